This design comes from an exercise in tuning for small area, a short achievable clock period and few clock cycles per item on the open sky130 flow, not from production work.
RTL that was checked went through simulation tests only; none was proved equivalent to the original.
Order is by start time. A run may have started before the one above it ended, and the first run may already hold edits.
Some runs may be left out. An edit can pass the tests and still lose a function that they never use.
The RTL of runs 2 to 8 was laid out without a check of its function.
Power is estimated from default activity; no workload was simulated.

**constraint.sdc**
```tcl
create_clock -name core_clock -period 11.0 [get_ports {clk}]
set_input_delay 2.2000 -clock core_clock [delete_from_list [all_inputs] [get_ports {clk}]]
set_output_delay 2.2000 -clock core_clock [all_outputs]
set_load 0.01 [all_outputs]
```
**config.mk**
```make
export PLATFORM = sky130hd
export DESIGN_NAME = wacs_locate
export DESIGN_NICKNAME = wacs_locate
export VERILOG_FILES = /design/flow/design.v
export SDC_FILE = /design/flow/constraint.sdc
export NUM_CORES = 4
export LEC_CHECK = 0
export CAP_MARGIN = 20
export CORE_MARGIN = 2
export CORE_UTILIZATION = 40
export SLEW_MARGIN = 20
```
**design.v**
```verilog
module locate_sign (
    input  wire [63:0] phase,
    input  wire        q,
    output wire        e_pos,
    output wire        e_neg,
    output wire        finite
);
    localparam [63:0] T_UNWRAP    = 64'h4005FDBBE9BBA775;   
    localparam [63:0] NEG_DELTA   = 64'hBFD921FB54442D18;   
    localparam [63:0] P_SHIFT_POS = 64'h40178FDB9EFFEA47;   
    function automatic f64_lt(input [63:0] a, input [63:0] b);
        reg a_zero, b_zero;
        begin
            a_zero = (a[62:0] == 63'd0);
            b_zero = (b[62:0] == 63'd0);
            if (a_zero && b_zero)
                f64_lt = 1'b0;
            else if (a[63] != b[63])
                f64_lt = a[63];
            else if (!a[63])
                f64_lt = (a[62:0] < b[62:0]);
            else
                f64_lt = (a[62:0] > b[62:0]);
        end
    endfunction
    function automatic f64_eq(input [63:0] a, input [63:0] b);
        begin
            f64_eq = (a == b) || ((a[62:0] == 63'd0) && (b[62:0] == 63'd0));
        end
    endfunction
    wire shift = f64_lt(T_UNWRAP, phase);
    reg pos, neg;
    always @(*) begin
        if (shift) begin
            pos = !f64_lt(phase, P_SHIFT_POS);
            neg = f64_lt(phase, P_SHIFT_POS);
        end else begin
            pos = f64_lt(NEG_DELTA, phase);
            neg = f64_lt(phase, NEG_DELTA);
        end
    end
    assign e_pos  = q & pos;
    assign e_neg  = q & neg;
    assign finite = (phase[62:52] != 11'h7FF);
endmodule
module locate_corr #(
    parameter KB_MAX = 256,
    parameter KBW    = 9,           
    parameter CW     = 11           
) (
    input  wire                 clk,
    input  wire                 clear,    
    input  wire                 en,       
    input  wire [KBW-1:0]       kb,       
    input  wire                 e_pos,
    input  wire                 e_neg,
    output wire signed [CW-1:0] c_next,   
    output reg  signed [CW-1:0] c
);
    localparam DEPTH = 2 * KB_MAX;
    reg [DEPTH-1:0] hist_pos;
    reg [DEPTH-1:0] hist_neg;
    wire signed [CW-1:0] e_new  = e_pos ? 1 : (e_neg ? -1 : 0);
    wire signed [CW-1:0] e_kb   = hist_pos[kb - 1'b1] ? 1 :
                                  (hist_neg[kb - 1'b1] ? -1 : 0);
    wire signed [CW-1:0] e_2kb  = hist_pos[{kb, 1'b0} - 1'b1] ? 1 :
                                  (hist_neg[{kb, 1'b0} - 1'b1] ? -1 : 0);
    assign c_next = c - e_new + (e_kb <<< 1) - e_2kb;
    always @(posedge clk) begin
        if (clear) begin
            hist_pos <= {DEPTH{1'b0}};
            hist_neg <= {DEPTH{1'b0}};
            c        <= {CW{1'b0}};
        end else if (en) begin
            hist_pos <= {hist_pos[DEPTH-2:0], e_pos};
            hist_neg <= {hist_neg[DEPTH-2:0], e_neg};
            c        <= c_next;
        end
    end
endmodule
module wacs_locate (
    input  wire        clk,
    input  wire        rst,
    input  wire        cmd_valid,
    output wire        cmd_ready,
    input  wire [8:0]  cmd_kb,
    input  wire [15:0] cmd_len,
    input  wire        s_valid,
    output wire        s_ready,
    input  wire [63:0] s_phase,
    input  wire [63:0] s_mask,
    output reg         res_valid,
    output reg  [1:0]  res_code,
    output reg  [15:0] res_k0,
    output reg  [15:0] res_first,
    output reg  [15:0] res_peak
);
    localparam KB_MAX = 256;
    localparam CW     = 11;
    localparam [1:0] CODE_OK           = 2'd0;
    localparam [1:0] CODE_NO_DETECTION = 2'd1;
    localparam [1:0] CODE_INVALID      = 2'd2;
    localparam [1:0] ST_IDLE = 2'd0;
    localparam [1:0] ST_RUN  = 2'd1;
    localparam [1:0] ST_DONE = 2'd2;
    reg  [1:0]  state;
    reg  [8:0]  kb;
    reg  [15:0] len;
    reg  [15:0] n_in;         
    reg         bad;          
    assign cmd_ready = (state == ST_IDLE);
    assign s_ready   = (state == ST_RUN) && (n_in != len);
    wire cmd_fire = cmd_valid && cmd_ready;
    wire s_fire   = s_valid && s_ready;
    wire kb_ok    = (kb != 9'd0) && (kb <= KB_MAX);
    wire q_one  = (s_mask == 64'd1);
    wire q_bad  = (s_mask[63:1] != 63'd0);
    wire e_pos_w, e_neg_w, finite_w;
    locate_sign u_sign (
        .phase  (s_phase),
        .q      (q_one),
        .e_pos  (e_pos_w),
        .e_neg  (e_neg_w),
        .finite (finite_w)
    );
    reg p_valid, p_q, p_pos, p_neg;
    always @(posedge clk) begin
        if (rst) begin
            p_valid <= 1'b0;
        end else begin
            p_valid <= s_fire;
        end
        if (s_fire) begin
            p_q   <= q_one;
            p_pos <= e_pos_w;
            p_neg <= e_neg_w;
        end
    end
    wire signed [CW-1:0] c_next;
    wire signed [CW-1:0] c_unused;
    locate_corr #(.KB_MAX(KB_MAX), .KBW(9), .CW(CW)) u_corr (
        .clk    (clk),
        .clear  (cmd_fire),
        .en     (p_valid),
        .kb     (kb),
        .e_pos  (p_pos),
        .e_neg  (p_neg),
        .c_next (c_next),
        .c      (c_unused)
    );
    reg  [15:0] k;            
    reg         seen;         
    reg  [15:0] first;
    reg  [16:0] win_end;      
    reg         have_best;
    reg  [CW-1:0] best_abs;
    reg  [15:0] best_k;
    reg  signed [CW-1:0] best_c;
    wire        seen_now  = seen || p_q;
    wire [16:0] end_now   = seen ? win_end : ({1'b0, k} + {7'd0, kb, 1'b0});
    wire        in_window = !seen_now || ({1'b0, k} < end_now);
    wire [CW-1:0] c_abs   = c_next[CW-1] ? -c_next : c_next;
    wire        better    = !have_best || (c_abs > best_abs);
    always @(posedge clk) begin
        if (cmd_fire) begin
            k         <= 16'd0;
            seen      <= 1'b0;
            first     <= 16'd0;
            win_end   <= 17'd0;
            have_best <= 1'b0;
            best_abs  <= {CW{1'b0}};
            best_k    <= 16'd0;
            best_c    <= {CW{1'b0}};
        end else if (p_valid) begin
            k <= k + 16'd1;
            if (p_q && !seen) begin
                seen    <= 1'b1;
                first   <= k;
                win_end <= end_now;
            end
            if (in_window && better) begin
                have_best <= 1'b1;
                best_abs  <= c_abs;
                best_k    <= k;
                best_c    <= c_next;
            end
        end
    end
    always @(posedge clk) begin
        if (rst) begin
            state     <= ST_IDLE;
            res_valid <= 1'b0;
        end else begin
            res_valid <= 1'b0;
            case (state)
                ST_IDLE: if (cmd_fire) state <= ST_RUN;
                ST_RUN:  if (n_in == len && !p_valid) state <= ST_DONE;
                ST_DONE: begin
                    res_valid <= 1'b1;
                    state     <= ST_IDLE;
                end
                default: state <= ST_IDLE;
            endcase
        end
    end
    always @(posedge clk) begin
        if (cmd_fire) begin
            kb   <= cmd_kb;
            len  <= cmd_len;
            n_in <= 16'd0;
            bad  <= 1'b0;
        end else if (s_fire) begin
            n_in <= n_in + 16'd1;
            if (!finite_w || q_bad)
                bad <= 1'b1;
        end
    end
    always @(posedge clk) begin
        if (state == ST_DONE) begin
            if (bad || !kb_ok) begin
                res_code  <= CODE_INVALID;
                res_k0    <= 16'd0;
                res_first <= 16'd0;
                res_peak  <= 16'd0;
            end else if (!seen) begin
                res_code  <= CODE_NO_DETECTION;
                res_k0    <= 16'd0;
                res_first <= 16'hFFFF;
                res_peak  <= 16'd0;
            end else begin
                res_code  <= CODE_OK;
                res_k0    <= best_k;
                res_first <= first;
                res_peak  <= {{(16-CW){best_c[CW-1]}}, best_c};
            end
        end
    end
endmodule
```
**run.sh**
```bash
#!/bin/bash
# synth_recipe.tcl (not shown) runs the flow's synth.tcl, then flattens the netlist and writes it again
# the make line also repeats each setting of config.mk as NAME=value (left out here)
make -C /OpenROAD-flow-scripts/flow DESIGN_CONFIG=/design/flow/config.mk WORK_HOME=/design/flow/orfs CLKGATE_MAP_FILE= SYNTH_SCRIPT=/design/flow/synth_recipe.tcl finish
```
==> results of run 1 <==
==> per-stage QoR <==
stage	TNS, ns	setup slack (ns)	hold slack, ns	instance area [µm²]
finish	0	0.5671	0.4527	67210
global route	0	0.02019	0.4685	67210
CTS	0	0.1598	0.4549	67040
detailed placement	-4.951	-0.3039	0.4463	62380
global placement	-3.723	-0.2245	0.4382	62370
floorplan	0	0.2527	0.4293	58530
==> worst max path at each step <==
stage,from,end,slack [ns]
after floorplan,kb[0],best_c[3],0.25
after global placement,kb[2],best_abs[3],-0.22
after detailed placement,kb[2],best_abs[3],-0.30
after CTS,kb[0],best_abs[3],0.16
after global routing,kb[1],best_abs[3],0.02
final,kb[0],best_abs[3],0.57
==> area by class of cell <==
class	count	share of cell area (%)
clock inverters	61	1.091
well taps	1917	3.569
repair buffers	323	4.831
flip-flops and latches	1217	37.34
clock buffers	188	5.835
multi-input cells	3728	46.95
inverters	64	0.3761
==> sequential cells by signal (all words and copies together), names as in the netlist, 2 cells and up <==
signal and count:
u_corr.hist_neg 512, len 16, best_abs 11, res_peak 11, k 16, kb 9, best_k 16, best_c 10
state 2, res_k0 16, u_corr.c 11, n_in 16, first 16, win_end 17, res_first 16, u_corr.hist_pos 512
res_code 2
==> critical path: cells and delay by family (launching register included) <==
kind            cells  cell delay, ns
flops               1            0.56
fa+ha+maj           4            1.72
xor+xnor            3            0.81
buf+inv             7            1.11
compound gates     10            2.42
simple gates       11            3.66
==> logic make-up (layout without fill, tap and decap cells) <==
| kind of cell | after synthesis | count (layout) | share of synthesized area (%) |
|---|---|---|---|
| AND/OR/NAND/NOR | 1741 | 1741 | 12.38 |
| multiplexers | 1515 | 1515 | 34.75 |
| flip-flops | 1217 | 1217 | 42.87 |
| buffers and inverters | 475 | 636 | 3.377 |
| AO/OA/AOI/OAI | 322 | 322 | 3.702 |
| XOR/XNOR | 84 | 84 | 1.340 |
| adder cells (fa/ha/maj) | 66 | 66 | 1.578 |
==> layer usage <==
metal  GRT usage, %  share of wire [%]  vias to the layer above
met3          2.836                4.6                      179
met1          27.60                 48                    20460
met4          4.963                1.8                        0
met2          29.29                 46                      852
met5              0                  0                        -
li1               -                  -                    19600
==> cell usage after synthesis, types with 7 or more instances <==
master | count | area share [%]
nor2_1 | 1257 | 8.1
dfxtp_1 | 1144 | 39
mux2i_1 | 1095 | 19
mux4_2 | 413 | 16
clkbuf_1 | 260 | 1.7
nand2_1 | 186 | 1.2
a21oi_1 | 104 | 0.89
edfxtp_1 | 73 | 3.7
buf_1 | 63 | 0.40
inv_1 | 62 | 0.40
nand3_1 | 62 | 0.53
buf_2 | 59 | 0.50
ha_1 | 53 | 1.1
xnor2_1 | 49 | 0.73
nand4_1 | 46 | 0.49
o21ai_0 | 37 | 0.32
nor3_1 | 36 | 0.31
and2_1 | 32 | 0.34
nor4_1 | 30 | 0.32
xor2_1 | 30 | 0.45
a22oi_1 | 28 | 0.36
buf_4 | 26 | 0.33
or3_1 | 16 | 0.17
nand2b_1 | 15 | 0.16
a211oi_1 | 13 | 0.17
fa_1 | 13 | 0.44
a31oi_1 | 12 | 0.13
nor2b_1 | 12 | 0.13
a21o_1 | 11 | 0.14
o22ai_1 | 11 | 0.12
and3_1 | 10 | 0.11
o2111ai_1 | 9 | 0.13
o31ai_1 | 9 | 0.12
a32oi_1 | 8 | 0.12
o211ai_1 | 8 | 0.10
or4_1 | 8 | 0.10
a41oi_1 | 7 | 0.10
o21bai_1 | 7 | 0.090
==> power by group through the flow <==
stage | sequential [mW] | combinational (mW) | clock [mW]
floorplan | 4.61 | 1.53 | 0
global placement | 4.63 | 2.15 | 0
detailed placement | 4.63 | 2.15 | 0
CTS | 4.54 | 2.16 | 4.80
global route | 4.54 | 2.40 | 4.98
finish | 4.53 | 2.19 | 4.67
==> repair_timing <==
action / 4_1_cts / 5_1_grt
setup buffers: 0 / 12
pin swaps: 0 / 2
resized for setup: 2 / 4
cloned: 0 / 1
setup endpoints to repair: 23 / 37
==> out/results.tsv, run 1 <==
stage	metric	value	unit
hold_path	hp-class	reg -> reg	
pwr	leakagePower	23.12	nW
worst_setup_path	crit_path_top_delay_cell	or4_1	
logic_synthesis	yosys_warnings	3	
pwr	power_frac_clock	41.0	%
pwr	switching_power	3.248	mW
logic_synthesis	synthArstFlopShare	0	%
worst_setup_path	crit_arrival	11.09	ns
timing	clock_skew	0.02806	ns
logic_synthesis	synth_top_flop_cell	dfxtp_1	
pwr	seqPwrFrac	39.8	%
worst_setup_path	r2r_slack	0.57	ns
grt	grt_usage	18.95	%
placement	io_buffers	209	
clock_tree	clkTransAtPathRegs	0.06	ns
pwr	internal_power	8.147	mW
die	core	0.1454	mm²
die	die_area	0.1494	mm²
clock_tree	cts_made_buffers	136	
routing	first_pass_iters	5	
logic_synthesis	syn_area	0.05853	mm²
clock_tree	clock_sinks	1217	
clock_tree	holdBufCountCts	0	
clock_tree	cts_buffer_depth	3	
final_layout	multi_input_area	0.03156	mm²
grt	grt_max_degree	212	
worst_setup_path	r2r_start	kb[0]	
timing	period_share	94.84	%
pwr	power_frac_comb	19.2	%
worst_setup_path	crit_top_cell	buf_4	
worst_setup_path	crit_path_end_kind	flip-flop	
grt	grt_pass1_wl	230.0	mm
clock_tree	cts_tree	done	
worst_setup_path	start_kind	flip-flop	
final_layout	ff_latch_area	0.02510	mm²
placement	dp_hpwl	93.13	mm
placement	place_inst	7236	
grt	grt-ovfl-total	0	
hold_path	whs_path_depth	2	
clock_tree	cts_root_buf	clkbuf_16	
final_layout	drive_gt1_share	14.24	%
routing	via_count	41090	
timing	rsz0062_at_grt	no	
final_layout	final_cells	7498	
pwr	swShare	28.50	%
worst_setup_path	critPathKind	reg -> reg	
routing	drt-initial-drc-count	3248	
job	cap_viol_max_count	0	
hold_path	hp-start	win_end[11]	
logic_synthesis	yosysUniqueCellTypes	83	
timing	fmax	95.85	MHz
timing	slew_violations	0	
grt	antenna_found_initial	0	
clock_tree	worstSkewPairLatency	0.79	ns
hold_path	min_to	win_end[11]	
timing	slew_headroom	21.76	%
routing	vias_per_cell	5.480	
worst_setup_path	slowest_delay	0.64	ns
routing	antenna_left	0	
worst_setup_path	r2r-end	best_abs[3]	
final_layout	final_common_cell	nor2_1	
final_layout	antenna_cells	0	
worst_setup_path	rr_worst_depth	35	
timing	min_period	10.43	ns
timing	worst_pin_slew	1.174	ns
routing	wl_per_cell	19.26	µm
pwr	power.density	169.6	mW/mm²
clock_tree	htree_num_levels	4	
die	rows	140	
die	num_io_pins	210	
pwr	power	11.40	mW
routing	drcViolationCount	0	
outcome	status	complete, no violations	
logic_synthesis	ys_seq_elements	1217	
die	initial_core_util	40.26	%
timing	setup_viol	0	
die	dieWidth	386.5	µm
logic_synthesis	syn-num-nets	5643	
final_layout	fill_cells	13440	
worst_setup_path	worstPathRequired	11.66	ns
final_layout	utilization	46.22	%
pwr	irDropWorstVdd	0.1783	mV
logic_synthesis	synth-seq-area-share	42.87	%
final_layout	final_cell_mix	nor2_1 (1256), dfxtp_1 (1143), mux2i_1 (1095)	
final_layout	layout.nets	5693	
logic_synthesis	synthCells	5420	
logic_synthesis	synth_edf_count	73	
routing	wl	144.4	mm
placement	place.gp.congestion	0.9173	
timing	finalHoldViolations	0	
final_layout	areaGrowthSynthToFinish	14.82	%
logic_synthesis	avgSynthCellArea	10.80	µm²
worst_setup_path	worstPathMaxFanout	33	
grt	grt_pass1_vias	39540	
die	die_h	386.5	µm
Testbench counts, summed over its fixed seeds: cycles 135,428, items 134,660.
==> run 2: changes to the inputs <==
==> design.v (replaced) <==
module locate_sign (
    input  wire [63:0] phase,
    input  wire        q,
    output wire        e_pos,
    output wire        e_neg,
    output wire        finite
);
    localparam [62:0] T_UNWRAP    = 63'h4005FDBBE9BBA775;   
    localparam [62:0] DELTA       = 63'h3FD921FB54442D18;   
    localparam [62:0] P_SHIFT_POS = 63'h40178FDB9EFFEA47;   
    wire [62:0] m = phase[62:0];
    wire        s = phase[63];
    wire neg_band = (m > T_UNWRAP) && (m < P_SHIFT_POS);
    wire lt_delta = (m < DELTA);
    wire gt_delta = (m > DELTA);
    assign e_pos  = q & (s ? lt_delta : !neg_band);
    assign e_neg  = q & (s ? gt_delta : neg_band);
    assign finite = (phase[62:52] != 11'h7FF);
endmodule
module locate_corr #(
    parameter CW = 11               
) (
    input  wire                 clk,
    input  wire                 clear,      
    input  wire                 en,         
    input  wire [7:0]           kbm1,       
    input  wire                 use_tap,    
    input  wire                 e_pos,
    input  wire                 e_neg,
    output reg  signed [CW-1:0] c
);
    localparam DEPTH = 255;
    reg [DEPTH-1:0] line_pos;
    reg [DEPTH-1:0] line_neg;
    reg             tap_pos, tap_neg;
    wire [DEPTH:0] all_pos = {line_pos, e_pos};
    wire [DEPTH:0] all_neg = {line_neg, e_neg};
    always @(posedge clk) begin
        if (en) begin
            line_pos <= {line_pos[DEPTH-2:0], e_pos};
            line_neg <= {line_neg[DEPTH-2:0], e_neg};
            tap_pos  <= all_pos[kbm1];
            tap_neg  <= all_neg[kbm1];
        end
    end
    wire t_pos = use_tap & tap_pos;
    wire t_neg = use_tap & tap_neg;
    wire signed [3:0] tv    = t_pos ? 4'sd2 : (t_neg ? -4'sd2 : 4'sd0);
    wire signed [3:0] ev    = e_pos ? 4'sd1 : (e_neg ? -4'sd1 : 4'sd0);
    wire signed [3:0] delta = tv - ev;
    always @(posedge clk) begin
        if (clear)
            c <= {CW{1'b0}};
        else if (en)
            c <= c + {{(CW-4){delta[3]}}, delta};
    end
endmodule
module wacs_locate (
    input  wire        clk,
    input  wire        rst,
    input  wire        cmd_valid,
    output wire        cmd_ready,
    input  wire [8:0]  cmd_kb,
    input  wire [15:0] cmd_len,
    input  wire        s_valid,
    output wire        s_ready,
    input  wire [63:0] s_phase,
    input  wire [63:0] s_mask,
    output reg         res_valid,
    output wire [1:0]  res_code,
    output wire [15:0] res_k0,
    output wire [15:0] res_first,
    output wire [15:0] res_peak
);
    localparam KB_MAX = 256;
    localparam CW     = 11;
    localparam [1:0] CODE_OK           = 2'd0;
    localparam [1:0] CODE_NO_DETECTION = 2'd1;
    localparam [1:0] CODE_INVALID      = 2'd2;
    reg  [15:0] rem;          
    reg         cmd_rdy;
    reg         s_rdy;
    assign cmd_ready = cmd_rdy;
    assign s_ready   = s_rdy;
    wire cmd_fire = cmd_valid && cmd_rdy;
    wire s_fire   = s_valid && s_rdy;
    wire rem_one  = (rem == 16'd1);
    wire len_zero = (cmd_len == 16'd0);
    always @(posedge clk) begin
        if (rst) begin
            cmd_rdy <= 1'b1;
            s_rdy   <= 1'b0;
        end else if (cmd_fire) begin
            cmd_rdy <= len_zero;
            s_rdy   <= !len_zero;
        end else if (s_fire && rem_one) begin
            cmd_rdy <= 1'b1;
            s_rdy   <= 1'b0;
        end
        if (cmd_fire)
            rem <= cmd_len;
        else if (s_fire)
            rem <= rem - 16'd1;
    end
    wire q_one = (s_mask == 64'd1);
    wire q_bad = (s_mask[63:1] != 63'd0);
    wire e_pos_w, e_neg_w, finite_w;
    locate_sign u_sign (
        .phase  (s_phase),
        .q      (q_one),
        .e_pos  (e_pos_w),
        .e_neg  (e_neg_w),
        .finite (finite_w)
    );
    reg       v0, c0, last0;
    reg       e_pos0, e_neg0, q0, bad0;
    reg       kb_bad0;
    reg [7:0] kbm1;           
    always @(posedge clk) begin
        if (rst) begin
            v0    <= 1'b0;
            c0    <= 1'b0;
            last0 <= 1'b0;
        end else begin
            v0    <= s_fire;
            c0    <= cmd_fire;
            last0 <= (s_fire && rem_one) || (cmd_fire && len_zero);
        end
        e_pos0 <= e_pos_w;
        e_neg0 <= e_neg_w;
        q0     <= q_one;
        bad0   <= !finite_w || q_bad;
        if (cmd_fire) begin
            kbm1    <= cmd_kb[7:0] - 8'd1;
            kb_bad0 <= (cmd_kb == 9'd0) || (cmd_kb > KB_MAX);
        end
    end
    reg  [15:0] kidx;         
    reg         seen;         
    reg  [1:0]  half;         
    reg  [7:0]  h;            
    reg         bad1;         
    reg         v1w, found1, c1, last1;
    wire        active = seen || q0;
    wire signed [CW-1:0] c;
    locate_corr #(.CW(CW)) u_corr (
        .clk     (clk),
        .clear   (c0),
        .en      (v0),
        .kbm1    (kbm1),
        .use_tap (half == 2'd1),
        .e_pos   (e_pos0),
        .e_neg   (e_neg0),
        .c       (c)
    );
    always @(posedge clk) begin
        if (rst) begin
            c1    <= 1'b0;
            last1 <= 1'b0;
        end else begin
            c1    <= c0;
            last1 <= last0;
        end
        v1w    <= v0 && active && (half != 2'd2);
        found1 <= v0 && q0 && !seen;
        if (c0) begin
            kidx <= 16'hFFFF;
            seen <= 1'b0;
            half <= 2'd0;
            h    <= 8'd0;
            bad1 <= kb_bad0;
        end else if (v0) begin
            kidx <= kidx + 16'd1;
            if (bad0)
                bad1 <= 1'b1;
            if (q0)
                seen <= 1'b1;
            if (active) begin
                if (h == kbm1) begin
                    h <= 8'd0;
                    if (half != 2'd2)
                        half <= half + 2'd1;
                end else begin
                    h <= h + 8'd1;
                end
            end
        end
    end
    reg  [9:0]  best_abs;
    reg  [15:0] best_k;
    reg  signed [CW-1:0] best_c;
    reg  [15:0] first;
    reg  [1:0]  code;
    wire [CW-1:0] c_abs  = c[CW-1] ? -c : c;
    wire          better = v1w && (c_abs[9:0] > best_abs);
    always @(posedge clk) begin
        if (rst)
            res_valid <= 1'b0;
        else
            res_valid <= last1;
        if (c1 || bad1) begin
            best_abs <= 10'd0;
            best_k   <= 16'd0;
            best_c   <= {CW{1'b0}};
            first    <= bad1 ? 16'h0000 : 16'hFFFF;
            code     <= bad1 ? CODE_INVALID : CODE_NO_DETECTION;
        end else begin
            if (found1) begin
                first <= kidx;
                code  <= CODE_OK;
            end
            if (better) begin
                best_abs <= c_abs[9:0];
                best_k   <= kidx;
                best_c   <= c;
            end
        end
    end
    assign res_code  = code;
    assign res_k0    = best_k;
    assign res_first = first;
    assign res_peak  = {{(16-CW){best_c[CW-1]}}, best_c};
endmodule
==> run 2 against run 1 <==
Effect of this change:
- largest cell class is now registers
- largest power group is now sequential cells
- sequential share of layout area up 20 points
- register-to-register slack improved by 6.2 ns
- clock-buffer cell count shrank 100
==> out/results.tsv, run 2 <==
stage	metric	value	unit	change
routing	via_count	16040		was 41090
worst_setup_path	r2r_start	kbm1[0]		was kb[0]
clock_tree	cts_root_buf	clkbuf_16		unchanged
clock_tree	clkTransAtPathRegs	0.06	ns	about the same
routing	wl_per_cell	21.80	µm	was 19.26 µm
logic_synthesis	synth_top_area_share	61.80	%	was 39.13%
clock_tree	clock_sinks	644		was 1217
routing	first_pass_iters	5		unchanged
pwr	leakagePower	9.193	nW	was 23.12 nW
routing	drcViolationCount	0		unchanged
grt	antenna_found_initial	1		was 0
logic_synthesis	ys_seq_elements	644		was 1217
final_layout	multi_input_area	0.007886	mm²	was 0.03156 mm²
worst_setup_path	start_kind	flip-flop		unchanged
logic_synthesis	yosysTopAreaCell	edfxtp_1		was dfxtp_1
clock_tree	cts_buffer_depth	3		unchanged
worst_setup_path	path_delay_family	buffers and inverters		was simple AND/OR/NAND/NOR gates
clock_tree	htree_num_levels	3		was 4
final_layout	drive_gt1_share	11.20	%	was 14.24%
timing	slew_headroom	29.60	%	was 21.76%
clock_tree	post_cts_buffers	0		unchanged
grt	grt_pass1_vias	15930		was 39540
grt	grt_use_met1	25.79	%	was 27.60%
logic_synthesis	yosys_warnings	2		was 3
final_layout	areaGrowthSynthToFinish	19.05	%	was 14.82%
pwr	irDropWorstVdd	0.1251	mV	was 0.1783 mV
die	initial_core_util	40.30	%	was 40.26%
final_layout	final_cells	2873		was 7498
grt	met3_usage	3.179	%	was 2.836%
worst_setup_path	cp-endpoint	u_corr.tap_neg		was best_abs[3]
worst_setup_path	worstPathRequired	11.32	ns	was 11.66 ns
worst_setup_path	crit_buf_inv	2		was 7
placement	place.gp.congestion	0.8833		was 0.9173
worst_setup_path	r2r-end	u_corr.tap_neg		was best_abs[3]
outcome	status	complete, no violations		unchanged
final_layout	final_cell_area	0.03216	mm²	was 0.06721 mm²
placement	io_buffers	209		unchanged
final_layout	final_common_cell	edfxtp_1		was nor2_1
worst_setup_path	crit_path_end_kind	flip-flop		unchanged
timing	worst_pin_slew	1.056	ns	was 1.174 ns
logic_synthesis	synth_most_common_cell	edfxtp_1		was nor2_1
routing	vias_per_cell	5.584		was 5.480
final_layout	fill_cells	5750		was 13440
final_layout	antenna_cells	0		unchanged
timing	setup_viol	0		unchanged
timing	clock_skew	0.02259	ns	was 0.02806 ns
placement	place_inst	2745		was 7236
logic_synthesis	synth_top_cells_by_count	edfxtp_1 (556), nor2_1 (105), mux2i_1 (94)		was nor2_1 (1257), dfxtp_1 (1144), mux2i_1 (1095)
timing	slew_violations	0		unchanged
worst_setup_path	worstPathMaxFanout	88		was 33
logic_synthesis	avgSynthCellArea	15.56	µm²	was 10.80 µm²
logic_synthesis	synthArstFlopShare	0	%	unchanged
final_layout	utilization	47.98	%	was 46.22%
worst_setup_path	crit_arrival	4.55	ns	was 11.09 ns
logic_synthesis	synth-seq-area-share	68.32	%	was 42.87%
clock_tree	worstSkewPairLatency	0.62	ns	was 0.79 ns
worst_setup_path	worstSetupPathDepth	8		was 35
final_layout	final_cell_mix	edfxtp_1 (556), clkdlybuf4s50_1 (209), nor2_1 (104)		was nor2_1 (1256), dfxtp_1 (1143), mux2i_1 (1095)
grt	grt_pass1_wl	95.79	mm	was 230.0 mm
hold_path	hp-class	reg -> reg		unchanged
job	cap_viol_max_count	0		unchanged
die	die_area	0.06964	mm²	was 0.1494 mm²
die	rows	95		was 140
final_layout	top_regs	u_corr.line_neg (255), u_corr.line_pos (255)		was u_corr.hist_neg (512), u_corr.hist_pos (512), win_end (17)
die	dieWidth	263.9	µm	was 386.5 µm
final_layout	layout.nets	2133		was 5693
grt	grt-ovfl-total	0		unchanged
grt	grt_max_degree	178		was 212
routing	drt-initial-drc-count	1462		was 3248
worst_setup_path	rr_worst_depth	8		was 35
worst_setup_path	crit_top_cell	nor3_1		was buf_4
clock_tree	holdBufCountCts	0		unchanged
logic_synthesis	synthCells	1736		was 5420
timing	fmax	236.3	MHz	was 95.85 MHz
worst_setup_path	crit_path_top_delay_cell	buf_4		was or4_1
logic_synthesis	syn-num-nets	1925		was 5643
logic_synthesis	synth_edf_count	556		was 73
pwr	power.density	169.3	mW/mm²	was 169.6 mW/mm²
timing	finalHoldViolations	0		unchanged
routing	wl	62.63	mm	was 144.4 mm
grt	grt_usage	17.67	%	was 18.95%
placement	dp_hpwl	39.51	mm	was 93.13 mm
placement	place_area	0.02983	mm²	was 0.06238 mm²
grt	grt_busiest_layer	met2		unchanged
worst_setup_path	slowest_delay	0.81	ns	was 0.64 ns
clock_tree	cts_tree	done		unchanged
grt	met2_usage	26.92	%	was 29.29%
timing	period_share	38.46	%	was 94.84%
logic_synthesis	ys_top_cells_by_area	edfxtp_1 (62%), mux4_2 (7.0%), dfxtp_1 (6.5%)		was dfxtp_1 (39%), mux2i_1 (19%), mux4_2 (16%)
timing	min_period	4.231	ns	was 10.43 ns
final_layout	ff_latch_area	0.01846	mm²	was 0.02510 mm²
die	num_io_pins	210		unchanged
worst_setup_path	cp_cell_sequence	buf_12, buf_4, mux4_2, a22o_1, nor4_1, nor3_1, a311oi_1, nor3_1		
clock_tree	cts_made_buffers	70		was 136
logic_synthesis	syn_area	0.02702	mm²	was 0.05853 mm²
logic_synthesis	synth_top_flop_cell	edfxtp_1		was dfxtp_1
routing	antenna_left	0		unchanged
timing	final.setup.tns	0	ns	unchanged
worst_setup_path	r2r_slack	6.77	ns	was 0.57 ns
die	core	0.06704	mm²	was 0.1454 mm²
worst_setup_path	critPathKind	reg -> reg		unchanged
worst_setup_path	timing.critical_path.from	kbm1[0]		was kb[0]
die	die_h	263.9	µm	was 386.5 µm
clock_tree	cts_resized	0		was 2
logic_synthesis	yosysUniqueCellTypes	71		was 83
timing	rsz0062_at_grt	no		unchanged
run 2: how the worst min path moves through the flow:
stage / from / end / slack (ns) / cells past startpoint
2_1_floorplan: seen / found1 / 0.41 / 1
3_3_place_gp: last0 / last1 / 0.42 / 1
3_5_place_dp: u_corr.line_neg[169] / u_corr.line_neg[170] / 0.43 / 0
4_1_cts: u_corr.line_neg[161] / u_corr.line_neg[162] / 0.43 / 0
5_1_grt: u_corr.line_neg[169] / u_corr.line_neg[170] / 0.45 / 0
6_report: u_corr.line_neg[161] / u_corr.line_neg[162] / 0.43 / 0
run 2: area by class of cell:
class	instances	share of cell area (%)
repair buffers	227	7.041
inverters	34	0.3968
clock buffers	88	5.913
well taps	873	3.396
clock inverters	40	1.330
multi-input cells	967	24.52
flip-flops and latches	644	57.40
run 2: layer usage:
layer / routed length [µm] / part of all wire [%]
met4: 1643 / 2.6
met3: 2916 / 4.7
met2: 29110 / 46
met5: 13 / 0.021
met1: 28950 / 46
run 2: report_power, final:
part	leakage, nW	switching (mW)	internal (mW)	total, mW
logic	3.63	0.198	0.159	0.357
clock network	1.15	0.966	1.40	2.37
registers	4.41	0.0432	2.68	2.72
total	9.19	1.21	4.24	5.44
run 2: cells by family after synthesis:
logic type,share of synthesized area (%)
simple gates,8.248
compound gates,6.382
xor+xnor,2.107
buf+inv,2.557
fa+ha+maj,1.510
mux,10.87
flops,68.32
run 2: per-stage QoR:
stage	power [mW]	worst slack, ns	hold slack, ns
floorplan	2.982	3.068	0.4122
global placement	3.125	6.495	0.4170
detailed placement	3.131	6.444	0.4285
CTS	5.511	6.764	0.4316
global route	5.636	6.540	0.4488
finish	5.445	6.769	0.4336
run 2: worst register-to-register path, delay by kind of cell (launching register included):
| kind | cells | cell delay [ns] |
|---|---|---|
| and+or+nand+nor | 3 | 0.90 |
| buffers and inverters | 2 | 1.45 |
| muxes | 1 | 0.64 |
| AOI/OAI and AO/OA | 2 | 0.61 |
| DFF | 1 | 0.37 |
==> run 3: changes to the inputs <==
==> flow/run.sh (new file) <==
#!/bin/bash
# Standard layout, with timing repair aimed below the clock period.
set -euo pipefail
bash standard.sh finish SETUP_SLACK_MARGIN=7.6 > make_finish.log 2>&1
==> standard.sh (new file) <==
#!/bin/bash
# synth_recipe.tcl (not shown) runs the flow's synth.tcl, then flattens the netlist and writes it again
# the make line also repeats each setting of config.mk as NAME=value (left out here)
make -C /OpenROAD-flow-scripts/flow DESIGN_CONFIG=/design/flow/config.mk WORK_HOME=/design/flow/orfs CLKGATE_MAP_FILE= SYNTH_SCRIPT=/design/flow/synth_recipe.tcl "${@:-finish}"
removed: run.sh
==> run 3 against run 2 <==
Effect of this change:
- clock-buffer cell count increased by 2
- critical endpoint is now res_peak[12]
- largest cell class unchanged
- combinational power increased by 1%
- critical path depth decreased by 6
- flip-flop and latch count unchanged
- via count increased by 0.64%
- first-iteration DRC count decreased by 8.7%
- still clean
- sequential share of layout area decreased by 0.50 points
- clock power decreased by 6%
- final area increased by 0.98%
==> out/results.tsv, run 3 <==
stage	metric	value	unit	change
timing	fin_ws	7.608	ns	was 6.769 ns
routing	first_pass_iters	5		unchanged
placement	dp_hpwl	36.18	mm	was 39.51 mm
job	cap_viol_max_count	0		unchanged
grt	met2_usage	26.04	%	was 26.92%
die	rows	95		unchanged
pwr	leakagePower	9.680	nW	was 9.193 nW
clock_tree	cts_buffer_depth	3		unchanged
timing	hold_ws	0.4368	ns	was 0.4336 ns
logic_synthesis	synth_edf_count	556		unchanged
grt	grt-ovfl-total	0		unchanged
timing	min_period	3.392	ns	was 4.231 ns
routing	drcViolationCount	0		unchanged
timing	rsz0062_at_grt	yes		was no
final_layout	final_cell_area	0.03248	mm²	was 0.03216 mm²
logic_synthesis	synth-seq-area-share	68.32	%	unchanged
timing	fmax	294.8	MHz	was 236.3 MHz
timing	finalHoldViolations	0		unchanged
logic_synthesis	synth_top_cells_by_count	edfxtp_1 (556), nor2_1 (105), mux2i_1 (94)		unchanged
grt	grt_pass1_wl	93.38	mm	was 95.79 mm
worst_setup_path	crit_path_end_kind	output pin		was flip-flop
grt	antenna_found_initial	11		was 1
routing	drt-initial-drc-count	1335		was 1462
clock_tree	cts_root_buf	clkbuf_16		unchanged
logic_synthesis	syn-num-nets	1925		unchanged
logic_synthesis	synth_most_common_cell	edfxtp_1		unchanged
final_layout	final_cells	2897		was 2873
die	dieWidth	263.9	µm	unchanged
worst_setup_path	crit_arrival	1.19	ns	was 4.55 ns
final_layout	drive_gt1_share	17.60	%	was 11.20%
logic_synthesis	synth_top_area_share	61.80	%	unchanged
pwr	irDropWorstVdd	0.1009	mV	was 0.1251 mV
worst_setup_path	r2r_start	kbm1[1]		was kbm1[0]
worst_setup_path	critPathKind	reg -> out		was reg -> reg
final_layout	areaGrowthSynthToFinish	20.21	%	was 19.05%
placement	io_buffers	209		unchanged
logic_synthesis	ys_top_cells_by_area	edfxtp_1 (62%), mux4_2 (7.0%), dfxtp_1 (6.5%)		unchanged
logic_synthesis	syn_area	0.02702	mm²	unchanged
logic_synthesis	synth_top_flop_cell	edfxtp_1		unchanged
clock_tree	clkTransAtPathRegs	0.06	ns	about the same
hold_path	hp-class	reg -> reg		unchanged
grt	grt_busiest_layer	met2		unchanged
final_layout	multi_input_area	0.008254	mm²	was 0.007886 mm²
final_layout	layout.nets	2154		was 2133
grt	grt_use_met1	24.08	%	was 25.79%
final_layout	fill_cells	5803		was 5750
die	die_h	263.9	µm	unchanged
clock_tree	clock_sinks	644		unchanged
routing	wl	61.04	mm	was 62.63 mm
placement	place_inst	2743		was 2745
worst_setup_path	worstPathRequired	8.80	ns	was 11.32 ns
outcome	status	complete, no violations		unchanged
logic_synthesis	ys_seq_elements	644		unchanged
clock_tree	cts_tree	done		unchanged
final_layout	top_regs	u_corr.line_neg (255), u_corr.line_pos (255)		unchanged
routing	antenna_left	0		unchanged
timing	slew_headroom	27.29	%	was 29.60%
timing	worst_pin_slew	1.091	ns	was 1.056 ns
logic_synthesis	yosys_warnings	2		unchanged
placement	place.gp.congestion	0.8532		was 0.8833
pwr	power.density	163.4	mW/mm²	was 169.3 mW/mm²
clock_tree	worstSkewPairLatency	0.60	ns	was 0.62 ns
final_layout	ff_latch_area	0.01848	mm²	was 0.01846 mm²
routing	vias_per_cell	5.573		was 5.584
timing	final.setup.tns	0	ns	unchanged
logic_synthesis	avgSynthCellArea	15.56	µm²	unchanged
routing	via_count	16140		was 16040
routing	wl_per_cell	21.07	µm	was 21.80 µm
logic_synthesis	synthArstFlopShare	0	%	unchanged
die	initial_core_util	40.30	%	unchanged
pwr	power	5.306	mW	was 5.445 mW
clock_tree	cts_made_buffers	69		was 70
grt	grt_usage	16.91	%	was 17.67%
timing	period_share	30.83	%	was 38.46%
clock_tree	htree_num_levels	3		unchanged
timing	setup_viol	0		unchanged
worst_setup_path	start_kind	flip-flop		unchanged
placement	place_area	0.02984	mm²	was 0.02983 mm²
logic_synthesis	yosysUniqueCellTypes	71		unchanged
grt	grt_pass1_vias	16190		was 15930
final_layout	final_cell_mix	edfxtp_1 (556), nor2_1 (99), clkdlybuf4s50_1 (96)		was edfxtp_1 (556), clkdlybuf4s50_1 (209), nor2_1 (104)
hold_path	hp-start	u_corr.line_pos[117]		was u_corr.line_neg[161]
final_layout	final_common_cell	edfxtp_1		unchanged
worst_setup_path	worstPathMaxFanout	5		was 88
logic_synthesis	synthCells	1736		unchanged
die	num_io_pins	210		unchanged
grt	grt_max_degree	220		was 178
logic_synthesis	yosysTopAreaCell	edfxtp_1		unchanged
final_layout	utilization	48.44	%	was 47.98%
timing	clock_skew	0.01437	ns	was 0.02259 ns
grt	met3_usage	3.710	%	was 3.179%
worst_setup_path	timing.critical_path.from	best_c[10]		was kbm1[0]
die	die_area	0.06964	mm²	unchanged
timing	slew_violations	0		unchanged
die	core	0.06704	mm²	unchanged
placement	pre_cts_slack	6.559	ns	was 6.444 ns
run 3: cell types whose count changed in the layout (fill, tap and decap cells not counted), sizes merged, moves of 4 or more:
cell	before	now
dlygate4sd2	0	16
clkbuf	88	105
diode	0	7
bufinv	7	3
clkdlybuf4s15	0	18
buf	18	73
clkdlybuf4s50	209	96
dlymetal6s2s	0	29
clkinv	32	25
run 3: routing by layer:
| layer | vias to the layer above | wire length [µm] |
|---|---|---|
| li1 | 7358 | - |
| met1 | 8290 | 27740 |
| met2 | 382 | 28840 |
| met3 | 106 | 3170 |
| met4 | 8 | 1240 |
| met5 | - | 54 |
run 3: area by class of cell:
cell class | instances | share of cell area (%)
diodes | 7 | 0.05394
flip-flops and latches | 644 | 56.90
multi-input cells | 968 | 25.42
inverters | 34 | 0.4007
clock buffers | 90 | 5.787
well taps | 873 | 3.363
clock inverters | 33 | 0.7937
repair buffers | 248 | 7.285
run 3: critical path, cell delays in order (launching register included):
cell	delay (ns)
dfxtp_4	0.35
buf_12	0.12
buf_2	0.13
run 3: kinds of logic (layout without fill, tap and decap cells):
group	after synthesis	in the layout	share of synthesized area (%)
XOR/XNOR	65	65	2.107
AO/OA/AOI/OAI	266	267	6.382
flip-flops	644	644	68.32
other	0	7	0
multiplexers	182	182	10.87
AND/OR/NAND/NOR	422	422	8.248
buffers and inverters	125	405	2.557
adder cells (fa/ha/maj)	32	32	1.510
run 3: repair_timing:
| action | in CTS | in global routing |
|---|---|---|
| setup buffers | 9 | 10 |
| endpoints found under the setup margin | 119 | 143 |
| gates cloned | 1 | 3 |
| hold buffers | 0 | 0 |
| pin swaps | 21 | 32 |
| resized for setup | 265 | 100 |
run 3: report_power, final:
part / switching, mW / internal, mW / leakage, nW
clock network: 0.945 / 1.28 / 1.05
logic: 0.202 / 0.158 / 4.22
registers: 0.0451 / 2.68 / 4.41
total: 1.19 / 4.11 / 9.68
run 3: path summary, 6_finish.rpt:
| path | end | slack, ns | cells past startpoint |
|---|---|---|---|
| worst min-delay path | u_corr.line_pos[118] | 0.44 | 0 |
| worst max-delay path | res_peak[12] | 7.61 | 2 |
| worst max register to register | u_corr.tap_neg | 7.81 | 8 |
| worst min register to register | u_corr.line_pos[118] | 0.44 | 0 |
==> run 4: changes to the inputs <==
--- a/design.v
+++ b/design.v
@@ -25,4 +25,6 @@
     input  wire                 en,         
     input  wire [7:0]           kbm1,       
+    input  wire                 start,      
+    input  wire                 adv,        
     input  wire                 use_tap,    
     input  wire                 e_pos,
@@ -30,20 +32,110 @@
     output reg  signed [CW-1:0] c
 );
-    localparam DEPTH = 255;
-    reg [DEPTH-1:0] line_pos;
-    reg [DEPTH-1:0] line_neg;
-    reg             tap_pos, tap_neg;
-    wire [DEPTH:0] all_pos = {line_pos, e_pos};
-    wire [DEPTH:0] all_neg = {line_neg, e_neg};
+    localparam NW = 85;             
+    function automatic [4:0] pack(input [1:0] t0, input [1:0] t1, input [1:0] t2);
+        case ({t2, t1, t0})
+            {2'b00, 2'b00, 2'b00}: pack = 5'd0;
+            {2'b00, 2'b00, 2'b01}: pack = 5'd1;
+            {2'b00, 2'b00, 2'b10}: pack = 5'd2;
+            {2'b00, 2'b01, 2'b00}: pack = 5'd3;
+            {2'b00, 2'b01, 2'b01}: pack = 5'd4;
+            {2'b00, 2'b01, 2'b10}: pack = 5'd5;
+            {2'b00, 2'b10, 2'b00}: pack = 5'd6;
+            {2'b00, 2'b10, 2'b01}: pack = 5'd7;
+            {2'b00, 2'b10, 2'b10}: pack = 5'd8;
+            {2'b01, 2'b00, 2'b00}: pack = 5'd9;
+            {2'b01, 2'b00, 2'b01}: pack = 5'd10;
+            {2'b01, 2'b00, 2'b10}: pack = 5'd11;
+            {2'b01, 2'b01, 2'b00}: pack = 5'd12;
+            {2'b01, 2'b01, 2'b01}: pack = 5'd13;
+            {2'b01, 2'b01, 2'b10}: pack = 5'd14;
+            {2'b01, 2'b10, 2'b00}: pack = 5'd15;
+            {2'b01, 2'b10, 2'b01}: pack = 5'd16;
+            {2'b01, 2'b10, 2'b10}: pack = 5'd17;
+            {2'b10, 2'b00, 2'b00}: pack = 5'd18;
+            {2'b10, 2'b00, 2'b01}: pack = 5'd19;
+            {2'b10, 2'b00, 2'b10}: pack = 5'd20;
+            {2'b10, 2'b01, 2'b00}: pack = 5'd21;
+            {2'b10, 2'b01, 2'b01}: pack = 5'd22;
+            {2'b10, 2'b01, 2'b10}: pack = 5'd23;
+            {2'b10, 2'b10, 2'b00}: pack = 5'd24;
+            {2'b10, 2'b10, 2'b01}: pack = 5'd25;
+            {2'b10, 2'b10, 2'b10}: pack = 5'd26;
+            default: pack = 5'd0;
+        endcase
+    endfunction
+    function automatic [5:0] unpack(input [4:0] w);
+        case (w)
+            5'd0: unpack = {2'b00, 2'b00, 2'b00};
+            5'd1: unpack = {2'b00, 2'b00, 2'b01};
+            5'd2: unpack = {2'b00, 2'b00, 2'b10};
+            5'd3: unpack = {2'b00, 2'b01, 2'b00};
+            5'd4: unpack = {2'b00, 2'b01, 2'b01};
+            5'd5: unpack = {2'b00, 2'b01, 2'b10};
+            5'd6: unpack = {2'b00, 2'b10, 2'b00};
+            5'd7: unpack = {2'b00, 2'b10, 2'b01};
+            5'd8: unpack = {2'b00, 2'b10, 2'b10};
+            5'd9: unpack = {2'b01, 2'b00, 2'b00};
+            5'd10: unpack = {2'b01, 2'b00, 2'b01};
+            5'd11: unpack = {2'b01, 2'b00, 2'b10};
+            5'd12: unpack = {2'b01, 2'b01, 2'b00};
+            5'd13: unpack = {2'b01, 2'b01, 2'b01};
+            5'd14: unpack = {2'b01, 2'b01, 2'b10};
+            5'd15: unpack = {2'b01, 2'b10, 2'b00};
+            5'd16: unpack = {2'b01, 2'b10, 2'b01};
+            5'd17: unpack = {2'b01, 2'b10, 2'b10};
+            5'd18: unpack = {2'b10, 2'b00, 2'b00};
+            5'd19: unpack = {2'b10, 2'b00, 2'b01};
+            5'd20: unpack = {2'b10, 2'b00, 2'b10};
+            5'd21: unpack = {2'b10, 2'b01, 2'b00};
+            5'd22: unpack = {2'b10, 2'b01, 2'b01};
+            5'd23: unpack = {2'b10, 2'b01, 2'b10};
+            5'd24: unpack = {2'b10, 2'b10, 2'b00};
+            5'd25: unpack = {2'b10, 2'b10, 2'b01};
+            5'd26: unpack = {2'b10, 2'b10, 2'b10};
+            default: unpack = 6'd0;
+        endcase
+    endfunction
+    reg [1:0]    s0, s1;            
+    reg [1:0]    ph;                
+    reg [NW-1:0] plane [0:4];       
+    reg [6:0]    rd_w;              
+    reg [1:0]    rd_p;              
+    reg [1:0]    tap;
+    wire [1:0] e_new = {e_neg, e_pos};
+    wire       push  = (ph == 2'd2);
+    wire [4:0] w_new = pack(s1, s0, e_new);
+    wire [4:0] w_rd  = {plane[4][rd_w], plane[3][rd_w], plane[2][rd_w],
+                        plane[1][rd_w], plane[0][rd_w]};
+    wire [5:0] t_rd  = unpack(w_rd);
+    integer i;
     always @(posedge clk) begin
         if (en) begin
-            line_pos <= {line_pos[DEPTH-2:0], e_pos};
-            line_neg <= {line_neg[DEPTH-2:0], e_neg};
-            tap_pos  <= all_pos[kbm1];
-            tap_neg  <= all_neg[kbm1];
-        end
-    end
-    wire t_pos = use_tap & tap_pos;
-    wire t_neg = use_tap & tap_neg;
+            ph <= push ? 2'd0 : ph + 2'd1;
+            s0 <= e_new;
+            s1 <= s0;
+            if (push) begin
+                for (i = 0; i < 5; i = i + 1)
+                    plane[i] <= {plane[i][NW-2:0], w_new[i]};
+            end
+            if (start) begin
+                rd_w <= push ? 7'd0 : 7'h7F;
+                rd_p <= ph;
+            end else begin
+                rd_w <= rd_w + {6'd0, push} - {6'd0, adv && rd_p == 2'd2};
+                if (adv)
+                    rd_p <= (rd_p == 2'd2) ? 2'd0 : rd_p + 2'd1;
+            end
+            case (kbm1)
+                8'd0:    tap <= e_new;
+                8'd1:    tap <= s0;
+                8'd2:    tap <= s1;
+                default: tap <= (rd_p == 2'd0) ? t_rd[1:0] :
+                                (rd_p == 2'd1) ? t_rd[3:2] : t_rd[5:4];
+            endcase
+        end
+    end
+    wire t_pos = use_tap & tap[0];
+    wire t_neg = use_tap & tap[1];
     wire signed [3:0] tv    = t_pos ? 4'sd2 : (t_neg ? -4'sd2 : 4'sd0);
     wire signed [3:0] ev    = e_pos ? 4'sd1 : (e_neg ? -4'sd1 : 4'sd0);
@@ -149,4 +241,6 @@
         .en      (v0),
         .kbm1    (kbm1),
+        .start   (q0 && !seen),
+        .adv     (half != 2'd0 || h == kbm1),
         .use_tap (half == 2'd1),
         .e_pos   (e_pos0),
--- a/config.mk
+++ b/config.mk
@@ -8,4 +8,5 @@
 export CAP_MARGIN = 20
 export CORE_MARGIN = 2
-export CORE_UTILIZATION = 40
+export CORE_UTILIZATION = 60
+export CTS_BUF_LIST = sky130_fd_sc_hd__clkbuf_8
 export SLEW_MARGIN = 20
==> run 4 against run 3 <==
Effect of this change:
- flip-flop and latch count decreased by 70
- global-route usage grew 8.5 points
- core utilization increased by 26 points
- synthesized cell count shrank 1.6%
- synthesized area fell by 6.6%
- clock power decreased by 22%
- cell count shrank 8.4%
- first-iteration DRC count is 6.1% lower
- setup slack worse by 0.18 ns
- largest cell class unchanged
- largest power group unchanged
==> out/results.tsv, run 4 <==
stage	metric	value	unit	change
logic_synthesis	synth_top_cells_by_count	edfxtp_1 (486), nor2_1 (159), mux2i_1 (91)		was edfxtp_1 (556), nor2_1 (105), mux2i_1 (94)
final_layout	final_cell_mix	edfxtp_1 (486), nor2_1 (154), clkdlybuf4s50_1 (110)		was edfxtp_1 (556), nor2_1 (99), clkdlybuf4s50_1 (96)
grt	grt_max_degree	100		was 220
die	num_io_pins	210		unchanged
routing	wl	57.69	mm	was 61.04 mm
worst_setup_path	path_delay_family	compound AO/OA/AOI/OAI gates		was flip-flops
logic_synthesis	synth-seq-area-share	64.83	%	was 68.32%
final_layout	antenna_cells	0		was 7
timing	rsz0062_at_grt	yes		unchanged
worst_setup_path	slowest_delay	0.59	ns	was 0.35 ns
grt	grt_pass1_wl	86.21	mm	was 93.38 mm
final_layout	areaGrowthSynthToFinish	22.75	%	was 20.21%
timing	fin_ws	7.429	ns	was 7.608 ns
pwr	irDropWorstVdd	0.1265	mV	was 0.1009 mV
logic_synthesis	synth_most_common_cell	edfxtp_1		unchanged
worst_setup_path	crit_path_top_delay_cell	mux4_1		was dfxtp_4
pwr	power.density	142.6	mW/mm²	was 163.4 mW/mm²
worst_setup_path	r2r_start	u_corr.rd_w[0]		was kbm1[1]
final_layout	layout.nets	2249		was 2154
routing	drcViolationCount	0		unchanged
logic_synthesis	yosysUniqueCellTypes	77		was 71
final_layout	drive_gt1_share	24.74	%	was 17.60%
clock_tree	cts_made_buffers	93		was 69
grt	grt_pass1_vias	15940		was 16190
clock_tree	clkTransAtPathRegs	0.06	ns	about the same
job	cap_viol_max_count	0		unchanged
worst_setup_path	r2r_slack	7.43	ns	was 7.81 ns
placement	pre_cts_slack	6.254	ns	was 6.559 ns
timing	slew_headroom	40.04	%	was 27.29%
hold_path	hp-class	reg -> reg		unchanged
grt	grt-ovfl-total	0		unchanged
grt	antenna_found_initial	0		was 11
grt	grt_usage	25.39	%	was 16.91%
die	initial_core_util	60.42	%	was 40.30%
routing	drt-initial-drc-count	1253		was 1335
die	rows	75		was 95
timing	final.setup.tns	0	ns	unchanged
timing	finalHoldViolations	0		unchanged
outcome	status	complete, no violations		unchanged
timing	min_period	3.571	ns	was 3.392 ns
die	die_h	209.1	µm	was 263.9 µm
clock_tree	cts_root_buf	clkbuf_8		was clkbuf_16
pwr	leakagePower	10.35	nW	was 9.680 nW
logic_synthesis	avgSynthCellArea	14.76	µm²	was 15.56 µm²
worst_setup_path	critPathKind	reg -> reg		was reg -> out
logic_synthesis	yosys_warnings	3		was 2
final_layout	largest_reg_flops	425		
routing	first_pass_iters	7		was 5
placement	dp_hpwl	34.34	mm	was 36.18 mm
logic_synthesis	synth_top_flop_cell	edfxtp_1		unchanged
logic_synthesis	ys_top_cells_by_area	edfxtp_1 (58%), mux4_2 (8.0%), dfxtp_1 (7.0%)		was edfxtp_1 (62%), mux4_2 (7.0%), dfxtp_1 (6.5%)
logic_synthesis	synthArstFlopShare	0	%	unchanged
worst_setup_path	worstPathRequired	11.45	ns	was 8.80 ns
worst_setup_path	rr_worst_depth	12		was 8
placement	io_buffers	209		unchanged
worst_setup_path	cp_cell_sequence	buf_4, buf_12, mux4_1, mux4_2, nor2b_1, a31oi_2, o31a_4, xnor2_2, nor2_1, a2111oi_2, a311oi_1, o22a_1		was buf_12, buf_2
final_layout	final_common_cell	edfxtp_1		unchanged
worst_setup_path	crit_arrival	4.02	ns	was 1.19 ns
logic_synthesis	synth_edf_count	486		was 556
worst_setup_path	crit_buf_inv	2		unchanged
routing	wl_per_cell	21.75	µm	was 21.07 µm
clock_tree	holdBufCountCts	0		unchanged
worst_setup_path	worstPathMaxFanout	16		was 5
logic_synthesis	yosysTopAreaCell	edfxtp_1		unchanged
timing	fmax	280.0	MHz	was 294.8 MHz
routing	vias_per_cell	6.067		was 5.573
die	dieWidth	209.1	µm	was 263.9 µm
timing	worst_pin_slew	0.8976	ns	was 1.091 ns
timing	slew_violations	0		unchanged
die	die_area	0.04370	mm²	was 0.06964 mm²
logic_synthesis	syn_area	0.02523	mm²	was 0.02702 mm²
worst_setup_path	start_kind	flip-flop		unchanged
routing	via_count	16100		was 16140
logic_synthesis	syn-num-nets	1916		was 1925
clock_tree	clock_sinks	574		was 644
worst_setup_path	r2r-end	u_corr.tap[1]		was u_corr.tap_neg
clock_tree	cts_tree	done		unchanged
routing	antenna_left	0		unchanged
hold_path	whs_path_depth	0		unchanged
clock_tree	htree_num_levels	3		unchanged
timing	setup_viol	0		unchanged
timing	clock_skew	0.03924	ns	was 0.01437 ns
hold_path	min_to	u_corr.plane[4][21]		was u_corr.line_pos[118]
hold_path	hp-start	u_corr.plane[4][20]		was u_corr.line_pos[117]
logic_synthesis	synthCells	1709		was 1736
die	core	0.04176	mm²	was 0.06704 mm²
final_layout	top_register	u_corr.plane		
placement	place.gp.congestion	0.8665		was 0.8532
worst_setup_path	crit_path_end_kind	flip-flop		was output pin
logic_synthesis	synth_top_area_share	57.85	%	was 61.80%
timing	period_share	32.46	%	was 30.83%
clock_tree	worstSkewPairLatency	0.69	ns	was 0.60 ns
logic_synthesis	ys_seq_elements	574		was 644
clock_tree	cts_buffer_depth	3		unchanged
==> run 4: cell count changes after synthesis, moves of 20 or more <==
cell / previous run / this run
o22ai_1: 34 / 5
inv_1: 33 / 57
edfxtp_1: 556 / 486
nor2_1: 105 / 159
nand3_1: 50 / 30
==> run 4: logic make-up (layout without fill, tap and decap cells) <==
family | Yosys count | count (layout) | share of synthesized area, %
xor gates and xnor gates | 67 | 67 | 2.326
buffers and inverters | 138 | 542 | 2.842
muxes | 189 | 189 | 12.36
AOI/OAI and AO/OA | 250 | 250 | 6.502
adders and majority gates | 50 | 50 | 2.539
and+or+nand+nor | 441 | 442 | 8.604
DFF | 574 | 574 | 64.83
==> run 4: how the worst max path moves through the flow <==
| stage | startpoint | to | slack, ns | cells after the start |
|---|---|---|---|---|
| 6_report | u_corr.rd_w[0] | u_corr.tap[1] | 7.43 | 12 |
| 5_1_grt | u_corr.rd_w[0] | u_corr.tap[1] | 7.29 | 12 |
| 4_1_cts | u_corr.rd_w[0] | u_corr.tap[1] | 7.35 | 14 |
| 3_5_place_dp | u_corr.rd_w[0] | u_corr.tap[1] | 6.25 | 15 |
| 3_3_place_gp | u_corr.rd_w[0] | u_corr.tap[1] | 6.41 | 15 |
| 2_1_floorplan | v0 | u_corr.plane[0][0] | 6.85 | 3 |
==> run 4: cell type report <==
class	instances	area, µm²
Tap cell	539	674.4
Clock inverter	70	395.4
Clock buffer	97	1335
Timing Repair Buffer	316	3162
Multi-Input combinational cell	998	8756
Inverter	59	239.0
Sequential cell	574	16410
Fill cell	2686	10790
==> run 4: through the flow <==
step	power [mW]	area, µm²	cells	hold WS (ns)	util (%)
detailed placement	2.703	27660	2392	0.4204	66.24
floorplan	2.584	25360	1709	0.4138	-
global route	4.575	30970	2653	0.4262	74.16
finish	4.418	30970	2653	0.4203	74.16
CTS	4.441	29860	2594	0.4083	71.52
global placement	2.696	27660	2392	0.4230	66.24
==> run 4: report_power, final <==
group,internal [mW],switching [mW]
clock,0.892,0.843
sequential,2.37,0.0418
combinational,0.139,0.129
total,3.40,1.01
==> run 4: repair_timing <==
| item | in CTS | in global routing |
|---|---|---|
| pin swaps | 29 | 69 |
| resized for setup | 361 | 141 |
| gates cloned | 7 | 8 |
| setup endpoints to repair | 222 | 192 |
| setup buffers | 28 | 51 |
==> run 4: routing by layer <==
| metal | track usage, % | part of all wire (%) |
|---|---|---|
| met1 | 34.71 | 43 |
| met2 | 41.15 | 49 |
| met3 | 4.884 | 5.6 |
| met4 | 9.163 | 2.9 |
| met5 | 0 | 0 |
==> run 5: changes to the inputs <==
--- a/config.mk
+++ b/config.mk
@@ -8,5 +8,4 @@
 export CAP_MARGIN = 20
 export CORE_MARGIN = 2
-export CORE_UTILIZATION = 60
-export CTS_BUF_LIST = sky130_fd_sc_hd__clkbuf_8
+export CORE_UTILIZATION = 40
 export SLEW_MARGIN = 20
==> run 5 against run 4 <==
Effect of this change:
- still clean on timing, DRC and antenna
- cell count up 8.9%
- global-route usage down 7.4 points
- clock-buffer cell count down 23
- first-iteration DRC count down 1.2%
- critical path type unchanged
- critical endpoint unchanged
==> out/results.tsv, run 5 <==
stage	metric	value	unit	change
pwr	switching_power	1.011	mW	was 1.014 mW
routing	drt-initial-drc-count	1238		was 1253
logic_synthesis	syn-num-nets	1916		unchanged
hold_path	hp-class	reg -> reg		unchanged
logic_synthesis	ys_seq_elements	574		unchanged
final_layout	drive_gt1_share	22.37	%	was 24.74%
placement	pre_cts_slack	6.029	ns	was 6.254 ns
worst_setup_path	cp_cell_sequence	buf_6, buf_12, buf_16, mux4_2, mux4_2, nor2b_1, a31oi_2, o31a_4, xnor2_2, nor2_1, a2111oi_2, a311oi_1, o22a_1		was buf_4, buf_12, mux4_1, mux4_2, nor2b_1, a31oi_2, o31a_4, xnor2_2, nor2_1, a2111oi_2, a311oi_1, o22a_1
placement	io_buffers	209		unchanged
routing	via_count	15750		was 16100
clock_tree	worstSkewPairLatency	0.62	ns	was 0.69 ns
final_layout	utilization	49.62	%	was 74.16%
final_layout	fill_cells	5307		was 2686
worst_setup_path	worstPathMaxFanout	18		was 16
timing	worst_pin_slew	0.9417	ns	was 0.8976 ns
timing	slew_headroom	37.22	%	was 40.04%
worst_setup_path	crit_top_cell	mux4_2		
timing	hold_ws	0.4322	ns	was 0.4203 ns
final_layout	final_common_cell	edfxtp_1		unchanged
pwr	power.density	148.1	mW/mm²	was 142.6 mW/mm²
clock_tree	cts_buffer_depth	3		unchanged
pwr	power	4.610	mW	was 4.418 mW
die	die_h	255.1	µm	was 209.1 µm
hold_path	whs_path_depth	0		unchanged
final_layout	largest_reg_flops	425		unchanged
logic_synthesis	synth_edf_count	486		unchanged
logic_synthesis	synthCells	1709		unchanged
placement	place_inst	2701		was 2392
pwr	power_frac_comb	5.8	%	was 6.1%
grt	grt_pass1_vias	15840		was 15940
final_layout	layout.nets	2203		was 2249
final_layout	final_cell_area	0.03113	mm²	was 0.03097 mm²
routing	wl	59.32	mm	was 57.69 mm
worst_setup_path	crit_path_end_kind	flip-flop		unchanged
worst_setup_path	timing.critical_path.from	u_corr.rd_w[0]		unchanged
timing	clock_skew	0.01426	ns	was 0.03924 ns
timing	rsz0062_at_grt	yes		unchanged
worst_setup_path	worstSetupPathDepth	13		was 12
routing	antenna_left	0		unchanged
logic_synthesis	yosys_warnings	3		unchanged
logic_synthesis	synthArstFlopShare	0	%	unchanged
worst_setup_path	critPathKind	reg -> reg		unchanged
pwr	swShare	21.92	%	was 22.95%
placement	dp_hpwl	36.74	mm	was 34.34 mm
logic_synthesis	synth_top_cells_by_count	edfxtp_1 (486), nor2_1 (159), mux2i_1 (91)		unchanged
logic_synthesis	synth_most_common_cell	edfxtp_1		unchanged
hold_path	hp-start	u_corr.plane[0][22]		was u_corr.plane[4][20]
routing	wl_per_cell	20.53	µm	was 21.75 µm
grt	grt_pass1_wl	91.28	mm	was 86.21 mm
die	initial_core_util	40.22	%	was 60.42%
logic_synthesis	yosysUniqueCellTypes	77		unchanged
worst_setup_path	slowest_delay	0.51	ns	was 0.59 ns
placement	place_area	0.02806	mm²	was 0.02766 mm²
worst_setup_path	r2r_start	u_corr.rd_w[0]		unchanged
final_layout	top_register	u_corr.plane		unchanged
timing	fin_ws	7.340	ns	was 7.429 ns
worst_setup_path	crit_arrival	4.04	ns	was 4.02 ns
routing	drcViolationCount	0		unchanged
pwr	internal_power	3.600	mW	was 3.404 mW
timing	min_period	3.660	ns	was 3.571 ns
clock_tree	clkTransAtPathRegs	0.06	ns	about the same
die	rows	92		was 75
die	die_area	0.06510	mm²	was 0.04370 mm²
clock_tree	cts_root_buf	clkbuf_16		was clkbuf_8
placement	place.gp.congestion	0.8489		was 0.8665
pwr	seqPwrFrac	52.3	%	was 54.7%
final_layout	final_cell_mix	edfxtp_1 (486), nor2_1 (156), clkdlybuf4s50_1 (112)		was edfxtp_1 (486), nor2_1 (154), clkdlybuf4s50_1 (110)
logic_synthesis	syn_area	0.02523	mm²	unchanged
clock_tree	cts_made_buffers	58		was 93
timing	slew_violations	0		unchanged
worst_setup_path	worstPathRequired	11.38	ns	was 11.45 ns
final_layout	areaGrowthSynthToFinish	23.38	%	was 22.75%
timing	fmax	273.2	MHz	was 280.0 MHz
logic_synthesis	synth_top_flop_cell	edfxtp_1		unchanged
grt	antenna_found_initial	0		unchanged
routing	first_pass_iters	5		was 7
pwr	leakagePower	10.18	nW	was 10.35 nW
routing	vias_per_cell	5.453		was 6.067
timing	period_share	33.27	%	was 32.46%
clock_tree	clock_sinks	574		unchanged
grt	grt_usage	18.02	%	was 25.39%
pwr	power_frac_clock	41.9	%	was 39.3%
worst_setup_path	rr_worst_depth	13		was 12
die	core	0.06274	mm²	was 0.04176 mm²
pwr	irDropWorstVdd	0.1155	mV	was 0.1265 mV
logic_synthesis	yosysTopAreaCell	edfxtp_1		unchanged
final_layout	antenna_cells	0		unchanged
worst_setup_path	path_delay_family	compound AO/OA/AOI/OAI gates		unchanged
job	cap_viol_max_count	0		unchanged
outcome	status	complete, no violations		unchanged
timing	setup_viol	0		unchanged
timing	final.setup.tns	0	ns	unchanged
grt	grt_max_degree	176		was 100
logic_synthesis	ys_top_cells_by_area	edfxtp_1 (58%), mux4_2 (8.0%), dfxtp_1 (7.0%)		unchanged
logic_synthesis	synth-seq-area-share	64.83	%	unchanged
final_layout	final_cells	2889		was 2653
grt	grt-ovfl-total	0		unchanged
worst_setup_path	start_kind	flip-flop		unchanged
logic_synthesis	avgSynthCellArea	14.76	µm²	unchanged
die	num_io_pins	210		unchanged
clock_tree	htree_num_levels	2		was 3
worst_setup_path	crit_path_top_delay_cell	mux4_2		was mux4_1
worst_setup_path	crit_buf_inv	3		was 2
die	dieWidth	255.1	µm	was 209.1 µm
timing	finalHoldViolations	0		unchanged
logic_synthesis	synth_top_area_share	57.85	%	unchanged
clock_tree	cts_tree	done		unchanged
==> run 5: kinds of logic (layout without fill, tap and decap cells) <==
logic type	after synthesis	count (layout)	share of synthesized area (%)
buf+inv	138	471	2.842
simple gates	441	442	8.604
compound gates	250	250	6.502
mux	189	189	12.36
fa+ha+maj	50	50	2.539
flops	574	574	64.83
xor+xnor	67	67	2.326
==> run 5: path summary, 6_finish.rpt <==
kind                         endpoint  slack, ns
setup reg to reg        u_corr.tap[1]       7.34
setup / recovery        u_corr.tap[1]       7.34
hold / removal    u_corr.plane[0][23]       0.43
hold reg to reg   u_corr.plane[0][23]       0.43
==> run 5: metal layers <==
metal  vias up  GRT usage, %  wire (µm)
li1       7225             -          -
met3        92         3.071       3254
met5         -             0          0
met1      7962         24.16      25690
met2       475         30.19      28970
met4         0         5.213       1401
==> run 5: final cells by class <==
class | instances | area [µm²] | share of cell area [%]
clock buffers | 74 | 1554 | 4.992
clock inverters | 33 | 280.3 | 0.9004
multi-input cells | 998 | 8705 | 27.96
inverters | 59 | 230.2 | 0.7396
flip-flops and latches | 574 | 16380 | 52.63
repair buffers | 305 | 2917 | 9.369
well taps | 846 | 1059 | 3.400
==> run 5: worst reg2reg max path, delay by kind of cell (launching register included) <==
family | cells | cell delay [ns]
buffers and inverters | 3 | 0.48
and+or+nand+nor | 2 | 0.24
AOI/OAI and AO/OA | 5 | 1.19
xor gates and xnor gates | 1 | 0.13
DFF | 1 | 0.37
muxes | 2 | 1.02
==> run 5: power by group through the flow <==
stage,sequential (mW),clock (mW),combinational (mW)
CTS,2.41,1.98,0.259
detailed placement,2.46,0,0.247
finish,2.41,1.93,0.268
global placement,2.46,0,0.243
global route,2.42,2.07,0.293
floorplan,2.45,0,0.138
==> run 5: timing repair <==
action,in CTS,in global routing
setup endpoints to repair,200,166
setup buffers,44,27
hold buffers,0,0
pin swaps,42,52
gates resized for setup,343,119
cloned,9,1
==> run 6: changes to the inputs <==
--- a/design.v
+++ b/design.v
@@ -102,15 +102,17 @@
     reg [6:0]    rd_w;              
     reg [1:0]    rd_p;              
-    reg [1:0]    tap;
+    reg [4:0]    tap_w;             
+    reg [1:0]    tap_p;             
     wire [1:0] e_new = {e_neg, e_pos};
-    wire       push  = (ph == 2'd2);
+    wire       push  = ph[1];      
     wire [4:0] w_new = pack(s1, s0, e_new);
     wire [4:0] w_rd  = {plane[4][rd_w], plane[3][rd_w], plane[2][rd_w],
                         plane[1][rd_w], plane[0][rd_w]};
-    wire [5:0] t_rd  = unpack(w_rd);
+    wire       kb_small = (kbm1 < 8'd3);
+    wire [1:0] t_sm  = (kbm1 == 8'd0) ? e_new : ((kbm1 == 8'd1) ? s0 : s1);
     integer i;
     always @(posedge clk) begin
         if (en) begin
-            ph <= push ? 2'd0 : ph + 2'd1;
+            ph <= push ? 2'd0 : (ph[0] ? 2'd2 : 2'd1);
             s0 <= e_new;
             s1 <= s0;
@@ -123,17 +125,15 @@
                 rd_p <= ph;
             end else begin
-                rd_w <= rd_w + {6'd0, push} - {6'd0, adv && rd_p == 2'd2};
+                rd_w <= rd_w + {6'd0, push} - {6'd0, adv && rd_p[1]};
                 if (adv)
-                    rd_p <= (rd_p == 2'd2) ? 2'd0 : rd_p + 2'd1;
+                    rd_p <= rd_p[1] ? 2'd0 : (rd_p[0] ? 2'd2 : 2'd1);
             end
-            case (kbm1)
-                8'd0:    tap <= e_new;
-                8'd1:    tap <= s0;
-                8'd2:    tap <= s1;
-                default: tap <= (rd_p == 2'd0) ? t_rd[1:0] :
-                                (rd_p == 2'd1) ? t_rd[3:2] : t_rd[5:4];
-            endcase
+            tap_w <= kb_small ? pack(t_sm, 2'b00, 2'b00) : w_rd;
+            tap_p <= kb_small ? 2'd0 : rd_p;
         end
     end
+    wire [5:0] t_rd  = unpack(tap_w);
+    wire [1:0] tap   = (tap_p == 2'd0) ? t_rd[1:0] :
+                       ((tap_p == 2'd1) ? t_rd[3:2] : t_rd[5:4]);
     wire t_pos = use_tap & tap[0];
     wire t_neg = use_tap & tap[1];
@@ -281,5 +281,4 @@
         end
     end
-    reg  [9:0]  best_abs;
     reg  [15:0] best_k;
     reg  signed [CW-1:0] best_c;
@@ -287,5 +286,6 @@
     reg  [1:0]  code;
     wire [CW-1:0] c_abs  = c[CW-1] ? -c : c;
-    wire          better = v1w && (c_abs[9:0] > best_abs);
+    wire [CW-1:0] b_abs  = best_c[CW-1] ? -best_c : best_c;
+    wire          better = v1w && (c_abs > b_abs);
     always @(posedge clk) begin
         if (rst)
@@ -294,5 +294,4 @@
             res_valid <= last1;
         if (c1 || bad1) begin
-            best_abs <= 10'd0;
             best_k   <= 16'd0;
             best_c   <= {CW{1'b0}};
@@ -305,5 +304,4 @@
             end
             if (better) begin
-                best_abs <= c_abs[9:0];
                 best_k   <= kidx;
                 best_c   <= c;
==> flow/run.sh (replaced) <==
#!/bin/bash
# Standard layout, with timing repair aimed below the clock period and
# minimum-size port buffers (timing repair resizes the ones that matter).
set -euo pipefail
bash standard.sh finish SETUP_SLACK_MARGIN=7.6 \
    "BUFFER_PORTS_ARGS=-buffer_cell sky130_fd_sc_hd__buf_1" > make_finish.log 2>&1
==> run 6 against run 5 <==
Effect of this change:
- fmax is 9.6% lower
- worst hold slack worse by 0.0021 ns
- non-clock buffer count is 43 lower
- via count is 0.23% lower
- combinational power is 23% lower
- clock power is 2% higher
- final area is 4.8% lower
- critical endpoint is now u_corr.c[9]
- core utilization is 1.8 points lower
- global-route usage is 0.54 points lower
- wire length is 3.6% lower
==> out/results.tsv, run 6 <==
stage	metric	value	unit	change
pwr	leakagePower	9.233	nW	was 10.18 nW
final_layout	largest_reg_flops	425		unchanged
worst_setup_path	crit_path_top_delay_cell	edfxtp_1		was mux4_2
outcome	status	complete, no violations		unchanged
grt	grt_pass1_wl	89.20	mm	was 91.28 mm
worst_setup_path	worstPathRequired	11.47	ns	was 11.38 ns
routing	wl	57.18	mm	was 59.32 mm
logic_synthesis	ys_seq_elements	570		was 574
pwr	irDropWorstVdd	0.1145	mV	was 0.1155 mV
final_layout	areaGrowthSynthToFinish	17.73	%	was 23.38%
logic_synthesis	syn-num-nets	1959		was 1916
timing	period_share	36.81	%	was 33.27%
timing	final.setup.tns	0	ns	unchanged
die	dieWidth	254.8	µm	was 255.1 µm
worst_setup_path	slowest_delay	0.41	ns	was 0.51 ns
clock_tree	worstSkewPairLatency	0.62	ns	about the same
worst_setup_path	path_delay_family	compound AO/OA/AOI/OAI gates		unchanged
timing	min_period	4.049	ns	was 3.660 ns
die	initial_core_util	40.64	%	was 40.22%
clock_tree	holdBufCountCts	0		unchanged
timing	rsz0062_at_grt	yes		unchanged
timing	worst_pin_slew	1.059	ns	was 0.9417 ns
grt	grt-ovfl-total	0		unchanged
worst_setup_path	worstPathMaxFanout	2		was 18
clock_tree	clock_sinks	570		was 574
timing	setup_viol	0		unchanged
routing	drt-initial-drc-count	1233		was 1238
worst_setup_path	worstSetupPathDepth	20		was 13
worst_setup_path	crit_arrival	4.52	ns	was 4.04 ns
logic_synthesis	ys_top_cells_by_area	edfxtp_1 (59%), mux4_2 (7.2%), dfxtp_1 (6.3%)		was edfxtp_1 (58%), mux4_2 (8.0%), dfxtp_1 (7.0%)
final_layout	fill_cells	5429		was 5307
grt	grt_usage	17.48	%	was 18.02%
routing	via_count	15720		was 15750
worst_setup_path	crit_path_end_kind	flip-flop		unchanged
logic_synthesis	yosysTopAreaCell	edfxtp_1		unchanged
clock_tree	cts_root_buf	clkbuf_16		unchanged
logic_synthesis	synthCells	1750		was 1709
pwr	seqPwrFrac	52.6	%	was 52.3%
logic_synthesis	synth_top_cells_by_count	edfxtp_1 (491), nor2_1 (144), nand2_1 (107)		was edfxtp_1 (486), nor2_1 (159), mux2i_1 (91)
worst_setup_path	critPathKind	reg -> reg		unchanged
worst_setup_path	cp_cell_sequence	inv_2, buf_6, ha_4, nor2b_4, a21o_1, a221oi_2, o32ai_2, nand2_1, nand2_2, ha_4, xor2_2, ha_1, a21o_1, a21o_1, a2111o_1, a31oi_2, nor2b_1, o21ai_2, mux2i_1, o311ai_1		was buf_6, buf_12, buf_16, mux4_2, mux4_2, nor2b_1, a31oi_2, o31a_4, xnor2_2, nor2_1, a2111oi_2, a311oi_1, o22a_1
timing	fin_ws	6.951	ns	was 7.340 ns
placement	dp_hpwl	36.55	mm	was 36.74 mm
worst_setup_path	start_kind	flip-flop		unchanged
placement	pre_cts_slack	6.781	ns	was 6.029 ns
die	num_io_pins	210		unchanged
worst_setup_path	rr_worst_depth	20		was 13
logic_synthesis	synth_edf_count	491		was 486
final_layout	layout.nets	2206		was 2203
pwr	power_frac_comb	4.5	%	was 5.8%
worst_setup_path	crit_buf_inv	2		was 3
timing	finalHoldViolations	0		unchanged
logic_synthesis	synth_most_common_cell	edfxtp_1		unchanged
die	rows	91		was 92
die	core	0.06194	mm²	was 0.06274 mm²
logic_synthesis	yosys_warnings	3		unchanged
logic_synthesis	synth-seq-area-share	64.86	%	was 64.83%
final_layout	antenna_cells	0		unchanged
clock_tree	cts_buffer_depth	3		unchanged
logic_synthesis	avgSynthCellArea	14.38	µm²	was 14.76 µm²
pwr	internal_power	3.597	mW	was 3.600 mW
routing	first_pass_iters	7		was 5
routing	drcViolationCount	0		unchanged
hold_path	whs_path_depth	0		unchanged
pwr	power_frac_clock	42.9	%	was 41.9%
placement	place.gp.congestion	0.9535		was 0.8489
timing	clock_skew	0.01971	ns	was 0.01426 ns
die	die_area	0.06495	mm²	was 0.06510 mm²
logic_synthesis	syn_area	0.02517	mm²	was 0.02523 mm²
die	die_h	254.8	µm	was 255.1 µm
job	cap_viol_max_count	0		unchanged
pwr	switching_power	0.9975	mW	was 1.011 mW
clock_tree	cts_tree	done		unchanged
worst_setup_path	crit_top_cell	a21o_1		was mux4_2
final_layout	drive_gt1_share	16.78	%	was 22.37%
clock_tree	cts_made_buffers	57		was 58
hold_path	hp-class	reg -> reg		unchanged
timing	slew_violations	0		unchanged
logic_synthesis	yosysUniqueCellTypes	73		was 77
timing	fmax	247.0	MHz	was 273.2 MHz
pwr	power	4.594	mW	was 4.610 mW
final_layout	final_common_cell	edfxtp_1		unchanged
grt	grt_pass1_vias	16070		was 15840
placement	io_buffers	209		unchanged
grt	antenna_found_initial	1		was 0
routing	vias_per_cell	5.456		was 5.453
logic_synthesis	synth_top_flop_cell	edfxtp_1		unchanged
worst_setup_path	r2r_slack	6.95	ns	was 7.34 ns
routing	antenna_left	0		unchanged
logic_synthesis	synthArstFlopShare	0	%	unchanged
grt	grt_max_degree	106		was 176
pwr	swShare	21.71	%	was 21.92%
clock_tree	clkTransAtPathRegs	0.06	ns	about the same
timing	slew_headroom	29.37	%	was 37.22%
routing	wl_per_cell	19.85	µm	was 20.53 µm
logic_synthesis	synth_top_area_share	58.58	%	was 57.85%
clock_tree	htree_num_levels	2		unchanged
final_layout	top_register	u_corr.plane		unchanged
pwr	power.density	155.1	mW/mm²	was 148.1 mW/mm²
final_layout	final_cell_mix	edfxtp_1 (491), buf_1 (188), nor2_1 (142)		was edfxtp_1 (486), nor2_1 (156), clkdlybuf4s50_1 (112)
==> run 6: changes by cell type in the layout (fill, tap and decap cells not counted), moves of 19 or more <==
cell             change
buf_1              +188
clkdlybuf4s50_1    -112
buf_2               -46
buf_4               -39
nand2_1             +38
o21ai_0             +35
dlymetal6s2s_1      -19
==> run 6: worst paths after layout <==
check / to / from
max: u_corr.c[9] / u_corr.tap_w[1]
min: u_corr.plane[0][55] / u_corr.plane[0][54]
max reg2reg: u_corr.c[9] / u_corr.tap_w[1]
min reg2reg: u_corr.plane[0][55] / u_corr.plane[0][54]
==> run 6: worst register-to-register path, stage by stage, from the launching register on <==
cell,delay (ns)
edfxtp_1,0.41
inv_2,0.08
buf_6,0.12
ha_4,0.15
nor2b_4,0.12
a21o_1,0.16
a221oi_2,0.29
o32ai_2,0.11
nand2_1,0.12
nand2_2,0.09
ha_4,0.26
xor2_2,0.18
ha_1,0.29
a21o_1,0.15
a21o_1,0.19
a2111o_1,0.39
a31oi_2,0.20
nor2b_1,0.09
o21ai_2,0.15
mux2i_1,0.24
o311ai_1,0.12
==> run 6: cell type report <==
type	count	area, µm²	share of cell area [%]
clock buffers	65	1456	4.915
clock inverters	41	432.9	1.461
inverters	46	181.4	0.6123
multi-input cells	1060	8796	29.69
flip-flops and latches	570	16340	55.16
well taps	837	1047	3.534
repair buffers	262	1373	4.632
==> run 6: repair_timing <==
item / in CTS / in global routing
gates resized for setup: 62 / 66
setup endpoints to repair: 143 / 165
cloned: 1 / 1
pin swaps: 28 / 43
setup buffers: 22 / 12
==> run 6: through the flow <==
step	hold WS, ns	utilization, %	std cells	cell area [µm²]
global route	0.4486	47.84	2881	29630
floorplan	0.4138	-	1750	25280
global placement	0.4253	43.47	2739	26920
finish	0.4301	47.84	2881	29630
CTS	0.4362	47.23	2868	29260
detailed placement	0.4279	43.47	2739	26920
==> run 6: kinds of logic after synthesis <==
group / synth area share [%]
AOI/OAI and AO/OA: 6.930
adders and majority gates: 2.645
muxes: 11.22
xor gates and xnor gates: 2.679
DFF: 64.86
buffers and inverters: 2.033
and+or+nand+nor: 9.629
==> run 6: power groups by stage <==
stage               clock network, mW  registers [mW]  logic (mW)
floorplan                           0            2.45       0.128
global placement                    0            2.46       0.192
detailed placement                  0            2.47       0.197
CTS                              2.03            2.42       0.203
global route                     2.10            2.42       0.230
finish                           1.97            2.42       0.206
==> run 6: metal layers <==
layer	GRT usage, %	wire length [µm]	vias up
li1	-	-	7289
met1	23.43	25010	7903
met2	28.96	27710	429
met3	3.051	3029	95
met4	5.681	1418	2
met5	0	13	-
==> run 7: changes to the inputs <==
--- a/design.v
+++ b/design.v
@@ -22,6 +22,6 @@
 ) (
     input  wire                 clk,
-    input  wire                 clear,      
     input  wire                 en,         
+    input  wire                 clear,      
     input  wire [7:0]           kbm1,       
     input  wire                 start,      
@@ -34,5 +34,5 @@
     localparam NW = 85;             
     function automatic [4:0] pack(input [1:0] t0, input [1:0] t1, input [1:0] t2);
-        case ({t2, t1, t0})
+        case ({t2[1], t2[0] & !t2[1], t1[1], t1[0] & !t1[1], t0[1], t0[0] & !t0[1]})
             {2'b00, 2'b00, 2'b00}: pack = 5'd0;
             {2'b00, 2'b00, 2'b01}: pack = 5'd1;
@@ -141,9 +141,11 @@
     wire signed [3:0] ev    = e_pos ? 4'sd1 : (e_neg ? -4'sd1 : 4'sd0);
     wire signed [3:0] delta = tv - ev;
+    reg signed [3:0] d_r;
     always @(posedge clk) begin
+        d_r <= en ? delta : 4'sd0;
         if (clear)
             c <= {CW{1'b0}};
-        else if (en)
-            c <= c + {{(CW-4){delta[3]}}, delta};
+        else
+            c <= c + {{(CW-4){d_r[3]}}, d_r};
     end
 endmodule
@@ -233,11 +235,12 @@
     reg  [7:0]  h;            
     reg         bad1;         
-    reg         v1w, found1, c1, last1;
+    reg         v1, v1w, found1, c1, last1;
+    reg         v2w, found2, c2, last2, bad2;
     wire        active = seen || q0;
     wire signed [CW-1:0] c;
     locate_corr #(.CW(CW)) u_corr (
         .clk     (clk),
-        .clear   (c0),
         .en      (v0),
+        .clear   (c1),
         .kbm1    (kbm1),
         .start   (q0 && !seen),
@@ -252,12 +255,19 @@
             c1    <= 1'b0;
             last1 <= 1'b0;
+            c2    <= 1'b0;
+            last2 <= 1'b0;
         end else begin
             c1    <= c0;
             last1 <= last0;
+            c2    <= c1;
+            last2 <= last1;
         end
+        v1     <= v0;
         v1w    <= v0 && active && (half != 2'd2);
         found1 <= v0 && q0 && !seen;
+        v2w    <= v1w;
+        found2 <= found1;
+        bad2   <= bad1;
         if (c0) begin
-            kidx <= 16'hFFFF;
             seen <= 1'b0;
             half <= 2'd0;
@@ -265,5 +275,4 @@
             bad1 <= kb_bad0;
         end else if (v0) begin
-            kidx <= kidx + 16'd1;
             if (bad0)
                 bad1 <= 1'b1;
@@ -280,4 +289,8 @@
             end
         end
+        if (c1)
+            kidx <= 16'hFFFF;
+        else if (v1)
+            kidx <= kidx + 16'd1;
     end
     reg  [15:0] best_k;
@@ -287,17 +300,17 @@
     wire [CW-1:0] c_abs  = c[CW-1] ? -c : c;
     wire [CW-1:0] b_abs  = best_c[CW-1] ? -best_c : best_c;
-    wire          better = v1w && (c_abs > b_abs);
+    wire          better = v2w && (c_abs > b_abs);
     always @(posedge clk) begin
         if (rst)
             res_valid <= 1'b0;
         else
-            res_valid <= last1;
-        if (c1 || bad1) begin
+            res_valid <= last2;
+        if (c2 || bad2) begin
             best_k   <= 16'd0;
             best_c   <= {CW{1'b0}};
-            first    <= bad1 ? 16'h0000 : 16'hFFFF;
-            code     <= bad1 ? CODE_INVALID : CODE_NO_DETECTION;
+            first    <= bad2 ? 16'h0000 : 16'hFFFF;
+            code     <= bad2 ? CODE_INVALID : CODE_NO_DETECTION;
         end else begin
-            if (found1) begin
+            if (found2) begin
                 first <= kidx;
                 code  <= CODE_OK;
--- a/config.mk
+++ b/config.mk
@@ -9,3 +9,5 @@
 export CORE_MARGIN = 2
 export CORE_UTILIZATION = 40
+export CTS_CLUSTER_DIAMETER = 70
+export CTS_CLUSTER_SIZE = 25
 export SLEW_MARGIN = 20
==> run 7 against run 6 <==
Effect of this change:
- synthesized area is 0.89% higher
- via count is 0.21% lower
- synthesized cell count is 0.46% higher
- sequential share of layout area is 2.5 points higher
- largest cell class unchanged
- register-to-register slack better by 0.71 ns
- setup slack better by 0.37 ns
- clock skew is 0.012 ns higher
- global-route usage is 0.84 points lower
- flip-flop and latch count is 10 higher
==> out/results.tsv, run 7 <==
stage	metric	value	unit	change
outcome	status	complete, no violations		unchanged
routing	drcViolationCount	0		unchanged
worst_setup_path	r2r_slack	7.66	ns	was 6.95 ns
grt	grt_usage	16.63	%	was 17.48%
die	rows	92		was 91
final_layout	final_common_cell	edfxtp_1		unchanged
grt	grt_max_degree	209		was 106
final_layout	layout.nets	2170		was 2206
hold_path	hp-class	reg -> reg		unchanged
worst_setup_path	path_delay_family	simple AND/OR/NAND/NOR gates		was compound AO/OA/AOI/OAI gates
final_layout	largest_reg_flops	425		unchanged
timing	slew_headroom	27.04	%	was 29.37%
logic_synthesis	yosys_warnings	3		unchanged
logic_synthesis	synth-seq-area-share	65.08	%	was 64.86%
clock_tree	cts_root_buf	clkbuf_16		unchanged
job	cap_viol_max_count	0		unchanged
worst_setup_path	start_kind	input port		was flip-flop
clock_tree	htree_num_levels	2		unchanged
logic_synthesis	syn-num-nets	1963		was 1959
worst_setup_path	critPathKind	in -> reg		was reg -> reg
clock_tree	worstSkewPairLatency	0.58	ns	was 0.62 ns
pwr	power	4.196	mW	was 4.594 mW
clock_tree	cts_made_buffers	35		was 57
logic_synthesis	synth_edf_count	491		unchanged
routing	antenna_left	0		unchanged
timing	slew_violations	0		unchanged
routing	drt-initial-drc-count	1308		was 1233
placement	dp_hpwl	35.64	mm	was 36.55 mm
timing	setup_viol	0		unchanged
routing	wl	56.14	mm	was 57.18 mm
logic_synthesis	synth_top_area_share	58.06	%	was 58.58%
logic_synthesis	yosysTopAreaCell	edfxtp_1		unchanged
grt	grt-ovfl-total	0		unchanged
worst_setup_path	worstPathRequired	11.45	ns	was 11.47 ns
final_layout	fill_cells	5618		was 5429
final_layout	antenna_cells	0		unchanged
logic_synthesis	ys_top_cells_by_area	edfxtp_1 (58%), mux4_2 (8.4%), dfxtp_1 (7.0%)		was edfxtp_1 (59%), mux4_2 (7.2%), dfxtp_1 (6.3%)
worst_setup_path	cp_cell_sequence	buf_6, or3_4, or4_4, a2111oi_4, o31ai_1, a221o_1, a32o_2, and3_1		was inv_2, buf_6, ha_4, nor2b_4, a21o_1, a221oi_2, o32ai_2, nand2_1, nand2_2, ha_4, xor2_2, ha_1, a21o_1, a21o_1, a2111o_1, a31oi_2, nor2b_1, o21ai_2, mux2i_1, o311ai_1
clock_tree	cts_tree	done		unchanged
die	core	0.06297	mm²	was 0.06194 mm²
grt	grt_pass1_vias	15430		was 16070
worst_setup_path	slowest_delay	0.46	ns	was 0.41 ns
grt	antenna_found_initial	0		was 1
die	num_io_pins	210		unchanged
routing	vias_per_cell	5.537		was 5.456
final_layout	areaGrowthSynthToFinish	12.95	%	was 17.73%
timing	clock_skew	0.03195	ns	was 0.01971 ns
logic_synthesis	synth_top_cells_by_count	edfxtp_1 (491), nor2_1 (128), nand2_1 (102)		was edfxtp_1 (491), nor2_1 (144), nand2_1 (107)
clock_tree	clkTransAtPathRegs	0.09	ns	was 0.06 ns
final_layout	final_cell_mix	edfxtp_1 (491), buf_1 (207), nor2_1 (126)		was edfxtp_1 (491), buf_1 (188), nor2_1 (142)
logic_synthesis	avgSynthCellArea	14.44	µm²	was 14.38 µm²
placement	io_buffers	209		unchanged
worst_setup_path	crit_path_end_kind	flip-flop		unchanged
logic_synthesis	synthArstFlopShare	0	%	unchanged
logic_synthesis	ys_seq_elements	580		was 570
routing	via_count	15690		was 15720
grt	grt_pass1_wl	87.94	mm	was 89.20 mm
die	die_h	256.0	µm	was 254.8 µm
clock_tree	clock_sinks	580		was 570
timing	worst_pin_slew	1.094	ns	was 1.059 ns
pwr	irDropWorstVdd	0.09591	mV	was 0.1145 mV
logic_synthesis	synth_top_flop_cell	edfxtp_1		unchanged
timing	final.setup.tns	0	ns	unchanged
logic_synthesis	yosysUniqueCellTypes	80		was 73
timing	finalHoldViolations	0		unchanged
final_layout	top_register	u_corr.plane		unchanged
clock_tree	cts_buffer_depth	3		unchanged
logic_synthesis	syn_area	0.02539	mm²	was 0.02517 mm²
worst_setup_path	crit_path_top_delay_cell	or4_4		was edfxtp_1
pwr	leakagePower	8.656	nW	was 9.233 nW
logic_synthesis	synthCells	1758		was 1750
final_layout	drive_gt1_share	12.98	%	was 16.78%
timing	rsz0062_at_grt	yes		unchanged
timing	period_share	33.48	%	was 36.81%
routing	first_pass_iters	5		was 7
timing	fmax	271.5	MHz	was 247.0 MHz
timing	min_period	3.683	ns	was 4.049 ns
die	die_area	0.06551	mm²	was 0.06495 mm²
die	initial_core_util	40.33	%	was 40.64%
worst_setup_path	crit_arrival	4.13	ns	was 4.52 ns
logic_synthesis	synth_most_common_cell	edfxtp_1		unchanged
worst_setup_path	crit_buf_inv	1		was 2
worst_setup_path	worstPathMaxFanout	2		unchanged
placement	place.gp.congestion	0.9264		was 0.9535
routing	wl_per_cell	19.82	µm	was 19.85 µm
pwr	power.density	146.3	mW/mm²	was 155.1 mW/mm²
die	dieWidth	256.0	µm	was 254.8 µm
[run 7: cell types whose count changed after synthesis, sizes merged, moves of 8 or more]
| cell | previous run | this run |
|---|---|---|
| a22oi | 3 | 14 |
| o221ai | 9 | 1 |
| mux2i | 92 | 38 |
| dfxtp | 79 | 89 |
| a21boi | 2 | 28 |
| nand3 | 28 | 58 |
| o21ai | 73 | 83 |
| mux4 | 81 | 95 |
| nor2 | 145 | 128 |
| clkbuf | 34 | 47 |
[run 7: what timing repair did]
item	in CTS	in global routing
endpoints found under the setup margin	43	50
hold buffers	0	0
cloned	4	3
resized for setup	32	42
hold endpoints to repair	0	0
setup buffers	9	7
pin swaps	7	4
[run 7: cells by family (layout without fill, tap and decap cells)]
group / after synthesis / in the layout / share of synthesized area, %
DFF: 580 / 580 / 65.08
and+or+nand+nor: 505 / 507 / 10.18
AOI/OAI and AO/OA: 293 / 295 / 7.578
muxes: 134 / 134 / 9.968
buffers and inverters: 120 / 345 / 2.079
xor gates and xnor gates: 78 / 78 / 2.690
adders and majority gates: 48 / 48 / 2.424
[run 7: where the power goes]
part	internal (mW)	total (mW)	switching (mW)
logic	0.110	0.255	0.145
clock network	0.667	1.45	0.779
registers	2.42	2.49	0.0755
total	3.20	4.20	1.00
[run 7: metrics by stage]
step | hold WS (ns) | std cells | area, µm² | utilization, % | setup WS [ns]
final | 0.3447 | 2833 | 28680 | 45.55 | 7.317
after global routing | 0.3507 | 2833 | 28680 | 45.55 | 7.259
after CTS | 0.3483 | 2822 | 28440 | 45.17 | 7.349
after detailed placement | 0.3265 | 2750 | 27060 | 42.97 | 6.671
after global placement | 0.3196 | 2750 | 27060 | 42.97 | 6.674
after floorplan | 0.3096 | 1758 | 25430 | - | 3.713
[run 7: worst register-to-register path, cell delays in order (launching register included)]
cell,delay [ns]
dfxtp_4,0.35
or3_4,0.38
or3b_4,0.41
or4b_4,0.52
ha_4,0.29
nand4_1,0.18
o31ai_4,0.30
buf_6,0.15
a2111oi_4,0.03
buf_4,0.21
buf_6,0.14
o21ai_1,0.15
a21boi_1,0.09
[run 7: path summary, 6_finish.rpt]
| kind | startpoint | end | depth (start not counted) |
|---|---|---|---|
| min | found1 | found2 | 0 |
| max reg2reg | best_c[2] | best_k[4] | 12 |
| max | s_phase[21] | e_neg0 | 8 |
| min reg2reg | found1 | found2 | 0 |
[run 7: cell type report]
cell class                      count  area (µm²)  area share, %
Timing Repair Buffer              246        1176          4.101
Tap cell                          846        1059          3.691
Multi-Input combinational cell   1062        8552          29.82
Timing Repair inverter              1       7.507        0.02617
Clock inverter                     20       266.5         0.9292
Sequential cell                   580       16550          57.69
Clock buffer                       39       922.1          3.215
Inverter                           39       152.6         0.5322
[run 7: metal layers]
metal | vias up | track usage [%] | part of all wire [%]
li1 | 7252 | - | -
met1 | 8007 | 24.67 | 47
met2 | 362 | 25.83 | 47
met3 | 64 | 2.753 | 4.7
met4 | 0 | 3.574 | 1.6
met5 | - | 0 | 0
==> run 8: changes to the inputs <==
--- a/config.mk
+++ b/config.mk
@@ -9,5 +9,5 @@
 export CORE_MARGIN = 2
 export CORE_UTILIZATION = 40
-export CTS_CLUSTER_DIAMETER = 70
-export CTS_CLUSTER_SIZE = 25
+export CTS_CLUSTER_DIAMETER = 60
+export CTS_CLUSTER_SIZE = 30
 export SLEW_MARGIN = 20
==> run 8 against run 7 <==
Effect of this change:
- still clean on timing, DRC and antenna
- sequential share of layout area down 0.56 points
- fmax up 0.32%
- setup slack improved by 0.012 ns
- global-route usage grew 0.10 points
- cell count grew 0.42%
- die area unchanged
- non-clock buffer count shrank 2
- clock power increased by 18%
- critical path depth stayed put
- final area rose by 1.0%
- highest routed layer unchanged
==> out/results.tsv, run 8 <==
stage	metric	value	unit	change
clock_tree	cts_root_buf	clkbuf_16		unchanged
timing	fmax	272.4	MHz	was 271.5 MHz
worst_setup_path	critPathKind	in -> reg		unchanged
routing	via_count	15650		was 15690
timing	final.setup.tns	0	ns	unchanged
worst_setup_path	slowest_delay	0.46	ns	about the same
logic_synthesis	yosysTopAreaCell	edfxtp_1		unchanged
grt	antenna_found_initial	0		unchanged
pwr	internal_power	3.327	mW	was 3.197 mW
logic_synthesis	synthArstFlopShare	0	%	unchanged
final_layout	top_register	u_corr.plane		unchanged
timing	clock_skew	0.03797	ns	was 0.03195 ns
grt	grt_usage	16.74	%	was 16.63%
job	cap_viol_max_count	0		unchanged
timing	rsz0062_at_grt	yes		unchanged
placement	io_buffers	209		unchanged
timing	slew_headroom	23.03	%	was 27.04%
outcome	status	complete, no violations		unchanged
logic_synthesis	yosysUniqueCellTypes	80		unchanged
worst_setup_path	worstPathRequired	11.46	ns	was 11.45 ns
routing	drcViolationCount	0		unchanged
final_layout	final_cells	2845		was 2833
timing	worst_pin_slew	1.155	ns	was 1.094 ns
final_layout	areaGrowthSynthToFinish	14.08	%	was 12.95%
clock_tree	holdBufCountCts	0		unchanged
hold_path	hp-class	reg -> reg		unchanged
logic_synthesis	synth_top_area_share	58.06	%	unchanged
die	die_h	256.0	µm	unchanged
final_layout	largest_reg_flops	425		unchanged
placement	place.gp.congestion	0.9264		unchanged
logic_synthesis	ys_top_cells_by_area	edfxtp_1 (58%), mux4_2 (8.4%), dfxtp_1 (7.0%)		unchanged
routing	drt-initial-drc-count	1409		was 1308
clock_tree	cts_made_buffers	41		was 35
pwr	power_frac_clock	38.4	%	was 34.5%
grt	grt_pass1_vias	15580		was 15430
pwr	power.density	154.0	mW/mm²	was 146.3 mW/mm²
logic_synthesis	avgSynthCellArea	14.44	µm²	unchanged
logic_synthesis	ys_seq_elements	580		unchanged
timing	period_share	33.38	%	was 33.48%
worst_setup_path	crit_arrival	4.13	ns	about the same
die	die_area	0.06551	mm²	unchanged
timing	slew_violations	0		unchanged
pwr	swShare	25.40	%	was 23.82%
clock_tree	worstSkewPairLatency	0.60	ns	was 0.58 ns
final_layout	antenna_cells	0		unchanged
die	initial_core_util	40.33	%	unchanged
grt	grt-ovfl-total	0		unchanged
routing	wl_per_cell	19.80	µm	was 19.82 µm
die	dieWidth	256.0	µm	unchanged
placement	dp_hpwl	35.64	mm	unchanged
logic_synthesis	synth_most_common_cell	edfxtp_1		unchanged
timing	setup_viol	0		unchanged
logic_synthesis	synthCells	1758		unchanged
pwr	seqPwrFrac	55.9	%	was 59.5%
final_layout	final_cell_mix	edfxtp_1 (491), buf_1 (207), nor2_1 (126)		unchanged
logic_synthesis	synth_edf_count	491		unchanged
clock_tree	htree_num_levels	2		unchanged
worst_setup_path	worstPathMaxFanout	2		unchanged
clock_tree	clkTransAtPathRegs	0.09	ns	about the same
die	num_io_pins	210		unchanged
routing	wl	56.33	mm	was 56.14 mm
timing	min_period	3.672	ns	was 3.683 ns
pwr	irDropWorstVdd	0.1002	mV	was 0.09591 mV
logic_synthesis	synth-seq-area-share	65.08	%	unchanged
placement	place_inst	2750		unchanged
timing	finalHoldViolations	0		unchanged
worst_setup_path	crit_path_top_delay_cell	or4_4		unchanged
logic_synthesis	synth_top_flop_cell	edfxtp_1		unchanged
final_layout	drive_gt1_share	13.26	%	was 12.98%
grt	grt_pass1_wl	88.52	mm	was 87.94 mm
routing	antenna_left	0		unchanged
worst_setup_path	cp_cell_sequence	buf_6, or3_4, or4_4, a2111oi_4, o31ai_1, a221o_1, a32o_2, and3_1		unchanged
die	core	0.06297	mm²	unchanged
die	rows	92		unchanged
logic_synthesis	syn-num-nets	1963		unchanged
final_layout	final_common_cell	edfxtp_1		unchanged
pwr	switching_power	1.133	mW	was 0.9996 mW
final_layout	layout.nets	2173		was 2170
routing	first_pass_iters	5		unchanged
clock_tree	cts_buffer_depth	3		unchanged
grt	grt_max_degree	209		unchanged
logic_synthesis	yosys_warnings	3		unchanged
pwr	leakagePower	8.799	nW	was 8.656 nW
logic_synthesis	syn_area	0.02539	mm²	unchanged
logic_synthesis	synth_top_cells_by_count	edfxtp_1 (491), nor2_1 (128), nand2_1 (102)		unchanged
routing	vias_per_cell	5.502		was 5.537
pwr	power_frac_comb	5.7	%	was 6.1%
clock_tree	cts_tree	done		unchanged
worst_setup_path	start_kind	input port		unchanged
clock_tree	clock_sinks	580		unchanged
worst_setup_path	crit_path_end_kind	flip-flop		unchanged
-- run 8: cell counts after synthesis --
Identical to the previous run, type by type.
-- run 8: kinds of logic after synthesis --
| logic type | after synthesis | share of synthesized area, % |
|---|---|---|
| adder cells (fa/ha/maj) | 48 | 2.424 |
| flip-flops | 580 | 65.08 |
| multiplexers | 134 | 9.968 |
| XOR/XNOR | 78 | 2.690 |
| buffers and inverters | 120 | 2.079 |
| AO/OA/AOI/OAI | 293 | 7.578 |
| AND/OR/NAND/NOR | 505 | 10.18 |
-- run 8: path summary, 6_finish.rpt --
kind,startpoint,end,slack (ns),cells past startpoint
setup reg to reg,best_c[2],best_k[4],7.70,12
setup / recovery,s_phase[21],e_neg0,7.33,8
hold / removal,found1,found2,0.34,0
hold reg to reg,found1,found2,0.34,0
-- run 8: cell type report --
type,instances,area (µm²)
Multi-Input combinational cell,1061,8519
Clock inverter,33,514.2
Fill cell,5604,34000
Sequential cell,580,16550
Clock buffer,41,1026
Timing Repair Buffer,244,1142
Inverter,39,152.6
Tap cell,846,1059
Timing Repair inverter,1,7.507
-- run 8: power groups by stage --
stage | registers, mW | logic, mW | clock network (mW)
2_1_floorplan | 2.52 | 0.170 | 0
3_3_place_gp | 2.54 | 0.236 | 0
3_5_place_dp | 2.54 | 0.244 | 0
4_1_cts | 2.49 | 0.252 | 1.77
5_1_grt | 2.50 | 0.285 | 1.84
6_report | 2.49 | 0.254 | 1.71
-- run 8: critical path, delay by kind of cell --
| kind | cells | cell delay [ns] |
|---|---|---|
| AO/OA/AOI/OAI | 4 | 0.84 |
| buffers and inverters | 1 | 0.09 |
| AND/OR/NAND/NOR | 3 | 0.99 |
-- run 8: metrics by stage --
stage	worst slack [ns]	area (µm²)	utilization (%)	hold WS (ns)	power [mW]
floorplan	3.713	25430	-	0.3096	2.686
global placement	6.674	27060	42.97	0.3196	2.777
detailed placement	6.671	27060	42.97	0.3265	2.787
CTS	7.371	28810	45.76	0.3495	4.514
global route	7.278	28970	46.01	0.3517	4.634
finish	7.328	28970	46.01	0.3434	4.460
-- run 8: repair_timing --
item                                    in CTS  in global routing
gates resized for setup                     38                 29
setup buffers                                9                  6
pin swaps                                    7                  7
endpoints found under the setup margin      48                 45
cloned                                       5                  1
-- run 8: routing by layer --
layer	up-vias	GRT usage, %	wire, µm
met1	7959	24.55	26530
met3	66	2.862	2763
li1	7254	-	-
met4	0	3.769	853
met5	-	0	0
met2	374	26.15	26190
==> run 9: changes to the inputs <==
--- a/design.v
+++ b/design.v
@@ -1,7 +1,7 @@
 module locate_sign (
+    input  wire        clk,
     input  wire [63:0] phase,
-    input  wire        q,
-    output wire        e_pos,
-    output wire        e_neg,
+    output wire        pos,
+    output wire        neg,
     output wire        finite
 );
@@ -9,11 +9,31 @@
     localparam [62:0] DELTA       = 63'h3FD921FB54442D18;   
     localparam [62:0] P_SHIFT_POS = 63'h40178FDB9EFFEA47;   
-    wire [62:0] m = phase[62:0];
-    wire        s = phase[63];
-    wire neg_band = (m > T_UNWRAP) && (m < P_SHIFT_POS);
-    wire lt_delta = (m < DELTA);
-    wire gt_delta = (m > DELTA);
-    assign e_pos  = q & (s ? lt_delta : !neg_band);
-    assign e_neg  = q & (s ? gt_delta : neg_band);
+    wire [31:0] m_hi = phase[62:31];
+    wire [30:0] m_lo = phase[30:0];
+    reg s;
+    reg t_gt_hi, t_eq_hi, t_gt_lo;              
+    reg p_lt_hi, p_eq_hi, p_lt_lo;              
+    reg d_gt_hi, d_eq_hi, d_gt_lo, d_eq_lo;     
+    always @(posedge clk) begin
+        s       <= phase[63];
+        t_gt_hi <= (m_hi > T_UNWRAP[62:31]);
+        t_eq_hi <= (m_hi == T_UNWRAP[62:31]);
+        t_gt_lo <= (m_lo > T_UNWRAP[30:0]);
+        p_lt_hi <= (m_hi < P_SHIFT_POS[62:31]);
+        p_eq_hi <= (m_hi == P_SHIFT_POS[62:31]);
+        p_lt_lo <= (m_lo < P_SHIFT_POS[30:0]);
+        d_gt_hi <= (m_hi > DELTA[62:31]);
+        d_eq_hi <= (m_hi == DELTA[62:31]);
+        d_gt_lo <= (m_lo > DELTA[30:0]);
+        d_eq_lo <= (m_lo == DELTA[30:0]);
+    end
+    wire gt_t     = t_gt_hi || (t_eq_hi && t_gt_lo);
+    wire lt_p     = p_lt_hi || (p_eq_hi && p_lt_lo);
+    wire neg_band = gt_t && lt_p;
+    wire gt_delta = d_gt_hi || (d_eq_hi && d_gt_lo);
+    wire eq_delta = d_eq_hi && d_eq_lo;
+    wire lt_delta = !gt_delta && !eq_delta;
+    assign pos    = s ? lt_delta : !neg_band;
+    assign neg    = s ? gt_delta : neg_band;
     assign finite = (phase[62:52] != 11'h7FF);
 endmodule
@@ -106,4 +126,5 @@
     wire [1:0] e_new = {e_neg, e_pos};
     wire       push  = ph[1];      
+    wire       back  = adv && rd_p[1];   
     wire [4:0] w_new = pack(s1, s0, e_new);
     wire [4:0] w_rd  = {plane[4][rd_w], plane[3][rd_w], plane[2][rd_w],
@@ -125,5 +146,5 @@
                 rd_p <= ph;
             end else begin
-                rd_w <= rd_w + {6'd0, push} - {6'd0, adv && rd_p[1]};
+                rd_w <= rd_w + {{6{back && !push}}, back ^ push};
                 if (adv)
                     rd_p <= rd_p[1] ? 2'd0 : (rd_p[0] ? 2'd2 : 2'd1);
@@ -199,14 +220,16 @@
     wire q_one = (s_mask == 64'd1);
     wire q_bad = (s_mask[63:1] != 63'd0);
-    wire e_pos_w, e_neg_w, finite_w;
+    wire pos0, neg0, finite_w;
     locate_sign u_sign (
+        .clk    (clk),
         .phase  (s_phase),
-        .q      (q_one),
-        .e_pos  (e_pos_w),
-        .e_neg  (e_neg_w),
+        .pos    (pos0),
+        .neg    (neg0),
         .finite (finite_w)
     );
     reg       v0, c0, last0;
-    reg       e_pos0, e_neg0, q0, bad0;
+    reg       q0, bad0;
+    wire      e_pos0 = q0 && pos0;
+    wire      e_neg0 = q0 && neg0;
     reg       kb_bad0;
     reg [7:0] kbm1;           
@@ -221,6 +244,4 @@
             last0 <= (s_fire && rem_one) || (cmd_fire && len_zero);
         end
-        e_pos0 <= e_pos_w;
-        e_neg0 <= e_neg_w;
         q0     <= q_one;
         bad0   <= !finite_w || q_bad;
--- a/config.mk
+++ b/config.mk
@@ -8,6 +8,6 @@
 export CAP_MARGIN = 20
 export CORE_MARGIN = 2
-export CORE_UTILIZATION = 40
-export CTS_CLUSTER_DIAMETER = 60
-export CTS_CLUSTER_SIZE = 30
+export CORE_UTILIZATION = 55
+export CTS_CLUSTER_DIAMETER = 70
+export CTS_CLUSTER_SIZE = 25
 export SLEW_MARGIN = 20
==> run 9 against run 8 <==
Effect of this change:
- combinational power is 3% lower
- still clean on timing, DRC and antenna
- die area decreased by 26%
- clock-buffer cell count is the same
- cell count fell by 8.5%
- sequential power about the same
- global-route usage grew 4.1 points
- first-iteration DRC count down 12%
- synthesized area up 1.4%
- core utilization increased by 16 points
- wire length down 8.1%
- final area shrank 1.5%
- critical path depth decreased by 7
==> out/results.tsv, run 9 <==
stage	metric	value	unit	change
pwr	power.density	150.2	mW/mm²	was 154.0 mW/mm²
timing	slew_headroom	29.85	%	was 23.03%
routing	via_count	15480		was 15650
final_layout	final_cell_mix	edfxtp_1 (491), buf_1 (205), nand2_1 (135)		was edfxtp_1 (491), buf_1 (207), nor2_1 (126)
routing	drt-initial-drc-count	1233		was 1409
die	dieWidth	220.4	µm	was 256.0 µm
clock_tree	cts_buffer_depth	3		unchanged
logic_synthesis	synth_top_cells_by_count	edfxtp_1 (491), nand2_1 (135), nor2_1 (120)		was edfxtp_1 (491), nor2_1 (128), nand2_1 (102)
grt	grt_usage	20.85	%	was 16.74%
timing	min_period	3.356	ns	was 3.672 ns
worst_setup_path	worstPathRequired	8.80	ns	was 11.46 ns
placement	place.gp.congestion	0.8292		was 0.9264
final_layout	final_common_cell	edfxtp_1		unchanged
placement	io_buffers	209		unchanged
clock_tree	clock_sinks	589		was 580
logic_synthesis	syn_area	0.02575	mm²	was 0.02539 mm²
final_layout	areaGrowthSynthToFinish	10.84	%	was 14.08%
routing	vias_per_cell	5.947		was 5.502
clock_tree	holdBufCountCts	0		unchanged
timing	rsz0062_at_grt	yes		unchanged
timing	clock_skew	0.04695	ns	was 0.03797 ns
grt	antenna_found_initial	0		unchanged
timing	hold_ws	0.3338	ns	was 0.3434 ns
logic_synthesis	synth_most_common_cell	edfxtp_1		unchanged
logic_synthesis	syn-num-nets	1976		was 1963
worst_setup_path	slowest_delay	0.41	ns	was 0.46 ns
routing	wl_per_cell	19.88	µm	was 19.80 µm
pwr	leakagePower	8.786	nW	was 8.799 nW
logic_synthesis	synth_top_area_share	57.26	%	was 58.06%
final_layout	ff_latch_area	0.01673	mm²	was 0.01655 mm²
final_layout	antenna_cells	0		unchanged
placement	dp_hpwl	32.47	mm	was 35.64 mm
logic_synthesis	ys_top_cells_by_area	edfxtp_1 (57%), dfxtp_1 (7.6%), mux4_2 (5.7%)		was edfxtp_1 (58%), mux4_2 (8.4%), dfxtp_1 (7.0%)
routing	wl	51.76	mm	was 56.33 mm
logic_synthesis	ys_seq_elements	589		was 580
routing	antenna_left	0		unchanged
final_layout	top_register	u_corr.plane		unchanged
final_layout	layout.nets	2170		was 2173
logic_synthesis	synthArstFlopShare	0	%	unchanged
final_layout	drive_gt1_share	11.77	%	was 13.26%
final_layout	utilization	61.57	%	was 46.01%
final_layout	fill_cells	3595		was 5604
worst_setup_path	start_kind	flip-flop		was input port
logic_synthesis	yosysUniqueCellTypes	83		was 80
grt	grt_max_degree	175		was 209
hold_path	hp-class	reg -> reg		unchanged
worst_setup_path	critPathKind	reg -> out		was in -> reg
timing	final.setup.tns	0	ns	unchanged
logic_synthesis	synthCells	1776		was 1758
routing	m1WireLength	24.76	mm	was 26.53 mm
grt	grt_pass1_vias	14520		was 15580
clock_tree	cts_made_buffers	37		was 41
worst_setup_path	cp_cell_sequence	buf_2		was buf_6, or3_4, or4_4, a2111oi_4, o31ai_1, a221o_1, a32o_2, and3_1
routing	drcViolationCount	0		unchanged
logic_synthesis	avgSynthCellArea	14.50	µm²	was 14.44 µm²
logic_synthesis	synth_edf_count	491		unchanged
logic_synthesis	yosys_warnings	4		was 3
worst_setup_path	worstPathMaxFanout	4		was 2
worst_setup_path	crit_buf_inv	1		unchanged
worst_setup_path	crit_arrival	1.16	ns	was 4.13 ns
routing	met2_length	23.42	mm	was 26.19 mm
clock_tree	cts_tree	done		unchanged
final_layout	largest_reg_flops	425		unchanged
timing	period_share	30.50	%	was 33.38%
clock_tree	clkTransAtPathRegs	0.09	ns	about the same
logic_synthesis	synth_top_flop_cell	edfxtp_1		unchanged
die	die_area	0.04857	mm²	was 0.06551 mm²
die	num_io_pins	210		unchanged
routing	wl_met3	2.769	mm	was 2.763 mm
clock_tree	cts_root_buf	clkbuf_16		unchanged
timing	finalHoldViolations	0		unchanged
grt	grt-ovfl-total	0		unchanged
final_layout	multi_input_area	0.008532	mm²	was 0.008519 mm²
job	cap_viol_max_count	0		unchanged
logic_synthesis	yosysTopAreaCell	edfxtp_1		unchanged
die	core	0.04636	mm²	was 0.06297 mm²
timing	fmax	298.0	MHz	was 272.4 MHz
timing	worst_pin_slew	1.052	ns	was 1.155 ns
logic_synthesis	synth-seq-area-share	64.88	%	was 65.08%
die	die_h	220.4	µm	was 256.0 µm
routing	first_pass_iters	5		unchanged
pwr	irDropWorstVdd	0.1450	mV	was 0.1002 mV
grt	grt_pass1_wl	79.40	mm	was 88.52 mm
timing	setup_viol	0		unchanged
worst_setup_path	crit_path_end_kind	output pin		was flip-flop
timing	slew_violations	0		unchanged
worst_setup_path	crit_path_top_delay_cell	dfxtp_1		was or4_4
die	initial_core_util	55.55	%	was 40.33%
outcome	status	complete, no violations		unchanged
clock_tree	htree_num_levels	2		unchanged
die	rows	79		was 92
routing	topRoutingLayerUsed	met4		unchanged
worst_setup_path	path_delay_family	flip-flops		was simple AND/OR/NAND/NOR gates
clock_tree	worstSkewPairLatency	0.58	ns	was 0.60 ns
## run 9: changes by cell type after synthesis, sizes merged, moves of 11 or more
cell,delta
a21boi,-25
mux4,-15
o21ai,-47
o22ai,+18
a221oi,+11
buf,+11
mux2i,+29
nand3,-33
nor3,+16
mux2,+30
nand2,+33
## run 9: timing repair
action | CTS | global route
pin swaps | 0 | 1
setup endpoints to repair | 48 | 41
cloned | 0 | 1
gates resized for setup | 16 | 16
setup buffers | 1 | 7
## run 9: worst paths after layout
| path | end | slack, ns | startpoint | depth (start not counted) |
|---|---|---|---|---|
| hold reg to reg | v2w | 0.33 | v1w | 0 |
| setup reg to reg | u_corr.rd_w[6] | 7.78 | kbm1[2] | 15 |
| hold / removal | v2w | 0.33 | v1w | 0 |
| setup / recovery | res_peak[3] | 7.64 | best_c[3] | 1 |
## run 9: metal layers
| metal | up-vias | GRT usage, % |
|---|---|---|
| met5 | - | 0 |
| met3 | 63 | 3.533 |
| met2 | 380 | 31.25 |
| met4 | 0 | 4.474 |
| met1 | 7763 | 32.22 |
| li1 | 7275 | - |
## run 9: cell type report
class / count / area share (%)
Clock inverter: 24 / 0.9907
Tap cell: 607 / 2.661
Multi-Input combinational cell: 1069 / 29.89
Timing Repair Buffer: 237 / 3.858
Sequential cell: 589 / 58.61
Clock buffer: 41 / 3.520
Inverter: 36 / 0.4734
## run 9: cells by family (layout without fill, tap and decap cells)
logic type	count (synthesis)	in the layout	share of synthesized area (%)
muxes	178	178	11.18
xor gates and xnor gates	75	75	2.551
DFF	589	589	64.88
AOI/OAI and AO/OA	252	253	6.666
and+or+nand+nor	520	520	10.15
buffers and inverters	119	338	2.463
adders and majority gates	43	43	2.118
## run 9: metrics by stage
step | instance area (µm²) | cells | total power [mW] | worst slack [ns]
finish | 28540 | 2603 | 4.287 | 7.644
global route | 28540 | 2603 | 4.452 | 7.521
CTS | 28330 | 2593 | 4.336 | 7.501
detailed placement | 26990 | 2527 | 2.801 | 7.163
global placement | 26990 | 2527 | 2.794 | 7.185
floorplan | 25800 | 1776 | 2.714 | 6.920
## run 9: power breakdown
group / internal [mW] / total, mW / switching (mW)
registers: 2.45 / 2.51 / 0.0562
logic: 0.106 / 0.247 / 0.141
clock network: 0.745 / 1.53 / 0.788
Testbench counts for the RTL of run 9, summed over its fixed seeds: cycles 134,876, items 134,660.
==> run 10: changes to the inputs <==
==> flow/run.sh (replaced) <==
#!/bin/bash
# Standard layout, with timing repair aimed below the clock period and
# minimum-size port buffers (timing repair resizes the ones that matter).
set -euo pipefail
bash standard.sh finish SETUP_SLACK_MARGIN=7.8 \
    "BUFFER_PORTS_ARGS=-buffer_cell sky130_fd_sc_hd__buf_1" > make_finish.log 2>&1
--- a/config.mk
+++ b/config.mk
@@ -8,5 +8,5 @@
 export CAP_MARGIN = 20
 export CORE_MARGIN = 2
-export CORE_UTILIZATION = 55
+export CORE_UTILIZATION = 40
 export CTS_CLUSTER_DIAMETER = 70
 export CTS_CLUSTER_SIZE = 25
==> run 10 against run 9 <==
Effect of this change:
- clock power shrank about 10%
- die area grew 37%
- non-clock buffer count grew 23
- total power down 3.5%
- first-iteration DRC count rose by 1.1%
- worst hold slack improved by 0.0086 ns
- synthesized cell count is the same
- wire length increased by 4.0%
- register-to-register slack improved by 0.06 ns
- fmax up 1.7%
- combinational power increased by 3%
==> out/results.tsv, run 10 <==
stage	metric	value	unit	change
outcome	status	complete, no violations		unchanged
logic_synthesis	synth_top_flop_cell	edfxtp_1		unchanged
logic_synthesis	synth_compound_area_share	6.666	%	unchanged
grt	grt_pass1_wl	84.39	mm	was 79.40 mm
final_layout	top_register	u_corr.plane		unchanged
logic_synthesis	syn_area	0.02575	mm²	unchanged
timing	min_period	3.300	ns	was 3.356 ns
grt	grt_usage	15.62	%	was 20.85%
grt	antenna_found_initial	0		unchanged
placement	place.gp.congestion	0.8274		was 0.8292
die	dieWidth	257.7	µm	was 220.4 µm
timing	setup_viol	0		unchanged
routing	drt-initial-drc-count	1247		was 1233
logic_synthesis	synth_most_common_cell	edfxtp_1		unchanged
timing	rsz0062_at_grt	yes		unchanged
clock_tree	worstSkewPairLatency	0.57	ns	was 0.58 ns
logic_synthesis	synthCells	1776		unchanged
worst_setup_path	crit_path_end_kind	output pin		unchanged
worst_setup_path	critPathKind	reg -> out		unchanged
logic_synthesis	yosysUniqueCellTypes	83		unchanged
clock_tree	htree_num_levels	2		unchanged
timing	slew_violations	0		unchanged
hold_path	hp-start	found1		was v1w
logic_synthesis	synth-xor-area-share	2.551	%	unchanged
logic_synthesis	synth_comb_area_leader	multiplexers		unchanged
grt	grt-ovfl-total	0		unchanged
worst_setup_path	slowest_delay	0.40	ns	was 0.41 ns
logic_synthesis	yosys_warnings	4		unchanged
routing	first_pass_iters	7		was 5
die	initial_core_util	40.24	%	was 55.55%
die	die_area	0.06642	mm²	was 0.04857 mm²
final_layout	final_common_cell	edfxtp_1		unchanged
routing	via_count	15620		was 15480
pwr	irDropWorstVdd	0.08187	mV	was 0.1450 mV
logic_synthesis	synthSimpleGateAreaFrac	10.15	%	unchanged
logic_synthesis	synth-seq-area-share	64.88	%	unchanged
routing	antenna_left	0		unchanged
timing	worst_pin_slew	1.030	ns	was 1.052 ns
worst_setup_path	r2r_start	u_corr.c[0]		was kbm1[2]
clock_tree	cts_made_buffers	34		was 37
routing	wl_per_cell	18.78	µm	was 19.88 µm
timing	slew_headroom	31.32	%	was 29.85%
worst_setup_path	worstPathRequired	8.80	ns	about the same
logic_synthesis	syn-num-nets	1976		unchanged
placement	dp_hpwl	33.85	mm	was 32.47 mm
final_layout	areaGrowthSynthToFinish	13.93	%	was 10.84%
worst_setup_path	timing.critical_path.from	first[9]		was best_c[3]
logic_synthesis	synth_edf_count	491		unchanged
logic_synthesis	ys_top_cells_by_area	edfxtp_1 (57%), dfxtp_1 (7.6%), mux4_2 (5.7%)		unchanged
logic_synthesis	ys_seq_elements	589		unchanged
clock_tree	clock_sinks	589		unchanged
worst_setup_path	cp_cell_sequence	clkbuf_2		was buf_2
timing	fmax	303.0	MHz	was 298.0 MHz
final_layout	layout.nets	2190		was 2170
clock_tree	clkTransAtPathRegs	0.10	ns	was 0.09 ns
logic_synthesis	yosysTopAreaCell	edfxtp_1		unchanged
job	cap_viol_max_count	0		unchanged
routing	vias_per_cell	5.450		was 5.947
worst_setup_path	start_kind	flip-flop		unchanged
clock_tree	holdBufCountCts	0		unchanged
die	die_h	257.7	µm	was 220.4 µm
die	core	0.06400	mm²	was 0.04636 mm²
logic_synthesis	synth.area.mux_share	11.18	%	unchanged
logic_synthesis	synth_fa_ha_area_share	2.118	%	unchanged
timing	final.setup.tns	0	ns	unchanged
timing	clock_skew	0.02592	ns	was 0.04695 ns
worst_setup_path	worstPathMaxFanout	1		was 4
final_layout	largest_reg_flops	425		unchanged
grt	grt_max_degree	204		was 175
final_layout	drive_gt1_share	17.11	%	was 11.77%
pwr	leakagePower	9.048	nW	was 8.786 nW
die	rows	93		was 79
logic_synthesis	synth_top_area_share	57.26	%	unchanged
logic_synthesis	synthArstFlopShare	0	%	unchanged
worst_setup_path	r2r_slack	7.84	ns	was 7.78 ns
worst_setup_path	path_delay_family	flip-flops		unchanged
clock_tree	cts_tree	done		unchanged
logic_synthesis	synth_top_cells_by_count	edfxtp_1 (491), nand2_1 (135), nor2_1 (120)		unchanged
timing	finalHoldViolations	0		unchanged
logic_synthesis	avgSynthCellArea	14.50	µm²	unchanged
timing	period_share	30.00	%	was 30.50%
hold_path	hp-class	reg -> reg		unchanged
worst_setup_path	crit_buf_inv	1		unchanged
final_layout	final_cell_mix	edfxtp_1 (491), buf_1 (161), nand2_1 (128)		was edfxtp_1 (491), buf_1 (205), nand2_1 (135)
routing	drcViolationCount	0		unchanged
clock_tree	cts_buffer_depth	3		unchanged
die	num_io_pins	210		unchanged
pwr	power	4.138	mW	was 4.287 mW
placement	io_buffers	209		unchanged
pwr	power.density	141.1	mW/mm²	was 150.2 mW/mm²
routing	wl	53.83	mm	was 51.76 mm
final_layout	antenna_cells	0		unchanged
worst_setup_path	crit_arrival	1.10	ns	was 1.16 ns
worst_setup_path	crit_path_top_delay_cell	edfxtp_1		was dfxtp_1
clock_tree	cts_root_buf	clkbuf_16		unchanged
grt	grt_pass1_vias	15380		was 14520
-- run 10: what timing repair did --
action,CTS,global route
setup buffers,16,15
pin swaps,1,6
gates resized for setup,119,66
gates cloned,1,3
endpoints found under the setup margin,189,160
hold endpoints to repair,0,0
-- run 10: worst paths after layout --
check | endpoint | depth (start not counted)
worst max-delay path | res_first[9] | 1
worst min-delay path | found2 | 0
worst max register to register | best_k[10] | 11
worst min register to register | found2 | 0
-- run 10: per-stage QoR --
stage	cells	hold slack (ns)	cell area, µm²	worst slack, ns	utilization (%)
finish	2866	0.3424	29340	7.700	45.84
global route	2866	0.3545	29340	7.632	45.84
CTS	2847	0.3497	28920	7.511	45.18
detailed placement	2773	0.3185	27350	6.856	42.73
global placement	2773	0.3117	27350	6.845	42.73
floorplan	1776	0.3096	25870	6.920	-
-- run 10: logic make-up after synthesis --
| family | Yosys count |
|---|---|
| xor+xnor | 75 |
| buf+inv | 119 |
| simple gates | 520 |
| mux | 178 |
| flops | 589 |
| fa+ha+maj | 43 |
| compound gates | 252 |
-- run 10: power by group --
part / total, mW / switching [mW] / internal [mW] / leakage [nW]
Sequential: 2.51 / 0.0637 / 2.45 / 4.67
Clock: 1.37 / 0.749 / 0.623 / 0.519
Combinational: 0.254 / 0.142 / 0.112 / 3.86
Total: 4.14 / 0.955 / 3.18 / 9.05
-- run 10: routing by layer --
metal	share of wire (%)	vias up	GRT usage [%]
met5	0	-	0
met4	1.5	0	3.645
met3	4.5	48	1.737
met2	47	358	24.82
met1	47	7906	23.12
li1	-	7308	-
-- run 10: cell type report --
type / instances / area (µm²)
clock buffers: 40 / 915.9
clock inverters: 17 / 153.9
fillers: 5706 / 34660
inverters: 36 / 142.6
multi-input cells: 1069 / 8707
flip-flops and latches: 589 / 16770
well taps: 855 / 1070
repair buffers: 260 / 1573
==> run 11: changes to the inputs <==
==> flow/run.sh (replaced) <==
#!/bin/bash
# Standard layout, with timing repair aimed below the clock period and
# minimum-size port buffers (timing repair resizes the ones that matter).
set -euo pipefail
bash standard.sh finish SETUP_SLACK_MARGIN=7.6 \
    "BUFFER_PORTS_ARGS=-buffer_cell sky130_fd_sc_hd__buf_1" > make_finish.log 2>&1
--- a/config.mk
+++ b/config.mk
@@ -9,5 +9,5 @@
 export CORE_MARGIN = 2
 export CORE_UTILIZATION = 40
-export CTS_CLUSTER_DIAMETER = 70
-export CTS_CLUSTER_SIZE = 25
+export CTS_CLUSTER_DIAMETER = 60
+export CTS_CLUSTER_SIZE = 20
 export SLEW_MARGIN = 20
==> run 11 against run 10 <==
Effect of this change:
- still clean
- total power grew 9.1%
- setup slack got worse by 0.050 ns
- non-clock buffer count is 30 lower
- synthesized area stayed put
- clock-buffer cell count rose by 12
- synthesized cell count unchanged
- first-iteration DRC count shrank 5.9%
- fmax shrank 1.5%
- clock power is 28% higher
- register-to-register slack worse by 0.06 ns
- wire length decreased by 0.35%
- largest cell class unchanged
- largest power group unchanged
==> out/results.tsv, run 11 <==
stage	metric	value	unit	change
timing	hold_ws	0.3302	ns	was 0.3424 ns
timing	period_share	30.46	%	was 30.00%
timing	fmax	298.5	MHz	was 303.0 MHz
worst_setup_path	r2r-end	u_corr.tap_w[1]		was best_k[10]
final_layout	final_cells	2861		was 2866
timing	min_period	3.350	ns	was 3.300 ns
logic_synthesis	syn-num-nets	1976		unchanged
timing	final.setup.tns	0	ns	unchanged
final_layout	final_common_cell	edfxtp_1		unchanged
logic_synthesis	synthCells	1776		unchanged
worst_setup_path	crit_buf_inv	1		unchanged
clock_tree	cts_root_buf	clkbuf_16		unchanged
worst_setup_path	crit_path_top_delay_cell	dfxtp_2		was edfxtp_1
logic_synthesis	synth_top_flop_cell	edfxtp_1		unchanged
worst_setup_path	worstPathRequired	8.80	ns	about the same
logic_synthesis	avgSynthCellArea	14.50	µm²	unchanged
pwr	power.density	155.6	mW/mm²	was 141.1 mW/mm²
grt	grt_pass1_wl	84.86	mm	was 84.39 mm
logic_synthesis	yosysUniqueCellTypes	83		unchanged
placement	io_buffers	209		unchanged
worst_setup_path	start_kind	flip-flop		unchanged
timing	slew_violations	0		unchanged
final_layout	ff_latch_area	0.01673	mm²	was 0.01677 mm²
outcome	status	complete, no violations		unchanged
routing	drcViolationCount	0		unchanged
clock_tree	cts_tree	done		unchanged
final_layout	areaGrowthSynthToFinish	12.71	%	was 13.93%
final_layout	layout.nets	2171		was 2190
final_layout	antenna_cells	0		unchanged
hold_path	hp-start	found1		unchanged
pwr	irDropWorstVdd	0.1005	mV	was 0.08187 mV
clock_tree	cts_buffer_depth	3		unchanged
logic_synthesis	yosys_warnings	4		unchanged
logic_synthesis	synth_edf_count	491		unchanged
final_layout	top_register	u_corr.plane		unchanged
worst_setup_path	crit_arrival	1.15	ns	was 1.10 ns
logic_synthesis	synth_top_area_share	57.26	%	unchanged
logic_synthesis	synth_most_common_cell	edfxtp_1		unchanged
timing	finalHoldViolations	0		unchanged
pwr	power	4.516	mW	was 4.138 mW
placement	dp_hpwl	33.53	mm	was 33.85 mm
worst_setup_path	slowest_delay	0.38	ns	was 0.40 ns
final_layout	largest_reg_flops	425		unchanged
die	initial_core_util	40.24	%	unchanged
final_layout	final_cell_mix	edfxtp_1 (491), buf_1 (207), nand2_1 (134)		was edfxtp_1 (491), buf_1 (161), nand2_1 (128)
placement	place_inst	2772		was 2773
clock_tree	clock_sinks	589		unchanged
job	cap_viol_max_count	0		unchanged
worst_setup_path	cp_cell_sequence	buf_1		was clkbuf_2
die	dieWidth	257.7	µm	unchanged
worst_setup_path	critPathKind	reg -> out		unchanged
logic_synthesis	synth-seq-area-share	64.88	%	unchanged
final_layout	fill_cells	5651		was 5706
placement	place.gp.congestion	0.8369		was 0.8274
logic_synthesis	syn_area	0.02575	mm²	unchanged
grt	grt_max_degree	204		unchanged
routing	first_pass_iters	5		was 7
die	rows	93		unchanged
worst_setup_path	r2r_start	u_corr.rd_w[0]		was u_corr.c[0]
routing	antenna_left	0		unchanged
grt	antenna_found_initial	0		unchanged
routing	wl	53.64	mm	was 53.83 mm
final_layout	multi_input_area	0.008502	mm²	was 0.008707 mm²
timing	slew_headroom	24.69	%	was 31.32%
worst_setup_path	path_delay_family	flip-flops		unchanged
logic_synthesis	yosysTopAreaCell	edfxtp_1		unchanged
hold_path	min_to	found2		unchanged
logic_synthesis	ys_seq_elements	589		unchanged
clock_tree	cts_made_buffers	45		was 34
grt	grt-ovfl-total	0		unchanged
grt	grt_usage	15.79	%	was 15.62%
timing	clock_skew	0.02574	ns	was 0.02592 ns
routing	drt-initial-drc-count	1174		was 1247
die	num_io_pins	210		unchanged
hold_path	whs_path_depth	0		unchanged
timing	rsz0062_at_grt	yes		unchanged
routing	wl_per_cell	18.75	µm	was 18.78 µm
routing	vias_per_cell	5.447		was 5.450
clock_tree	worstSkewPairLatency	0.60	ns	was 0.57 ns
worst_setup_path	crit_path_end_kind	output pin		unchanged
grt	grt_pass1_vias	15480		was 15380
worst_setup_path	rr_worst_depth	8		was 11
logic_synthesis	synthArstFlopShare	0	%	unchanged
timing	worst_pin_slew	1.127	ns	was 1.030 ns
clock_tree	clkTransAtPathRegs	0.08	ns	was 0.10 ns
pwr	leakagePower	8.855	nW	was 9.048 nW
die	core	0.06400	mm²	unchanged
routing	via_count	15580		was 15620
timing	setup_viol	0		unchanged
die	die_area	0.06642	mm²	unchanged
logic_synthesis	ys_top_cells_by_area	edfxtp_1 (57%), dfxtp_1 (7.6%), mux4_2 (5.7%)		unchanged
hold_path	hp-class	reg -> reg		unchanged
logic_synthesis	synth_top_cells_by_count	edfxtp_1 (491), nand2_1 (135), nor2_1 (120)		unchanged
worst_setup_path	r2r_slack	7.78	ns	was 7.84 ns
die	die_h	257.7	µm	unchanged
clock_tree	htree_num_levels	2		unchanged
worst_setup_path	worstPathMaxFanout	5		was 1
final_layout	drive_gt1_share	11.86	%	was 17.11%
==> run 11: changes by cell type in the layout (fill, tap and decap cells not counted), moves of 6 or more <==
cell / change
buf_4: -27
inv_8: +8
dfxtp_2: -14
nand2_1: +6
buf_6: -34
clkbuf_16: +9
dfxtp_1: +21
dfxtp_4: -7
buf_1: +46
clkbuf_2: -11
==> run 11: layer usage <==
layer	up-vias	GRT usage (%)	part of all wire, %
met1	7799	22.60	46
met2	420	25.00	47
met5	-	0	0
met4	0	3.950	2.0
met3	81	2.866	5.1
li1	7284	-	-
==> run 11: layout make-up <==
class | count | share of cell area, %
flip-flops and latches | 589 | 57.65
multi-input cells | 1069 | 29.29
clock buffers | 52 | 4.117
well taps | 855 | 3.686
repair buffers | 230 | 3.505
clock inverters | 30 | 1.289
inverters | 36 | 0.4656
==> run 11: worst max path at each step <==
stage	slack (ns)	startpoint	endpoint	depth (start not counted)
finish	7.65	best_c[1]	res_peak[1]	1
global route	7.54	kbm1[6]	u_corr.rd_w[6]	15
CTS	7.60	best_c[7]	res_peak[7]	1
detailed placement	6.77	cmd_valid	rem[5]	3
global placement	6.89	cmd_valid	rem[10]	3
floorplan	6.92	v0	u_corr.plane[0][0]	2
==> run 11: report_power, final <==
part | total, mW | switching, mW | internal, mW
logic | 0.245 | 0.140 | 0.105
clock network | 1.76 | 0.848 | 0.912
registers | 2.51 | 0.0590 | 2.45
total | 4.52 | 1.05 | 3.47
==> run 11: cells by family (layout without fill, tap and decap cells) <==
| family | Yosys count | in the layout | share of synthesized area [%] |
|---|---|---|---|
| DFF | 589 | 589 | 64.88 |
| and+or+nand+nor | 520 | 521 | 10.15 |
| AOI/OAI and AO/OA | 252 | 252 | 6.666 |
| muxes | 178 | 178 | 11.18 |
| buffers and inverters | 119 | 348 | 2.463 |
| xor gates and xnor gates | 75 | 75 | 2.551 |
| adders and majority gates | 43 | 43 | 2.118 |
==> run 11: what timing repair did <==
| item | 4_1_cts | 5_1_grt |
|---|---|---|
| setup endpoints to repair | 128 | 124 |
| cloned | 1 | 1 |
| hold buffers | 0 | 0 |
| pin swaps | 1 | 1 |
| resized for setup | 21 | 14 |
| setup buffers | 3 | 1 |
==> run 11: through the flow <==
step                      utilization [%]  instance area (µm²)  setup WS [ns]
after floorplan                         -                25800          6.920
after global placement              42.62                27270          6.892
after detailed placement            42.62                27280          6.773
after CTS                           45.21                28930          7.604
after global routing                45.35                29020          7.541
final                               45.35                29020          7.650
==> run 12: changes to the inputs <==
--- a/config.mk
+++ b/config.mk
@@ -9,5 +9,5 @@
 export CORE_MARGIN = 2
 export CORE_UTILIZATION = 40
-export CTS_CLUSTER_DIAMETER = 60
-export CTS_CLUSTER_SIZE = 20
+export CTS_CLUSTER_DIAMETER = 70
+export CTS_CLUSTER_SIZE = 25
 export SLEW_MARGIN = 20
==> run 12 against run 11 <==
Effect of this change:
- largest cell class unchanged
- register-to-register slack better by 0.02 ns
- die area unchanged
- still clean on timing, DRC and antenna
- highest routed layer unchanged
- core utilization down 0.61 points
==> out/results.tsv, run 12 <==
stage	metric	value	unit	change
outcome	status	complete, no violations		unchanged
pwr	irDropWorstVdd	0.09150	mV	was 0.1005 mV
pwr	swShare	23.07	%	was 23.19%
clock_tree	worstSkewPairLatency	0.59	ns	was 0.60 ns
clock_tree	htree_num_levels	2		unchanged
worst_setup_path	cp_cell_sequence	buf_1		unchanged
grt	antenna_found_initial	0		unchanged
routing	via_count	15450		was 15580
routing	drt-initial-drc-count	1214		was 1174
routing	drcViolationCount	0		unchanged
clock_tree	clkTransAtPathRegs	0.09	ns	was 0.08 ns
routing	wl_per_cell	18.72	µm	was 18.75 µm
final_layout	drive_gt1_share	11.19	%	was 11.86%
worst_setup_path	slowest_delay	0.39	ns	was 0.38 ns
job	cap_viol_max_count	0		unchanged
timing	slew_violations	0		unchanged
worst_setup_path	crit_arrival	1.14	ns	was 1.15 ns
grt	grt-ovfl-total	0		unchanged
logic_synthesis	synthArstFlopShare	0	%	unchanged
grt	grt_pass1_vias	15320		was 15480
clock_tree	cts_root_buf	clkbuf_16		unchanged
die	initial_core_util	40.24	%	unchanged
timing	worst_pin_slew	1.130	ns	was 1.127 ns
timing	final.setup.tns	0	ns	unchanged
clock_tree	holdBufCountCts	0		unchanged
grt	grt_usage	15.58	%	was 15.79%
die	die_area	0.06642	mm²	unchanged
final_layout	final_common_cell	edfxtp_1		unchanged
timing	finalHoldViolations	0		unchanged
logic_synthesis	syn_area	0.02575	mm²	unchanged
clock_tree	clock_sinks	589		unchanged
placement	io_buffers	209		unchanged
placement	dp_hpwl	33.53	mm	unchanged
logic_synthesis	avgSynthCellArea	14.50	µm²	unchanged
logic_synthesis	synth_top_flop_cell	edfxtp_1		unchanged
logic_synthesis	synth_top_cells_by_count	edfxtp_1 (491), nand2_1 (135), nor2_1 (120)		unchanged
routing	first_pass_iters	7		was 5
worst_setup_path	crit_buf_inv	1		unchanged
clock_tree	cts_buffer_depth	3		unchanged
worst_setup_path	r2r_start	u_corr.rd_w[0]		unchanged
final_layout	top_register	u_corr.plane		unchanged
worst_setup_path	timing.critical_path.from	best_c[1]		unchanged
timing	setup_viol	0		unchanged
worst_setup_path	r2r_slack	7.80	ns	was 7.78 ns
logic_synthesis	synth_edf_count	491		unchanged
logic_synthesis	ys_seq_elements	589		unchanged
pwr	power.density	147.2	mW/mm²	was 155.6 mW/mm²
die	dieWidth	257.7	µm	unchanged
clock_tree	cts_tree	done		unchanged
final_layout	largest_reg_flops	425		unchanged
timing	min_period	3.341	ns	was 3.350 ns
logic_synthesis	yosys_warnings	4		unchanged
final_layout	areaGrowthSynthToFinish	11.19	%	was 12.71%
logic_synthesis	synth-seq-area-share	64.88	%	unchanged
logic_synthesis	ys_top_cells_by_area	edfxtp_1 (57%), dfxtp_1 (7.6%), mux4_2 (5.7%)		unchanged
die	rows	93		unchanged
hold_path	hp-start	found1		unchanged
logic_synthesis	synthCells	1776		unchanged
logic_synthesis	synth_top_area_share	57.26	%	unchanged
pwr	internal_power	3.243	mW	was 3.468 mW
hold_path	hp-class	reg -> reg		unchanged
pwr	power_frac_comb	5.8	%	was 5.4%
die	num_io_pins	210		unchanged
routing	vias_per_cell	5.441		was 5.447
logic_synthesis	yosysTopAreaCell	edfxtp_1		unchanged
pwr	power	4.216	mW	was 4.516 mW
worst_setup_path	start_kind	flip-flop		unchanged
pwr	switching_power	0.9728	mW	was 1.047 mW
timing	period_share	30.37	%	was 30.46%
worst_setup_path	critPathKind	reg -> out		unchanged
placement	place.gp.congestion	0.8369		unchanged
timing	fmax	299.3	MHz	was 298.5 MHz
logic_synthesis	synth_most_common_cell	edfxtp_1		unchanged
routing	antenna_left	0		unchanged
logic_synthesis	yosysUniqueCellTypes	83		unchanged
worst_setup_path	crit_path_end_kind	output pin		unchanged
grt	grt_pass1_wl	83.83	mm	was 84.86 mm
final_layout	antenna_cells	0		unchanged
worst_setup_path	crit_path_top_delay_cell	dfxtp_2		unchanged
worst_setup_path	worstPathRequired	8.80	ns	about the same
timing	rsz0062_at_grt	yes		unchanged
pwr	leakagePower	8.665	nW	was 8.855 nW
die	core	0.06400	mm²	unchanged
worst_setup_path	worstPathMaxFanout	5		unchanged
worst_setup_path	path_delay_family	flip-flops		unchanged
timing	slew_headroom	24.49	%	was 24.69%
logic_synthesis	syn-num-nets	1976		unchanged
die	die_h	257.7	µm	unchanged
grt	grt_max_degree	204		unchanged
clock_tree	cts_made_buffers	36		was 45
final_layout	layout.nets	2162		was 2171
routing	wl	53.14	mm	was 53.64 mm
pwr	seqPwrFrac	59.5	%	was 55.6%
final_layout	final_cell_mix	edfxtp_1 (491), buf_1 (208), nand2_1 (134)		was edfxtp_1 (491), buf_1 (207), nand2_1 (134)
pwr	power_frac_clock	34.6	%	was 39.0%
timing	clock_skew	0.03701	ns	was 0.02574 ns
==> run 12: changes by cell type in the layout (fill, tap and decap cells not counted), moves of 2 or more <==
cell	previous run	this run
bufinv_16	4	1
dfxtp_2	8	11
clkinv_1	4	2
inv_6	4	7
inv_8	9	1
clkbuf_16	48	38
dfxtp_1	86	84
clkbuf_1	5	2
==> run 12: worst paths after layout <==
path | endpoint | cells past startpoint
max | res_peak[1] | 1
min | found2 | 0
max reg2reg | u_corr.tap_w[1] | 8
min reg2reg | found2 | 0
==> run 12: layout make-up <==
cell class,instances,area [µm²]
Clock buffer,40,947.2
Clock inverter,20,234.0
Fill cell,5701,35370
Inverter,36,135.1
Multi-Input combinational cell,1069,8502
Sequential cell,589,16730
Tap cell,855,1070
Timing Repair Buffer,230,1013
==> run 12: power by group through the flow <==
stage | sequential, mW | combinational, mW | clock (mW)
6_report | 2.51 | 0.246 | 1.46
5_1_grt | 2.52 | 0.278 | 1.59
4_1_cts | 2.51 | 0.245 | 1.52
3_5_place_dp | 2.56 | 0.243 | 0
3_3_place_gp | 2.56 | 0.237 | 0
2_1_floorplan | 2.55 | 0.167 | 0
==> run 12: repair_timing <==
action                     4_1_cts  5_1_grt
setup buffers                    3        1
cloned                           1        1
pin swaps                        1        1
setup endpoints to repair      128      121
resized for setup               21       13
==> run 12: metrics by stage <==
| stage | instances | utilization [%] | setup slack (ns) | hold slack [ns] | cell area [µm²] |
|---|---|---|---|---|---|
| after floorplan | 1776 | - | 6.920 | 0.3096 | 25800 |
| after global placement | 2772 | 42.62 | 6.892 | 0.3162 | 27270 |
| after detailed placement | 2772 | 42.62 | 6.773 | 0.3121 | 27280 |
| after CTS | 2836 | 44.60 | 7.612 | 0.3318 | 28540 |
| after global routing | 2839 | 44.74 | 7.545 | 0.3473 | 28630 |
| final | 2839 | 44.74 | 7.659 | 0.3306 | 28630 |
==> run 12: cells by family (layout without fill, tap and decap cells) <==
kind of cell               count (synthesis)  in the layout  share of synthesized area [%]
DFF                                      589            589                          64.88
adders and majority gates                 43             43                          2.118
buffers and inverters                    119            326                          2.463
AOI/OAI and AO/OA                        252            252                          6.666
muxes                                    178            178                          11.18
and+or+nand+nor                          520            521                          10.15
xor gates and xnor gates                  75             75                          2.551
==> run 12: metal layers <==
| metal | up-vias | global-route usage (%) | share of wire (%) |
|---|---|---|---|
| li1 | 7253 | - | - |
| met5 | - | 0 | 0 |
| met2 | 377 | 24.78 | 47 |
| met1 | 7740 | 22.50 | 47 |
| met4 | 0 | 4.640 | 2.3 |
| met3 | 76 | 1.894 | 4.0 |
==> run 13: changes to the inputs <==
==> flow/run.sh (replaced) <==
#!/bin/bash
# Standard layout, with timing repair aimed below the clock period and
# buf_2 port buffers.
set -euo pipefail
bash standard.sh finish SETUP_SLACK_MARGIN=7.6 \
    "BUFFER_PORTS_ARGS=-buffer_cell sky130_fd_sc_hd__buf_2" > make_finish.log 2>&1
==> run 13 against run 12 <==
Effect of this change:
- still clean
- core utilization up 0.39 points
- synthesized area unchanged
- flip-flop and latch count stayed put
- setup slack worse by 0.0044 ns
- clock skew fell by 0.0058 ns
- sequential share of layout area fell by 0.52 points
- critical endpoint is now res_peak[4]
==> out/results.tsv, run 13 <==
stage	metric	value	unit	change
outcome	status	complete, no violations		unchanged
die	core	0.06400	mm²	unchanged
routing	vias_per_cell	5.468		was 5.441
worst_setup_path	cp-endpoint	res_peak[4]		was res_peak[1]
worst_setup_path	crit_path_end_kind	output pin		unchanged
worst_setup_path	crit_buf_inv	1		unchanged
logic_synthesis	synth_top_cells_by_count	edfxtp_1 (491), nand2_1 (135), nor2_1 (120)		unchanged
routing	wl_per_cell	18.84	µm	was 18.72 µm
routing	wl	53.41	mm	was 53.14 mm
logic_synthesis	synth_fa_ha_area_share	2.118	%	unchanged
timing	slew_headroom	25.77	%	was 24.49%
pwr	leakagePower	9.294	nW	was 8.665 nW
final_layout	layout.nets	2161		was 2162
logic_synthesis	ys_seq_elements	589		unchanged
worst_setup_path	rr_worst_depth	15		was 8
hold_path	whs_path_depth	0		unchanged
logic_synthesis	synth_edf_count	491		unchanged
job	cap_viol_max_count	0		unchanged
clock_tree	holdBufCountCts	0		unchanged
final_layout	top_register	u_corr.plane		unchanged
timing	finalHoldViolations	0		unchanged
logic_synthesis	syn_area	0.02575	mm²	unchanged
worst_setup_path	crit_arrival	1.15	ns	was 1.14 ns
timing	slew_violations	0		unchanged
logic_synthesis	yosysTopAreaCell	edfxtp_1		unchanged
worst_setup_path	path_delay_family	flip-flops		unchanged
timing	worst_pin_slew	1.114	ns	was 1.130 ns
grt	antenna_found_initial	0		unchanged
worst_setup_path	r2r-end	u_corr.rd_w[6]		was u_corr.tap_w[1]
logic_synthesis	yosysUniqueCellTypes	83		unchanged
placement	place_inst	2773		was 2772
grt	grt_pass1_wl	85.01	mm	was 83.83 mm
final_layout	drive_gt1_share	21.72	%	was 11.19%
clock_tree	cts_made_buffers	36		unchanged
worst_setup_path	r2r_slack	7.77	ns	was 7.80 ns
worst_setup_path	worstSetupPathDepth	1		unchanged
routing	via_count	15500		was 15450
grt	grt-ovfl-total	0		unchanged
timing	fmax	298.9	MHz	was 299.3 MHz
worst_setup_path	timing.critical_path.from	best_c[4]		was best_c[1]
logic_synthesis	synth-xor-area-share	2.551	%	unchanged
logic_synthesis	synth.area.mux_share	11.18	%	unchanged
placement	dp_hpwl	33.90	mm	was 33.53 mm
routing	antenna_left	0		unchanged
final_layout	areaGrowthSynthToFinish	12.15	%	was 11.19%
timing	min_period	3.345	ns	was 3.341 ns
logic_synthesis	yosys_warnings	4		unchanged
logic_synthesis	ys_top_cells_by_area	edfxtp_1 (57%), dfxtp_1 (7.6%), mux4_2 (5.7%)		unchanged
worst_setup_path	cp_cell_sequence	buf_2		was buf_1
die	dieWidth	257.7	µm	unchanged
grt	grt_usage	15.80	%	was 15.58%
clock_tree	cts_tree	done		unchanged
logic_synthesis	synth_comb_area_leader	multiplexers		unchanged
logic_synthesis	synthSimpleGateAreaFrac	10.15	%	unchanged
final_layout	largest_reg_flops	425		unchanged
placement	place.gp.congestion	0.8373		was 0.8369
pwr	power.density	146.5	mW/mm²	was 147.2 mW/mm²
clock_tree	worstSkewPairLatency	0.58	ns	was 0.59 ns
worst_setup_path	worstPathMaxFanout	5		unchanged
placement	io_buffers	209		unchanged
logic_synthesis	syn-num-nets	1976		unchanged
clock_tree	clkTransAtPathRegs	0.08	ns	was 0.09 ns
hold_path	hp-class	reg -> reg		unchanged
logic_synthesis	synth_most_common_cell	edfxtp_1		unchanged
routing	drcViolationCount	0		unchanged
worst_setup_path	critPathKind	reg -> out		unchanged
final_layout	final_cell_mix	edfxtp_1 (491), buf_2 (209), nand2_1 (133)		was edfxtp_1 (491), buf_1 (208), nand2_1 (134)
routing	first_pass_iters	5		was 7
logic_synthesis	avgSynthCellArea	14.50	µm²	unchanged
logic_synthesis	synthArstFlopShare	0	%	unchanged
timing	clock_skew	0.03118	ns	was 0.03701 ns
routing	drt-initial-drc-count	1248		was 1214
timing	final.setup.tns	0	ns	unchanged
grt	grt_max_degree	88		was 204
worst_setup_path	crit_path_top_delay_cell	dfxtp_1		was dfxtp_2
worst_setup_path	slowest_delay	0.42	ns	was 0.39 ns
worst_setup_path	r2r_start	kbm1[3]		was u_corr.rd_w[0]
final_layout	final_common_cell	edfxtp_1		unchanged
die	die_h	257.7	µm	unchanged
timing	period_share	30.41	%	was 30.37%
die	initial_core_util	40.24	%	unchanged
clock_tree	cts_buffer_depth	3		unchanged
logic_synthesis	synth_top_flop_cell	edfxtp_1		unchanged
final_layout	final_cells	2835		was 2839
timing	setup_viol	0		unchanged
pwr	irDropWorstVdd	0.07662	mV	was 0.09150 mV
logic_synthesis	synth_compound_area_share	6.666	%	unchanged
die	num_io_pins	210		unchanged
logic_synthesis	synth_top_area_share	57.26	%	unchanged
clock_tree	clock_sinks	589		unchanged
timing	rsz0062_at_grt	yes		unchanged
clock_tree	cts_root_buf	clkbuf_16		unchanged
worst_setup_path	start_kind	flip-flop		unchanged
logic_synthesis	synthCells	1776		unchanged
die	die_area	0.06642	mm²	unchanged
worst_setup_path	worstPathRequired	8.80	ns	about the same
clock_tree	htree_num_levels	2		unchanged
logic_synthesis	synth-seq-area-share	64.88	%	unchanged
grt	grt_pass1_vias	15570		was 15320
final_layout	antenna_cells	0		unchanged
die	rows	93		unchanged
==> run 13: cell counts after synthesis <==
Identical to the previous run, type by type.
==> run 13: layout make-up <==
| type | instances | area (µm²) |
|---|---|---|
| clock buffer | 40 | 968.4 |
| clock inverter | 17 | 207.7 |
| fill | 5697 | 35120 |
| inverter | 36 | 135.1 |
| multi-input combinational | 1068 | 8519 |
| sequential | 589 | 16720 |
| tap | 855 | 1070 |
| timing repair buffer | 230 | 1254 |
==> run 13: how the worst min path moves through the flow <==
stage / start / endpoint
finish: found1 / found2
global route: found1 / found2
CTS: found1 / found2
detailed placement: v1w / v2w
global placement: v1w / v2w
floorplan: found1 / found2
==> run 13: power breakdown <==
| group | switching [mW] | internal (mW) | total [mW] |
|---|---|---|---|
| clock network | 0.773 | 0.688 | 1.46 |
| registers | 0.0607 | 2.45 | 2.51 |
| logic | 0.142 | 0.115 | 0.257 |
| total | 0.976 | 3.25 | 4.23 |
==> run 13: kinds of logic after synthesis <==
kind of cell / after synthesis
compound gates: 252
buf+inv: 119
simple gates: 520
flops: 589
fa+ha+maj: 43
mux: 178
xor+xnor: 75
==> run 13: stage by stage <==
stage               hold slack, ns  worst slack [ns]  area [µm²]  utilization, %  power (mW)
floorplan                   0.3096             6.920       25800               -       2.714
global placement            0.3163             6.888       27530           43.02       2.805
detailed placement          0.3121             6.766       27530           43.02       2.817
CTS                         0.3332             7.413       28760           44.94       4.278
global route                0.3418             7.565       28880           45.12       4.398
finish                      0.3307             7.655       28880           45.12       4.230
==> run 13: metal layers <==
| metal | global-route usage, % | vias up | wire length (µm) |
|---|---|---|---|
| met5 | 0 | - | 0 |
| met4 | 4.399 | 0 | 1092 |
| met3 | 2.218 | 78 | 2411 |
| met2 | 25.55 | 383 | 25480 |
| met1 | 22.40 | 7788 | 24430 |
| li1 | - | 7253 | - |
==> run 13: repair_timing <==
| action | 4_1_cts | 5_1_grt |
|---|---|---|
| pin swaps | 0 | 2 |
| setup endpoints to repair | 130 | 105 |
| setup buffers | 1 | 3 |
| resized for setup | 17 | 21 |
==> run 14: changes to the inputs <==
==> flow/run.sh (replaced) <==
#!/bin/bash
# Standard layout, with timing repair aimed below the clock period,
# minimum-size input buffers and buf_4 output buffers.
set -euo pipefail
bash standard.sh finish SETUP_SLACK_MARGIN=7.6 \
    "BUFFER_PORTS_ARGS=-inputs -buffer_cell sky130_fd_sc_hd__buf_1" \
    "POST_GLOBAL_PLACE_TCL=$PWD/flow/outbuf.tcl" > make_finish.log 2>&1
==> flow/outbuf.tcl (new file) <==
# After global placement: a buffer on every output port (the inputs got
# theirs before placement).
buffer_ports -outputs -buffer_cell sky130_fd_sc_hd__buf_4
==> run 14 against run 13 <==
Effect of this change:
- still clean on timing, DRC and antenna
- fmax up 0.52%
- register-to-register slack worse by 0.06 ns
- synthesized cell count stayed put
- clock power is 9.6% higher
- total power up 3.1%
- die area unchanged
- final area increased by 0.36%
- non-clock buffer count up 1
- wire length rose by 0.56%
- critical endpoint is now res_first[5]
- largest power group unchanged
==> out/results.tsv, run 14 <==
stage	metric	value	unit	change
logic_synthesis	yosysUniqueCellTypes	83		unchanged
clock_tree	cts_made_buffers	36		unchanged
timing	slew_violations	0		unchanged
worst_setup_path	crit_arrival	1.13	ns	was 1.15 ns
die	core	0.06400	mm²	unchanged
logic_synthesis	synth-seq-area-share	64.88	%	unchanged
timing	fmax	300.5	MHz	was 298.9 MHz
placement	place_area	0.02749	mm²	was 0.02753 mm²
timing	setup_viol	0		unchanged
logic_synthesis	avgSynthCellArea	14.50	µm²	unchanged
logic_synthesis	syn-num-nets	1976		unchanged
final_layout	areaGrowthSynthToFinish	12.55	%	was 12.15%
final_layout	final_cell_mix	edfxtp_1 (491), buf_1 (156), nand2_1 (133)		was edfxtp_1 (491), buf_2 (209), nand2_1 (133)
timing	rsz0062_at_grt	yes		unchanged
final_layout	final_common_cell	edfxtp_1		unchanged
worst_setup_path	critPathKind	reg -> out		unchanged
clock_tree	clkTransAtPathRegs	0.09	ns	was 0.08 ns
worst_setup_path	crit_path_top_delay_cell	edfxtp_1		was dfxtp_1
grt	grt_pass1_vias	15630		was 15570
logic_synthesis	synthCells	1776		unchanged
clock_tree	cts_root_buf	clkbuf_16		unchanged
worst_setup_path	worstPathRequired	8.80	ns	about the same
die	num_io_pins	210		unchanged
final_layout	top_register	u_corr.plane		unchanged
timing	clock_skew	0.01991	ns	was 0.03118 ns
clock_tree	cts_tree	done		unchanged
worst_setup_path	start_kind	flip-flop		unchanged
routing	drt-initial-drc-count	1217		was 1248
clock_tree	cts_buffer_depth	3		unchanged
routing	via_count	15670		was 15500
clock_tree	htree_num_levels	2		unchanged
die	initial_core_util	40.24	%	unchanged
hold_path	hp-class	reg -> reg		unchanged
die	dieWidth	257.7	µm	unchanged
final_layout	layout.nets	2163		was 2161
logic_synthesis	synth_most_common_cell	edfxtp_1		unchanged
worst_setup_path	worstPathMaxFanout	1		was 5
final_layout	final_cell_area	0.02898	mm²	was 0.02888 mm²
routing	drcViolationCount	0		unchanged
logic_synthesis	ys_top_cells_by_area	edfxtp_1 (57%), dfxtp_1 (7.6%), mux4_2 (5.7%)		unchanged
logic_synthesis	yosysTopAreaCell	edfxtp_1		unchanged
timing	finalHoldViolations	0		unchanged
die	die_h	257.7	µm	unchanged
routing	first_pass_iters	5		unchanged
grt	grt_max_degree	203		was 88
timing	final.setup.tns	0	ns	unchanged
pwr	leakagePower	8.961	nW	was 9.294 nW
timing	worst_pin_slew	1.110	ns	was 1.114 ns
logic_synthesis	synth_top_cells_by_count	edfxtp_1 (491), nand2_1 (135), nor2_1 (120)		unchanged
worst_setup_path	path_delay_family	flip-flops		unchanged
timing	slew_headroom	25.97	%	was 25.77%
worst_setup_path	crit_path_end_kind	output pin		unchanged
outcome	status	complete, no violations		unchanged
routing	antenna_left	0		unchanged
grt	grt-ovfl-total	0		unchanged
final_layout	antenna_cells	0		unchanged
grt	antenna_found_initial	0		unchanged
grt	grt_pass1_wl	85.09	mm	was 85.01 mm
logic_synthesis	synth_top_flop_cell	edfxtp_1		unchanged
clock_tree	clock_sinks	589		unchanged
routing	wl	53.71	mm	was 53.41 mm
clock_tree	worstSkewPairLatency	0.58	ns	about the same
pwr	irDropWorstVdd	0.09405	mV	was 0.07662 mV
logic_synthesis	synthArstFlopShare	0	%	unchanged
routing	wl_per_cell	18.88	µm	was 18.84 µm
final_layout	largest_reg_flops	425		unchanged
worst_setup_path	cp_cell_sequence	buf_4		was buf_2
placement	dp_hpwl	34.14	mm	was 33.90 mm
grt	grt_usage	15.75	%	was 15.80%
timing	min_period	3.328	ns	was 3.345 ns
clock_tree	holdBufCountCts	0		unchanged
job	cap_viol_max_count	0		unchanged
placement	io_buffers	209		unchanged
die	rows	93		unchanged
worst_setup_path	crit_buf_inv	1		unchanged
logic_synthesis	yosys_warnings	4		unchanged
routing	vias_per_cell	5.508		was 5.468
timing	period_share	30.26	%	was 30.41%
final_layout	drive_gt1_share	13.77	%	was 21.72%
logic_synthesis	syn_area	0.02575	mm²	unchanged
logic_synthesis	ys_seq_elements	589		unchanged
logic_synthesis	synth_edf_count	491		unchanged
die	die_area	0.06642	mm²	unchanged
worst_setup_path	slowest_delay	0.40	ns	was 0.42 ns
logic_synthesis	synth_top_area_share	57.26	%	unchanged
pwr	power.density	150.5	mW/mm²	was 146.5 mW/mm²
final_layout	fill_cells	5693		was 5697
-- run 14: layer usage --
metal | share of wire (%) | wire [µm] | GRT usage [%] | vias to the layer above
met5 | 0 | 0 | 0 | -
met4 | 1.8 | 947 | 3.918 | 0
met3 | 4.5 | 2395 | 2.042 | 69
met2 | 48 | 25580 | 25.66 | 419
met1 | 46 | 24790 | 22.45 | 7921
li1 | - | - | - | 7261
-- run 14: timing repair --
action / in CTS / in global routing
gates resized for setup: 15 / 12
endpoints found under the setup margin: 204 / 98
pin swaps: 1 / 0
cloned: 1 / 0
setup buffers: 4 / 0
-- run 14: cell type report --
class,count,area [µm²],share of cell area (%)
clock inverters,26,394.1,1.360
well taps,855,1070,3.691
clock buffers,39,954.7,3.294
inverters,36,135.1,0.4662
repair buffers,231,1216,4.196
multi-input cells,1069,8488,29.29
flip-flops and latches,589,16720,57.71
-- run 14: worst paths after layout --
path                                from  cells past startpoint        endpoint  slack (ns)
worst max register to register   kbm1[1]                     15  u_corr.rd_w[6]        7.71
worst max-delay path            first[5]                      1    res_first[5]        7.67
worst min register to register    found1                      0          found2        0.34
worst min-delay path              found1                      0          found2        0.34
-- run 14: stage by stage --
step	util (%)	hold WS [ns]	cells	setup WS, ns	power (mW)
global placement	42.33	0.3152	2721	6.865	2.792
detailed placement	42.95	0.3150	2774	6.740	2.813
finish	45.29	0.3371	2845	7.672	4.361
floorplan	-	0.3096	1776	6.920	2.714
CTS	45.18	0.3370	2844	7.601	4.409
global route	45.29	0.3419	2845	7.429	4.532
-- run 14: cells by family after synthesis --
group	share of synthesized area, %
compound gates	6.666
xor+xnor	2.551
fa+ha+maj	2.118
buf+inv	2.463
flops	64.88
mux	11.18
simple gates	10.15
-- run 14: where the power goes --
group          internal [mW]  switching (mW)
Combinational          0.112           0.140
Clock                  0.806           0.790
Sequential              2.45          0.0614
==> run 15: changes to the inputs <==
==> flow/run.sh (replaced) <==
#!/bin/bash
# Standard layout, with timing repair aimed below the clock period,
# minimum-size port buffers (timing repair resizes the ones that matter) and
# a clock tree of clkbuf_8 leaves under a clkbuf_16 root.
set -euo pipefail
bash standard.sh finish SETUP_SLACK_MARGIN=7.6 \
    "BUFFER_PORTS_ARGS=-buffer_cell sky130_fd_sc_hd__buf_1" \
    "CTS_ARGS=-sink_clustering_enable -repair_clock_nets -sink_clustering_size 20 -sink_clustering_max_diameter 60 -buf_list sky130_fd_sc_hd__clkbuf_8 -root_buf sky130_fd_sc_hd__clkbuf_16" \
    > make_finish.log 2>&1
--- a/config.mk
+++ b/config.mk
@@ -9,5 +9,3 @@
 export CORE_MARGIN = 2
 export CORE_UTILIZATION = 40
-export CTS_CLUSTER_DIAMETER = 70
-export CTS_CLUSTER_SIZE = 25
 export SLEW_MARGIN = 20
removed: flow/outbuf.tcl
==> run 15 against run 14 <==
Effect of this change:
- still clean on timing, DRC and antenna
- sequential share of layout area grew 0.89 points
- first-iteration DRC count shrank 4.1%
- critical path depth is the same
- via count shrank 0.78%
- critical endpoint is now res_peak[5]
==> out/results.tsv, run 15 <==
stage	metric	value	unit	change
final_layout	final_cells	2861		was 2845
logic_synthesis	synth_most_common_cell	edfxtp_1		unchanged
pwr	internal_power	3.136	mW	was 3.370 mW
timing	fin_ws	7.655	ns	was 7.672 ns
final_layout	utilization	44.62	%	was 45.29%
worst_setup_path	r2r_slack	7.76	ns	was 7.71 ns
logic_synthesis	yosysUniqueCellTypes	83		unchanged
timing	rsz0062_at_grt	yes		unchanged
worst_setup_path	crit_path_top_delay_cell	dfxtp_2		was edfxtp_1
hold_path	hp-class	reg -> reg		unchanged
worst_setup_path	critPathKind	reg -> out		unchanged
logic_synthesis	synth-seq-area-share	64.88	%	unchanged
final_layout	areaGrowthSynthToFinish	10.88	%	was 12.55%
logic_synthesis	synth_top_cells_by_count	edfxtp_1 (491), nand2_1 (135), nor2_1 (120)		unchanged
pwr	seqPwrFrac	60.7	%	was 57.6%
clock_tree	worstSkewPairLatency	0.58	ns	about the same
routing	first_pass_iters	5		unchanged
grt	grt-ovfl-total	0		unchanged
worst_setup_path	crit_path_end_kind	output pin		unchanged
clock_tree	clkTransAtPathRegs	0.11	ns	was 0.09 ns
worst_setup_path	slowest_delay	0.40	ns	about the same
worst_setup_path	r2r_start	u_corr.rd_w[0]		was kbm1[1]
final_layout	fill_cells	5698		was 5693
clock_tree	htree_num_levels	2		unchanged
worst_setup_path	crit_arrival	1.14	ns	was 1.13 ns
grt	grt_pass1_vias	15460		was 15630
final_layout	drive_gt1_share	12.11	%	was 13.77%
clock_tree	clock_sinks	589		unchanged
die	core	0.06400	mm²	unchanged
grt	antenna_found_initial	0		unchanged
timing	final.setup.tns	0	ns	unchanged
logic_synthesis	synth_top_flop_cell	edfxtp_1		unchanged
hold_path	min_to	found2		unchanged
timing	period_share	30.41	%	was 30.26%
timing	slew_headroom	23.46	%	was 25.97%
worst_setup_path	r2r-end	u_corr.tap_w[1]		was u_corr.rd_w[6]
logic_synthesis	synthCells	1776		unchanged
placement	place_inst	2772		was 2774
final_layout	final_cell_area	0.02855	mm²	was 0.02898 mm²
outcome	status	complete, no violations		unchanged
hold_path	whs_path_depth	0		unchanged
routing	m1WireLength	24.82	mm	was 24.79 mm
logic_synthesis	ys_seq_elements	589		unchanged
grt	grt_max_degree	204		was 203
final_layout	top_register	u_corr.plane		unchanged
worst_setup_path	rr_worst_depth	8		was 15
timing	worst_pin_slew	1.146	ns	was 1.110 ns
placement	place.gp.congestion	0.8369		
final_layout	final_cell_mix	edfxtp_1 (491), buf_1 (202), nand2_1 (134)		was edfxtp_1 (491), buf_1 (156), nand2_1 (133)
routing	met2_length	24.98	mm	was 25.58 mm
timing	setup_viol	0		unchanged
routing	antenna_left	0		unchanged
pwr	leakagePower	8.671	nW	was 8.961 nW
pwr	switching_power	0.9968	mW	was 0.9910 mW
die	initial_core_util	40.24	%	unchanged
final_layout	ff_latch_area	0.01673	mm²	was 0.01672 mm²
pwr	power_frac_comb	5.9	%	was 5.8%
routing	wl	53.44	mm	was 53.71 mm
logic_synthesis	syn_area	0.02575	mm²	unchanged
die	dieWidth	257.7	µm	unchanged
pwr	power.density	144.7	mW/mm²	was 150.5 mW/mm²
clock_tree	cts_tree	done		unchanged
worst_setup_path	start_kind	flip-flop		unchanged
logic_synthesis	yosys_warnings	4		unchanged
grt	grt_usage	15.70	%	was 15.75%
timing	hold_ws	0.3383	ns	was 0.3371 ns
final_layout	antenna_cells	0		unchanged
logic_synthesis	avgSynthCellArea	14.50	µm²	unchanged
die	rows	93		unchanged
timing	clock_skew	0.03313	ns	was 0.01991 ns
placement	pre_cts_slack	6.773	ns	was 6.740 ns
worst_setup_path	worstPathRequired	8.80	ns	about the same
worst_setup_path	cp_cell_sequence	buf_1		was buf_4
placement	io_buffers	209		unchanged
logic_synthesis	synth_top_area_share	57.26	%	unchanged
final_layout	layout.nets	2171		was 2163
final_layout	largest_reg_flops	425		unchanged
timing	fmax	299.0	MHz	was 300.5 MHz
logic_synthesis	ys_top_cells_by_area	edfxtp_1 (57%), dfxtp_1 (7.6%), mux4_2 (5.7%)		unchanged
routing	drt-initial-drc-count	1167		was 1217
timing	min_period	3.345	ns	was 3.328 ns
pwr	irDropWorstVdd	0.07128	mV	was 0.09405 mV
clock_tree	cts_buffer_depth	3		unchanged
grt	grt_pass1_wl	84.48	mm	was 85.09 mm
logic_synthesis	synth_edf_count	491		unchanged
routing	via_count	15550		was 15670
worst_setup_path	crit_buf_inv	1		unchanged
clock_tree	holdBufCountCts	0		unchanged
final_layout	multi_input_area	0.008502	mm²	was 0.008488 mm²
logic_synthesis	yosysTopAreaCell	edfxtp_1		unchanged
pwr	swShare	24.12	%	was 22.73%
routing	wl_per_cell	18.68	µm	was 18.88 µm
placement	dp_hpwl	33.53	mm	was 34.14 mm
timing	finalHoldViolations	0		unchanged
die	num_io_pins	210		unchanged
clock_tree	cts_made_buffers	45		was 36
pwr	power_frac_clock	33.3	%	was 36.6%
logic_synthesis	synthArstFlopShare	0	%	unchanged
worst_setup_path	worstPathMaxFanout	6		was 1
routing	vias_per_cell	5.434		was 5.508
worst_setup_path	path_delay_family	flip-flops		unchanged
routing	topRoutingLayerUsed	met4		unchanged
timing	slew_violations	0		unchanged
routing	drcViolationCount	0		unchanged
job	cap_viol_max_count	0		unchanged
hold_path	hp-start	found1		unchanged
final_layout	final_common_cell	edfxtp_1		unchanged
clock_tree	cts_root_buf	clkbuf_16		unchanged
die	die_h	257.7	µm	unchanged
routing	wl_met3	2.531	mm	was 2.395 mm
placement	place_area	0.02728	mm²	was 0.02749 mm²
die	die_area	0.06642	mm²	unchanged
pwr	power	4.132	mW	was 4.361 mW
logic_synthesis	syn-num-nets	1976		unchanged
## run 15: how the worst max path moves through the flow
stage | slack [ns] | start | cells past startpoint | endpoint
5_1_grt | 7.54 | kbm1[6] | 15 | u_corr.rd_w[6]
3_5_place_dp | 6.77 | cmd_valid | 3 | rem[5]
2_1_floorplan | 6.92 | v0 | 2 | u_corr.plane[0][0]
6_report | 7.66 | best_c[5] | 1 | res_peak[5]
3_3_place_gp | 6.89 | cmd_valid | 3 | rem[10]
4_1_cts | 7.61 | best_c[2] | 1 | res_peak[2]
## run 15: kinds of logic (layout without fill, tap and decap cells)
kind of cell               Yosys count  in the layout  synth area share [%]
AOI/OAI and AO/OA                  252            252                 6.666
xor gates and xnor gates            75             75                 2.551
adders and majority gates           43             43                 2.118
buffers and inverters              119            348                 2.463
DFF                                589            589                 64.88
muxes                              178            178                 11.18
and+or+nand+nor                    520            521                 10.15
## run 15: power groups by stage
stage | Sequential, mW | Clock (mW) | Combinational [mW]
after floorplan | 2.55 | 0 | 0.167
after global placement | 2.56 | 0 | 0.237
after detailed placement | 2.56 | 0 | 0.243
after CTS | 2.51 | 1.43 | 0.245
after global routing | 2.52 | 1.51 | 0.278
final | 2.51 | 1.38 | 0.245
## run 15: cell type report
type | count | share of cell area (%)
timing repair buffer | 230 | 3.576
clock buffer | 47 | 2.463
tap | 855 | 3.747
sequential | 589 | 58.60
clock inverter | 35 | 1.372
multi-input combinational | 1069 | 29.78
inverter | 36 | 0.4733
## run 15: what timing repair did
action                                  CTS  global route
endpoints found under the setup margin  128           128
gates cloned                              1             1
pin swaps                                 1             1
hold endpoints to repair                  0             0
setup buffers                             3             1
resized for setup                        22            17
## run 15: per-layer routing
| layer | vias to the layer above | global-route usage (%) |
|---|---|---|
| met5 | - | 0 |
| met4 | 0 | 3.870 |
| met3 | 86 | 2.778 |
| met2 | 384 | 24.91 |
| met1 | 7792 | 22.51 |
| li1 | 7285 | - |
==> run 16: changes to the inputs <==
==> flow/run.sh (replaced) <==
#!/bin/bash
# Standard layout, with timing repair aimed below the clock period,
# minimum-size port buffers (timing repair resizes the ones that matter) and
# a clock tree of clkbuf_8 leaves under a clkbuf_16 root.
set -euo pipefail
bash standard.sh finish SETUP_SLACK_MARGIN=7.6 \
    "BUFFER_PORTS_ARGS=-buffer_cell sky130_fd_sc_hd__buf_1" \
    "CTS_ARGS=-sink_clustering_enable -repair_clock_nets -sink_clustering_size 16 -sink_clustering_max_diameter 50 -buf_list sky130_fd_sc_hd__clkbuf_8 -root_buf sky130_fd_sc_hd__clkbuf_16" \
    > make_finish.log 2>&1
==> run 16 against run 15 <==
Effect of this change:
- sequential power hardly changed
- core utilization is 0.23 points higher
- final area is 0.52% higher
- via count is 0.43% higher
- die area stayed put
- sequential share of layout area is 0.30 points lower
==> out/results.tsv, run 16 <==
stage	metric	value	unit	change
timing	worst_pin_slew	1.134	ns	was 1.146 ns
die	dieWidth	257.7	µm	unchanged
grt	antenna_found_initial	0		unchanged
logic_synthesis	synth.area.mux_share	11.18	%	unchanged
grt	grt-ovfl-total	0		unchanged
worst_setup_path	start_kind	flip-flop		unchanged
clock_tree	cts_root_buf	clkbuf_16		unchanged
die	rows	93		unchanged
timing	finalHoldViolations	0		unchanged
clock_tree	holdBufCountCts	0		unchanged
pwr	leakagePower	8.748	nW	was 8.671 nW
die	num_io_pins	210		unchanged
worst_setup_path	r2r_start	u_corr.rd_w[0]		unchanged
logic_synthesis	synth_fa_ha_area_share	2.118	%	unchanged
clock_tree	cts_made_buffers	55		was 45
die	die_area	0.06642	mm²	unchanged
hold_path	whs_path_depth	0		unchanged
grt	grt_usage	15.77	%	was 15.70%
logic_synthesis	synthArstFlopShare	0	%	unchanged
grt	grt_pass1_vias	15470		was 15460
timing	period_share	30.44	%	was 30.41%
grt	grt_max_degree	204		unchanged
routing	antenna_left	0		unchanged
final_layout	top_register	u_corr.plane		unchanged
hold_path	hp-class	reg -> reg		unchanged
placement	place.gp.congestion	0.8369		unchanged
logic_synthesis	synth-xor-area-share	2.551	%	unchanged
logic_synthesis	avgSynthCellArea	14.50	µm²	unchanged
routing	drcViolationCount	0		unchanged
final_layout	antenna_cells	0		unchanged
clock_tree	clock_sinks	589		unchanged
logic_synthesis	syn-num-nets	1976		unchanged
worst_setup_path	crit_path_end_kind	output pin		unchanged
logic_synthesis	synth_top_area_share	57.26	%	unchanged
logic_synthesis	ys_seq_elements	589		unchanged
logic_synthesis	synth_top_cells_by_count	edfxtp_1 (491), nand2_1 (135), nor2_1 (120)		unchanged
placement	place_inst	2772		unchanged
worst_setup_path	crit_buf_inv	1		unchanged
job	cap_viol_max_count	0		unchanged
logic_synthesis	synth_top_flop_cell	edfxtp_1		unchanged
logic_synthesis	yosys_warnings	4		unchanged
clock_tree	clkTransAtPathRegs	0.09	ns	was 0.11 ns
logic_synthesis	synthCells	1776		unchanged
worst_setup_path	critPathKind	reg -> out		unchanged
logic_synthesis	synthSimpleGateAreaFrac	10.15	%	unchanged
routing	first_pass_iters	7		was 5
worst_setup_path	rr_worst_depth	8		unchanged
timing	fmax	298.7	MHz	was 299.0 MHz
final_layout	final_cell_mix	edfxtp_1 (491), buf_1 (208), nand2_1 (134)		was edfxtp_1 (491), buf_1 (202), nand2_1 (134)
logic_synthesis	ys_top_cells_by_area	edfxtp_1 (57%), dfxtp_1 (7.6%), mux4_2 (5.7%)		unchanged
pwr	irDropWorstVdd	0.07204	mV	was 0.07128 mV
hold_path	min_to	found2		unchanged
die	initial_core_util	40.24	%	unchanged
final_layout	layout.nets	2181		was 2171
pwr	power	4.234	mW	was 4.132 mW
worst_setup_path	crit_arrival	1.15	ns	was 1.14 ns
logic_synthesis	yosysTopAreaCell	edfxtp_1		unchanged
worst_setup_path	r2r_slack	7.82	ns	was 7.76 ns
timing	min_period	3.348	ns	was 3.345 ns
die	die_h	257.7	µm	unchanged
logic_synthesis	syn_area	0.02575	mm²	unchanged
clock_tree	htree_num_levels	2		unchanged
worst_setup_path	slowest_delay	0.34	ns	was 0.40 ns
worst_setup_path	crit_path_top_delay_cell	dfxtp_1		was dfxtp_2
final_layout	largest_reg_flops	425		unchanged
worst_setup_path	worstSetupPathDepth	1		unchanged
timing	slew_violations	0		unchanged
logic_synthesis	synth_most_common_cell	edfxtp_1		unchanged
hold_path	hp-start	found1		unchanged
worst_setup_path	path_delay_family	flip-flops		unchanged
worst_setup_path	cp_cell_sequence	buf_1		unchanged
timing	final.setup.tns	0	ns	unchanged
die	core	0.06400	mm²	unchanged
clock_tree	worstSkewPairLatency	0.59	ns	was 0.58 ns
clock_tree	cts_buffer_depth	3		unchanged
clock_tree	cts_tree	done		unchanged
placement	io_buffers	209		unchanged
timing	clock_skew	0.02454	ns	was 0.03313 ns
routing	via_count	15610		was 15550
routing	drt-initial-drc-count	1153		was 1167
placement	dp_hpwl	33.53	mm	unchanged
outcome	status	complete, no violations		unchanged
timing	setup_viol	0		unchanged
logic_synthesis	synth_edf_count	491		unchanged
worst_setup_path	worstPathRequired	8.80	ns	about the same
final_layout	areaGrowthSynthToFinish	11.46	%	was 10.88%
worst_setup_path	r2r-end	u_corr.tap_w[1]		unchanged
logic_synthesis	synth_comb_area_leader	multiplexers		unchanged
final_layout	fill_cells	5708		was 5698
final_layout	drive_gt1_share	12.36	%	was 12.11%
placement	pre_cts_slack	6.773	ns	unchanged
routing	vias_per_cell	5.425		was 5.434
routing	wl	53.82	mm	was 53.44 mm
logic_synthesis	synth-seq-area-share	64.88	%	unchanged
logic_synthesis	synth_compound_area_share	6.666	%	unchanged
worst_setup_path	worstPathMaxFanout	2		was 6
timing	rsz0062_at_grt	yes		unchanged
final_layout	final_common_cell	edfxtp_1		unchanged
pwr	power.density	147.5	mW/mm²	was 144.7 mW/mm²
logic_synthesis	yosysUniqueCellTypes	83		unchanged
timing	fin_ws	7.652	ns	was 7.655 ns
timing	slew_headroom	24.27	%	was 23.46%
final_layout	final_cells	2878		was 2861
grt	grt_pass1_wl	84.77	mm	was 84.48 mm
routing	wl_per_cell	18.70	µm	was 18.68 µm
## run 16: cell counts after synthesis
Identical to the previous run, type by type.
## run 16: cell type report
type,count,area [µm²],share of cell area (%)
clock buffers,57,840.8,2.929
inverters,36,135.1,0.4708
repair buffers,230,1016,3.540
multi-input cells,1069,8502,29.62
well taps,855,1070,3.727
clock inverters,42,407.9,1.421
flip-flops and latches,589,16730,58.29
## run 16: per-layer routing
metal | routed length [µm] | global-route usage (%) | vias to the layer above
met5 | 0 | 0 | -
met4 | 1265 | 4.817 | 0
met3 | 2708 | 2.415 | 82
met2 | 24820 | 24.96 | 413
met1 | 25020 | 22.52 | 7809
li1 | - | - | 7310
## run 16: power breakdown
group / switching (mW) / total, mW / internal [mW]
combinational: 0.140 / 0.246 / 0.105
clock: 0.820 / 1.48 / 0.659
sequential: 0.0588 / 2.51 / 2.45
## run 16: stage by stage
| step | utilization [%] | cell area (µm²) | hold slack (ns) |
|---|---|---|---|
| floorplan | - | 25800 | 0.3096 |
| global placement | 42.62 | 27270 | 0.3162 |
| detailed placement | 42.62 | 27280 | 0.3121 |
| CTS | 44.71 | 28610 | 0.3359 |
| global route | 44.85 | 28700 | 0.3511 |
| finish | 44.85 | 28700 | 0.3346 |
## run 16: worst max path at each step
stage               from                  to  slack (ns)
6_report       best_k[8]           res_k0[8]        7.65
5_1_grt          kbm1[6]      u_corr.rd_w[6]        7.53
3_5_place_dp   cmd_valid              rem[5]        6.77
4_1_cts        best_c[2]         res_peak[2]        7.60
3_3_place_gp   cmd_valid             rem[10]        6.89
2_1_floorplan         v0  u_corr.plane[0][0]        6.92
## run 16: kinds of logic (layout without fill, tap and decap cells)
logic type	after synthesis	after routing
simple gates	520	521
xor+xnor	75	75
flops	589	589
mux	178	178
buf+inv	119	365
fa+ha+maj	43	43
compound gates	252	252
## run 16: timing repair
item / 4_1_cts / 5_1_grt
endpoints found under the setup margin: 128 / 123
setup buffers: 3 / 1
pin swaps: 1 / 1
cloned: 1 / 1
resized for setup: 21 / 13
==> run 17: changes to the inputs <==
--- a/design.v
+++ b/design.v
@@ -42,4 +42,5 @@
 ) (
     input  wire                 clk,
+    input  wire                 rst,
     input  wire                 en,         
     input  wire                 clear,      
@@ -134,6 +135,9 @@
     integer i;
     always @(posedge clk) begin
-        if (en) begin
+        if (rst)
+            ph <= 2'd0;
+        else if (en)
             ph <= push ? 2'd0 : (ph[0] ? 2'd2 : 2'd1);
+        if (en) begin
             s0 <= e_new;
             s1 <= s0;
@@ -262,4 +266,5 @@
     locate_corr #(.CW(CW)) u_corr (
         .clk     (clk),
+        .rst     (rst),
         .en      (v0),
         .clear   (c1),
==> flow/run.sh (replaced) <==
#!/bin/bash
# Standard layout, with timing repair aimed below the clock period and
# minimum-size port buffers (timing repair resizes the ones that matter).
set -euo pipefail
bash standard.sh finish SETUP_SLACK_MARGIN=7.6 \
    "BUFFER_PORTS_ARGS=-buffer_cell sky130_fd_sc_hd__buf_1" > make_finish.log 2>&1
--- a/config.mk
+++ b/config.mk
@@ -9,3 +9,5 @@
 export CORE_MARGIN = 2
 export CORE_UTILIZATION = 40
+export CTS_CLUSTER_DIAMETER = 70
+export CTS_CLUSTER_SIZE = 25
 export SLEW_MARGIN = 20
==> run 17 against run 16 <==
Effect of this change:
- cell count decreased by 3.4%
- still clean
- highest routed layer unchanged
- clock-buffer cell count decreased by 17
- first-iteration DRC count increased by 17%
==> out/results.tsv, run 17 <==
stage	metric	value	unit	change
final_layout	top_register	u_corr.plane		unchanged
grt	grt_pass1_wl	82.57	mm	was 84.77 mm
die	core	0.06274	mm²	was 0.06400 mm²
final_layout	drive_gt1_share	12.62	%	was 12.36%
grt	antenna_found_initial	0		unchanged
timing	rsz0062_at_grt	yes		unchanged
worst_setup_path	crit_buf_inv	1		unchanged
logic_synthesis	synth_top_cells_by_count	edfxtp_1 (489), nor2_1 (163), mux4_2 (105)		was edfxtp_1 (491), nand2_1 (135), nor2_1 (120)
pwr	power.density	147.7	mW/mm²	was 147.5 mW/mm²
clock_tree	holdBufCountCts	0		unchanged
routing	antenna_left	0		unchanged
placement	place.gp.congestion	0.9103		was 0.8369
timing	period_share	30.65	%	was 30.44%
worst_setup_path	start_kind	flip-flop		unchanged
logic_synthesis	synth_top_flop_cell	edfxtp_1		unchanged
clock_tree	cts_made_buffers	36		was 55
grt	grt-ovfl-total	0		unchanged
worst_setup_path	crit_path_top_delay_cell	edfxtp_1		was dfxtp_1
logic_synthesis	synth_top_area_share	58.08	%	was 57.26%
logic_synthesis	synthCells	1704		was 1776
clock_tree	clock_sinks	589		unchanged
timing	setup_viol	0		unchanged
worst_setup_path	path_delay_family	flip-flops		unchanged
job	cap_viol_max_count	0		unchanged
final_layout	areaGrowthSynthToFinish	12.75	%	was 11.46%
logic_synthesis	synth_edf_count	489		was 491
worst_setup_path	crit_arrival	1.17	ns	was 1.15 ns
final_layout	fill_cells	5577		was 5708
timing	fmax	296.6	MHz	was 298.7 MHz
routing	drcViolationCount	0		unchanged
logic_synthesis	ys_top_cells_by_area	edfxtp_1 (58%), mux4_2 (9.4%), dfxtp_1 (7.9%)		was edfxtp_1 (57%), dfxtp_1 (7.6%), mux4_2 (5.7%)
placement	dp_hpwl	34.07	mm	was 33.53 mm
die	rows	92		was 93
logic_synthesis	synth_most_common_cell	edfxtp_1		unchanged
worst_setup_path	critPathKind	reg -> out		unchanged
clock_tree	cts_root_buf	clkbuf_16		unchanged
worst_setup_path	slowest_delay	0.44	ns	was 0.34 ns
final_layout	largest_reg_flops	425		unchanged
logic_synthesis	yosysTopAreaCell	edfxtp_1		unchanged
final_layout	final_cells	2780		was 2878
clock_tree	cts_tree	done		unchanged
logic_synthesis	yosysUniqueCellTypes	73		was 83
clock_tree	worstSkewPairLatency	0.59	ns	about the same
routing	wl	53.22	mm	was 53.82 mm
worst_setup_path	crit_path_end_kind	output pin		unchanged
final_layout	final_cell_mix	edfxtp_1 (489), buf_1 (206), nor2_1 (162)		was edfxtp_1 (491), buf_1 (208), nand2_1 (134)
final_layout	final_common_cell	edfxtp_1		unchanged
worst_setup_path	cp_cell_sequence	clkbuf_2		was buf_1
worst_setup_path	worstPathRequired	8.80	ns	about the same
timing	clock_skew	0.02936	ns	was 0.02454 ns
die	die_area	0.06523	mm²	was 0.06642 mm²
worst_setup_path	worstPathMaxFanout	1		was 2
clock_tree	clkTransAtPathRegs	0.09	ns	about the same
timing	worst_pin_slew	0.8433	ns	was 1.134 ns
routing	wl_per_cell	19.14	µm	was 18.70 µm
timing	slew_headroom	43.65	%	was 24.27%
timing	min_period	3.372	ns	was 3.348 ns
grt	grt_max_degree	113		was 204
placement	io_buffers	209		unchanged
routing	first_pass_iters	5		was 7
die	die_h	255.4	µm	was 257.7 µm
worst_setup_path	r2r_slack	7.75	ns	was 7.82 ns
timing	finalHoldViolations	0		unchanged
logic_synthesis	syn-num-nets	1905		was 1976
pwr	irDropWorstVdd	0.1056	mV	was 0.07204 mV
logic_synthesis	yosys_warnings	4		unchanged
hold_path	hp-class	reg -> reg		unchanged
grt	grt_pass1_vias	14650		was 15470
routing	vias_per_cell	5.425		about the same
die	initial_core_util	40.30	%	was 40.24%
logic_synthesis	synth-seq-area-share	66.00	%	was 64.88%
clock_tree	cts_buffer_depth	3		unchanged
pwr	power	4.210	mW	was 4.234 mW
pwr	leakagePower	8.800	nW	was 8.748 nW
placement	place_inst	2703		was 2772
die	num_io_pins	210		unchanged
logic_synthesis	ys_seq_elements	589		unchanged
final_layout	utilization	45.44	%	was 44.85%
timing	slew_violations	0		unchanged
clock_tree	htree_num_levels	2		unchanged
die	dieWidth	255.4	µm	was 257.7 µm
logic_synthesis	avgSynthCellArea	14.84	µm²	was 14.50 µm²
grt	grt_usage	15.77	%	about the same
routing	drt-initial-drc-count	1350		was 1153
logic_synthesis	syn_area	0.02528	mm²	was 0.02575 mm²
timing	final.setup.tns	0	ns	unchanged
routing	via_count	15080		was 15610
outcome	status	complete, no violations		unchanged
logic_synthesis	synthArstFlopShare	0	%	unchanged
final_layout	antenna_cells	0		unchanged
final_layout	layout.nets	2112		was 2181
==> run 17: changes by cell type after synthesis, moves of 12 or more <==
cell	change
mux2_2	-31
mux4_1	-15
nand2_1	-39
mux2i_1	-12
nor2_1	+43
mux4_2	+40
==> run 17: layout make-up <==
| class | instances | area, µm² | area share, % |
|---|---|---|---|
| multi-input combinational | 1008 | 8218 | 28.83 |
| tap | 846 | 1059 | 3.713 |
| sequential | 589 | 16720 | 58.64 |
| clock buffer | 40 | 947.2 | 3.323 |
| inverter | 37 | 146.4 | 0.5136 |
| clock inverter | 21 | 270.3 | 0.9481 |
| timing repair buffer | 239 | 1149 | 4.029 |
==> run 17: power breakdown <==
part           total [mW]  switching (mW)  internal, mW  leakage, nW
Combinational       0.244           0.134         0.110         3.56
Sequential           2.49          0.0576          2.43         4.65
Clock                1.48           0.789         0.687        0.585
Total                4.21           0.981          3.23         8.80
==> run 17: path summary, 6_finish.rpt <==
| kind | cells after the start | endpoint | from |
|---|---|---|---|
| worst min-delay path | 0 | found2 | found1 |
| worst min register to register | 0 | found2 | found1 |
| worst max-delay path | 1 | res_first[1] | first[1] |
| worst max register to register | 13 | best_k[0] | u_corr.c[1] |
==> run 17: per-stage QoR <==
step                      setup WS [ns]  hold WS, ns  instance area (µm²)
after CTS                         7.571       0.3333                28280
after floorplan                   3.627       0.3096                25320
after global routing              7.579       0.3409                28500
after global placement            6.857       0.3150                26910
after detailed placement          6.756       0.3121                26910
final                             7.628       0.3327                28500
==> run 17: cells by family (layout without fill, tap and decap cells) <==
group                      count (synthesis)  in the layout  share of synthesized area, %
buffers and inverters                    107            337                         2.079
muxes                                    160            160                         11.53
DFF                                      589            589                         66.00
xor gates and xnor gates                  78             78                         2.702
adders and majority gates                 44             44                         2.207
and+or+nand+nor                          505            505                         9.864
AOI/OAI and AO/OA                        221            221                         5.617
==> run 17: what timing repair did <==
action | CTS | global route
resized for setup | 21 | 34
setup buffers | 5 | 7
cloned | 1 | 3
pin swaps | 3 | 8
setup endpoints to repair | 152 | 128
endpoints found under the hold margin | 0 | 0
==> run 17: layer usage <==
layer  wire length (µm)  vias up  share of wire, %  global-route usage, %
li1                   -     7038                 -                      -
met5                  0        -                 0                      0
met2              24560      348                46                  24.68
met3               2585       56               4.9                  2.450
met1              25080     7639                47                  22.93
met4                995        0               1.9                  4.314
Testbench counts for the RTL of run 17, summed over its fixed seeds: cycles 134,876, items 134,660.
==> run 18: changes to the inputs <==
--- a/config.mk
+++ b/config.mk
@@ -8,5 +8,5 @@
 export CAP_MARGIN = 20
 export CORE_MARGIN = 2
-export CORE_UTILIZATION = 40
+export CORE_UTILIZATION = 65
 export CTS_CLUSTER_DIAMETER = 70
 export CTS_CLUSTER_SIZE = 25
==> run 18 against run 17 <==
Effect of this change:
- critical path depth stayed put
- synthesized cell count stayed put
- register-to-register slack is essentially flat
- flip-flop and latch count unchanged
- critical endpoint is now res_first[2]
==> out/results.tsv, run 18 <==
stage	metric	value	unit	change
outcome	status	complete, no violations		unchanged
die	core	0.03856	mm²	was 0.06274 mm²
die	num_io_pins	210		unchanged
timing	clock_skew	0.02220	ns	was 0.02936 ns
die	initial_core_util	65.57	%	was 40.30%
worst_setup_path	start_kind	flip-flop		unchanged
placement	pre_cts_slack	6.743	ns	was 6.756 ns
clock_tree	clock_sinks	589		unchanged
pwr	internal_power	3.116	mW	was 3.229 mW
routing	via_count	15150		was 15080
pwr	irDropWorstVdd	0.1415	mV	was 0.1056 mV
timing	rsz0062_at_grt	yes		unchanged
logic_synthesis	avgSynthCellArea	14.84	µm²	unchanged
worst_setup_path	crit_arrival	1.18	ns	was 1.17 ns
timing	min_period	3.380	ns	was 3.372 ns
grt	grt-ovfl-total	0		unchanged
placement	dp_hpwl	32.52	mm	was 34.07 mm
clock_tree	cts_buffer_depth	3		unchanged
pwr	power	4.013	mW	was 4.210 mW
final_layout	layout.nets	2106		was 2112
placement	io_buffers	209		unchanged
pwr	switching_power	0.8971	mW	was 0.9807 mW
clock_tree	clkTransAtPathRegs	0.10	ns	was 0.09 ns
worst_setup_path	cp_cell_sequence	buf_1		was clkbuf_2
pwr	seqPwrFrac	62.0	%	was 59.2%
logic_synthesis	synth_top_flop_cell	edfxtp_1		unchanged
logic_synthesis	ys_seq_elements	589		unchanged
timing	final.setup.tns	0	ns	unchanged
timing	slew_headroom	29.94	%	was 43.65%
final_layout	fill_cells	2615		was 5577
worst_setup_path	path_delay_family	flip-flops		unchanged
routing	wl_per_cell	20.42	µm	was 19.14 µm
final_layout	largest_reg_flops	425		unchanged
placement	place.gp.congestion	0.8727		was 0.9103
routing	wl	49.99	mm	was 53.22 mm
final_layout	top_register	u_corr.plane		unchanged
grt	antenna_found_initial	3		was 0
worst_setup_path	crit_path_top_delay_cell	edfxtp_1		unchanged
logic_synthesis	ys_top_cells_by_area	edfxtp_1 (58%), mux4_2 (9.4%), dfxtp_1 (7.9%)		unchanged
clock_tree	holdBufCountCts	0		unchanged
die	dieWidth	201.2	µm	was 255.4 µm
grt	grt_max_degree	92		was 113
logic_synthesis	syn-num-nets	1905		unchanged
timing	fin_ws	7.620	ns	was 7.628 ns
pwr	power_frac_clock	32.0	%	was 35.1%
logic_synthesis	synth_top_area_share	58.08	%	unchanged
routing	first_pass_iters	5		unchanged
final_layout	areaGrowthSynthToFinish	9.893	%	was 12.75%
clock_tree	htree_num_levels	1		was 2
logic_synthesis	yosysTopAreaCell	edfxtp_1		unchanged
clock_tree	cts_made_buffers	31		was 36
job	cap_viol_max_count	0		unchanged
hold_path	hp-class	reg -> reg		unchanged
worst_setup_path	critPathKind	reg -> out		unchanged
final_layout	final_cell_mix	edfxtp_1 (489), buf_1 (192), nor2_1 (162)		was edfxtp_1 (489), buf_1 (206), nor2_1 (162)
routing	vias_per_cell	6.187		was 5.425
logic_synthesis	yosysUniqueCellTypes	73		unchanged
die	rows	72		was 92
logic_synthesis	synthCells	1704		unchanged
die	die_h	201.2	µm	was 255.4 µm
worst_setup_path	slowest_delay	0.42	ns	was 0.44 ns
clock_tree	worstSkewPairLatency	0.63	ns	was 0.59 ns
logic_synthesis	synth-seq-area-share	66.00	%	unchanged
logic_synthesis	syn_area	0.02528	mm²	unchanged
timing	period_share	30.72	%	was 30.65%
clock_tree	cts_tree	done		unchanged
grt	grt_usage	24.71	%	was 15.77%
timing	slew_violations	0		unchanged
final_layout	drive_gt1_share	12.45	%	was 12.62%
logic_synthesis	synthArstFlopShare	0	%	unchanged
worst_setup_path	worstPathMaxFanout	1		unchanged
timing	setup_viol	0		unchanged
final_layout	final_common_cell	edfxtp_1		unchanged
routing	antenna_left	0		unchanged
final_layout	final_cell_area	0.02778	mm²	was 0.02850 mm²
clock_tree	cts_root_buf	clkbuf_16		unchanged
timing	finalHoldViolations	0		unchanged
logic_synthesis	yosys_warnings	4		unchanged
pwr	leakagePower	8.701	nW	was 8.800 nW
grt	grt_pass1_wl	80.09	mm	was 82.57 mm
logic_synthesis	synth_most_common_cell	edfxtp_1		unchanged
logic_synthesis	synth_top_cells_by_count	edfxtp_1 (489), nor2_1 (163), mux4_2 (105)		unchanged
worst_setup_path	crit_path_end_kind	output pin		unchanged
timing	hold_ws	0.3363	ns	was 0.3327 ns
pwr	swShare	22.35	%	was 23.30%
worst_setup_path	crit_buf_inv	1		unchanged
routing	drt-initial-drc-count	1042		was 1350
logic_synthesis	synth_edf_count	489		unchanged
routing	drcViolationCount	0		unchanged
grt	grt_pass1_vias	14980		was 14650
pwr	power.density	144.5	mW/mm²	was 147.7 mW/mm²
timing	fmax	295.9	MHz	was 296.6 MHz
pwr	power_frac_comb	6.0	%	was 5.8%
timing	worst_pin_slew	1.051	ns	was 0.8433 ns
die	die_area	0.04049	mm²	was 0.06523 mm²
placement	place_area	0.02650	mm²	was 0.02691 mm²
worst_setup_path	worstPathRequired	8.80	ns	about the same
==> run 18: cell counts after synthesis <==
No cell type changed its count.
==> run 18: per-layer routing <==
layer / track usage [%] / vias to the layer above / share of wire (%)
met1: 36.17 / 7614 / 44
met3: 3.596 / 68 / 5.4
met5: 0 / - / 0
met4: 6.119 / 0 / 2.5
li1: - / 7024 / -
met2: 39.94 / 440 / 48
==> run 18: final cells by class <==
type | instances | area, µm² | share of cell area, %
diodes | 2 | 5.005 | 0.01801
repair buffers | 238 | 1089 | 3.918
flip-flops and latches | 589 | 16720 | 60.17
inverters | 37 | 143.9 | 0.5179
clock inverters | 16 | 162.7 | 0.5855
well taps | 518 | 648.1 | 2.333
multi-input cells | 1008 | 8189 | 29.48
clock buffers | 40 | 829.5 | 2.986
==> run 18: logic make-up (layout without fill, tap and decap cells) <==
kind of cell | Yosys count | count (layout) | synth area share [%]
XOR/XNOR | 78 | 78 | 2.702
AND/OR/NAND/NOR | 505 | 505 | 9.864
buffers and inverters | 107 | 331 | 2.079
flip-flops | 589 | 589 | 66.00
AO/OA/AOI/OAI | 221 | 221 | 5.617
adder cells (fa/ha/maj) | 44 | 44 | 2.207
other | 0 | 2 | 0
multiplexers | 160 | 160 | 11.53
==> run 18: path summary, 6_finish.rpt <==
kind	from	end	slack, ns	cells past startpoint
max	first[2]	res_first[2]	7.62	1
min	v1w	v2w	0.34	0
max reg2reg	u_corr.c[0]	best_k[9]	7.75	13
min reg2reg	v1w	v2w	0.34	0
==> run 18: per-stage QoR <==
step                std cells  util (%)
finish                   2448     72.06
global route             2448     72.06
CTS                      2435     71.59
detailed placement       2376     68.73
global placement         2376     68.73
floorplan                1704         -
==> run 18: what timing repair did <==
| action | in CTS | in global routing |
|---|---|---|
| setup endpoints to repair | 242 | 48 |
| pin swaps | 1 | 5 |
| resized for setup | 28 | 29 |
| gates cloned | 0 | 1 |
| setup buffers | 3 | 10 |
==> run 18: power groups by stage <==
stage          sequential (mW)  combinational (mW)  clock (mW)
2_1_floorplan             2.53               0.160           0
3_3_place_gp              2.54               0.225           0
3_5_place_dp              2.54               0.232           0
4_1_cts                   2.49               0.237        1.32
5_1_grt                   2.50               0.272        1.38
6_report                  2.49               0.240        1.28
==> run 19: changes to the inputs <==
--- a/config.mk
+++ b/config.mk
@@ -8,6 +8,7 @@
 export CAP_MARGIN = 20
 export CORE_MARGIN = 2
-export CORE_UTILIZATION = 65
+export CORE_UTILIZATION = 40
 export CTS_CLUSTER_DIAMETER = 70
 export CTS_CLUSTER_SIZE = 25
+export PLACE_DENSITY = 0.9
 export SLEW_MARGIN = 20
==> run 19 against run 18 <==
Effect of this change:
- sequential share of layout area down 0.72 points
- critical path type unchanged
- highest routed layer unchanged
- global-route usage shrank 8.4 points
- via count is 5.1% higher
- fmax up 0.73%
==> out/results.tsv, run 19 <==
stage	metric	value	unit	change
outcome	status	complete, no violations		unchanged
logic_synthesis	ys_seq_elements	589		unchanged
clock_tree	clkTransAtPathRegs	0.09	ns	was 0.10 ns
final_layout	final_common_cell	edfxtp_1		unchanged
grt	grt-ovfl-total	0		unchanged
final_layout	final_cell_mix	edfxtp_1 (489), buf_1 (205), nor2_1 (162)		was edfxtp_1 (489), buf_1 (192), nor2_1 (162)
clock_tree	cts_made_buffers	29		was 31
clock_tree	cts_root_buf	clkbuf_16		unchanged
grt	grt_pass1_vias	15610		was 14980
worst_setup_path	worstPathMaxFanout	6		was 1
final_layout	fill_cells	5276		was 2615
grt	grt_pass1_wl	86.67	mm	was 80.09 mm
die	num_io_pins	210		unchanged
placement	io_buffers	209		unchanged
routing	via_count	15910		was 15150
worst_setup_path	timing.critical_path.from	best_c[7]		was first[2]
logic_synthesis	synth_top_area_share	58.08	%	unchanged
logic_synthesis	yosysTopAreaCell	edfxtp_1		unchanged
pwr	power.density	141.1	mW/mm²	was 144.5 mW/mm²
worst_setup_path	r2r_start	kbm1[6]		was u_corr.c[0]
grt	grt_max_degree	209		was 92
hold_path	hp-class	reg -> reg		unchanged
worst_setup_path	start_kind	flip-flop		unchanged
job	cap_viol_max_count	0		unchanged
worst_setup_path	crit_path_end_kind	output pin		unchanged
worst_setup_path	cp_cell_sequence	buf_1		unchanged
worst_setup_path	worstPathRequired	8.80	ns	about the same
logic_synthesis	yosys_warnings	4		unchanged
grt	antenna_found_initial	0		was 3
logic_synthesis	avgSynthCellArea	14.84	µm²	unchanged
routing	antenna_left	0		unchanged
worst_setup_path	path_delay_family	flip-flops		unchanged
final_layout	top_register	u_corr.plane		unchanged
timing	clock_skew	0.01658	ns	was 0.02220 ns
routing	wl	55.57	mm	was 49.99 mm
placement	pre_cts_slack	6.814	ns	was 6.743 ns
timing	rsz0062_at_grt	no		was yes
final_layout	antenna_cells	0		was 2
logic_synthesis	synth_top_cells_by_count	edfxtp_1 (489), nor2_1 (163), mux4_2 (105)		unchanged
logic_synthesis	syn_area	0.02528	mm²	unchanged
logic_synthesis	syn-num-nets	1905		unchanged
die	rows	92		was 72
timing	slew_violations	0		unchanged
timing	period_share	30.50	%	was 30.72%
logic_synthesis	synth_most_common_cell	edfxtp_1		unchanged
final_layout	ff_latch_area	0.01671	mm²	was 0.01672 mm²
logic_synthesis	synth_top_flop_cell	edfxtp_1		unchanged
die	die_h	255.4	µm	was 201.2 µm
die	die_area	0.06523	mm²	was 0.04049 mm²
logic_synthesis	synth-seq-area-share	66.00	%	unchanged
routing	drcViolationCount	0		unchanged
routing	drt-initial-drc-count	1806		was 1042
placement	place_area	0.02689	mm²	was 0.02650 mm²
hold_path	hp-start	found1		was v1w
routing	first_pass_iters	8		was 5
final_layout	multi_input_area	0.008224	mm²	was 0.008189 mm²
clock_tree	cts_buffer_depth	3		unchanged
logic_synthesis	synthArstFlopShare	0	%	unchanged
final_layout	final_cell_area	0.02810	mm²	was 0.02778 mm²
clock_tree	worstSkewPairLatency	0.59	ns	was 0.63 ns
routing	wl_per_cell	20.10	µm	was 20.42 µm
final_layout	areaGrowthSynthToFinish	11.17	%	was 9.893%
timing	fin_ws	7.645	ns	was 7.620 ns
logic_synthesis	synth_edf_count	489		unchanged
timing	setup_viol	0		unchanged
final_layout	drive_gt1_share	11.41	%	was 12.45%
clock_tree	clock_sinks	589		unchanged
logic_synthesis	yosysUniqueCellTypes	73		unchanged
worst_setup_path	crit_buf_inv	1		unchanged
die	dieWidth	255.4	µm	was 201.2 µm
grt	grt_usage	16.34	%	was 24.71%
clock_tree	holdBufCountCts	0		unchanged
timing	hold_ws	0.3584	ns	was 0.3363 ns
timing	fmax	298.0	MHz	was 295.9 MHz
timing	final.setup.tns	0	ns	unchanged
die	initial_core_util	40.30	%	was 65.57%
logic_synthesis	ys_top_cells_by_area	edfxtp_1 (58%), mux4_2 (9.4%), dfxtp_1 (7.9%)		unchanged
worst_setup_path	crit_arrival	1.16	ns	was 1.18 ns
worst_setup_path	slowest_delay	0.40	ns	was 0.42 ns
routing	vias_per_cell	5.754		was 6.187
logic_synthesis	synthCells	1704		unchanged
pwr	leakagePower	8.607	nW	was 8.701 nW
pwr	power	3.964	mW	was 4.013 mW
placement	dp_hpwl	36.13	mm	was 32.52 mm
placement	place.gp.congestion	0.9556		was 0.8727
timing	min_period	3.355	ns	was 3.380 ns
pwr	irDropWorstVdd	0.1141	mV	was 0.1415 mV
die	core	0.06274	mm²	was 0.03856 mm²
timing	worst_pin_slew	1.031	ns	was 1.051 ns
final_layout	largest_reg_flops	425		unchanged
worst_setup_path	crit_path_top_delay_cell	dfxtp_2		was edfxtp_1
timing	slew_headroom	31.14	%	was 29.94%
timing	finalHoldViolations	0		unchanged
clock_tree	cts_tree	done		unchanged
worst_setup_path	critPathKind	reg -> out		unchanged
final_layout	layout.nets	2098		was 2106
clock_tree	htree_num_levels	1		unchanged
run 19: cell counts after synthesis:
Identical to the previous run, type by type.
run 19: timing repair:
| item | 4_1_cts | 5_1_grt |
|---|---|---|
| setup buffers | 3 | 5 |
| gates cloned | 3 | 1 |
| endpoints found under the setup margin | 350 | 330 |
| pin swaps | 3 | 7 |
| gates resized for setup | 24 | 25 |
run 19: final timing paths:
path	endpoint	depth (start not counted)	slack (ns)
setup reg to reg	u_corr.rd_w[6]	15	7.73
hold / removal	found2	0	0.36
setup / recovery	res_peak[7]	1	7.64
hold reg to reg	found2	0	0.36
run 19: cells by family after synthesis:
| family | after synthesis | synth area share, % |
|---|---|---|
| adder cells (fa/ha/maj) | 44 | 2.207 |
| multiplexers | 160 | 11.53 |
| buffers and inverters | 107 | 2.079 |
| XOR/XNOR | 78 | 2.702 |
| flip-flops | 589 | 66.00 |
| AND/OR/NAND/NOR | 505 | 9.864 |
| AO/OA/AOI/OAI | 221 | 5.617 |
run 19: cell type report:
type	count	share of cell area, %
Tap cell	846	3.766
Clock inverter	8	0.3517
Inverter	37	0.5120
Multi-Input combinational cell	1009	29.26
Sequential cell	589	59.45
Timing Repair Buffer	231	3.789
Clock buffer	45	2.867
run 19: where the power goes:
group          total [mW]  internal (mW)  switching, mW
Sequential           2.49           2.43         0.0564
Clock                1.23          0.543          0.683
Combinational       0.249          0.110          0.139
run 19: per-stage QoR:
step	instances	utilization, %
CTS	2759	44.56
finish	2765	44.80
detailed placement	2700	42.87
floorplan	1704	-
global placement	2700	42.87
global route	2765	44.80
run 19: per-layer routing:
metal  vias to the layer above  GRT usage [%]  wire length [µm]
li1                       6990              -                 -
met1                      7902          21.41             21660
met2                       895          28.36             27780
met3                       124          2.431              4480
met4                         0          4.461              1656
met5                         -              0                 0
==> run 20: changes to the inputs <==
--- a/config.mk
+++ b/config.mk
@@ -8,7 +8,7 @@
 export CAP_MARGIN = 20
 export CORE_MARGIN = 2
-export CORE_UTILIZATION = 40
+export CORE_UTILIZATION = 65
 export CTS_CLUSTER_DIAMETER = 70
 export CTS_CLUSTER_SIZE = 25
-export PLACE_DENSITY = 0.9
+export PLACE_DENSITY = 0.85
 export SLEW_MARGIN = 20
==> run 20 against run 19 <==
Effect of this change:
- critical endpoint is now u_corr.rd_w[6]
- highest routed layer unchanged
- die area decreased by 38%
- setup slack got worse by 0.044 ns
- largest cell class unchanged
- cell count fell by 12%
- wire length down 5.5%
- sequential power about the same
- combinational power fell by 2%
- critical path depth is 14 higher
- via count is 1.6% lower
==> out/results.tsv, run 20 <==
stage	metric	value	unit	change
routing	drt-initial-drc-count	1652		was 1806
die	core	0.03856	mm²	was 0.06274 mm²
clock_tree	cts_made_buffers	30		was 29
placement	place_inst	2373		was 2700
grt	grt_max_degree	113		was 209
logic_synthesis	syn_area	0.02528	mm²	unchanged
clock_tree	htree_num_levels	1		unchanged
timing	setup_viol	0		unchanged
worst_setup_path	worstPathMaxFanout	3		was 6
timing	fin_ws	7.601	ns	was 7.645 ns
final_layout	layout.nets	2096		was 2098
timing	rsz0062_at_grt	yes		was no
clock_tree	cts_buffer_depth	3		unchanged
worst_setup_path	crit_path_top_delay_cell	edfxtp_1		was dfxtp_2
worst_setup_path	path_delay_family	compound AO/OA/AOI/OAI gates		was flip-flops
timing	final.setup.tns	0	ns	unchanged
die	rows	72		was 92
logic_synthesis	synthCells	1704		unchanged
final_layout	top_register	u_corr.plane		unchanged
pwr	leakagePower	8.568	nW	was 8.607 nW
grt	grt_pass1_vias	14950		was 15610
routing	vias_per_cell	6.450		was 5.754
routing	via_count	15650		was 15910
logic_synthesis	synth_top_cells_by_count	edfxtp_1 (489), nor2_1 (163), mux4_2 (105)		unchanged
die	num_io_pins	210		unchanged
final_layout	antenna_cells	0		unchanged
worst_setup_path	start_kind	flip-flop		unchanged
worst_setup_path	crit_arrival	3.75	ns	was 1.16 ns
placement	dp_hpwl	33.17	mm	was 36.13 mm
routing	wl_per_cell	21.63	µm	was 20.10 µm
pwr	power	3.961	mW	was 3.964 mW
logic_synthesis	yosys_warnings	4		unchanged
grt	met2_usage	40.71	%	was 28.36%
job	cap_viol_max_count	0		unchanged
routing	antenna_left	0		unchanged
timing	period_share	30.90	%	was 30.50%
logic_synthesis	synth_top_area_share	58.08	%	unchanged
timing	hold_ws	0.3362	ns	was 0.3584 ns
final_layout	final_cell_mix	edfxtp_1 (489), buf_1 (206), nor2_1 (162)		was edfxtp_1 (489), buf_1 (205), nor2_1 (162)
clock_tree	cts_tree	done		unchanged
final_layout	areaGrowthSynthToFinish	9.319	%	was 11.17%
worst_setup_path	worstPathRequired	11.35	ns	was 8.80 ns
hold_path	hp-class	reg -> reg		unchanged
placement	place.gp.congestion	0.9345		was 0.9556
timing	fmax	294.2	MHz	was 298.0 MHz
final_layout	final_cell_area	0.02764	mm²	was 0.02810 mm²
clock_tree	clkTransAtPathRegs	0.10	ns	was 0.09 ns
die	initial_core_util	65.57	%	was 40.30%
routing	wl	52.49	mm	was 55.57 mm
worst_setup_path	slowest_delay	0.42	ns	was 0.40 ns
pwr	power.density	143.3	mW/mm²	was 141.1 mW/mm²
timing	slew_headroom	29.51	%	was 31.14%
grt	grt-ovfl-total	0		unchanged
die	dieWidth	201.2	µm	was 255.4 µm
grt	grt_pass1_wl	81.43	mm	was 86.67 mm
logic_synthesis	synth_edf_count	489		unchanged
logic_synthesis	yosysTopAreaCell	edfxtp_1		unchanged
grt	met3_usage	3.644	%	was 2.431%
timing	slew_violations	0		unchanged
timing	worst_pin_slew	1.056	ns	was 1.031 ns
logic_synthesis	avgSynthCellArea	14.84	µm²	unchanged
routing	first_pass_iters	6		was 8
final_layout	final_common_cell	edfxtp_1		unchanged
grt	antenna_found_initial	0		unchanged
logic_synthesis	synth-seq-area-share	66.00	%	unchanged
logic_synthesis	yosysUniqueCellTypes	73		unchanged
pwr	irDropWorstVdd	0.1184	mV	was 0.1141 mV
clock_tree	holdBufCountCts	0		unchanged
routing	drcViolationCount	0		unchanged
worst_setup_path	critPathKind	reg -> reg		was reg -> out
grt	grt_use_met1	36.88	%	was 21.41%
logic_synthesis	ys_seq_elements	589		unchanged
final_layout	final_cells	2427		was 2765
clock_tree	worstSkewPairLatency	0.61	ns	was 0.59 ns
placement	pre_cts_slack	6.815	ns	was 6.814 ns
worst_setup_path	crit_path_end_kind	flip-flop		was output pin
clock_tree	cts_root_buf	clkbuf_16		unchanged
timing	min_period	3.399	ns	was 3.355 ns
worst_setup_path	cp_cell_sequence	xor2_1, nor4_2, nand2_1, a21oi_2, ha_1, inv_1, ha_1, ha_2, inv_1, a2bb2oi_2, o221ai_2, mux2i_1, a221oi_2, xnor2_1, o21ai_1		was buf_1
placement	io_buffers	209		unchanged
outcome	status	complete, no violations		unchanged
worst_setup_path	crit_buf_inv	2		was 1
logic_synthesis	ys_top_cells_by_area	edfxtp_1 (58%), mux4_2 (9.4%), dfxtp_1 (7.9%)		unchanged
final_layout	utilization	71.68	%	was 44.80%
die	die_h	201.2	µm	was 255.4 µm
logic_synthesis	synth_top_flop_cell	edfxtp_1		unchanged
logic_synthesis	synth_most_common_cell	edfxtp_1		unchanged
final_layout	largest_reg_flops	425		unchanged
die	die_area	0.04049	mm²	was 0.06523 mm²
timing	clock_skew	0.02201	ns	was 0.01658 ns
logic_synthesis	synthArstFlopShare	0	%	unchanged
clock_tree	clock_sinks	589		unchanged
grt	grt_usage	25.22	%	was 16.34%
timing	finalHoldViolations	0		unchanged
placement	place_area	0.02649	mm²	was 0.02689 mm²
final_layout	drive_gt1_share	11.37	%	was 11.41%
grt	grt_busiest_layer	met2		unchanged
logic_synthesis	syn-num-nets	1905		unchanged
## run 20: changes by cell type in the layout (fill, tap and decap cells not counted), sizes merged
cell and change:
nor2 -1, clkinv -2, clkbuf -8, inv +4, buf -3, bufinv -1
clkinvlp +1
## run 20: per-layer routing
metal  wire, µm  part of all wire, %  up-vias
met5          0                    0        -
met4       1099                  2.1        0
met3       4039                  7.7      105
met2      25550                   49      720
met1      21800                   42     7849
li1           -                    -     6979
## run 20: final cells by class
cell class                      count  area (µm²)
Clock buffer                       36       794.5
Sequential cell                   589       16710
Inverter                           37       143.9
Multi-Input combinational cell   1008        8200
Tap cell                          518       648.1
Timing Repair Buffer              229        1039
Clock inverter                     10       102.6
Fill cell                        2402       10920
## run 20: path summary, 6_finish.rpt
kind	from	endpoint	slack [ns]	depth (start not counted)
worst min register to register	v1w	v2w	0.34	0
worst min-delay path	v1w	v2w	0.34	0
worst max-delay path	kbm1[6]	u_corr.rd_w[6]	7.60	15
worst max register to register	kbm1[6]	u_corr.rd_w[6]	7.60	15
## run 20: what timing repair did
action | 4_1_cts | 5_1_grt
pin swaps | 1 | 7
gates cloned | 1 | 1
setup endpoints to repair | 207 | 96
gates resized for setup | 14 | 30
setup buffers | 2 | 4
endpoints found under the hold margin | 0 | 0
## run 20: power by group
group          leakage, nW  switching (mW)  internal (mW)
Combinational         3.48           0.135          0.108
Clock                0.439           0.695          0.530
Sequential            4.65          0.0596           2.43
## run 20: cells by family after synthesis
family,count (synthesis),synth area share (%)
flops,589,66.00
simple gates,505,9.864
compound gates,221,5.617
mux,160,11.53
buf+inv,107,2.079
xor+xnor,78,2.702
fa+ha+maj,44,2.207
==> run 21: changes to the inputs <==
--- a/config.mk
+++ b/config.mk
@@ -8,7 +8,7 @@
 export CAP_MARGIN = 20
 export CORE_MARGIN = 2
-export CORE_UTILIZATION = 65
+export CORE_UTILIZATION = 40
 export CTS_CLUSTER_DIAMETER = 70
 export CTS_CLUSTER_SIZE = 25
-export PLACE_DENSITY = 0.85
+export PLACE_DENSITY = 0.75
 export SLEW_MARGIN = 20
==> run 21 against run 20 <==
Effect of this change:
- still clean
- synthesized cell count unchanged
- worst hold slack got worse by 0.0033 ns
- clock skew fell by 0.0045 ns
- fmax increased by 1.1%
- setup slack better by 0.037 ns
- sequential share of layout area down 1.2 points
- first-iteration DRC count is 15% lower
- flip-flop and latch count is the same
- non-clock buffer count grew 7
- die area grew 61%
- cell count grew 14%
==> out/results.tsv, run 21 <==
stage	metric	value	unit	change
clock_tree	clkTransAtPathRegs	0.09	ns	was 0.10 ns
grt	grt_pass1_wl	80.58	mm	was 81.43 mm
logic_synthesis	ys_seq_elements	589		unchanged
logic_synthesis	syn_area	0.02528	mm²	unchanged
routing	drt-initial-drc-count	1408		was 1652
pwr	swShare	22.57	%	was 22.46%
pwr	power_frac_clock	32.1	%	was 30.9%
die	num_io_pins	210		unchanged
final_layout	layout.nets	2104		was 2096
worst_setup_path	worstPathMaxFanout	5		was 3
logic_synthesis	yosysTopAreaCell	edfxtp_1		unchanged
timing	finalHoldViolations	0		unchanged
die	rows	92		was 72
pwr	irDropWorstVdd	0.1276	mV	was 0.1184 mV
final_layout	antenna_cells	0		unchanged
timing	min_period	3.362	ns	was 3.399 ns
logic_synthesis	synth_edf_count	489		unchanged
grt	antenna_found_initial	0		unchanged
timing	setup_viol	0		unchanged
routing	via_count	15350		was 15650
placement	dp_hpwl	33.05	mm	was 33.17 mm
grt	grt-ovfl-total	0		unchanged
clock_tree	htree_num_levels	1		unchanged
final_layout	drive_gt1_share	12.02	%	was 11.37%
routing	met2_length	24.16	mm	was 25.55 mm
worst_setup_path	crit_arrival	1.16	ns	was 3.75 ns
timing	clock_skew	0.01753	ns	was 0.02201 ns
pwr	power	4.020	mW	was 3.961 mW
placement	pre_cts_slack	7.263	ns	was 6.815 ns
worst_setup_path	worstPathRequired	8.80	ns	was 11.35 ns
placement	place_inst	2704		was 2373
pwr	switching_power	0.9073	mW	was 0.8897 mW
worst_setup_path	start_kind	flip-flop		unchanged
routing	antenna_left	0		unchanged
logic_synthesis	ys_top_cells_by_area	edfxtp_1 (58%), mux4_2 (9.4%), dfxtp_1 (7.9%)		unchanged
clock_tree	cts_root_buf	clkbuf_16		unchanged
worst_setup_path	cp_cell_sequence	clkbuf_2		was xor2_1, nor4_2, nand2_1, a21oi_2, ha_1, inv_1, ha_1, ha_2, inv_1, a2bb2oi_2, o221ai_2, mux2i_1, a221oi_2, xnor2_1, o21ai_1
clock_tree	cts_made_buffers	31		was 30
final_layout	final_cells	2768		was 2427
die	core	0.06274	mm²	was 0.03856 mm²
timing	period_share	30.56	%	was 30.90%
clock_tree	clock_sinks	589		unchanged
routing	vias_per_cell	5.544		was 6.450
pwr	leakagePower	8.655	nW	was 8.568 nW
final_layout	final_cell_mix	edfxtp_1 (489), buf_1 (202), nor2_1 (162)		was edfxtp_1 (489), buf_1 (206), nor2_1 (162)
logic_synthesis	yosys_warnings	4		unchanged
worst_setup_path	r2r_slack	7.73	ns	was 7.60 ns
worst_setup_path	slowest_delay	0.40	ns	was 0.42 ns
final_layout	fill_cells	5398		was 2402
routing	drcViolationCount	0		unchanged
logic_synthesis	syn-num-nets	1905		unchanged
job	cap_viol_max_count	0		unchanged
final_layout	largest_reg_flops	425		unchanged
pwr	internal_power	3.113	mW	was 3.072 mW
final_layout	areaGrowthSynthToFinish	11.59	%	was 9.319%
timing	slew_headroom	24.10	%	was 29.51%
worst_setup_path	critPathKind	reg -> out		was reg -> reg
worst_setup_path	path_delay_family	flip-flops		was compound AO/OA/AOI/OAI gates
clock_tree	holdBufCountCts	0		unchanged
hold_path	hp-class	reg -> reg		unchanged
grt	grt_max_degree	216		was 113
timing	fmax	297.5	MHz	was 294.2 MHz
placement	place.gp.congestion	0.8843		was 0.9345
die	initial_core_util	40.30	%	was 65.57%
logic_synthesis	synthCells	1704		unchanged
routing	wl_met3	3.224	mm	was 4.039 mm
die	die_h	255.4	µm	was 201.2 µm
logic_synthesis	synth_top_cells_by_count	edfxtp_1 (489), nor2_1 (163), mux4_2 (105)		unchanged
routing	first_pass_iters	6		unchanged
logic_synthesis	synth_top_flop_cell	edfxtp_1		unchanged
routing	topRoutingLayerUsed	met4		unchanged
pwr	power_frac_comb	6.0	%	was 6.1%
final_layout	top_register	u_corr.plane		unchanged
logic_synthesis	avgSynthCellArea	14.84	µm²	unchanged
pwr	seqPwrFrac	61.8	%	was 62.9%
routing	wl	50.87	mm	was 52.49 mm
clock_tree	cts_tree	done		unchanged
logic_synthesis	synth-seq-area-share	66.00	%	unchanged
grt	grt_usage	14.92	%	was 25.22%
worst_setup_path	crit_buf_inv	1		was 2
logic_synthesis	synth_most_common_cell	edfxtp_1		unchanged
outcome	status	complete, no violations		unchanged
logic_synthesis	synthArstFlopShare	0	%	unchanged
worst_setup_path	crit_path_top_delay_cell	dfxtp_2		was edfxtp_1
timing	worst_pin_slew	1.138	ns	was 1.056 ns
logic_synthesis	synth_top_area_share	58.08	%	unchanged
timing	fin_ws	7.638	ns	was 7.601 ns
timing	final.setup.tns	0	ns	unchanged
logic_synthesis	yosysUniqueCellTypes	73		unchanged
clock_tree	cts_buffer_depth	3		unchanged
final_layout	final_common_cell	edfxtp_1		unchanged
die	die_area	0.06523	mm²	was 0.04049 mm²
routing	wl_per_cell	18.38	µm	was 21.63 µm
placement	io_buffers	209		unchanged
routing	m1WireLength	22.56	mm	was 21.80 mm
worst_setup_path	crit_path_end_kind	output pin		was flip-flop
pwr	power.density	142.5	mW/mm²	was 143.3 mW/mm²
timing	slew_violations	0		unchanged
timing	rsz0062_at_grt	yes		unchanged
clock_tree	worstSkewPairLatency	0.62	ns	was 0.61 ns
grt	grt_pass1_vias	15100		was 14950
die	dieWidth	255.4	µm	was 201.2 µm
[run 21: cell counts after synthesis]
No cell type changed its count.
[run 21: final timing paths]
check              start          end  cells past startpoint
max            best_c[2]  res_peak[2]                      1
min               found1       found2                      0
max reg2reg  u_corr.c[0]    best_k[1]                     13
min reg2reg       found1       found2                      0
[run 21: per-stage QoR]
| stage | area (µm²) | hold slack [ns] | utilization, % |
|---|---|---|---|
| 2_1_floorplan | 25320 | 0.3096 | - |
| 3_3_place_gp | 26920 | 0.3153 | 42.91 |
| 3_5_place_dp | 26920 | 0.3147 | 42.91 |
| 4_1_cts | 28030 | 0.3351 | 44.68 |
| 5_1_grt | 28210 | 0.3465 | 44.97 |
| 6_report | 28210 | 0.3328 | 44.97 |
[run 21: metal layers]
metal	global-route usage [%]	up-vias
li1	-	7005
met1	20.97	7739
met2	24.47	524
met3	2.609	79
met4	2.974	0
met5	0	-
[run 21: power groups by stage]
| stage | sequential (mW) | clock [mW] | combinational (mW) |
|---|---|---|---|
| detailed placement | 2.54 | 0 | 0.233 |
| global route | 2.50 | 1.39 | 0.272 |
| floorplan | 2.53 | 0 | 0.160 |
| finish | 2.49 | 1.29 | 0.243 |
| CTS | 2.49 | 1.32 | 0.238 |
| global placement | 2.54 | 0 | 0.223 |
[run 21: final cells by class]
cell class                 count  area [µm²]  area share [%]
sequential                   589       16720           59.26
multi-input combinational   1008        8222           29.14
timing repair buffer         236        1090           3.863
tap                          846        1059           3.752
clock buffer                  38       812.0           2.878
clock inverter                14       168.9          0.5987
inverter                      37       143.9          0.5100
[run 21: kinds of logic after synthesis]
| logic type | after synthesis | synth area share (%) |
|---|---|---|
| adders and majority gates | 44 | 2.207 |
| xor gates and xnor gates | 78 | 2.702 |
| buffers and inverters | 107 | 2.079 |
| and+or+nand+nor | 505 | 9.864 |
| DFF | 589 | 66.00 |
| muxes | 160 | 11.53 |
| AOI/OAI and AO/OA | 221 | 5.617 |
[run 21: timing repair]
action	CTS	global route
resized for setup	24	27
pin swaps	1	8
setup buffers	2	7
cloned	2	0
setup endpoints to repair	47	37
==> run 22: changes to the inputs <==
==> flow/run.sh (replaced) <==
#!/bin/bash
# Standard layout, with timing repair aimed below the clock period and
# minimum-size port buffers (timing repair resizes the ones that matter).
set -euo pipefail
bash standard.sh finish SETUP_SLACK_MARGIN=7.72 \
    "BUFFER_PORTS_ARGS=-buffer_cell sky130_fd_sc_hd__buf_1" > make_finish.log 2>&1
==> run 22 against run 21 <==
Effect of this change:
- cell count rose by 1.2%
- sequential share of layout area fell by 1.2 points
- highest routed layer unchanged
- global-route usage rose by 0.057 points
- non-clock buffer count rose by 32
- register-to-register slack got worse by 0.13 ns
- critical path depth rose by 14
- synthesized area did not move
- first-iteration DRC count rose by 2.8%
- fmax fell by 1.1%
- wire length rose by 3.4%
- total power barely moved
- clock-buffer cell count rose by 1
==> out/results.tsv, run 22 <==
stage	metric	value	unit	change
clock_tree	clock_sinks	589		unchanged
logic_synthesis	synth_top_cells_by_count	edfxtp_1 (489), nor2_1 (163), mux4_2 (105)		unchanged
final_layout	final_common_cell	edfxtp_1		unchanged
die	die_h	255.4	µm	unchanged
logic_synthesis	yosysUniqueCellTypes	73		unchanged
timing	worst_pin_slew	0.8942	ns	was 1.138 ns
worst_setup_path	worstPathMaxFanout	3		was 5
placement	io_buffers	209		unchanged
logic_synthesis	synth_edf_count	489		unchanged
timing	slew_headroom	40.39	%	was 24.10%
timing	clock_skew	0.01938	ns	was 0.01753 ns
clock_tree	cts_buffer_depth	3		unchanged
routing	first_pass_iters	6		unchanged
logic_synthesis	synth-seq-area-share	66.00	%	unchanged
placement	place.gp.congestion	0.9458		was 0.8843
worst_setup_path	crit_path_end_kind	flip-flop		was output pin
outcome	status	complete, no violations		unchanged
routing	wl	52.61	mm	was 50.87 mm
pwr	power_frac_comb	6.4	%	was 6.0%
hold_path	hp-class	reg -> reg		unchanged
routing	vias_per_cell	5.569		was 5.544
logic_synthesis	yosys_warnings	4		unchanged
pwr	power_frac_clock	31.7	%	was 32.1%
logic_synthesis	ys_seq_elements	589		unchanged
logic_synthesis	avgSynthCellArea	14.84	µm²	unchanged
pwr	internal_power	3.118	mW	was 3.113 mW
grt	grt-ovfl-total	0		unchanged
worst_setup_path	worstPathRequired	11.36	ns	was 8.80 ns
grt	grt_usage	14.97	%	was 14.92%
final_layout	top_register	u_corr.plane		unchanged
pwr	power.density	139.2	mW/mm²	was 142.5 mW/mm²
die	initial_core_util	40.30	%	unchanged
timing	period_share	30.92	%	was 30.56%
final_layout	largest_reg_flops	425		unchanged
routing	drcViolationCount	0		unchanged
clock_tree	cts_root_buf	clkbuf_16		unchanged
routing	wl_per_cell	18.79	µm	was 18.38 µm
grt	antenna_found_initial	0		unchanged
timing	min_period	3.401	ns	was 3.362 ns
routing	drt-initial-drc-count	1448		was 1408
timing	rsz0062_at_grt	yes		unchanged
pwr	irDropWorstVdd	0.1301	mV	was 0.1276 mV
timing	fmax	294.0	MHz	was 297.5 MHz
timing	setup_viol	0		unchanged
die	rows	92		unchanged
clock_tree	cts_made_buffers	30		was 31
grt	grt_max_degree	225		was 216
final_layout	areaGrowthSynthToFinish	14.18	%	was 11.59%
final_layout	layout.nets	2135		was 2104
final_layout	antenna_cells	0		unchanged
job	cap_viol_max_count	0		unchanged
worst_setup_path	critPathKind	reg -> reg		was reg -> out
die	dieWidth	255.4	µm	unchanged
clock_tree	htree_num_levels	1		unchanged
die	die_area	0.06523	mm²	unchanged
logic_synthesis	synth_most_common_cell	edfxtp_1		unchanged
final_layout	drive_gt1_share	17.14	%	was 12.02%
routing	via_count	15590		was 15350
logic_synthesis	synth_top_flop_cell	edfxtp_1		unchanged
placement	dp_hpwl	32.43	mm	was 33.05 mm
grt	grt_pass1_vias	15430		was 15100
logic_synthesis	yosysTopAreaCell	edfxtp_1		unchanged
timing	hold_ws	0.3537	ns	was 0.3328 ns
timing	final.setup.tns	0	ns	unchanged
die	core	0.06274	mm²	unchanged
logic_synthesis	ys_top_cells_by_area	edfxtp_1 (58%), mux4_2 (9.4%), dfxtp_1 (7.9%)		unchanged
worst_setup_path	crit_arrival	3.76	ns	was 1.16 ns
clock_tree	clkTransAtPathRegs	0.10	ns	was 0.09 ns
timing	finalHoldViolations	0		unchanged
die	num_io_pins	210		unchanged
pwr	seqPwrFrac	61.9	%	was 61.8%
timing	slew_violations	0		unchanged
pwr	swShare	22.41	%	was 22.57%
grt	grt_pass1_wl	81.03	mm	was 80.58 mm
pwr	switching_power	0.9008	mW	was 0.9073 mW
clock_tree	cts_tree	done		unchanged
logic_synthesis	synth_top_area_share	58.08	%	unchanged
clock_tree	worstSkewPairLatency	0.61	ns	was 0.62 ns
pwr	leakagePower	9.059	nW	was 8.655 nW
logic_synthesis	synthArstFlopShare	0	%	unchanged
logic_synthesis	syn_area	0.02528	mm²	unchanged
final_layout	final_cell_mix	edfxtp_1 (489), nor2_1 (160), buf_1 (157)		was edfxtp_1 (489), buf_1 (202), nor2_1 (162)
logic_synthesis	syn-num-nets	1905		unchanged
logic_synthesis	synthCells	1704		unchanged
routing	antenna_left	0		unchanged
worst_setup_path	start_kind	flip-flop		unchanged
-- run 22: final timing paths --
check             startpoint             end  slack (ns)  depth (start not counted)
hold reg to reg          v1w             v2w        0.35                          0
setup / recovery     kbm1[6]  u_corr.rd_w[6]        7.60                         15
hold / removal           v1w             v2w        0.35                          0
setup reg to reg     kbm1[6]  u_corr.rd_w[6]        7.60                         15
-- run 22: kinds of logic after synthesis --
kind of cell	after synthesis	synth area share, %
multiplexers	160	11.53
AO/OA/AOI/OAI	221	5.617
adder cells (fa/ha/maj)	44	2.207
buffers and inverters	107	2.079
XOR/XNOR	78	2.702
flip-flops	589	66.00
AND/OR/NAND/NOR	505	9.864
-- run 22: repair_timing --
item / 4_1_cts / 5_1_grt
gates resized for setup: 118 / 59
hold buffers: 0 / 0
pin swaps: 7 / 13
setup buffers: 27 / 16
gates cloned: 2 / 3
setup endpoints to repair: 86 / 212
-- run 22: metrics by stage --
stage	cells	total power [mW]	setup slack [ns]	util [%]	cell area [µm²]
after global placement	2699	2.759	7.410	42.91	26920
after global routing	2800	4.155	7.461	46.02	28870
final	2800	4.019	7.599	46.02	28870
after floorplan	1704	2.686	3.627	-	25340
after CTS	2780	4.028	7.612	45.41	28490
after detailed placement	2699	2.772	7.385	42.91	26920
-- run 22: layout make-up --
type	count	area (µm²)
Clock buffer	39	827.0
Sequential cell	589	16750
Tap cell	846	1059
Clock inverter	13	131.4
Timing Repair Buffer	268	1675
Multi-Input combinational cell	1008	8268
Inverter	37	155.1
Fill cell	5354	33870
-- run 22: worst max-delay path: stages, from the launching register on --
cell and delay (ns):
edfxtp_1 0.41, xor2_1 0.16, nor4_2 0.40, nand2_1 0.21
a21oi_4 0.22, ha_1 0.26, inv_1 0.06, ha_1 0.17
ha_1 0.21, inv_1 0.05, a2bb2oi_1 0.14, o221ai_1 0.20
mux2i_1 0.17, a221oi_1 0.26, xnor2_1 0.17, o21ai_1 0.07
-- run 22: power by group through the flow --
stage               clock (mW)  combinational [mW]  sequential, mW
global route              1.37               0.290            2.49
global placement             0               0.223            2.54
detailed placement           0               0.233            2.54
floorplan                    0               0.161            2.53
CTS                       1.30               0.243            2.49
finish                    1.27               0.259            2.49
-- run 22: per-layer routing --
metal	routed length [µm]	GRT usage (%)	share of wire [%]
met5	0	0	0
met4	1384	3.954	2.6
met3	3056	2.341	5.8
met2	25210	24.90	48
met1	22960	20.54	44
==> run 23: changes to the inputs <==
==> flow/run.sh (replaced) <==
#!/bin/bash
# Standard layout, with timing repair aimed below the clock period and
# minimum-size port buffers (timing repair resizes the ones that matter).
set -euo pipefail
bash standard.sh finish SETUP_SLACK_MARGIN=7.66 \
    "BUFFER_PORTS_ARGS=-buffer_cell sky130_fd_sc_hd__buf_1" > make_finish.log 2>&1
==> run 23 against run 22 <==
Effect of this change:
- register-to-register slack improved by 0.11 ns
- sequential share of layout area up 0.67 points
- clock skew up 0.0013 ns
- synthesized cell count unchanged
- final area shrank 1.2%
- total power grew 3.0%
- non-clock buffer count is 30 lower
- wire length is 1.3% lower
- critical path type is now reg -> out
==> out/results.tsv, run 23 <==
stage	metric	value	unit	change
logic_synthesis	synth.area.mux_share	11.53	%	unchanged
die	die_area	0.06523	mm²	unchanged
timing	slew_violations	0		unchanged
timing	min_period	3.314	ns	was 3.401 ns
clock_tree	worstSkewPairLatency	0.57	ns	was 0.61 ns
worst_setup_path	worstPathMaxFanout	7		was 3
logic_synthesis	yosys_warnings	4		unchanged
logic_synthesis	ys_seq_elements	589		unchanged
logic_synthesis	synth_compound_area_share	5.617	%	unchanged
timing	worst_pin_slew	0.9976	ns	was 0.8942 ns
timing	final.setup.tns	0	ns	unchanged
worst_setup_path	worstPathRequired	8.80	ns	was 11.36 ns
pwr	power.density	145.1	mW/mm²	was 139.2 mW/mm²
placement	place_area	0.02689	mm²	was 0.02692 mm²
logic_synthesis	synth_top_flop_cell	edfxtp_1		unchanged
logic_synthesis	synth-xor-area-share	2.702	%	unchanged
final_layout	antenna_cells	0		unchanged
routing	antenna_left	0		unchanged
routing	wl_per_cell	18.70	µm	was 18.79 µm
logic_synthesis	syn_area	0.02528	mm²	unchanged
final_layout	final_cell_area	0.02851	mm²	was 0.02887 mm²
placement	io_buffers	209		unchanged
logic_synthesis	synthArstFlopShare	0	%	unchanged
worst_setup_path	crit_buf_inv	1		was 2
placement	dp_hpwl	33.44	mm	was 32.43 mm
logic_synthesis	synth_top_cells_by_count	edfxtp_1 (489), nor2_1 (163), mux4_2 (105)		unchanged
grt	antenna_found_initial	0		unchanged
routing	m1WireLength	22.81	mm	was 22.96 mm
timing	slew_headroom	33.49	%	was 40.39%
pwr	irDropWorstVdd	0.08471	mV	was 0.1301 mV
clock_tree	htree_num_levels	2		was 1
logic_synthesis	synth_comb_area_leader	multiplexers		unchanged
pwr	swShare	22.53	%	was 22.41%
logic_synthesis	synthSimpleGateAreaFrac	9.863	%	unchanged
timing	hold_ws	0.3595	ns	was 0.3537 ns
final_layout	top_register	u_corr.plane		unchanged
logic_synthesis	avgSynthCellArea	14.84	µm²	unchanged
timing	finalHoldViolations	0		unchanged
logic_synthesis	synth_top_area_share	58.08	%	unchanged
final_layout	final_common_cell	edfxtp_1		unchanged
logic_synthesis	synth_most_common_cell	edfxtp_1		unchanged
pwr	switching_power	0.9323	mW	was 0.9008 mW
worst_setup_path	cp_cell_sequence	clkbuf_2		was xor2_1, nor4_2, nand2_1, a21oi_4, ha_1, inv_1, ha_1, ha_1, inv_1, a2bb2oi_1, o221ai_1, mux2i_1, a221oi_1, xnor2_1, o21ai_1
logic_synthesis	ys_top_cells_by_area	edfxtp_1 (58%), mux4_2 (9.4%), dfxtp_1 (7.9%)		unchanged
logic_synthesis	synth_fa_ha_area_share	2.207	%	unchanged
pwr	power_frac_clock	33.8	%	was 31.7%
logic_synthesis	yosysUniqueCellTypes	73		unchanged
logic_synthesis	syn-num-nets	1905		unchanged
logic_synthesis	synth-seq-area-share	66.00	%	unchanged
pwr	internal_power	3.206	mW	was 3.118 mW
logic_synthesis	synth_edf_count	489		unchanged
outcome	status	complete, no violations		unchanged
worst_setup_path	start_kind	flip-flop		unchanged
pwr	power_frac_comb	6.1	%	was 6.4%
hold_path	hp-class	reg -> reg		unchanged
timing	setup_viol	0		unchanged
pwr	leakagePower	8.828	nW	was 9.059 nW
routing	met2_length	24.85	mm	was 25.21 mm
final_layout	final_cells	2775		was 2800
worst_setup_path	crit_path_top_delay_cell	dfxtp_4		was edfxtp_1
clock_tree	cts_buffer_depth	3		unchanged
placement	place.gp.congestion	0.9250		was 0.9458
final_layout	areaGrowthSynthToFinish	12.77	%	was 14.18%
die	initial_core_util	40.30	%	unchanged
routing	wl_met3	3.129	mm	was 3.056 mm
timing	fmax	301.8	MHz	was 294.0 MHz
grt	grt_usage	15.37	%	was 14.97%
timing	clock_skew	0.02067	ns	was 0.01938 ns
worst_setup_path	path_delay_family	flip-flops		was compound AO/OA/AOI/OAI gates
logic_synthesis	yosysTopAreaCell	edfxtp_1		unchanged
timing	period_share	30.12	%	was 30.92%
placement	place_inst	2700		was 2699
routing	drcViolationCount	0		unchanged
grt	grt_max_degree	113		was 225
job	cap_viol_max_count	0		unchanged
worst_setup_path	crit_arrival	1.11	ns	was 3.76 ns
die	num_io_pins	210		unchanged
final_layout	final_cell_mix	edfxtp_1 (489), buf_1 (188), nor2_1 (161)		was edfxtp_1 (489), nor2_1 (160), buf_1 (157)
routing	first_pass_iters	7		was 6
logic_synthesis	synthCells	1704		unchanged
die	dieWidth	255.4	µm	unchanged
pwr	seqPwrFrac	60.1	%	was 61.9%
die	rows	92		unchanged
worst_setup_path	slowest_delay	0.39	ns	was 0.41 ns
grt	grt_pass1_vias	15060		was 15430
worst_setup_path	critPathKind	reg -> out		was reg -> reg
final_layout	largest_reg_flops	425		unchanged
clock_tree	cts_root_buf	clkbuf_16		unchanged
timing	rsz0062_at_grt	yes		unchanged
clock_tree	clkTransAtPathRegs	0.09	ns	was 0.10 ns
final_layout	drive_gt1_share	13.89	%	was 17.14%
routing	topRoutingLayerUsed	met4		unchanged
grt	grt-ovfl-total	0		unchanged
clock_tree	clock_sinks	589		unchanged
routing	vias_per_cell	5.512		was 5.569
die	core	0.06274	mm²	unchanged
routing	via_count	15300		was 15590
die	die_h	255.4	µm	unchanged
clock_tree	holdBufCountCts	0		unchanged
routing	wl	51.90	mm	was 52.61 mm
routing	drt-initial-drc-count	1564		was 1448
clock_tree	cts_tree	done		unchanged
clock_tree	cts_made_buffers	34		was 30
grt	grt_pass1_wl	81.90	mm	was 81.03 mm
worst_setup_path	crit_path_end_kind	output pin		was flip-flop
final_layout	layout.nets	2109		was 2135
-- run 23: cell families after synthesis --
| group | Yosys count |
|---|---|
| AO/OA/AOI/OAI | 221 |
| XOR/XNOR | 78 |
| adder cells (fa/ha/maj) | 44 |
| buffers and inverters | 107 |
| flip-flops | 589 |
| multiplexers | 160 |
| AND/OR/NAND/NOR | 505 |
-- run 23: repair_timing --
action | 4_1_cts | 5_1_grt
setup buffers | 4 | 10
gates cloned | 3 | 1
endpoints found under the setup margin | 138 | 51
pin swaps | 3 | 12
resized for setup | 44 | 45
-- run 23: power groups by stage --
stage | Clock (mW) | Sequential (mW) | Combinational (mW)
4_1_cts | 1.44 | 2.49 | 0.238
2_1_floorplan | 0 | 2.53 | 0.160
3_5_place_dp | 0 | 2.54 | 0.231
3_3_place_gp | 0 | 2.54 | 0.223
5_1_grt | 1.51 | 2.50 | 0.281
6_report | 1.40 | 2.49 | 0.251
-- run 23: path summary, 6_finish.rpt --
check	startpoint	slack, ns	cells past startpoint	endpoint
min	v1w	0.36	0	v2w
min reg2reg	v1w	0.36	0	v2w
max reg2reg	u_corr.c[0]	7.71	13	best_k[0]
max	best_c[10]	7.69	1	res_peak[12]
-- run 23: area by class of cell --
type                       instances  area (µm²)
sequential                       589       16730
inverter                          37       150.1
tap                              846        1059
multi-input combinational       1008        8264
timing repair buffer             238        1172
clock buffer                      38       929.6
clock inverter                    19       200.2
fill                            5403       34230
-- run 23: stage by stage --
step	power (mW)	utilization, %	setup WS, ns
final	4.138	45.44	7.686
after global routing	4.290	45.44	7.446
after CTS	4.164	45.04	7.656
after detailed placement	2.771	42.87	7.054
after global placement	2.760	42.87	7.270
after floorplan	2.686	-	3.627
-- run 23: metal layers --
metal	global-route usage [%]	vias up
met5	0	-
li1	-	7011
met4	4.657	0
met3	2.312	75
met2	24.60	556
met1	21.74	7655

-- what the ideal ports hide --
The flow's constraints put no driver on any port. The routed layouts listed below were extracted and timed again, unchanged, in two steps. Step 1 sets driving cells, clkbuf_16 on the clock port and buf_2 on the other inputs (assumed; they add their load-dependent delay and slew). Step 2 adds t to the input delays and takes it off the output delays; t is the mean of the earliest and latest rising clock arrival at the registers after step 1. Input paths then give back, and output paths get back, about the clock's delay inside the block. a / b / c = ideal / step 1 / step 2; a / b = the first two.
run	t (ns)	setup slack, ns	worst setup path after step 2
run 1	0.851	0.567 / 0.567 / 0.567	register to register
run 2	0.657	6.769 / 6.769 / 6.412	input to register
run 3	0.656	7.608 / 7.546 / 7.019	input to register
run 4	0.720	7.429 / 7.429 / 6.824	input to register
run 5	0.673	7.340 / 7.340 / 6.814	input to register
run 6	0.670	6.951 / 6.951 / 6.821	input to register
run 7	0.619	7.317 / 7.338 / 6.720	input to register
run 8	0.633	7.328 / 7.351 / 6.718	input to register
run 9	0.617	7.644 / 7.585 / 7.268	input to register
run 10	0.622	7.700 / 7.639 / 7.271	input to register
run 11	0.645	7.650 / 7.594 / 7.227	input to register
run 12	0.633	7.659 / 7.601 / 7.224	input to register
run 13	0.625	7.655 / 7.598 / 7.286	input to register
run 14	0.629	7.672 / 7.613 / 7.289	input to register
run 15	0.626	7.655 / 7.597 / 7.214	input to register
run 16	0.627	7.652 / 7.596 / 7.211	input to register
run 17	0.641	7.628 / 7.562 / 7.220	input to register
run 18	0.673	7.620 / 7.568 / 7.210	input to register
run 19	0.640	7.645 / 7.591 / 7.280	input to register
run 20	0.657	7.601 / 7.563 / 7.277	input to register
run 21	0.667	7.638 / 7.578 / 7.353	input to register
run 22	0.661	7.599 / 7.567 / 7.371	input to register
run 23	0.619	7.686 / 7.630 / 7.361	input to register
After both steps setup and hold are still met in every run listed. For run 8, which loses most, drivers alone change the setup slack by +0.023 ns; drivers and shift together by -0.610 ns.
